Background: an optimization exercise with open tools, aiming at small area, a short achievable clock period and few clock cycles. Do not read the settings as production practice. RTL that was checked went through simulation tests only; none was proved equivalent to the original. Order is by start time. A run may have started before the one above it ended, and the first run may already hold edits. Some runs may be left out. An edit can pass the tests and still lose a function that they never use. No functional check of the RTL was part of runs 3, 7 and 9. Power is estimated from default activity; no workload was simulated.

## flow/design.v

```verilog
module cco7_dec16 (
    input  wire        clk,
    input  wire        clr,
    input  wire        i_valid,
    input  wire        i_eos,
    input  wire [31:0] i_data,
    output wire        i_ready,
    output reg         o_valid,
    output reg         o_eos,
    output reg  [31:0] o_data,
    input  wire        o_ready,
    output reg         err,
    output reg         drained,
    output reg  [7:0]  err_code,
    output reg  [15:0] err_index,
    output reg  [31:0] err_value
);
    reg        pend_v;
    reg [9:0]  pend;
    reg [15:0] idx;
    wire [15:0] u        = i_data[15:0];
    wire        is_lead  = (u >= 16'hD800) && (u <= 16'hDBFF);
    wire        is_trail = (u >= 16'hDC00) && (u <= 16'hDFFF);
    wire        slot     = !o_valid || o_ready;
    assign i_ready = err ? !drained : slot;
    wire take = i_valid && i_ready;
    always @(posedge clk) begin
        if (clr) begin
            o_valid <= 1'b0;
            pend_v  <= 1'b0;
            idx     <= 16'd0;
            err     <= 1'b0;
            drained <= 1'b0;
        end else begin
            if (o_valid && o_ready)
                o_valid <= 1'b0;
            if (take && err) begin
                if (i_eos)
                    drained <= 1'b1;
            end else if (take) begin
                idx <= idx + 16'd1;
                if (i_eos) begin
                    if (pend_v) begin
                        err       <= 1'b1;
                        err_code  <= 8'h04;
                        err_index <= idx;
                        err_value <= {16'd0, 6'b110110, pend};
                    end else begin
                        o_valid <= 1'b1;
                        o_eos   <= 1'b1;
                        o_data  <= 32'd0;
                    end
                end else if (is_lead) begin
                    if (pend_v) begin
                        err       <= 1'b1;
                        err_code  <= 8'h01;
                        err_index <= idx;
                        err_value <= {16'd0, u};
                    end else begin
                        pend_v <= 1'b1;
                        pend   <= u[9:0];
                    end
                end else if (is_trail) begin
                    if (!pend_v) begin
                        err       <= 1'b1;
                        err_code  <= 8'h02;
                        err_index <= idx;
                        err_value <= {16'd0, u};
                    end else begin
                        pend_v  <= 1'b0;
                        o_valid <= 1'b1;
                        o_eos   <= 1'b0;
                        o_data  <= {12'd0, pend, u[9:0]} + 32'h00010000;
                    end
                end else begin
                    if (pend_v) begin
                        err       <= 1'b1;
                        err_code  <= 8'h03;
                        err_index <= idx;
                        err_value <= {16'd0, u};
                    end else begin
                        o_valid <= 1'b1;
                        o_eos   <= 1'b0;
                        o_data  <= {16'd0, u};
                    end
                end
            end
        end
    end
endmodule
module cco7_enc16 (
    input  wire        clk,
    input  wire        clr,
    input  wire        i_valid,
    input  wire        i_eos,
    input  wire [31:0] i_data,
    output wire        i_ready,
    output reg         o_valid,
    output reg         o_eos,
    output reg  [31:0] o_data,
    input  wire        o_ready,
    output reg         err,
    output reg         drained,
    output reg  [7:0]  err_code,
    output reg  [15:0] err_index,
    output reg  [31:0] err_value
);
    reg        trail_v;
    reg [15:0] trail;
    reg [15:0] idx;
    wire [31:0] cp       = i_data;
    wire        bad_rng  = cp[31] || (cp >= 32'h0010FFFF);
    wire        is_surr  = (cp >= 32'h0000D800) && (cp <= 32'h0000DFFF);
    wire [31:0] rest     = cp - 32'h00010000;
    wire        slot     = !o_valid || o_ready;
    assign i_ready = err ? !drained : (slot && !trail_v);
    wire take = i_valid && i_ready;
    always @(posedge clk) begin
        if (clr) begin
            o_valid <= 1'b0;
            trail_v <= 1'b0;
            idx     <= 16'd0;
            err     <= 1'b0;
            drained <= 1'b0;
        end else begin
            if (o_valid && o_ready)
                o_valid <= 1'b0;
            if (trail_v && slot) begin
                trail_v <= 1'b0;
                o_valid <= 1'b1;
                o_eos   <= 1'b0;
                o_data  <= {16'd0, trail};
            end
            if (take && err) begin
                if (i_eos)
                    drained <= 1'b1;
            end else if (take) begin
                idx <= idx + 16'd1;
                if (i_eos) begin
                    o_valid <= 1'b1;
                    o_eos   <= 1'b1;
                    o_data  <= 32'd0;
                end else if (bad_rng) begin
                    err       <= 1'b1;
                    err_code  <= 8'h05;
                    err_index <= idx;
                    err_value <= cp;
                end else if (is_surr) begin
                    err       <= 1'b1;
                    err_code  <= 8'h06;
                    err_index <= idx;
                    err_value <= cp;
                end else if (cp >= 32'h00010000) begin
                    o_valid <= 1'b1;
                    o_eos   <= 1'b0;
                    o_data  <= {16'd0, 6'b110110, rest[19:10]};
                    trail_v <= 1'b1;
                    trail   <= {6'b110111, rest[9:0]};
                end else begin
                    o_valid <= 1'b1;
                    o_eos   <= 1'b0;
                    o_data  <= cp;
                end
            end
        end
    end
endmodule
module cco7_dec8 #(
    parameter [20:0] FOUR_BYTE_MIN = 21'h80
) (
    input  wire        clk,
    input  wire        clr,
    input  wire        i_valid,
    input  wire        i_eos,
    input  wire [31:0] i_data,
    output wire        i_ready,
    output reg         o_valid,
    output reg         o_eos,
    output reg  [31:0] o_data,
    input  wire        o_ready,
    output reg         err,
    output reg         drained,
    output reg  [7:0]  err_code,
    output reg  [15:0] err_index,
    output reg  [31:0] err_value
);
    reg        acc_v;
    reg [20:0] acc;
    reg [1:0]  rem;
    reg [2:0]  tot;
    reg [15:0] idx;
    wire [7:0]  b       = i_data[7:0];
    wire [20:0] acc_nxt = {acc[14:0], b[5:0]};
    wire [1:0]  rem_nxt = rem - 2'd1;
    wire        short_ok = (acc_nxt > 21'h7F)
                        && ((tot != 3'd3) || (acc_nxt > 21'h7FF))
                        && ((tot != 3'd4) || (acc_nxt >= FOUR_BYTE_MIN));
    wire        slot    = !o_valid || o_ready;
    assign i_ready = err ? !drained : slot;
    wire take = i_valid && i_ready;
    always @(posedge clk) begin
        if (clr) begin
            o_valid <= 1'b0;
            acc_v   <= 1'b0;
            rem     <= 2'd0;
            tot     <= 3'd0;
            idx     <= 16'd0;
            err     <= 1'b0;
            drained <= 1'b0;
        end else begin
            if (o_valid && o_ready)
                o_valid <= 1'b0;
            if (take && err) begin
                if (i_eos)
                    drained <= 1'b1;
            end else if (take) begin
                idx <= idx + 16'd1;
                if (i_eos) begin
                    if (rem != 2'd0) begin
                        err       <= 1'b1;
                        drained   <= 1'b1;    
                        err_code  <= 8'h0C;
                        err_index <= idx;
                        err_value <= {30'd0, rem};
                    end else begin
                        o_valid <= 1'b1;
                        o_eos   <= 1'b1;
                        o_data  <= 32'd0;
                    end
                end else if (!b[7]) begin
                    if (acc_v) begin
                        err       <= 1'b1;
                        err_code  <= 8'h08;
                        err_index <= idx;
                        err_value <= {24'd0, b};
                    end else begin
                        o_valid <= 1'b1;
                        o_eos   <= 1'b0;
                        o_data  <= {24'd0, b};
                    end
                end else if (b[7:6] == 2'b10) begin
                    if (!acc_v) begin
                        err       <= 1'b1;
                        err_code  <= 8'h09;
                        err_index <= idx;
                        err_value <= {24'd0, b};
                    end else begin
                        acc <= acc_nxt;
                        rem <= rem_nxt;
                        if (rem_nxt == 2'd0) begin
                            if (!short_ok) begin
                                err       <= 1'b1;
                                err_code  <= 8'h0D;
                                err_index <= idx;
                                err_value <= {11'd0, acc_nxt};
                            end else begin
                                o_valid <= 1'b1;
                                o_eos   <= 1'b0;
                                o_data  <= {11'd0, acc_nxt};
                                acc_v   <= 1'b0;
                                tot     <= 3'd0;
                            end
                        end
                    end
                end else if (b[7:3] == 5'b11111) begin
                    err       <= 1'b1;
                    err_code  <= 8'h0B;
                    err_index <= idx;
                    err_value <= {24'd0, b};
                end else if (acc_v) begin
                    err       <= 1'b1;
                    err_code  <= 8'h0A;
                    err_index <= idx;
                    err_value <= {24'd0, b};
                end else begin
                    acc_v <= 1'b1;
                    if (b[7:3] == 5'b11110) begin
                        acc <= {18'd0, b[2:0]};
                        rem <= 2'd3;
                        tot <= 3'd4;
                    end else if (b[7:4] == 4'b1110) begin
                        acc <= {17'd0, b[3:0]};
                        rem <= 2'd2;
                        tot <= 3'd3;
                    end else begin
                        acc <= {16'd0, b[4:0]};
                        rem <= 2'd1;
                        tot <= 3'd2;
                    end
                end
            end
        end
    end
endmodule
module cco7_enc8 (
    input  wire        clk,
    input  wire        clr,
    input  wire        i_valid,
    input  wire        i_eos,
    input  wire [31:0] i_data,
    output wire        i_ready,
    output reg         o_valid,
    output reg         o_eos,
    output reg  [31:0] o_data,
    input  wire        o_ready,
    output reg         err,
    output reg         drained,
    output reg  [7:0]  err_code,
    output reg  [15:0] err_index,
    output reg  [31:0] err_value
);
    reg [1:0]  more;       
    reg [23:0] pending;    
    reg [15:0] idx;
    wire [31:0] cp      = i_data;
    wire        bad_rng = cp[31] || (cp >= 32'h0010FFFF);
    wire        slot    = !o_valid || o_ready;
    assign i_ready = err ? !drained : (slot && (more == 2'd0));
    wire take = i_valid && i_ready;
    always @(posedge clk) begin
        if (clr) begin
            o_valid <= 1'b0;
            more    <= 2'd0;
            idx     <= 16'd0;
            err     <= 1'b0;
            drained <= 1'b0;
        end else begin
            if (o_valid && o_ready)
                o_valid <= 1'b0;
            if ((more != 2'd0) && slot) begin
                more    <= more - 2'd1;
                pending <= {pending[15:0], 8'd0};
                o_valid <= 1'b1;
                o_eos   <= 1'b0;
                o_data  <= {24'd0, pending[23:16]};
            end
            if (take && err) begin
                if (i_eos)
                    drained <= 1'b1;
            end else if (take) begin
                idx <= idx + 16'd1;
                if (i_eos) begin
                    o_valid <= 1'b1;
                    o_eos   <= 1'b1;
                    o_data  <= 32'd0;
                end else if (bad_rng) begin
                    err       <= 1'b1;
                    err_code  <= 8'h05;
                    err_index <= idx;
                    err_value <= cp;
                end else if (cp < 32'h80) begin
                    o_valid <= 1'b1;
                    o_eos   <= 1'b0;
                    o_data  <= cp;
                end else if (cp < 32'h800) begin
                    o_valid <= 1'b1;
                    o_eos   <= 1'b0;
                    o_data  <= {24'd0, 3'b110, cp[10:6]};
                    more    <= 2'd1;
                    pending <= {2'b10, cp[5:0], 16'd0};
                end else if (cp < 32'h10000) begin
                    o_valid <= 1'b1;
                    o_eos   <= 1'b0;
                    o_data  <= {24'd0, 4'b1110, cp[15:12]};
                    more    <= 2'd2;
                    pending <= {2'b10, cp[11:6], 2'b10, cp[5:0], 8'd0};
                end else begin
                    o_valid <= 1'b1;
                    o_eos   <= 1'b0;
                    o_data  <= {24'd0, 5'b11110, cp[20:18]};
                    more    <= 2'd3;
                    pending <= {2'b10, cp[17:12], 2'b10, cp[11:6], 2'b10, cp[5:0]};
                end
            end
        end
    end
endmodule
module cco7_t7parse (
    input  wire        clk,
    input  wire        clr,
    input  wire        i_valid,
    input  wire        i_eos,
    input  wire [31:0] i_data,
    output wire        i_ready,
    output reg         o_valid,
    output reg         o_eos,
    output reg  [31:0] o_data,
    input  wire        o_ready,
    output reg         salt_load,
    output reg  [5:0]  salt_pos,
    output reg         err,
    output reg  [7:0]  err_code,
    output reg  [15:0] err_index,
    output reg  [31:0] err_value
);
    reg [15:0] idx;
    reg [3:0]  tens;
    reg [3:0]  hi;
    wire [15:0] u        = i_data[15:0];
    wire        is_dig   = (u >= 16'h0030) && (u <= 16'h0039);
    wire        is_uc    = (u >= 16'h0041) && (u <= 16'h0046);
    wire [3:0]  dig_val  = u[3:0];
    wire [3:0]  hex_val  = is_dig ? u[3:0] : (u[3:0] + 4'd9);
    wire [6:0]  salt     = tens * 7'd10 + {3'd0, dig_val};
    wire        slot     = !o_valid || o_ready;
    assign i_ready = !err && slot;
    wire take = i_valid && i_ready;
    always @(posedge clk) begin
        salt_load <= 1'b0;
        if (clr) begin
            o_valid <= 1'b0;
            idx     <= 16'd0;
            err     <= 1'b0;
        end else begin
            if (o_valid && o_ready)
                o_valid <= 1'b0;
            if (take) begin
                idx <= idx + 16'd1;
                if (i_eos) begin
                    o_valid <= 1'b1;
                    o_eos   <= 1'b1;
                    o_data  <= 32'd0;
                end else if (idx < 16'd2) begin
                    if (!is_dig) begin
                        err       <= 1'b1;
                        err_code  <= 8'h12;
                        err_index <= idx;
                        err_value <= {16'd0, u};
                    end else if (idx == 16'd0) begin
                        tens <= dig_val;
                    end else begin
                        salt_load <= 1'b1;
                        salt_pos  <= (salt >= 7'd54) ? (salt - 7'd54) : salt[5:0];
                    end
                end else begin
                    if (!(is_dig || is_uc)) begin
                        err       <= 1'b1;
                        err_code  <= 8'h13;
                        err_index <= idx;
                        err_value <= {16'd0, u};
                    end else if (!idx[0]) begin
                        hi <= hex_val;
                    end else begin
                        o_valid <= 1'b1;
                        o_eos   <= 1'b0;
                        o_data  <= {24'd0, hi, hex_val};
                    end
                end
            end
        end
    end
endmodule
module cco7_ksx (
    input  wire        clk,
    input  wire        clr,
    input  wire        load,
    input  wire [5:0]  load_pos,
    input  wire        i_valid,
    input  wire        i_eos,
    input  wire [31:0] i_data,
    output wire        i_ready,
    output reg         o_valid,
    output reg         o_eos,
    output reg  [31:0] o_data,
    input  wire        o_ready
);
    reg [5:0] pos;
    reg [7:0] key_byte;
    always @(*) begin
        case (pos)
            6'd0: key_byte = 8'h64;
            6'd1: key_byte = 8'h73;
            6'd2: key_byte = 8'h66;
            6'd3: key_byte = 8'h64;
            6'd4: key_byte = 8'h3B;
            6'd5: key_byte = 8'h6B;
            6'd6: key_byte = 8'h66;
            6'd7: key_byte = 8'h6F;
            6'd8: key_byte = 8'h41;
            6'd9: key_byte = 8'h2C;
            6'd10: key_byte = 8'h2E;
            6'd11: key_byte = 8'h69;
            6'd12: key_byte = 8'h79;
            6'd13: key_byte = 8'h65;
            6'd14: key_byte = 8'h77;
            6'd15: key_byte = 8'h72;
            6'd16: key_byte = 8'h6B;
            6'd17: key_byte = 8'h6C;
            6'd18: key_byte = 8'h64;
            6'd19: key_byte = 8'h4A;
            6'd20: key_byte = 8'h4B;
            6'd21: key_byte = 8'h44;
            6'd22: key_byte = 8'h48;
            6'd23: key_byte = 8'h53;
            6'd24: key_byte = 8'h55;
            6'd25: key_byte = 8'h42;
            6'd26: key_byte = 8'h73;
            6'd27: key_byte = 8'h67;
            6'd28: key_byte = 8'h76;
            6'd29: key_byte = 8'h63;
            6'd30: key_byte = 8'h61;
            6'd31: key_byte = 8'h36;
            6'd32: key_byte = 8'h39;
            6'd33: key_byte = 8'h38;
            6'd34: key_byte = 8'h33;
            6'd35: key_byte = 8'h34;
            6'd36: key_byte = 8'h6E;
            6'd37: key_byte = 8'h63;
            6'd38: key_byte = 8'h78;
            6'd39: key_byte = 8'h76;
            6'd40: key_byte = 8'h39;
            6'd41: key_byte = 8'h38;
            6'd42: key_byte = 8'h37;
            6'd43: key_byte = 8'h33;
            6'd44: key_byte = 8'h32;
            6'd45: key_byte = 8'h35;
            6'd46: key_byte = 8'h34;
            6'd47: key_byte = 8'h6B;
            6'd48: key_byte = 8'h3B;
            6'd49: key_byte = 8'h66;
            6'd50: key_byte = 8'h67;
            6'd51: key_byte = 8'h38;
            6'd52: key_byte = 8'h37;
            6'd53: key_byte = 8'h2E;
            default: key_byte = 8'h00;
        endcase
    end
    assign i_ready = !o_valid || o_ready;
    wire take = i_valid && i_ready;
    always @(posedge clk) begin
        if (clr) begin
            o_valid <= 1'b0;
        end else begin
            if (o_valid && o_ready)
                o_valid <= 1'b0;
            if (take) begin
                o_valid <= 1'b1;
                o_eos   <= i_eos;
                o_data  <= i_eos ? 32'd0 : {24'd0, i_data[7:0] ^ key_byte};
            end
        end
        if (load)
            pos <= load_pos;
        else if (take && !i_eos)
            pos <= (pos == 6'd53) ? 6'd0 : pos + 6'd1;
    end
endmodule
module cco7_t7fmt (
    input  wire        clk,
    input  wire        clr,
    input  wire [6:0]  salt,       
    input  wire        i_valid,
    input  wire        i_eos,
    input  wire [31:0] i_data,
    output wire        i_ready,
    output reg         o_valid,
    output reg         o_eos,
    output reg  [31:0] o_data,
    input  wire        o_ready
);
    reg [1:0] head;        
    reg [3:0] tens;
    reg [3:0] ones;
    reg       lo_v;
    reg [3:0] lo;
    function [15:0] hexchar;
        input [3:0] v;
        hexchar = (v <= 4'd9) ? (16'h0030 + {12'd0, v}) : (16'h0037 + {12'd0, v});
    endfunction
    wire slot = !o_valid || o_ready;
    assign i_ready = slot && (head == 2'd0) && !lo_v;
    wire take = i_valid && i_ready;
    always @(posedge clk) begin
        if (clr) begin
            o_valid <= 1'b0;
            head    <= 2'd2;
            tens    <= salt / 7'd10;
            ones    <= salt % 7'd10;
            lo_v    <= 1'b0;
        end else begin
            if (o_valid && o_ready)
                o_valid <= 1'b0;
            if (slot && (head == 2'd2)) begin
                head    <= 2'd1;
                o_valid <= 1'b1;
                o_eos   <= 1'b0;
                o_data  <= {16'd0, 12'h003, tens};
            end else if (slot && (head == 2'd1)) begin
                head    <= 2'd0;
                o_valid <= 1'b1;
                o_eos   <= 1'b0;
                o_data  <= {16'd0, 12'h003, ones};
            end else if (slot && lo_v) begin
                lo_v    <= 1'b0;
                o_valid <= 1'b1;
                o_eos   <= 1'b0;
                o_data  <= {16'd0, hexchar(lo)};
            end else if (take) begin
                o_valid <= 1'b1;
                if (i_eos) begin
                    o_eos  <= 1'b1;
                    o_data <= 32'd0;
                end else begin
                    o_eos  <= 1'b0;
                    o_data <= {16'd0, hexchar(i_data[7:4])};
                    lo_v   <= 1'b1;
                    lo     <= i_data[3:0];
                end
            end
        end
    end
endmodule
module cco7_core #(
    parameter [15:0] MAX_IN_LEN = 16'd1024
) (
    input  wire        clk,
    input  wire        rst,
    input  wire        req_valid,
    output wire        req_ready,
    input  wire [15:0] req_cmd,
    input  wire [15:0] req_len,
    input  wire        in_valid,
    output wire        in_ready,
    input  wire [31:0] in_data,
    output wire        out_valid,
    input  wire        out_ready,
    output wire [31:0] out_data,
    output reg         rsp_valid,
    output reg         rsp_err,
    output reg  [7:0]  rsp_code,
    output reg  [3:0]  rsp_stage,
    output reg  [15:0] rsp_index,
    output reg  [31:0] rsp_value
);
    localparam [3:0] OP_DEC16 = 4'd1, OP_ENC16 = 4'd2, OP_DEC8 = 4'd3,
                     OP_ENC8  = 4'd4, OP_T7DEC = 4'd5, OP_T7ENC = 4'd6,
                     OP_KSX   = 4'd7;
    localparam [3:0] ST_NONE = 4'd0, ST_ARG = 4'd1, ST_VALIDATE = 4'd2,
                     ST_DEC16 = 4'd4, ST_ENC8 = 4'd5, ST_DEC8 = 4'd8,
                     ST_ENC16 = 4'd9;
    reg        busy;
    reg [3:0]  op;
    reg [15:0] n;
    reg [15:0] cnt;
    reg        eos_sent;
    wire [3:0] c_op  = req_cmd[3:0];
    wire [6:0] c_ofs = req_cmd[10:4];
    wire bad_rsv     = (req_cmd[15:11] != 5'd0);
    wire bad_op      = (c_op == 4'd0) || (c_op > OP_KSX);
    wire bad_ofs     = (c_op != OP_T7ENC) && (c_op != OP_KSX) && (c_ofs != 7'd0);
    wire illegal     = bad_rsv || bad_op || bad_ofs;
    wire too_long    = (req_len > MAX_IN_LEN);
    wire arg_bad     = (c_op == OP_T7ENC) && (c_ofs > 7'd99);
    wire t7_parity   = (c_op == OP_T7DEC) && req_len[0];
    wire t7_short    = (c_op == OP_T7DEC) && (req_len == 16'd0);
    wire [5:0] ofs_pos = (c_ofs >= 7'd108) ? (c_ofs - 7'd108) :
                         (c_ofs >= 7'd54)  ? (c_ofs - 7'd54)  : c_ofs[5:0];
    assign req_ready = !busy;
    wire req_fire = req_valid && req_ready;
    wire clr      = rst || req_fire;
    wire        d16_iv, d16_ir, d16_ov, d16_oe, d16_or, d16_err, d16_drn;
    wire [31:0] d16_od;
    wire [7:0]  d16_ec; wire [15:0] d16_ei; wire [31:0] d16_evl;
    wire        e16_iv, e16_ie, e16_ir, e16_ov, e16_oe, e16_or, e16_err, e16_drn;
    wire [31:0] e16_id, e16_od;
    wire [7:0]  e16_ec; wire [15:0] e16_ei; wire [31:0] e16_evl;
    wire        d8_iv, d8_ie, d8_ir, d8_ov, d8_oe, d8_or, d8_err, d8_drn;
    wire [31:0] d8_id, d8_od;
    wire [7:0]  d8_ec; wire [15:0] d8_ei; wire [31:0] d8_evl;
    wire        e8_iv, e8_ie, e8_ir, e8_ov, e8_oe, e8_or, e8_err, e8_drn;
    wire [31:0] e8_id, e8_od;
    wire [7:0]  e8_ec; wire [15:0] e8_ei; wire [31:0] e8_evl;
    wire        tp_iv, tp_ir, tp_ov, tp_oe, tp_or, tp_err, tp_load;
    wire [31:0] tp_od;
    wire [5:0]  tp_pos;
    wire [7:0]  tp_ec; wire [15:0] tp_ei; wire [31:0] tp_evl;
    wire        kx_iv, kx_ie, kx_ir, kx_ov, kx_oe, kx_or;
    wire [31:0] kx_id, kx_od;
    wire        fm_iv, fm_ir, fm_ov, fm_oe, fm_or;
    wire [31:0] fm_od;
    wire        src_more  = (cnt != n);
    wire        src_valid = busy && (src_more ? in_valid : !eos_sent);
    wire        src_eos   = !src_more;
    reg         src_ready;
    always @(*) begin
        case (op)
            OP_DEC16, OP_T7ENC: src_ready = d16_ir;
            OP_ENC16:           src_ready = e16_ir;
            OP_DEC8:            src_ready = d8_ir;
            OP_ENC8:            src_ready = e8_ir;
            OP_T7DEC:           src_ready = tp_ir;
            OP_KSX:             src_ready = kx_ir;
            default:            src_ready = 1'b0;
        endcase
    end
    assign in_ready = busy && src_more && src_ready;
    wire   src_take = src_valid && src_ready;
    reg         fin_valid, fin_eos;
    reg  [31:0] fin_data;
    wire        fin_ready = busy && (fin_eos || out_ready);
    always @(*) begin
        case (op)
            OP_DEC16:          begin fin_valid = d16_ov; fin_eos = d16_oe; fin_data = d16_od; end
            OP_ENC16, OP_T7DEC:begin fin_valid = e16_ov; fin_eos = e16_oe; fin_data = e16_od; end
            OP_DEC8:           begin fin_valid = d8_ov;  fin_eos = d8_oe;  fin_data = d8_od;  end
            OP_ENC8:           begin fin_valid = e8_ov;  fin_eos = e8_oe;  fin_data = e8_od;  end
            OP_T7ENC:          begin fin_valid = fm_ov;  fin_eos = fm_oe;  fin_data = fm_od;  end
            OP_KSX:            begin fin_valid = kx_ov;  fin_eos = kx_oe;  fin_data = kx_od;  end
            default:           begin fin_valid = 1'b0;   fin_eos = 1'b0;   fin_data = 32'd0;  end
        endcase
    end
    assign out_valid = busy && fin_valid && !fin_eos;
    assign out_data  = fin_data;
    wire   done_ok   = busy && fin_valid && fin_eos;
    assign d16_iv = src_valid && ((op == OP_DEC16) || (op == OP_T7ENC));
    assign e16_iv = (op == OP_ENC16) ? src_valid : (op == OP_T7DEC) ? d8_ov : 1'b0;
    assign e16_ie = (op == OP_ENC16) ? src_eos   : d8_oe;
    assign e16_id = (op == OP_ENC16) ? in_data   : d8_od;
    assign d8_iv  = (op == OP_DEC8) ? src_valid : (op == OP_T7DEC) ? kx_ov : 1'b0;
    assign d8_ie  = (op == OP_DEC8) ? src_eos   : kx_oe;
    assign d8_id  = (op == OP_DEC8) ? in_data   : kx_od;
    assign e8_iv  = (op == OP_ENC8) ? src_valid : (op == OP_T7ENC) ? d16_ov : 1'b0;
    assign e8_ie  = (op == OP_ENC8) ? src_eos   : d16_oe;
    assign e8_id  = (op == OP_ENC8) ? in_data   : d16_od;
    assign tp_iv  = src_valid && (op == OP_T7DEC);
    assign kx_iv  = (op == OP_KSX) ? src_valid : (op == OP_T7DEC) ? tp_ov :
                    (op == OP_T7ENC) ? e8_ov : 1'b0;
    assign kx_ie  = (op == OP_KSX) ? src_eos : (op == OP_T7DEC) ? tp_oe : e8_oe;
    assign kx_id  = (op == OP_KSX) ? in_data : (op == OP_T7DEC) ? tp_od : e8_od;
    assign fm_iv  = (op == OP_T7ENC) && kx_ov;
    assign d16_or = (op == OP_T7ENC) ? e8_ir  : fin_ready;
    assign e8_or  = (op == OP_T7ENC) ? kx_ir  : fin_ready;
    assign tp_or  = kx_ir;
    assign kx_or  = (op == OP_T7DEC) ? d8_ir  : (op == OP_T7ENC) ? fm_ir : fin_ready;
    assign d8_or  = (op == OP_T7DEC) ? e16_ir : fin_ready;
    assign e16_or = fin_ready;
    assign fm_or  = fin_ready;
    cco7_dec16 u_dec16 (
        .clk(clk), .clr(clr),
        .i_valid(d16_iv), .i_eos(src_eos), .i_data(in_data), .i_ready(d16_ir),
        .o_valid(d16_ov), .o_eos(d16_oe), .o_data(d16_od), .o_ready(d16_or),
        .err(d16_err), .drained(d16_drn),
        .err_code(d16_ec), .err_index(d16_ei), .err_value(d16_evl)
    );
    cco7_enc16 u_enc16 (
        .clk(clk), .clr(clr),
        .i_valid(e16_iv), .i_eos(e16_ie), .i_data(e16_id), .i_ready(e16_ir),
        .o_valid(e16_ov), .o_eos(e16_oe), .o_data(e16_od), .o_ready(e16_or),
        .err(e16_err), .drained(e16_drn),
        .err_code(e16_ec), .err_index(e16_ei), .err_value(e16_evl)
    );
    cco7_dec8 u_dec8 (
        .clk(clk), .clr(clr),
        .i_valid(d8_iv), .i_eos(d8_ie), .i_data(d8_id), .i_ready(d8_ir),
        .o_valid(d8_ov), .o_eos(d8_oe), .o_data(d8_od), .o_ready(d8_or),
        .err(d8_err), .drained(d8_drn),
        .err_code(d8_ec), .err_index(d8_ei), .err_value(d8_evl)
    );
    cco7_enc8 u_enc8 (
        .clk(clk), .clr(clr),
        .i_valid(e8_iv), .i_eos(e8_ie), .i_data(e8_id), .i_ready(e8_ir),
        .o_valid(e8_ov), .o_eos(e8_oe), .o_data(e8_od), .o_ready(e8_or),
        .err(e8_err), .drained(e8_drn),
        .err_code(e8_ec), .err_index(e8_ei), .err_value(e8_evl)
    );
    cco7_t7parse u_t7parse (
        .clk(clk), .clr(clr),
        .i_valid(tp_iv), .i_eos(src_eos), .i_data(in_data), .i_ready(tp_ir),
        .o_valid(tp_ov), .o_eos(tp_oe), .o_data(tp_od), .o_ready(tp_or),
        .salt_load(tp_load), .salt_pos(tp_pos),
        .err(tp_err),
        .err_code(tp_ec), .err_index(tp_ei), .err_value(tp_evl)
    );
    cco7_ksx u_ksx (
        .clk(clk), .clr(clr),
        .load(req_fire || tp_load), .load_pos(req_fire ? ofs_pos : tp_pos),
        .i_valid(kx_iv), .i_eos(kx_ie), .i_data(kx_id), .i_ready(kx_ir),
        .o_valid(kx_ov), .o_eos(kx_oe), .o_data(kx_od), .o_ready(kx_or)
    );
    cco7_t7fmt u_t7fmt (
        .clk(clk), .clr(clr), .salt(c_ofs),
        .i_valid(fm_iv), .i_eos(kx_oe), .i_data(kx_od), .i_ready(fm_ir),
        .o_valid(fm_ov), .o_eos(fm_oe), .o_data(fm_od), .o_ready(fm_or)
    );
    wire f_d16 = d16_err;
    wire f_tp  = tp_err;
    wire f_e8  = e8_err  && ((op == OP_ENC8)  || e8_drn);
    wire f_d8  = d8_err  && ((op == OP_DEC8)  || d8_drn);
    wire f_e16 = e16_err && ((op == OP_ENC16) || e16_drn);
    always @(posedge clk) begin
        rsp_valid <= 1'b0;
        if (rst) begin
            busy <= 1'b0;
        end else if (req_fire) begin
            op       <= c_op;
            n        <= req_len;
            cnt      <= 16'd0;
            eos_sent <= 1'b0;
            if (illegal) begin
                rsp_valid <= 1'b1; rsp_err <= 1'b1; rsp_code <= 8'h1F;
                rsp_stage <= ST_NONE; rsp_index <= 16'd0; rsp_value <= {16'd0, req_cmd};
            end else if (too_long) begin
                rsp_valid <= 1'b1; rsp_err <= 1'b1; rsp_code <= 8'h1E;
                rsp_stage <= ST_NONE; rsp_index <= req_len; rsp_value <= {16'd0, MAX_IN_LEN};
            end else if (arg_bad) begin
                rsp_valid <= 1'b1; rsp_err <= 1'b1; rsp_code <= 8'h15;
                rsp_stage <= ST_ARG; rsp_index <= 16'd0; rsp_value <= {25'd0, c_ofs};
            end else if (t7_parity) begin
                rsp_valid <= 1'b1; rsp_err <= 1'b1; rsp_code <= 8'h10;
                rsp_stage <= ST_VALIDATE; rsp_index <= req_len; rsp_value <= {16'd0, req_len};
            end else if (t7_short) begin
                rsp_valid <= 1'b1; rsp_err <= 1'b1; rsp_code <= 8'h11;
                rsp_stage <= ST_VALIDATE; rsp_index <= 16'd0; rsp_value <= 32'd0;
            end else begin
                busy <= 1'b1;
            end
        end else if (busy) begin
            if (src_take) begin
                if (src_more)
                    cnt <= cnt + 16'd1;
                else
                    eos_sent <= 1'b1;
            end
            if (f_d16) begin
                busy <= 1'b0;
                rsp_valid <= 1'b1; rsp_err <= 1'b1; rsp_code <= d16_ec;
                rsp_stage <= ST_DEC16; rsp_index <= d16_ei; rsp_value <= d16_evl;
            end else if (f_tp) begin
                busy <= 1'b0;
                rsp_valid <= 1'b1; rsp_err <= 1'b1; rsp_code <= tp_ec;
                rsp_stage <= ST_VALIDATE; rsp_index <= tp_ei; rsp_value <= tp_evl;
            end else if (f_e8) begin
                busy <= 1'b0;
                rsp_valid <= 1'b1; rsp_err <= 1'b1; rsp_code <= e8_ec;
                rsp_stage <= ST_ENC8; rsp_index <= e8_ei; rsp_value <= e8_evl;
            end else if (f_d8) begin
                busy <= 1'b0;
                rsp_valid <= 1'b1; rsp_err <= 1'b1; rsp_code <= d8_ec;
                rsp_stage <= ST_DEC8; rsp_index <= d8_ei; rsp_value <= d8_evl;
            end else if (f_e16) begin
                busy <= 1'b0;
                rsp_valid <= 1'b1; rsp_err <= 1'b1; rsp_code <= e16_ec;
                rsp_stage <= ST_ENC16; rsp_index <= e16_ei; rsp_value <= e16_evl;
            end else if (done_ok) begin
                busy <= 1'b0;
                rsp_valid <= 1'b1; rsp_err <= 1'b0;
            end
        end
    end
endmodule
```

## flow/run.sh

```bash
#!/bin/bash
# synth_recipe.tcl (not shown) runs the flow's synth.tcl, then flattens the netlist and writes it again
# the make line also repeats each setting of config.mk as NAME=value (left out here)
make -C /OpenROAD-flow-scripts/flow DESIGN_CONFIG=/design/flow/config.mk WORK_HOME=/design/flow/orfs CLKGATE_MAP_FILE= SYNTH_SCRIPT=/design/flow/synth_recipe.tcl finish
```

## flow/config.mk

```make
export PLATFORM = sky130hd
export DESIGN_NAME = cco7_core
export DESIGN_NICKNAME = cco7_core
export VERILOG_FILES = /design/flow/design.v
export SDC_FILE = /design/flow/constraint.sdc
export NUM_CORES = 4
export LEC_CHECK = 0
export CAP_MARGIN = 20
export CORE_MARGIN = 2
export CORE_UTILIZATION = 40
export PLACE_DENSITY = 0.6
export SLEW_MARGIN = 20
```

## flow/constraint.sdc

```tcl
create_clock -name core_clock -period 10.0 [get_ports {clk}]
set_input_delay 2.0000 -clock core_clock [delete_from_list [all_inputs] [get_ports {clk}]]
set_output_delay 2.0000 -clock core_clock [all_outputs]
set_load 0.01 [all_outputs]
```

==> flow_summary_export.csv, run 1 <==
group,metric,value,unit
status,outcome,"finished clean",
logic_synthesis,ys_types,104,
cells_and_area,fill_cells,7424,
power,p_total,6480,µW
place,place_ws,2.85,ns
worst_hold_path,worstHoldStart,"u_enc8.idx[2]",
logic_synthesis,syn_inst,3077,
cells_and_area,drive_above_1_share,9.00,%
timing,min_period,7.23,ns
timing,rsz0062_at_grt,"no",
clock_network,clk_pin_slew,0.06,ns
cells_and_area,nets,3303,
global_route,antenna_found_initial,2,
cells_and_area,final_area,0.0386,mm²
clock_network,cts_setup_buffers,0,
setup_path,start_kind,"input pin",
setup_path,worst_r2r_path_depth,15,
power,power.leakage,0.0139,µW
setup_path,timing.critical_path.to,"in_ready",
global_route,grt_max_degree,72,
setup_path,slowest_stage,"o41ai_2",
setup_path,required,8.00,ns
floorplan,die-area,0.0856,mm²
timing,setup_tns,0,ns
setup_path,path_cells,"clkdlybuf4s50_1, o41ai_2, a211oi_2, o21bai_2, a21oi_1, o21ai_0, a41o_1, nor2_1, clkdlybuf4s50_1",
logic_synthesis,yosysSeqAreaShare,56.2,%
setup_path,crit_path_frequent_cell,"clkdlybuf4s50_1",
clock_network,clock_latency,0.63,ns
timing,max_freq,0.138,GHz
setup_path,max_stage_delay,0.90,ns
floorplan,die_w,293,µm
timing,finalSetupViolations,0,
clock_network,cts_root_buf,"clkbuf_16",
logic_synthesis,async_reset_ff_share,0,%
timing,period_share,72.3,%
cells_and_area,post-route-util,46.9,%
setup_path,crit_buf_inv,2,
worst_hold_path,min_path_type,"reg -> reg",
power,ir_drop,0.110,mV
place,place_area,0.0360,mm²
logic_synthesis,synth-main-ff-cell,"edfxtp_1",
route,remaining_drc_errors,0,
place,hpwl,75900,µm
floorplan,ios,166,
setup_path,critical_path_arrival,5.23,ns
logic_synthesis,synth_edf_count,544,
setup_path,path_max_fanout,9,
clock_network,clk_path_buf_depth,3,
setup_path,crit_start,"out_ready",
timing,worst_pin_slew,1.11,ns
logic_synthesis,synth_area,0.0333,mm²
route,avgRoutedWirePerCell,24.6,µm
logic_synthesis,synth-seq-cells,663,
floorplan,std_cell_rows,105,
power,cellPowerDensity,168,mW/mm²
setup_path,rrSetupSlack,4.59,ns
cells_and_area,multi_input_area,0.0135,mm²
place,gp_congestion,0.948,
setup_path,r2r_end,"u_ksx.key_byte[4]",
route,drt_iter0_drc,3069,
global_route,grt_pass1_vias,24248,
place,portBuffers,162,
global_route,grt_pass1_wl,157000,µm
logic_synthesis,yosysWarnings,8,
setup_path,crit_family,"compound AO/OA/AOI/OAI gates",
timing,final.setup_skew,0.0314,ns
timing,final-hold-violation-count,0,
setup_path,critical_path_cell_count,9,
clock_network,cts_buffers,74,
floorplan,core-area,0.0822,mm²
clock_network,cts_num_sinks,663,
route,wl,106000,µm
clock_network,cts_hold_buf,0,
global_route,grt_use_total,24.3,%
route,first_pass_iters,8,
timing,maxSlewHeadroom,25.0,%
route,vias_per_cell,5.89,
cells_and_area,syn_to_final_growth,15.7,%
timing,report.final.slew_viol_count,0,
clock_network,cts_tree,"done",
cells_and_area,ff_latch_area,0.0187,mm²
clock_network,cts_resized,0,
timing,setup_ws,2.77,ns
setup_path,end_kind,"output pin",
route,num_vias,25420,
route,ant_nets,0,
floorplan,fp.dieH,293,µm
setup_path,timing.rr.start,"op[2]",
clock_network,h-tree-depth,3,
setup_path,crit_type,"in -> out",
global_route,grt_overflow,0,
flow_run,drv_cap,0,
logic_synthesis,avgSynthCellArea,10.8,µm²
floorplan,initial_utilization,40.5,%
-- state kept, by name (all words and copies together) (netlist names), 21 cells and up --
signal and cells:
u_enc8.pending 24, u_enc16.err_value 32, u_dec16.err_value 32, u_enc8.o_data 32, u_dec16.o_data 21, u_enc16.o_data 32
rsp_value 32, u_enc8.err_value 32, u_dec8.err_value 21, u_dec8.o_data 21
-- Yosys cell counts (20+ instances only) --
library cell,number,area (µm²)
a211oi_1,64,480
mux2i_1,122,1220
clkbuf_1,124,465
xnor2_1,49,429
mux2_2,52,586
inv_1,102,383
dfxtp_1,119,2380
and3_1,58,363
nand4_1,35,219
xor2_1,80,701
edfxtp_1,544,16300
a222oi_1,29,290
a22oi_1,24,180
nor2b_1,29,181
nor3_1,63,315
nand3_1,69,345
nor2_1,320,1200
a21oi_1,188,941
buf_1,20,75.1
and2_1,95,594
nand2_1,294,1100
o21ai_0,140,701
a31oi_1,32,200
nor4_1,26,163
buf_2,24,120
or3_1,28,175
ha_1,48,601
-- cell usage in the layout, fill, tap and decap left out, drive strengths merged, types with 29 or more instances in the layout --
master         instances
and2                  95
a31oi                 32
inv                  105
edfxtp               544
and3                  58
nor4                  30
nand4                 35
xnor2                 49
nand3                 71
nand2                294
o21ai                148
buf                   53
xor2                  80
dfxtp                119
a222oi                29
nor2b                 29
a211oi                67
nor3                  64
mux2                  55
a21oi                195
ha                    48
mux2i                122
clkbuf               102
clkdlybuf4s50        162
nor2                 323
-- per-stage QoR --
stage	instances	hold WS (ns)
final	4316	0.442
after detailed placement	4178	0.425
after global routing	4315	0.458
after global placement	4177	0.419
after CTS	4315	0.438
after floorplan	3079	0.408
-- worst register-to-register path, cell delays in order, from the launching register on --
cell and delay, ns:
edfxtp_1 0.83, nand4bb_1 0.91, nand2_1 0.28, nand3_1 0.12, o21a_1 0.35, a211oi_4 0.59, nor2_4 0.15, inv_4 0.24
mux2_2 0.42, inv_1 0.12, ha_1 0.31, inv_1 0.19, nor2_1 0.07, o31ai_1 0.38, nor2_1 0.09, a221oi_1 0.28
-- cell type report --
class / instances / area share, %
clock buffer: 102 / 5.40
clock inverter: 35 / 1.17
antenna: 1 / 0.00649
timing repair buffer: 215 / 5.25
multi-input combinational: 2125 / 35.1
inverter: 105 / 1.04
tap: 1070 / 3.47
sequential: 663 / 48.6
-- worst min path at each step --
stage / end / depth (start not counted)
global placement: u_enc8.err_index[2] / 0
CTS: u_enc8.err_index[2] / 0
finish: u_enc8.err_index[2] / 0
detailed placement: u_enc8.err_index[2] / 0
global route: u_enc8.err_index[2] / 0
floorplan: u_enc8.err_index[2] / 0
-- power by group --
group / switching [µW] / leakage [µW] / internal (µW) / total, µW
sequential: 58.4 / 0.00616 / 3050 / 3110
clock: 1140 / 0.00124 / 1700 / 2840
combinational: 333 / 0.00653 / 198 / 531
total: 1530 / 0.0139 / 4950 / 6480
-- logic make-up (layout without fill, tap and decap cells) --
| family | count (synthesis) | after routing | share of synthesized area [%] |
|---|---|---|---|
| other cells | 1 | 4 | 0.0113 |
| mux | 177 | 177 | 5.54 |
| xor+xnor | 129 | 129 | 3.39 |
| flops | 663 | 663 | 56.2 |
| buf+inv | 291 | 457 | 3.65 |
| fa+ha+maj | 52 | 52 | 1.98 |
| simple gates | 1097 | 1097 | 16.0 |
| compound gates | 667 | 667 | 13.2 |
-- per-layer routing --
layer / routed length (µm) / GRT usage, %
met5: 10 / 0
met3: 10200 / 4.76
met1: 44600 / 34.1
met2: 47500 / 37.1
met4: 3890 / 9.28
Testbench counts, summed over its fixed seeds: cycles 135,860.
==> run 2, diff against run 1 <==
==> flow/design.v (replaced) <==
module cco7_core #(
    parameter [15:0] MAX_IN_LEN = 16'd1024
) (
    input  wire        clk,
    input  wire        rst,
    input  wire        req_valid,
    output wire        req_ready,
    input  wire [15:0] req_cmd,
    input  wire [15:0] req_len,
    input  wire        in_valid,
    output wire        in_ready,
    input  wire [31:0] in_data,
    output wire        out_valid,
    input  wire        out_ready,
    output wire [31:0] out_data,
    output wire        rsp_valid,
    output reg         rsp_err,
    output wire [7:0]  rsp_code,
    output reg  [3:0]  rsp_stage,
    output reg  [15:0] rsp_index,
    output reg  [31:0] rsp_value
);
    localparam [2:0] OP_DEC16 = 3'd1, OP_ENC16 = 3'd2, OP_DEC8 = 3'd3,
                     OP_ENC8  = 3'd4, OP_T7DEC = 3'd5, OP_T7ENC = 3'd6,
                     OP_KSX   = 3'd7;
    localparam [3:0] ST_NONE = 4'd0, ST_ARG = 4'd1, ST_VALIDATE = 4'd2,
                     ST_DEC16 = 4'd4, ST_ENC8 = 4'd5, ST_DEC8 = 4'd8,
                     ST_ENC16 = 4'd9;
    reg        busy;       
    reg        done_q;     
    reg [2:0]  op;
    reg [10:0] rem;        
    reg        more;       
    reg [10:0] cnt;        
    reg [10:0] cpc;        
    reg        ov;
    reg [20:0] od;
    reg [31:0] q;
    reg [2:0]  qc;
    reg        ph;         
    reg        nox;        
    reg [9:0]  pd;
    reg        pv;
    reg [5:0]  pos;
    reg [3:0]  hi;         
    reg [4:0]  ecode;
    assign req_ready = !busy;
    wire act  = busy && !done_q;
    wire slot = !ov || out_ready;
    assign out_valid = ov;
    assign out_data  = {11'd0, od};
    assign rsp_valid = done_q && slot;
    assign rsp_code  = {3'd0, ecode};
    wire o1 = (op == OP_DEC16), o2 = (op == OP_ENC16), o3 = (op == OP_DEC8),
         o4 = (op == OP_ENC8),  o5 = (op == OP_T7DEC), o6 = (op == OP_T7ENC),
         o7 = (op == OP_KSX);
    function [7:0] keyb;
        input [5:0] p;
        case (p)
            6'd0: keyb = 8'h64;  6'd1: keyb = 8'h73;  6'd2: keyb = 8'h66;
            6'd3: keyb = 8'h64;  6'd4: keyb = 8'h3B;  6'd5: keyb = 8'h6B;
            6'd6: keyb = 8'h66;  6'd7: keyb = 8'h6F;  6'd8: keyb = 8'h41;
            6'd9: keyb = 8'h2C;  6'd10: keyb = 8'h2E; 6'd11: keyb = 8'h69;
            6'd12: keyb = 8'h79; 6'd13: keyb = 8'h65; 6'd14: keyb = 8'h77;
            6'd15: keyb = 8'h72; 6'd16: keyb = 8'h6B; 6'd17: keyb = 8'h6C;
            6'd18: keyb = 8'h64; 6'd19: keyb = 8'h4A; 6'd20: keyb = 8'h4B;
            6'd21: keyb = 8'h44; 6'd22: keyb = 8'h48; 6'd23: keyb = 8'h53;
            6'd24: keyb = 8'h55; 6'd25: keyb = 8'h42; 6'd26: keyb = 8'h73;
            6'd27: keyb = 8'h67; 6'd28: keyb = 8'h76; 6'd29: keyb = 8'h63;
            6'd30: keyb = 8'h61; 6'd31: keyb = 8'h36; 6'd32: keyb = 8'h39;
            6'd33: keyb = 8'h38; 6'd34: keyb = 8'h33; 6'd35: keyb = 8'h34;
            6'd36: keyb = 8'h6E; 6'd37: keyb = 8'h63; 6'd38: keyb = 8'h78;
            6'd39: keyb = 8'h76; 6'd40: keyb = 8'h39; 6'd41: keyb = 8'h38;
            6'd42: keyb = 8'h37; 6'd43: keyb = 8'h33; 6'd44: keyb = 8'h32;
            6'd45: keyb = 8'h35; 6'd46: keyb = 8'h34; 6'd47: keyb = 8'h6B;
            6'd48: keyb = 8'h3B; 6'd49: keyb = 8'h66; 6'd50: keyb = 8'h67;
            6'd51: keyb = 8'h38; 6'd52: keyb = 8'h37; 6'd53: keyb = 8'h2E;
            default: keyb = 8'h00;
        endcase
    endfunction
    function [15:0] hexc;
        input [3:0] v;
        hexc = (v <= 4'd9) ? (16'h0030 + {12'd0, v}) : (16'h0037 + {12'd0, v});
    endfunction
    wire [7:0] kb   = keyb(pos);
    wire [5:0] posi = (pos == 6'd53) ? 6'd0 : pos + 6'd1;
    wire [3:0] c_op  = req_cmd[3:0];
    wire [6:0] c_ofs = req_cmd[10:4];
    wire bad_rsv   = (req_cmd[15:11] != 5'd0);
    wire bad_op    = (c_op == 4'd0) || c_op[3];
    wire bad_ofs   = (c_op != 4'd6) && (c_op != 4'd7) && (c_ofs != 7'd0);
    wire illegal   = bad_rsv || bad_op || bad_ofs;
    wire too_long  = (req_len > MAX_IN_LEN);
    wire arg_bad   = (c_op == 4'd6) && (c_ofs > 7'd99);
    wire t7_parity = (c_op == 4'd5) && req_len[0];
    wire t7_short  = (c_op == 4'd5) && (req_len == 16'd0);
    wire d_bad     = illegal || too_long || arg_bad || t7_parity || t7_short;
    wire [5:0] ofs_pos = (c_ofs >= 7'd108) ? (c_ofs - 7'd108) :
                         (c_ofs >= 7'd54)  ? (c_ofs - 7'd54)  : c_ofs[5:0];
    wire [3:0] s_tens = c_ofs / 7'd10;
    wire [3:0] s_ones = c_ofs % 7'd10;
    wire [15:0] u        = in_data[15:0];
    wire        is_lead  = (u[15:10] == 6'b110110);
    wire        is_trail = (u[15:10] == 6'b110111);
    wire        is_dig   = (u >= 16'h0030) && (u <= 16'h0039);
    wire        is_uc    = (u >= 16'h0041) && (u <= 16'h0046);
    wire [3:0]  hexv     = u[6] ? {1'b1, u[2:0] + 3'd1} : u[3:0];
    wire        rem1     = (rem == 11'd1);
    wire [10:0] cnt1     = cnt + 11'd1;
    wire        emit_lo = slot && (qc != 3'd0) && ph;      
    wire [2:0]  qa      = qc - {2'd0, emit_lo};
    reg         opr;
    always @(*) begin
        case (op)
            OP_DEC16, OP_DEC8, OP_KSX: opr = slot;
            OP_ENC16: opr = slot && !pv;
            OP_ENC8:  opr = slot && (qc == 3'd0);
            OP_T7DEC: opr = !cnt[0] || (slot && !pv);
            OP_T7ENC: opr = pv ? (qa == 3'd0) : (qa[2:1] == 2'd0);
            default:  opr = 1'b0;
        endcase
    end
    assign in_ready = act && more && opr;
    wire take = in_valid && in_ready;
    wire last = take && rem1;
    wire [4:0]  pr_hi = {1'b0, pd[9:6]} + 5'd1;
    wire [20:0] pair  = {pr_hi, pd[5:0], u[9:0]};
    wire        pair_bad = (pd == 10'h3FF) && (u[9:0] == 10'h3FF);    
    wire [7:0]  b8    = o5 ? {hi ^ kb[7:4], hexv ^ kb[3:0]} : in_data[7:0];
    wire        accv  = (qc[1:0] != 2'd0);
    wire [20:0] accn  = {q[14:0], b8[5:0]};
    wire [1:0]  remn  = qc[1:0] - 2'd1;
    wire        sok   = (q[14:1] != 14'd0) && (!ph || (q[14:5] != 10'd0));
    reg         d8_err, d8_emit;
    reg  [4:0]  d8_code;
    reg  [20:0] d8_val;
    reg  [20:0] d8_q;
    reg  [1:0]  d8_qc;
    reg         d8_ph;
    always @(*) begin
        d8_err = 1'b0; d8_emit = 1'b0; d8_code = 5'h08;
        d8_val = {13'd0, b8};
        d8_q = accn; d8_qc = qc[1:0]; d8_ph = ph;
        if (!b8[7]) begin
            if (accv) begin d8_err = 1'b1; d8_code = 5'h08; end
            else d8_emit = 1'b1;
        end else if (b8[7:6] == 2'b10) begin
            if (!accv) begin d8_err = 1'b1; d8_code = 5'h09; end
            else begin
                d8_qc = remn;
                if (remn == 2'd0) begin
                    d8_val = accn;
                    if (!sok) begin d8_err = 1'b1; d8_code = 5'h0D; end
                    else d8_emit = 1'b1;
                end
            end
        end else if (b8[7:3] == 5'b11111) begin
            d8_err = 1'b1; d8_code = 5'h0B;
        end else if (accv) begin
            d8_err = 1'b1; d8_code = 5'h0A;
        end else if (b8[7:3] == 5'b11110) begin
            d8_q = {18'd0, b8[2:0]}; d8_qc = 2'd3; d8_ph = 1'b0;
        end else if (b8[7:4] == 4'b1110) begin
            d8_q = {17'd0, b8[3:0]}; d8_qc = 2'd2; d8_ph = 1'b1;
        end else begin
            d8_q = {16'd0, b8[4:0]}; d8_qc = 2'd1; d8_ph = 1'b0;
        end
    end
    wire [20:0] d8_cp = d8_val;    
    wire [31:0] e16_cp  = o5 ? {11'd0, d8_cp} : in_data;
    wire        e16_bad = e16_cp[31] || (e16_cp >= 32'h0010FFFF);
    wire        e16_sur = (e16_cp[31:11] == 21'h1B);
    wire        e16_sup = (e16_cp[20:16] != 5'd0);
    wire [15:0] e16_lead = {6'b110110, e16_cp[19:16] - 4'd1, e16_cp[15:10]};
    wire [20:0] e8_cp = o6 ? (is_trail ? pair : {5'd0, u}) : in_data[20:0];
    wire        e8_bad = in_data[31] || (in_data >= 32'h0010FFFF);
    reg  [31:0] e8_b;
    reg  [2:0]  e8_k;
    always @(*) begin
        if (e8_cp[20:7] == 14'd0) begin
            e8_b = {1'b0, e8_cp[6:0], 24'd0}; e8_k = 3'd1;
        end else if (e8_cp[20:11] == 10'd0) begin
            e8_b = {3'b110, e8_cp[10:6], 2'b10, e8_cp[5:0], 16'd0}; e8_k = 3'd2;
        end else if (e8_cp[20:16] == 5'd0) begin
            e8_b = {4'b1110, e8_cp[15:12], 2'b10, e8_cp[11:6], 2'b10, e8_cp[5:0], 8'd0};
            e8_k = 3'd3;
        end else begin
            e8_b = {5'b11110, e8_cp[20:18], 2'b10, e8_cp[17:12], 2'b10, e8_cp[11:6],
                    2'b10, e8_cp[5:0]};
            e8_k = 3'd4;
        end
    end
    wire [7:0] fx  = q[31:24] ^ (nox ? 8'd0 : kb);
    wire [15:0] fch = hexc(ph ? fx[3:0] : fx[7:4]);
    wire [6:0] salt    = {3'd0, hi} * 7'd10 + {3'd0, u[3:0]};
    wire [5:0] salt_p  = (salt >= 7'd54) ? (salt - 7'd54) : salt[5:0];
    wire pe8 = rsp_err && (rsp_stage == ST_DEC8);    
    reg        e_we, e_fin;
    reg [4:0]  e_code;
    reg [3:0]  e_stage;
    reg [15:0] e_idx;
    reg [31:0] e_val;
    always @(*) begin
        e_we = 1'b0; e_fin = 1'b0; e_code = 5'h01; e_stage = ST_DEC16;
        e_idx = {5'd0, cnt}; e_val = {16'd0, u};
        if (take) begin
            case (op)
                OP_DEC16, OP_T7ENC: begin
                    e_stage = ST_DEC16;
                    if (is_lead) begin
                        if (pv) begin e_we = 1'b1; e_fin = 1'b1; e_code = 5'h01; end
                        else if (rem1) begin
                            e_we = 1'b1; e_fin = 1'b1; e_code = 5'h04; e_idx = {5'd0, cnt1};
                        end
                    end else if (is_trail) begin
                        if (!pv) begin e_we = 1'b1; e_fin = 1'b1; e_code = 5'h02; end
                        else if (o6 && pair_bad && !rsp_err) begin
                            e_we = 1'b1; e_code = 5'h05; e_stage = ST_ENC8;
                            e_idx = {5'd0, cpc}; e_val = 32'h0010FFFF;
                        end
                    end else if (pv) begin
                        e_we = 1'b1; e_fin = 1'b1; e_code = 5'h03;
                    end
                end
                OP_ENC16: begin
                    e_stage = ST_ENC16; e_val = in_data;
                    if (e16_bad) begin e_we = 1'b1; e_fin = 1'b1; e_code = 5'h05; end
                    else if (e16_sur) begin e_we = 1'b1; e_fin = 1'b1; e_code = 5'h06; end
                end
                OP_ENC8: begin
                    e_stage = ST_ENC8; e_val = in_data; e_code = 5'h05;
                    if (e8_bad) begin e_we = 1'b1; e_fin = 1'b1; end
                end
                OP_DEC8: begin
                    e_stage = ST_DEC8; e_code = d8_code; e_val = {11'd0, d8_val};
                    if (d8_err) begin e_we = 1'b1; e_fin = 1'b1; end
                    else if (rem1 && (d8_qc != 2'd0)) begin
                        e_we = 1'b1; e_fin = 1'b1; e_code = 5'h0C;
                        e_idx = {5'd0, cnt1}; e_val = {30'd0, d8_qc};
                    end
                end
                OP_T7DEC: begin
                    e_stage = ST_VALIDATE;
                    if (cnt[10:1] == 10'd0) begin
                        if (!is_dig) begin e_we = 1'b1; e_fin = 1'b1; e_code = 5'h12; end
                    end else if (!(is_dig || is_uc)) begin
                        e_we = 1'b1; e_fin = 1'b1; e_code = 5'h13;
                    end else if (cnt[0]) begin
                        if (!pe8) begin
                            if (d8_err) begin
                                e_we = 1'b1; e_code = d8_code; e_stage = ST_DEC8;
                                e_idx = {6'd0, cnt[10:1] - 10'd1}; e_val = {11'd0, d8_val};
                            end else if (rem1 && (d8_qc != 2'd0)) begin
                                e_we = 1'b1; e_code = 5'h0C; e_stage = ST_DEC8;
                                e_idx = {6'd0, cnt[10:1]}; e_val = {30'd0, d8_qc};
                            end else if (d8_emit && (e16_bad || e16_sur) && !rsp_err) begin
                                e_we = 1'b1; e_code = e16_bad ? 5'h05 : 5'h06;
                                e_stage = ST_ENC16; e_idx = {5'd0, cpc};
                                e_val = {11'd0, d8_cp};
                            end
                        end
                    end
                end
                default: ;
            endcase
        end
    end
    always @(posedge clk) begin
        if (rst) begin
            busy   <= 1'b0;
            done_q <= 1'b0;
            ov     <= 1'b0;
        end else if (!busy) begin
            if (req_valid) begin
                busy    <= 1'b1;
                op      <= c_op[2:0];
                rem     <= req_len[10:0];
                more    <= (req_len != 16'd0);
                cnt     <= 11'd0;
                cpc     <= 11'd0;
                pv      <= 1'b0;
                qc      <= 3'd0;
                nox     <= 1'b1;
                pos     <= ofs_pos;
                rsp_err <= d_bad;
                done_q  <= d_bad || ((req_len == 16'd0) && (c_op != 4'd5) && (c_op != 4'd6));
                if (illegal) begin
                    ecode <= 5'h1F; rsp_stage <= ST_NONE; rsp_index <= 16'd0;
                    rsp_value <= {16'd0, req_cmd};
                end else if (too_long) begin
                    ecode <= 5'h1E; rsp_stage <= ST_NONE; rsp_index <= req_len;
                    rsp_value <= {16'd0, MAX_IN_LEN};
                end else if (arg_bad) begin
                    ecode <= 5'h15; rsp_stage <= ST_ARG; rsp_index <= 16'd0;
                    rsp_value <= {25'd0, c_ofs};
                end else if (t7_parity) begin
                    ecode <= 5'h10; rsp_stage <= ST_VALIDATE; rsp_index <= req_len;
                    rsp_value <= {16'd0, req_len};
                end else begin
                    ecode <= 5'h11; rsp_stage <= ST_VALIDATE; rsp_index <= 16'd0;
                    rsp_value <= 32'd0;
                end
                if (c_op == 4'd6 && !d_bad) begin
                    od  <= {5'd0, hexc(s_tens)};
                    ov  <= 1'b1;
                    q   <= {s_tens, s_ones, 24'd0};
                    qc  <= 3'd1;
                    ph  <= 1'b1;
                end
            end
        end else begin
            if (rsp_valid) begin
                busy   <= 1'b0;
                done_q <= 1'b0;
            end
            if (ov && out_ready)
                ov <= 1'b0;
            if (e_we) begin
                rsp_err   <= 1'b1;
                ecode     <= e_code;
                rsp_stage <= e_stage;
                rsp_index <= e_idx;
                rsp_value <= e_val;
            end
            if (e_fin)
                done_q <= 1'b1;
            if (take) begin
                rem  <= rem - 11'd1;
                more <= !rem1;
                cnt  <= cnt1;
            end
            if (act) begin
                case (op)
                    OP_DEC16: if (take) begin
                        if (is_lead) begin
                            pv <= 1'b1; pd <= u[9:0];
                        end else begin
                            pv <= 1'b0;
                            od <= is_trail ? pair : {5'd0, u};
                            ov <= 1'b1;
                            if (rem1) done_q <= 1'b1;
                        end
                    end
                    OP_ENC16, OP_T7DEC: begin
                        if (pv && slot) begin
                            od <= {5'd0, 6'b110111, pd};
                            ov <= 1'b1;
                            pv <= 1'b0;
                            if (!more) done_q <= 1'b1;
                        end
                        if (take && o2) begin
                            if (e16_sup) begin
                                od <= {5'd0, e16_lead};
                                pv <= 1'b1; pd <= e16_cp[9:0];
                            end else begin
                                od <= e16_cp[20:0];
                                if (rem1) done_q <= 1'b1;
                            end
                            ov <= 1'b1;
                        end
                        if (take && o5) begin
                            if (cnt[10:1] == 10'd0) begin
                                if (!cnt[0]) hi <= u[3:0];
                                else begin
                                    pos <= salt_p;
                                    if (rem1) done_q <= 1'b1;
                                end
                            end else if (!cnt[0]) begin
                                hi <= hexv;
                            end else begin
                                pos <= posi;
                                q   <= {11'd0, d8_q};
                                qc  <= {1'b0, d8_qc};
                                ph  <= d8_ph;
                                if (d8_emit) begin
                                    cpc <= cpc + 11'd1;
                                    if (e16_sup) begin
                                        od <= {5'd0, e16_lead};
                                        pv <= 1'b1; pd <= e16_cp[9:0];
                                    end else begin
                                        od <= d8_cp;
                                    end
                                    ov <= 1'b1;
                                end
                                if (rem1 && !(d8_emit && e16_sup)) done_q <= 1'b1;
                            end
                        end
                    end
                    OP_DEC8: if (take) begin
                        q  <= {11'd0, d8_q};
                        qc <= {1'b0, d8_qc};
                        ph <= d8_ph;
                        if (d8_emit) begin
                            od <= d8_cp;
                            ov <= 1'b1;
                        end
                        if (rem1) done_q <= 1'b1;
                    end
                    OP_ENC8: begin
                        if ((qc != 3'd0) && slot) begin
                            od <= {13'd0, q[31:24]};
                            ov <= 1'b1;
                            q  <= {q[23:0], 8'd0};
                            qc <= qc - 3'd1;
                            if ((qc == 3'd1) && !more) done_q <= 1'b1;
                        end else if (take) begin
                            od <= {13'd0, e8_b[31:24]};
                            ov <= 1'b1;
                            q  <= {e8_b[23:0], 8'd0};
                            qc <= e8_k - 3'd1;
                            if (rem1 && (e8_k == 3'd1)) done_q <= 1'b1;
                        end
                    end
                    OP_T7ENC: begin
                        if (slot && (qc != 3'd0)) begin
                            od <= {5'd0, fch};
                            ov <= 1'b1;
                            ph <= !ph;
                            if (ph) begin
                                nox <= 1'b0;
                                if (!nox) pos <= posi;
                            end
                        end
                        if (take && is_lead) begin
                            pv <= 1'b1; pd <= u[9:0];
                        end else if (take) begin
                            pv  <= 1'b0;
                            cpc <= cpc + 11'd1;
                        end
                        if (take && !is_lead) begin
                            q  <= (qa == 3'd0) ? e8_b : {(emit_lo ? q[23:16] : q[31:24]), e8_b[31:8]};
                            qc <= qa + e8_k;
                        end else begin
                            if (emit_lo) q <= {q[23:0], 8'd0};
                            qc <= qa;
                            if (!more && !pv && ((emit_lo && (qc == 3'd1)) || rsp_err)) done_q <= 1'b1;
                        end
                    end
                    OP_KSX: if (take) begin
                        od  <= {13'd0, in_data[7:0] ^ kb};
                        ov  <= 1'b1;
                        pos <= posi;
                        if (rem1) done_q <= 1'b1;
                    end
                    default: ;
                endcase
            end
        end
    end
endmodule
==> run 2 against run 1 <==
Compared with the run above:
- highest routed layer is now met4
- cell area shrank 47%
- clock skew shrank 0.014 ns
- power shrank 63%
- worst hold slack gained 0.19 ns
==> flow_summary_export.csv, run 2 <==
group,metric,value,unit
status,outcome,"finished clean",
setup_path,timing.rr.start,"hi[2]",
timing,period_share,72.6,%
place,portBuffers,151,
logic_synthesis,synth_edf_count,174,
setup_path,required,8.00,ns
logic_synthesis,synth_top_cells_by_count,"nand2_1, nor2_1, a21oi_1, o21ai_0, edfxtp_1",
logic_synthesis,synth-seq-cells,184,
setup_path,worst_r2r_path_depth,15,
logic_synthesis,synth-main-ff-cell,"edfxtp_1",
timing,min_period,7.26,ns
global_route,grt_pass1_wl,124000,µm
timing,final-hold-violation-count,0,
cells_and_area,multi_input_area,0.0116,mm²
floorplan,initial_utilization,40.6,%
clock_network,cts_num_sinks,184,
setup_path,start_kind,"input pin",
cells_and_area,ff_latch_area,0.00543,mm²
logic_synthesis,synth_most_common_cell,"nand2_1",
route,vias_per_cell,7.01,
setup_path,rrSetupSlack,4.34,ns
timing,rsz0062_at_grt,"no",
global_route,grt_pass1_vias,18630,
logic_synthesis,ys_types,103,
clock_network,cts_setup_buffers,0,
timing,final.setup_skew,0.0175,ns
timing,finalSetupViolations,0,
route,drt_iter0_drc,3106,
floorplan,std_cell_rows,77,
floorplan,die_w,216,µm
setup_path,r2r_end,"rsp_value[26]",
logic_synthesis,synth_area,0.0180,mm²
power,ir_drop,0.0855,mV
floorplan,core-area,0.0444,mm²
clock_network,cts_resized,0,
clock_network,cts_hold_buf,0,
route,ant_nets,0,
clock_network,cts_buffers,17,
global_route,grt_overflow,0,
timing,report.final.slew_viol_count,0,
global_route,grt_use_total,35.1,%
timing,max_freq,0.138,GHz
timing,worst_pin_slew,1.20,ns
floorplan,die-area,0.0468,mm²
clock_network,clock_latency,0.48,ns
worst_hold_path,whs_path_depth,2,
place,hpwl,61500,µm
clock_network,cts_tree,"done",
route,avgRoutedWirePerCell,28.9,µm
route,remaining_drc_errors,0,
cells_and_area,syn_to_final_growth,13.9,%
route,first_pass_iters,8,
cells_and_area,final_common_cell,"nand2_1",
cells_and_area,fill_cells,4397,
power,cellPowerDensity,115,mW/mm²
flow_run,drv_cap,0,
worst_hold_path,worstHoldStart,"od[20]",
logic_synthesis,yosysWarnings,1,
clock_network,clk_pin_slew,0.07,ns
setup_path,crit_type,"in -> out",
cells_and_area,n_antenna_cell,0,
route,num_vias,20452,
logic_synthesis,avgSynthCellArea,7.94,µm²
cells_and_area,drive_above_1_share,6.49,%
cells_and_area,reg_top3,"q (32), rsp_value (32), od (21)",
setup_path,end_kind,"output pin",
worst_hold_path,min_path_type,"reg -> reg",
cells_and_area,nets,2440,
cells_and_area,post-route-util,46.3,%
worst_hold_path,holdPathEnd,"od[20]",
timing,maxSlewHeadroom,19.7,%
logic_synthesis,yosysSeqAreaShare,30.1,%
floorplan,ios,166,
logic_synthesis,yosysTopAreaCell,"edfxtp_1",
logic_synthesis,synthDominantCellAreaShare,29.0,%
floorplan,fp.dieH,216,µm
setup_path,path_max_fanout,10,
cells_and_area,final_cell_mix,"nand2_1, nor2_1, a21oi_1, o21ai_0, edfxtp_1",
setup_path,critical_path_arrival,5.26,ns
clock_network,cts_root_buf,"clkbuf_16",
clock_network,h-tree-depth,4,
setup_path,crit_start,"out_ready",
global_route,antenna_found_initial,1,
timing,setup_tns,0,ns
place,gp_congestion,1.03,
logic_synthesis,syn_inst,2273,
global_route,grt_max_degree,84,
logic_synthesis,async_reset_ff_share,0,%
power,power.leakage,0.00689,µW
logic_synthesis,netlist_top_cells_area,"edfxtp_1, a21oi_1, o21ai_0, nand2_1, nor2_1",
clock_network,clk_path_buf_depth,2,
route,wl,84500,µm
run 2: cell count changes after synthesis, moves of 60 or more:
| cell | before | now |
|---|---|---|
| dfxtp_1 | 119 | 10 |
| edfxtp_1 | 544 | 174 |
| xor2_1 | 80 | 20 |
| mux2i_1 | 122 | 30 |
| nand2_1 | 294 | 233 |
| nor2_1 | 320 | 197 |
| and2_1 | 95 | 31 |
run 2: worst max-delay path, cell delays in order:
cell,delay (ns)
clkdlybuf4s50_1,0.48
nor2b_1,0.64
nor2_1,0.24
ha_1,0.25
ha_1,0.19
xnor2_1,0.28
o2111ai_1,0.18
o211ai_2,0.20
and2_1,0.24
clkdlybuf4s50_1,0.56
run 2: power breakdown:
group	switching, µW	leakage [µW]	internal [µW]	total (µW)
Sequential	63.2	0.00170	892	955
Combinational	461	0.00491	243	705
Clock	358	0.000281	355	712
run 2: logic make-up after synthesis:
family          synth area share (%)
compound gates                  31.8
simple gates                    22.3
buf+inv                         6.20
flops                           30.1
xor+xnor                        2.95
fa+ha+maj                       4.08
mux                             2.50
other cells                   0.0208
run 2: how the worst max path moves through the flow:
stage / endpoint / slack, ns / cells past startpoint
2_1_floorplan: ecode[0] / 2.05 / 14
3_5_place_dp: rsp_value[17] / 2.77 / 16
5_1_grt: in_ready / 2.57 / 10
4_1_cts: in_ready / 2.80 / 10
6_report: in_ready / 2.74 / 10
3_3_place_gp: rsp_index[7] / 2.84 / 16
run 2: metrics by stage:
stage | setup WS (ns) | hold slack [ns] | total power, µW | std cells | area (µm²)
after global routing | 2.57 | 0.670 | 2450 | 2919 | 20500
after detailed placement | 2.77 | 0.614 | 1640 | 2887 | 19900
after floorplan | 2.05 | 0.548 | 1380 | 2286 | 18100
final | 2.74 | 0.629 | 2370 | 2919 | 20500
after CTS | 2.80 | 0.630 | 2350 | 2919 | 20500
after global placement | 2.84 | 0.600 | 1640 | 2887 | 19900
run 2: per-layer routing:
layer	up-vias	wire (µm)	track usage, %	part of all wire [%]
met1	9720	34100	48.3	40
met2	1629	34000	49.4	40
met5	-	0	0	0
met3	318	11300	9.92	13
met4	0	5160	18.8	6.1
li1	8785	-	-	-
run 2: area by class of cell:
class	count	share of cell area, %
tap	592	3.61
clock buffer	18	2.09
timing repair buffer	205	9.39
sequential	184	26.4
inverter	66	1.21
multi-input combinational	1840	56.5
clock inverter	14	0.761
Testbench counts for the RTL of run 2, summed over its fixed seeds: cycles 125,545.
==> run 3, diff against run 2 <==
--- a/flow/design.v
+++ b/flow/design.v
@@ -55,33 +55,10 @@
          o4 = (op == OP_ENC8),  o5 = (op == OP_T7DEC), o6 = (op == OP_T7ENC),
          o7 = (op == OP_KSX);
-    function [7:0] keyb;
-        input [5:0] p;
-        case (p)
-            6'd0: keyb = 8'h64;  6'd1: keyb = 8'h73;  6'd2: keyb = 8'h66;
-            6'd3: keyb = 8'h64;  6'd4: keyb = 8'h3B;  6'd5: keyb = 8'h6B;
-            6'd6: keyb = 8'h66;  6'd7: keyb = 8'h6F;  6'd8: keyb = 8'h41;
-            6'd9: keyb = 8'h2C;  6'd10: keyb = 8'h2E; 6'd11: keyb = 8'h69;
-            6'd12: keyb = 8'h79; 6'd13: keyb = 8'h65; 6'd14: keyb = 8'h77;
-            6'd15: keyb = 8'h72; 6'd16: keyb = 8'h6B; 6'd17: keyb = 8'h6C;
-            6'd18: keyb = 8'h64; 6'd19: keyb = 8'h4A; 6'd20: keyb = 8'h4B;
-            6'd21: keyb = 8'h44; 6'd22: keyb = 8'h48; 6'd23: keyb = 8'h53;
-            6'd24: keyb = 8'h55; 6'd25: keyb = 8'h42; 6'd26: keyb = 8'h73;
-            6'd27: keyb = 8'h67; 6'd28: keyb = 8'h76; 6'd29: keyb = 8'h63;
-            6'd30: keyb = 8'h61; 6'd31: keyb = 8'h36; 6'd32: keyb = 8'h39;
-            6'd33: keyb = 8'h38; 6'd34: keyb = 8'h33; 6'd35: keyb = 8'h34;
-            6'd36: keyb = 8'h6E; 6'd37: keyb = 8'h63; 6'd38: keyb = 8'h78;
-            6'd39: keyb = 8'h76; 6'd40: keyb = 8'h39; 6'd41: keyb = 8'h38;
-            6'd42: keyb = 8'h37; 6'd43: keyb = 8'h33; 6'd44: keyb = 8'h32;
-            6'd45: keyb = 8'h35; 6'd46: keyb = 8'h34; 6'd47: keyb = 8'h6B;
-            6'd48: keyb = 8'h3B; 6'd49: keyb = 8'h66; 6'd50: keyb = 8'h67;
-            6'd51: keyb = 8'h38; 6'd52: keyb = 8'h37; 6'd53: keyb = 8'h2E;
-            default: keyb = 8'h00;
-        endcase
-    endfunction
+    localparam [431:0] KEY_TABLE = 432'h2E373867663B6B343532333738397678636E3433383936616376677342555348444B4A646C6B72776579692E2C416F666B3B64667364;
     function [15:0] hexc;
         input [3:0] v;
         hexc = (v <= 4'd9) ? (16'h0030 + {12'd0, v}) : (16'h0037 + {12'd0, v});
     endfunction
-    wire [7:0] kb   = keyb(pos);
+    wire [7:0] kb   = KEY_TABLE[{pos, 3'd0} +: 8];
     wire [5:0] posi = (pos == 6'd53) ? 6'd0 : pos + 6'd1;
     wire [3:0] c_op  = req_cmd[3:0];
@@ -110,15 +87,25 @@
     wire        emit_lo = slot && (qc != 3'd0) && ph;      
     wire [2:0]  qa      = qc - {2'd0, emit_lo};
-    reg         opr;
+    reg         rdy_a, rdy_b;
     always @(*) begin
+        rdy_a = 1'b0; rdy_b = 1'b0;
         case (op)
-            OP_DEC16, OP_DEC8, OP_KSX: opr = slot;
-            OP_ENC16: opr = slot && !pv;
-            OP_ENC8:  opr = slot && (qc == 3'd0);
-            OP_T7DEC: opr = !cnt[0] || (slot && !pv);
-            OP_T7ENC: opr = pv ? (qa == 3'd0) : (qa[2:1] == 2'd0);
-            default:  opr = 1'b0;
+            OP_DEC16, OP_DEC8, OP_KSX: begin rdy_a = !ov; rdy_b = 1'b1; end
+            OP_ENC16: begin rdy_a = !ov && !pv; rdy_b = !pv; end
+            OP_ENC8:  begin rdy_a = !ov && (qc == 3'd0); rdy_b = (qc == 3'd0); end
+            OP_T7DEC: begin rdy_a = !cnt[0] || (!ov && !pv); rdy_b = !pv; end
+            OP_T7ENC: begin
+                if (pv) begin
+                    rdy_a = (qc == 3'd0) || ((qc == 3'd1) && ph && !ov);
+                    rdy_b = (qc == 3'd1) && ph;
+                end else begin
+                    rdy_a = (qc[2:1] == 2'd0) || ((qc == 3'd2) && ph && !ov);
+                    rdy_b = (qc == 3'd2) && ph;
+                end
+            end
+            default: ;
         endcase
     end
+    wire opr = rdy_a || (rdy_b && out_ready);
     assign in_ready = act && more && opr;
     wire take = in_valid && in_ready;
--- a/flow/config.mk
+++ b/flow/config.mk
@@ -10,3 +10,4 @@
 export CORE_UTILIZATION = 40
 export PLACE_DENSITY = 0.6
+export SETUP_SLACK_MARGIN = 5
 export SLEW_MARGIN = 20
==> run 3 against run 2 <==
Compared with the run above:
- sequential power is 4.9% lower
- core utilization rose by 4.2 points
- critical path depth down 1
- sequential cell count down 7
- first-iteration DRC count increased by 5.2%
- combinational power rose by 8.8%
- clock skew about the same
- largest power group unchanged
- still clean on timing, DRC and antenna
- fmax rose by 45%
- power grew 2.4%
- worst hold slack lost 0.016 ns
- cell area up 6.0%
- critical path type is now in -> reg
==> flow_summary_export.csv, run 3 <==
group,metric,value,unit
status,outcome,"finished clean",
logic_synthesis,yosysTopAreaCell,"edfxtp_1",
route,vias_per_cell,6.89,
timing,setup_ws,4.98,ns
route,wl,88400,µm
timing,period_share,50.2,%
setup_path,slowest_stage,"clkdlybuf4s50_1",
setup_path,crit_path_frequent_cell,"o21ai_0",
timing,report.final.slew_viol_count,0,
floorplan,die-area,0.0455,mm²
setup_path,max_stage_delay,0.73,ns
floorplan,fp.dieH,213,µm
floorplan,initial_utilization,40.6,%
place,placedCellCount,2828,
timing,rsz0062_at_grt,"yes",
logic_synthesis,synth_edf_count,174,
clock_network,cts_buffers,17,
place,place_ws,3.07,ns
power,ir_drop,0.137,mV
clock_network,cts_num_sinks,177,
global_route,grt_pass1_wl,127000,µm
power,cellPowerDensity,112,mW/mm²
logic_synthesis,async_reset_ff_share,0,%
cells_and_area,multi_input_area,0.0120,mm²
logic_synthesis,synth_area,0.0175,mm²
timing,setup_tns,0,ns
route,num_vias,20339,
setup_path,start_kind,"input pin",
clock_network,clock_latency,0.52,ns
timing,finalSetupViolations,0,
power,combPwrFrac,31.6,%
logic_synthesis,synth-seq-cells,177,
timing,worst_pin_slew,1.26,ns
clock_network,cts_tree,"done",
setup_path,worst_r2r_path_depth,22,
route,drt_iter0_drc,3269,
floorplan,std_cell_rows,76,
route,ant_nets,0,
global_route,grt_pass1_vias,18691,
cells_and_area,fill_cells,4254,
global_route,grt_max_degree,77,
floorplan,ios,166,
cells_and_area,fin_cells,2952,
route,first_pass_iters,6,
setup_path,end_kind,"register",
power,switching_share,36.3,%
timing,final.setup_skew,0.0175,ns
setup_path,path_max_fanout,18,
worst_hold_path,min_path_type,"reg -> reg",
setup_path,required,10.31,ns
route,avgRoutedWirePerCell,29.9,µm
setup_path,crit_family,"simple AND/OR/NAND/NOR gates",
timing,min_period,5.02,ns
setup_path,critical_path_arrival,5.34,ns
place,hpwl,61900,µm
flow_run,drv_cap,0,
setup_path,crit_buf_inv,2,
logic_synthesis,synth-main-ff-cell,"edfxtp_1",
global_route,antenna_found_initial,2,
clock_network,cts_hold_buf,0,
route,remaining_drc_errors,0,
global_route,grt_use_total,38.4,%
cells_and_area,final_common_cell,"nor2_1",
power,pwr-share-seq,37.4,%
setup_path,path_cells,"clkdlybuf4s50_1, nor4_4, nand3_4, nor2_1, and2_1, inv_1, o21ai_0, o21ai_0, a21oi_1",
setup_path,rrSetupSlack,5.13,ns
clock_network,h-tree-depth,4,
timing,final-hold-violation-count,0,
cells_and_area,final_cell_mix,"nor2_1, nand2_1, a21oi_1, edfxtp_1, o21ai_0",
timing,maxSlewHeadroom,15.1,%
logic_synthesis,ys_types,101,
power,power.leakage,0.00753,µW
timing,hold_slack,0.612,ns
logic_synthesis,netlist_top_cells_area,"edfxtp_1, a21oi_1, nor2_1, nand2_1, o21ai_0",
setup_path,timing.rr.start,"pos[0]",
timing,max_freq,0.199,GHz
logic_synthesis,synthDominantCellAreaShare,29.8,%
global_route,grt_overflow,0,
logic_synthesis,syn_inst,2220,
worst_hold_path,whs_path_depth,2,
logic_synthesis,synth_most_common_cell,"nor2_1",
place,gp_congestion,1.03,
clock_network,cts_root_buf,"clkbuf_16",
cells_and_area,nets,2476,
place,portBuffers,151,
setup_path,crit_type,"in -> reg",
floorplan,die_w,213,µm
setup_path,r2r_end,"rsp_value[5]",
power,net-switching-power,882,µW
floorplan,core-area,0.0432,mm²
worst_hold_path,worstHoldStart,"q[15]",
cells_and_area,syn_to_final_growth,24.2,%
power,intPower,1550,µW
cells_and_area,drive_above_1_share,15.3,%
logic_synthesis,yosysWarnings,1,
clock_network,clk_pin_slew,0.07,ns
cells_and_area,ff_latch_area,0.00529,mm²
logic_synthesis,avgSynthCellArea,7.90,µm²
logic_synthesis,synth_top_cells_by_count,"nor2_1, nand2_1, a21oi_1, edfxtp_1, clkbuf_1",
cells_and_area,reg_top3,"q (32), rsp_value (32), od (21)",
logic_synthesis,yosysSeqAreaShare,30.1,%
power,power_frac_clock,31.1,%
clock_network,clk_path_buf_depth,2,
worst_hold_path,holdPathEnd,"q[23]",
## run 3: worst max-delay path by stage
stage               slack [ns]            to        from  depth (start not counted)
floorplan                 4.22      ecode[0]      pos[1]                         20
global placement          2.62         q[30]  req_cmd[3]                          7
detailed placement        3.07         q[27]  req_cmd[7]                         11
CTS                       4.96         od[1]  req_cmd[5]                         21
global route              4.80         od[1]  req_cmd[5]                         23
finish                    4.98  rsp_value[1]  req_cmd[3]                          9
## run 3: final cells by class
type	instances	area share [%]
Multi-Input combinational cell	1796	55.2
Clock inverter	15	0.913
Clock buffer	17	1.95
Tap cell	585	3.36
Inverter	57	1.17
Timing Repair Buffer	304	13.1
Antenna cell	1	0.0115
Sequential cell	177	24.3
## run 3: what timing repair did
item | in CTS | in global routing
endpoints found under the hold margin | 0 | 0
setup endpoints to repair | 230 | 172
setup buffers | 61 | 25
pin swaps | 30 | 23
cloned | 3 | 2
resized for setup | 156 | 77
## run 3: metal layers
layer,up-vias,GRT usage (%),wire [µm]
met5,-,1.62,69
li1,8709,-,-
met4,2,17.7,4780
met2,1618,55.5,36300
met3,310,12.3,12400
met1,9700,51.8,34800
## run 3: power by group through the flow
stage | sequential (µW) | clock (µW) | combinational [µW]
after floorplan | 897 | 0 | 423
after global placement | 924 | 0 | 649
after detailed placement | 925 | 0 | 650
after CTS | 904 | 762 | 713
after global routing | 909 | 781 | 805
final | 908 | 754 | 767
## run 3: worst reg2reg max path: cells and delay by family (launching register included)
family | cells | cell delay, ns
AOI/OAI and AO/OA | 9 | 1.72
buffers and inverters | 6 | 0.97
and+or+nand+nor | 4 | 0.68
adders and majority gates | 2 | 0.51
DFF | 1 | 0.49
xor gates and xnor gates | 1 | 0.22
## run 3: logic make-up after synthesis
logic type / count (synthesis) / synth area share [%]
AND/OR/NAND/NOR: 820 / 22.5
other: 1 / 0.0214
buffers and inverters: 261 / 6.17
adder cells (fa/ha/maj): 55 / 4.04
XOR/XNOR: 70 / 3.54
AO/OA/AOI/OAI: 785 / 30.6
flip-flops: 177 / 30.1
multiplexers: 51 / 3.03
## run 3: stage by stage
stage	instance area, µm²	total power [µW]	util (%)
CTS	21400	2380	49.5
detailed placement	19700	1580	45.7
floorplan	17900	1320	-
global route	21800	2500	50.5
finish	21800	2430	50.5
global placement	19700	1570	45.6
==> run 4, diff against run 3 <==
==> flow/design.v (replaced) <==
module cco7_core #(
    parameter [15:0] MAX_IN_LEN = 16'd1024
) (
    input  wire        clk,
    input  wire        rst,
    input  wire        req_valid,
    output wire        req_ready,
    input  wire [15:0] req_cmd,
    input  wire [15:0] req_len,
    input  wire        in_valid,
    output wire        in_ready,
    input  wire [31:0] in_data,
    output wire        out_valid,
    input  wire        out_ready,
    output wire [31:0] out_data,
    output wire        rsp_valid,
    output reg         rsp_err,
    output wire [7:0]  rsp_code,
    output reg  [3:0]  rsp_stage,
    output wire [15:0] rsp_index,
    output wire [31:0] rsp_value
);
    localparam [2:0] OP_DEC16 = 3'd1, OP_ENC16 = 3'd2, OP_DEC8 = 3'd3,
                     OP_ENC8  = 3'd4, OP_T7DEC = 3'd5, OP_T7ENC = 3'd6,
                     OP_KSX   = 3'd7;
    localparam [3:0] ST_NONE = 4'd0, ST_ARG = 4'd1, ST_VALIDATE = 4'd2,
                     ST_DEC16 = 4'd4, ST_ENC8 = 4'd5, ST_DEC8 = 4'd8,
                     ST_ENC16 = 4'd9;
    reg        busy;       
    reg        done_q;     
    reg [2:0]  op;
    reg [10:0] rem;        
    reg        more;       
    reg [15:0] cnt;        
    reg [10:0] cpc;        
    reg        ov;
    reg [20:0] od;
    reg [31:0] q;
    reg [2:0]  qc;
    reg        ph;         
    reg        nox;        
    reg [9:0]  pd;
    reg        pv;
    reg [5:0]  pos;
    reg [3:0]  hi;         
    reg [4:0]  ecode;
    reg        isel;       
    reg        vod;        
    reg        vk;         
    assign req_ready = !busy;
    wire act  = busy && !done_q;
    wire slot = !ov || out_ready;
    assign out_valid = ov;
    assign out_data  = {11'd0, od};
    assign rsp_valid = done_q && slot;
    assign rsp_code  = {3'd0, ecode};
    assign rsp_index = isel ? {5'd0, cpc} : cnt;
    assign rsp_value = vk ? 32'h0010FFFF : vod ? {11'd0, od} : q;
    wire o1 = (op == OP_DEC16), o2 = (op == OP_ENC16), o3 = (op == OP_DEC8),
         o4 = (op == OP_ENC8),  o5 = (op == OP_T7DEC), o6 = (op == OP_T7ENC),
         o7 = (op == OP_KSX);
    localparam [431:0] KEY_TABLE = 432'h2E373867663B6B343532333738397678636E3433383936616376677342555348444B4A646C6B72776579692E2C416F666B3B64667364;
    function [15:0] hexc;
        input [3:0] v;
        hexc = (v <= 4'd9) ? (16'h0030 + {12'd0, v}) : (16'h0037 + {12'd0, v});
    endfunction
    wire [7:0] kb   = KEY_TABLE[{pos, 3'd0} +: 8];
    wire [5:0] posi = (pos == 6'd53) ? 6'd0 : pos + 6'd1;
    wire [3:0] c_op  = req_cmd[3:0];
    wire [6:0] c_ofs = req_cmd[10:4];
    wire bad_rsv   = (req_cmd[15:11] != 5'd0);
    wire bad_op    = (c_op == 4'd0) || c_op[3];
    wire bad_ofs   = (c_op != 4'd6) && (c_op != 4'd7) && (c_ofs != 7'd0);
    wire illegal   = bad_rsv || bad_op || bad_ofs;
    wire too_long  = (req_len > MAX_IN_LEN);
    wire arg_bad   = (c_op == 4'd6) && (c_ofs > 7'd99);
    wire t7_parity = (c_op == 4'd5) && req_len[0];
    wire t7_short  = (c_op == 4'd5) && (req_len == 16'd0);
    wire d_bad     = illegal || too_long || arg_bad || t7_parity || t7_short;
    wire [5:0] ofs_pos = (c_ofs >= 7'd108) ? (c_ofs - 7'd108) :
                         (c_ofs >= 7'd54)  ? (c_ofs - 7'd54)  : c_ofs[5:0];
    wire [3:0] s_tens = c_ofs / 7'd10;
    wire [3:0] s_ones = c_ofs % 7'd10;
    wire [15:0] u        = in_data[15:0];
    wire        is_lead  = (u[15:10] == 6'b110110);
    wire        is_trail = (u[15:10] == 6'b110111);
    wire        is_dig   = (u >= 16'h0030) && (u <= 16'h0039);
    wire        is_uc    = (u >= 16'h0041) && (u <= 16'h0046);
    wire [3:0]  hexv     = u[6] ? {1'b1, u[2:0] + 3'd1} : u[3:0];
    wire        rem1     = (rem == 11'd1);
    wire        emit_lo = slot && (qc != 3'd0) && ph;      
    wire [2:0]  qa      = qc - {2'd0, emit_lo};
    reg         rdy_a, rdy_b;
    always @(*) begin
        rdy_a = 1'b0; rdy_b = 1'b0;
        case (op)
            OP_DEC16, OP_DEC8, OP_KSX: begin rdy_a = !ov; rdy_b = 1'b1; end
            OP_ENC16: begin rdy_a = !ov && !pv; rdy_b = !pv; end
            OP_ENC8:  begin rdy_a = !ov && (qc == 3'd0); rdy_b = (qc == 3'd0); end
            OP_T7DEC: begin rdy_a = !cnt[0] || (!ov && !pv); rdy_b = !pv; end
            OP_T7ENC: begin
                if (pv) begin
                    rdy_a = (qc == 3'd0) || ((qc == 3'd1) && ph && !ov);
                    rdy_b = (qc == 3'd1) && ph;
                end else begin
                    rdy_a = (qc[2:1] == 2'd0) || ((qc == 3'd2) && ph && !ov);
                    rdy_b = (qc == 3'd2) && ph;
                end
            end
            default: ;
        endcase
    end
    wire opr = rdy_a || (rdy_b && out_ready);
    assign in_ready = act && more && opr;
    wire take = in_valid && in_ready;
    wire last = take && rem1;
    wire [4:0]  pr_hi = {1'b0, pd[9:6]} + 5'd1;
    wire [20:0] pair  = {pr_hi, pd[5:0], u[9:0]};
    wire        pair_bad = (pd == 10'h3FF) && (u[9:0] == 10'h3FF);    
    wire [7:0]  b8    = o5 ? {hi ^ kb[7:4], hexv ^ kb[3:0]} : in_data[7:0];
    wire        accv  = (qc[1:0] != 2'd0);
    wire [20:0] accn  = {q[14:0], b8[5:0]};
    wire [1:0]  remn  = qc[1:0] - 2'd1;
    wire        sok   = (q[14:1] != 14'd0) && (!ph || (q[14:5] != 10'd0));
    reg         d8_err, d8_emit;
    reg  [4:0]  d8_code;
    reg  [20:0] d8_val;
    reg  [20:0] d8_q;
    reg  [1:0]  d8_qc;
    reg         d8_ph;
    always @(*) begin
        d8_err = 1'b0; d8_emit = 1'b0; d8_code = 5'h08;
        d8_val = {13'd0, b8};
        d8_q = accn; d8_qc = qc[1:0]; d8_ph = ph;
        if (!b8[7]) begin
            if (accv) begin d8_err = 1'b1; d8_code = 5'h08; end
            else d8_emit = 1'b1;
        end else if (b8[7:6] == 2'b10) begin
            if (!accv) begin d8_err = 1'b1; d8_code = 5'h09; end
            else begin
                d8_qc = remn;
                if (remn == 2'd0) begin
                    d8_val = accn;
                    if (!sok) begin d8_err = 1'b1; d8_code = 5'h0D; end
                    else d8_emit = 1'b1;
                end
            end
        end else if (b8[7:3] == 5'b11111) begin
            d8_err = 1'b1; d8_code = 5'h0B;
        end else if (accv) begin
            d8_err = 1'b1; d8_code = 5'h0A;
        end else if (b8[7:3] == 5'b11110) begin
            d8_q = {18'd0, b8[2:0]}; d8_qc = 2'd3; d8_ph = 1'b0;
        end else if (b8[7:4] == 4'b1110) begin
            d8_q = {17'd0, b8[3:0]}; d8_qc = 2'd2; d8_ph = 1'b1;
        end else begin
            d8_q = {16'd0, b8[4:0]}; d8_qc = 2'd1; d8_ph = 1'b0;
        end
    end
    wire [20:0] d8_cp = d8_val;    
    wire [31:0] e16_cp  = o5 ? {11'd0, d8_cp} : in_data;
    wire        e16_bad = e16_cp[31] || (e16_cp >= 32'h0010FFFF);
    wire        e16_sur = (e16_cp[31:11] == 21'h1B);
    wire        e16_sup = (e16_cp[20:16] != 5'd0);
    wire [15:0] e16_lead = {6'b110110, e16_cp[19:16] - 4'd1, e16_cp[15:10]};
    wire [20:0] e8_cp = o6 ? (is_trail ? pair : {5'd0, u}) : in_data[20:0];
    wire        e8_bad = in_data[31] || (in_data >= 32'h0010FFFF);
    reg  [31:0] e8_b;
    reg  [2:0]  e8_k;
    always @(*) begin
        if (e8_cp[20:7] == 14'd0) begin
            e8_b = {1'b0, e8_cp[6:0], 24'd0}; e8_k = 3'd1;
        end else if (e8_cp[20:11] == 10'd0) begin
            e8_b = {3'b110, e8_cp[10:6], 2'b10, e8_cp[5:0], 16'd0}; e8_k = 3'd2;
        end else if (e8_cp[20:16] == 5'd0) begin
            e8_b = {4'b1110, e8_cp[15:12], 2'b10, e8_cp[11:6], 2'b10, e8_cp[5:0], 8'd0};
            e8_k = 3'd3;
        end else begin
            e8_b = {5'b11110, e8_cp[20:18], 2'b10, e8_cp[17:12], 2'b10, e8_cp[11:6],
                    2'b10, e8_cp[5:0]};
            e8_k = 3'd4;
        end
    end
    wire [7:0] fx  = q[31:24] ^ (nox ? 8'd0 : kb);
    wire [15:0] fch = hexc(ph ? fx[3:0] : fx[7:4]);
    wire [6:0] salt    = {3'd0, hi} * 7'd10 + {3'd0, u[3:0]};
    wire [5:0] salt_p  = (salt >= 7'd54) ? (salt - 7'd54) : salt[5:0];
    wire        lo5  = o5 && (cnt[10:1] != 10'd0) && cnt[0];    
    wire        v5ok = (cnt[10:1] == 10'd0) ? is_dig : (is_dig || is_uc);
    wire        pe8  = rsp_err && (rsp_stage == ST_DEC8);       
    wire        e16e = e16_bad || e16_sur;
    reg        ie;
    reg [4:0]  ie_code;
    reg [3:0]  ie_stage;
    always @(*) begin
        ie = 1'b0; ie_code = 5'h01; ie_stage = ST_DEC16;
        case (op)
            OP_DEC16, OP_T7ENC: begin
                ie_stage = ST_DEC16;
                if (is_lead) begin ie = pv; ie_code = 5'h01; end
                else if (is_trail) begin ie = !pv; ie_code = 5'h02; end
                else begin ie = pv; ie_code = 5'h03; end
            end
            OP_ENC16: begin
                ie = e16e; ie_stage = ST_ENC16; ie_code = e16_bad ? 5'h05 : 5'h06;
            end
            OP_ENC8: begin
                ie = e8_bad; ie_stage = ST_ENC8; ie_code = 5'h05;
            end
            OP_DEC8: begin
                ie = d8_err; ie_stage = ST_DEC8; ie_code = d8_code;
            end
            OP_T7DEC: begin
                ie = !v5ok; ie_stage = ST_VALIDATE;
                ie_code = (cnt[10:1] == 10'd0) ? 5'h12 : 5'h13;
            end
            default: ;
        endcase
    end
    wire [31:0] ie_val = o3 ? {11'd0, d8_val} : (o2 || o4) ? in_data : {16'd0, u};
    wire        take_ie = take && ie;
    wire ee04 = act && !more && (o1 || o6) && pv;
    wire ee0c = act && !more && o3 && accv;
    wire h5_d8  = !pe8 && d8_err;
    wire h5_0c  = !pe8 && !d8_err && rem1 && (d8_qc != 2'd0);
    wire h5_e16 = !rsp_err && d8_emit && e16e;
    wire ld5    = !rsp_err && d8_emit && !e16e;      
    wire h6     = o6 && is_trail && pv && pair_bad && !rsp_err;
    wire t1 = take && o1, t2 = take && o2, t3 = take && o3, t4 = take && o4,
         t6 = take && o6, t7 = take && o7;
    wire t5s = take && o5 && (cnt[10:1] == 10'd0) && cnt[0];    
    wire t5h = take && o5 && !cnt[0];                           
    wire t5l = take && lo5;                                     
    wire em4 = o4 && (qc != 3'd0) && slot;
    wire em6 = o6 && (qc != 3'd0) && slot;
    wire tr  = (o2 || o5) && pv && slot;
    wire ld_cp = (t1 && !is_lead) || (t2 && !e16_sup) || (t3 && d8_emit) ||
                 (t5l && ((ld5 && !e16_sup) || h5_d8 || h5_e16));
    wire ld_ld = (t2 && e16_sup) || (t5l && ld5 && e16_sup);
    wire ld_tr = tr && !(o5 && rsp_err);
    wire ld_by = em4 || t4 || t7;
    wire [20:0] cp_v = (o3 || o5) ? d8_val : (o1 && is_trail) ? pair : {5'd0, u};
    wire [7:0]  by_v = o7 ? (in_data[7:0] ^ kb) : (qc != 3'd0) ? q[31:24] : e8_b[31:24];
    wire [20:0] od_n = ({21{ld_cp}} & cp_v) |
                       ({21{ld_ld}} & {5'd0, e16_lead}) |
                       ({21{ld_tr}} & {5'd0, 6'b110111, pd}) |
                       ({21{ld_by}} & {13'd0, by_v}) |
                       ({21{em6}}   & {5'd0, fch});
    wire od_en = ld_cp || ld_ld || ld_tr || ld_by || em6;
    wire ov_set = od_en || (tr && o5);
    wire        ld_err = take_ie || ee04 || ee0c || (t5l && h5_0c);
    wire [31:0] err_v  = take_ie ? ie_val :
                         ee04 ? {16'd0, 6'b110110, pd} :
                         {30'd0, ee0c ? qc[1:0] : d8_qc};
    wire        q_d8   = t3 || t5l;
    wire        q_sh   = em4 || (o6 && emit_lo && !(t6 && !is_lead));
    wire        q_e8   = t4 || (t6 && !is_lead);
    wire [31:0] e8_q   = o4 ? {e8_b[23:0], 8'd0} :
                         (qa == 3'd0) ? e8_b : {(emit_lo ? q[23:16] : q[31:24]), e8_b[31:8]};
    wire [31:0] q_n    = ld_err ? err_v :
                         (({32{q_d8}} & {11'd0, d8_q}) |
                          ({32{q_sh}} & {q[23:0], 8'd0}) |
                          ({32{q_e8}} & e8_q));
    wire q_en = ld_err || q_d8 || q_sh || q_e8;
    wire [2:0] qc_n = q_d8 ? {1'b0, d8_qc} :
                      o4   ? (t4 ? e8_k - 3'd1 : qc - 3'd1) :
                      (qa + ((t6 && !is_lead) ? e8_k : 3'd0));
    wire qc_en = q_d8 || em4 || t4 || o6;
    wire ph_n  = q_d8 ? d8_ph : !ph;
    wire pv_set = (t1 && is_lead) || (t6 && is_lead) || ld_ld;
    wire pv_clr = t1 || t6 || tr;
    wire [9:0] pd_n = o5 ? d8_val[9:0] : u[9:0];
    wire pos_inc = t7 || t5l || (em6 && ph && !nox);
    wire cpc_inc = (t5l && ld5) || (t6 && !is_lead && !rsp_err && !(is_trail && pair_bad));
    wire fin = take_ie || ee04 || ee0c ||
               (rem1 && ((t1 && !is_lead) || (t2 && !e16_sup) || (t3 && (d8_qc == 2'd0)) ||
                         (t4 && (e8_k == 3'd1)) || t5s || (t5l && !(ld5 && e16_sup)) || t7)) ||
               (!more && tr) ||
               (em4 && (qc == 3'd1) && !more) ||
               (o6 && !more && !pv && ((emit_lo && (qc == 3'd1)) || rsp_err));
    wire h5 = t5l && (h5_d8 || h5_0c || h5_e16);
    wire h6t = t6 && h6;
    always @(posedge clk) begin
        if (rst) begin
            busy   <= 1'b0;
            done_q <= 1'b0;
            ov     <= 1'b0;
        end else if (!busy) begin
            if (req_valid) begin
                busy    <= 1'b1;
                op      <= c_op[2:0];
                rem     <= req_len[10:0];
                more    <= (req_len != 16'd0);
                cnt     <= (!illegal && (too_long || t7_parity)) ? req_len : 16'd0;
                cpc     <= 11'd0;
                pv      <= 1'b0;
                qc      <= 3'd0;
                nox     <= 1'b1;
                pos     <= ofs_pos;
                isel    <= 1'b0;
                vod     <= 1'b0;
                vk      <= 1'b0;
                rsp_err <= d_bad;
                done_q  <= d_bad || ((req_len == 16'd0) && (c_op != 4'd5) && (c_op != 4'd6));
                if (illegal) begin
                    ecode <= 5'h1F; rsp_stage <= ST_NONE; q <= {16'd0, req_cmd};
                end else if (too_long) begin
                    ecode <= 5'h1E; rsp_stage <= ST_NONE; q <= {16'd0, MAX_IN_LEN};
                end else if (arg_bad) begin
                    ecode <= 5'h15; rsp_stage <= ST_ARG; q <= {25'd0, c_ofs};
                end else if (t7_parity) begin
                    ecode <= 5'h10; rsp_stage <= ST_VALIDATE; q <= {16'd0, req_len};
                end else if (t7_short) begin
                    ecode <= 5'h11; rsp_stage <= ST_VALIDATE; q <= 32'd0;
                end else begin
                    q <= {s_tens, s_ones, 24'd0};
                end
                if (c_op == 4'd6 && !d_bad) begin
                    od  <= {9'd0, 8'h03, s_tens};    
                    ov  <= 1'b1;
                    qc  <= 3'd1;
                    ph  <= 1'b1;
                end
            end
        end else begin
            if (rsp_valid) begin
                busy   <= 1'b0;
                done_q <= 1'b0;
            end
            if (take) begin
                rem  <= rem - 11'd1;
                more <= !rem1;
                if (!ie)
                    cnt[10:0] <= cnt[10:0] + 11'd1;
            end
            if (act) begin
                if (fin) done_q <= 1'b1;
                if (od_en) od <= od_n;
                if (ov_set) ov <= 1'b1;
                else if (out_ready) ov <= 1'b0;
                if (q_en) q <= q_n;
                if (qc_en) qc <= qc_n;
                if (q_d8 || em6) ph <= ph_n;
                if (em6 && ph) nox <= 1'b0;
                if (pv_set) pv <= 1'b1;
                else if (pv_clr) pv <= 1'b0;
                if (pv_set) pd <= pd_n;
                if (t5h) hi <= hexv;
                if (t5s) pos <= salt_p;
                else if (pos_inc) pos <= posi;
                if (cpc_inc) cpc <= cpc + 11'd1;
                else if (t5l && h5_d8) cpc <= {1'b0, cnt[10:1] - 10'd1};
                else if (t5l && h5_0c) cpc <= {1'b0, cnt[10:1]};
                if (take_ie) begin
                    rsp_err <= 1'b1; ecode <= ie_code; rsp_stage <= ie_stage;
                    isel <= 1'b0; vod <= 1'b0; vk <= 1'b0;
                end else if (ee04) begin
                    rsp_err <= 1'b1; ecode <= 5'h04; rsp_stage <= ST_DEC16;
                    isel <= 1'b0; vod <= 1'b0; vk <= 1'b0;
                end else if (ee0c) begin
                    rsp_err <= 1'b1; ecode <= 5'h0C; rsp_stage <= ST_DEC8;
                end else if (h5) begin
                    rsp_err <= 1'b1; isel <= 1'b1; vod <= !h5_0c;
                    ecode <= h5_d8 ? d8_code : h5_0c ? 5'h0C : (e16_bad ? 5'h05 : 5'h06);
                    rsp_stage <= h5_e16 ? ST_ENC16 : ST_DEC8;
                end else if (h6t) begin
                    rsp_err <= 1'b1; ecode <= 5'h05; rsp_stage <= ST_ENC8;
                    isel <= 1'b1; vk <= 1'b1;
                end
            end else if (ov && out_ready) begin
                ov <= 1'b0;
            end
        end
    end
endmodule
==> run 4 against run 3 <==
Compared with the run above:
- clock power shrank 5.3%
- via count decreased by 13%
- critical path depth increased by 1
- sequential cell count down 40
- final cell count is 11% lower
- synthesized cell count shrank 13%
- setup slack worse by 0.095 ns
- count of clock-buffer cells in the layout is the same
- first-iteration DRC count shrank 20%
- largest cell class unchanged
==> flow_summary_export.csv, run 4 <==
group,metric,value,unit
place,portBuffers,151,
setup_path,worst_r2r_path_depth,19,
floorplan,die-area,0.0397,mm²
setup_path,crit_family,"compound AO/OA/AOI/OAI gates",
logic_synthesis,avgSynthCellArea,7.87,µm²
power,ir_drop,0.127,mV
timing,maxSlewHeadroom,31.2,%
floorplan,std_cell_rows,71,
global_route,grt_pass1_wl,111000,µm
floorplan,core-area,0.0376,mm²
timing,setup_ws,4.88,ns
worst_hold_path,whs_path_depth,2,
logic_synthesis,netlist_top_cells_area,"edfxtp_1, a21oi_1, nand2_1, nor2_1, o21ai_0",
route,drt_iter0_drc,2623,
route,ant_nets,0,
worst_hold_path,min_path_type,"reg -> reg",
cells_and_area,final_common_cell,"nand2_1",
clock_network,clk_pin_slew,0.07,ns
logic_synthesis,synth_edf_count,134,
logic_synthesis,synthDominantCellAreaShare,26.4,%
setup_path,r2r_end,"ecode[2]",
timing,worst_pin_slew,1.03,ns
cells_and_area,largest-register,"q",
route,vias_per_cell,6.78,
status,outcome,"finished clean",
cells_and_area,fill_cells,3638,
worst_hold_path,holdPathEnd,"ov",
timing,hold_slack,0.635,ns
setup_path,critical_path_arrival,5.32,ns
cells_and_area,largest_register_ffs,32,
route,first_pass_iters,9,
setup_path,timing.rr.start,"pos[1]",
clock_network,cts_root_buf,"clkbuf_16",
route,remaining_drc_errors,0,
clock_network,clock_latency,0.46,ns
route,wl,76000,µm
timing,setup_tns,0,ns
setup_path,path_cells,"clkdlybuf4s50_1, nor2_1, a21oi_1, or2_2, o31ai_2, a21oi_1, a222oi_1, a311oi_1, a32oi_1, nand3_2",
timing,max_freq,0.195,GHz
global_route,grt_overflow,0,
cells_and_area,syn_to_final_growth,28.1,%
timing,final-hold-violation-count,0,
timing,min_period,5.12,ns
timing,final.setup_skew,0.0191,ns
logic_synthesis,synth_most_common_cell,"nand2_1",
logic_synthesis,syn_inst,1940,
global_route,grt_max_degree,48,
setup_path,start_kind,"input pin",
timing,report.final.slew_viol_count,0,
clock_network,cts_buffers,17,
logic_synthesis,yosysSeqAreaShare,26.8,%
route,avgRoutedWirePerCell,29.1,µm
place,hpwl,55600,µm
clock_network,cts_num_sinks,137,
setup_path,crit_type,"in -> reg",
global_route,grt_use_total,37.9,%
setup_path,path_max_fanout,12,
setup_path,slowest_stage,"clkdlybuf4s50_1",
logic_synthesis,synth-main-ff-cell,"edfxtp_1",
power,power.leakage,0.00692,µW
setup_path,crit_path_frequent_cell,"a21oi_1",
global_route,antenna_found_initial,1,
logic_synthesis,yosysTopAreaCell,"edfxtp_1",
setup_path,max_stage_delay,0.76,ns
logic_synthesis,ys_types,110,
setup_path,required,10.20,ns
timing,period_share,51.2,%
logic_synthesis,synth_area,0.0153,mm²
route,num_vias,17729,
timing,rsz0062_at_grt,"yes",
logic_synthesis,synth-seq-cells,137,
setup_path,rrSetupSlack,5.14,ns
floorplan,die_w,199,µm
timing,finalSetupViolations,0,
cells_and_area,final_cell_mix,"nand2_1, nor2_1, edfxtp_1, a21oi_1, clkdlybuf4s50_1",
place,place_ws,2.44,ns
cells_and_area,reg_top3,"q (32), od (21), cnt (16)",
setup_path,crit_buf_inv,1,
setup_path,end_kind,"register",
clock_network,h-tree-depth,4,
logic_synthesis,async_reset_ff_share,0,%
logic_synthesis,synth_top_cells_by_count,"nand2_1, nor2_1, a21oi_1, edfxtp_1, o21ai_0",
flow_run,drv_cap,0,
floorplan,initial_utilization,40.6,%
global_route,grt_pass1_vias,16655,
place,gp_congestion,1.08,
cells_and_area,drive_above_1_share,17.7,%
power,cellPowerDensity,110,mW/mm²
logic_synthesis,yosysWarnings,1,
clock_network,cts_tree,"done",
worst_hold_path,worstHoldStart,"ov",
floorplan,ios,166,
floorplan,fp.dieH,199,µm
cells_and_area,nets,2209,
clock_network,clk_path_buf_depth,2,
[run 4: changes by cell type in the layout (fill, tap and decap cells not counted), sizes merged, moves of 21 or more]
cell	before	now
a211o	5	26
a21oi	195	140
a221oi	46	14
nand2	210	185
edfxtp	174	134
o21ai	159	125
nor2	244	172
[run 4: routing by layer]
| metal | part of all wire, % | global-route usage [%] | vias up |
|---|---|---|---|
| met4 | 7.0 | 21.5 | 0 |
| met5 | 0 | 0 | - |
| met2 | 42 | 56.2 | 1358 |
| met3 | 12 | 9.38 | 296 |
| met1 | 39 | 50.3 | 8389 |
| li1 | - | - | 7686 |
[run 4: logic make-up after synthesis]
| logic type | after synthesis | synth area share (%) |
|---|---|---|
| buffers and inverters | 217 | 6.08 |
| flip-flops | 137 | 26.8 |
| AO/OA/AOI/OAI | 664 | 30.6 |
| XOR/XNOR | 65 | 3.73 |
| AND/OR/NAND/NOR | 756 | 25.1 |
| multiplexers | 50 | 3.47 |
| other | 1 | 0.0246 |
| adder cells (fa/ha/maj) | 50 | 4.23 |
[run 4: what timing repair did]
| item | CTS | global route |
|---|---|---|
| setup buffers | 61 | 25 |
| setup endpoints to repair | 204 | 170 |
| hold buffers | 0 | 0 |
| gates cloned | 3 | 1 |
| pin swaps | 32 | 39 |
| gates resized for setup | 195 | 72 |
[run 4: how the worst max path moves through the flow]
stage	startpoint	end	slack, ns	cells after the start
floorplan	in_data[0]	q[0]	4.73	14
global placement	req_cmd[6]	od[0]	2.49	14
detailed placement	req_cmd[6]	od[0]	2.44	15
CTS	in_data[14]	q[16]	5.00	13
global route	req_cmd[6]	q[26]	4.78	19
finish	in_data[20]	q[25]	4.88	10
[run 4: worst reg2reg max path: stages, from the launching register on]
cell and delay (ns):
edfxtp_1 0.49, ha_2 0.26, ha_1 0.23, mux2_4 0.29
a32oi_4 0.34, nand3_2 0.25, a21oi_4 0.34, a22oi_1 0.12
ha_2 0.23, o21ai_2 0.11, a211oi_2 0.12, or2_2 0.34
and2_2 0.26, o211ai_1 0.15, buf_4 0.18, buf_4 0.12
nand3_1 0.09, nor4bb_4 0.21, a211oi_4 0.31, buf_6 0.17
[run 4: cell type report]
class | count | area [µm²] | share of cell area (%)
clock inverter | 15 | 203 | 1.04
sequential | 137 | 4090 | 20.9
tap | 511 | 639 | 3.27
multi-input combinational | 1600 | 11200 | 57.5
antenna | 1 | 2.50 | 0.0128
inverter | 49 | 224 | 1.15
clock buffer | 17 | 425 | 2.18
timing repair buffer | 286 | 2720 | 13.9
[run 4: power by group]
| part | total (µW) | internal [µW] | switching [µW] |
|---|---|---|---|
| Clock | 714 | 404 | 311 |
| Sequential | 729 | 672 | 56.9 |
| Combinational | 715 | 287 | 428 |
| Total | 2160 | 1360 | 795 |
[run 4: through the flow]
stage,area (µm²),utilization [%],std cells,power [µW]
final,19600,52.0,2616,2160
after global routing,19600,52.0,2615,2220
after CTS,19100,50.8,2589,2120
after detailed placement,17300,46.1,2493,1350
after global placement,17300,46.0,2492,1340
after floorplan,15600,-,1953,1100
Testbench counts for the RTL of run 4, summed over its fixed seeds: cycles 125,549.
==> run 5, diff against run 4 <==
==> flow/flow/run.sh (new file) <==
#!/bin/bash
set -euo pipefail
bash standard.sh SETUP_SLACK_MARGIN=6 finish > standard_flow.log 2>&1
==> flow/standard.sh (new file) <==
#!/bin/bash
# synth_recipe.tcl (not shown) runs the flow's synth.tcl, then flattens the netlist and writes it again
# the make line also repeats each setting of config.mk as NAME=value (left out here)
make -C /OpenROAD-flow-scripts/flow DESIGN_CONFIG=/design/flow/config.mk WORK_HOME=/design/flow/orfs CLKGATE_MAP_FILE= SYNTH_SCRIPT=/design/flow/synth_recipe.tcl "${@:-finish}"
removed: flow/run.sh
==> run 5 against run 4 <==
Compared with the run above:
- still clean
- setup slack better by 0.084 ns
- register-to-register slack gained 0.11 ns
- final cell count grew 8.1%
- global-route usage rose by 5.4 points
- via count increased by 9.9%
- die area did not move
- first-iteration DRC count rose by 11%
- clock power shrank 6.9%
- sequential share of layout area fell by 3.6 points
- synthesized cell count stayed put
==> flow_summary_export.csv, run 5 <==
group,metric,value,unit
clock_network,clock_latency,0.47,ns
floorplan,fp.dieH,199,µm
clock_network,cts_num_sinks,137,
floorplan,core-area,0.0376,mm²
place,hpwl,58400,µm
logic_synthesis,synth-main-ff-cell,"edfxtp_1",
clock_network,cts_root_buf,"clkbuf_16",
route,num_vias,19492,
route,ant_nets,0,
route,remaining_drc_errors,0,
power,power.leakage,0.00866,µW
place,gp_congestion,1.03,
global_route,grt_overflow,0,
logic_synthesis,yosysTopAreaCell,"edfxtp_1",
logic_synthesis,syn_inst,1940,
power,ir_drop,0.134,mV
timing,finalSetupViolations,0,
logic_synthesis,synth_top_cells_by_count,"nand2_1, nor2_1, a21oi_1, edfxtp_1, o21ai_0",
clock_network,clk_path_buf_depth,2,
floorplan,std_cell_rows,71,
logic_synthesis,yosysSeqAreaShare,26.8,%
cells_and_area,largest_register_ffs,32,
setup_path,crit_type,"in -> reg",
global_route,grt_pass1_vias,17962,
power,p_total,2300,µW
route,avgRoutedWirePerCell,31.0,µm
floorplan,ios,166,
global_route,antenna_found_initial,5,
logic_synthesis,avgSynthCellArea,7.87,µm²
status,outcome,"finished clean",
logic_synthesis,yosysWarnings,1,
clock_network,cts_tree,"done",
clock_network,clk_pin_slew,0.07,ns
cells_and_area,reg_top3,"q (32), od (21), cnt (16)",
logic_synthesis,synthDominantCellAreaShare,26.4,%
timing,setup_tns,0,ns
clock_network,h-tree-depth,4,
route,vias_per_cell,6.89,
timing,period_share,50.3,%
timing,final.setup_skew,0.0160,ns
floorplan,initial_utilization,40.6,%
timing,min_period,5.03,ns
cells_and_area,nets,2420,
cells_and_area,largest-register,"q",
logic_synthesis,synth_area,0.0153,mm²
cells_and_area,syn_to_final_growth,54.5,%
global_route,grt_use_total,43.4,%
logic_synthesis,netlist_top_cells_area,"edfxtp_1, a21oi_1, nand2_1, nor2_1, o21ai_0",
floorplan,die_w,199,µm
timing,hold_slack,0.657,ns
setup_path,required,10.30,ns
timing,report.final.slew_viol_count,0,
timing,maxSlewHeadroom,16.4,%
timing,worst_pin_slew,1.24,ns
worst_hold_path,min_path_type,"reg -> reg",
power,cellPowerDensity,97.4,mW/mm²
timing,max_freq,0.199,GHz
logic_synthesis,async_reset_ff_share,0,%
global_route,grt_max_degree,64,
cells_and_area,drive_above_1_share,35.6,%
clock_network,cts_buffers,17,
setup_path,start_kind,"input pin",
setup_path,path_max_fanout,7,
logic_synthesis,ys_types,110,
floorplan,die-area,0.0397,mm²
cells_and_area,final_common_cell,"buf_4",
setup_path,critical_path_arrival,5.34,ns
route,wl,87700,µm
route,first_pass_iters,10,
setup_path,end_kind,"register",
global_route,grt_pass1_wl,124000,µm
place,portBuffers,151,
timing,final-hold-violation-count,0,
logic_synthesis,synth-seq-cells,137,
flow_run,drv_cap,0,
timing,rsz0062_at_grt,"yes",
logic_synthesis,synth_most_common_cell,"nand2_1",
route,drt_iter0_drc,2906,
cells_and_area,final_cell_mix,"buf_4, nand2_1, nor2_1, edfxtp_1, a21oi_1",
logic_synthesis,synth_edf_count,134,
-- run 5: cell counts after synthesis --
No cell type changed its count.
-- run 5: power breakdown --
part | switching [µW] | internal [µW]
logic | 521 | 384
registers | 53.4 | 672
clock network | 300 | 365
-- run 5: area by class of cell --
type / instances / area [µm²]
Clock buffer: 20 / 467
Clock inverter: 12 / 116
Fill cell: 3159 / 14000
Multi-Input combinational cell: 1603 / 12900
Timing Repair Buffer: 494 / 5080
Antenna cell: 3 / 7.51
Inverter: 49 / 239
Sequential cell: 137 / 4090
Tap cell: 511 / 639
-- run 5: kinds of logic after synthesis --
| logic type | after synthesis | synth area share (%) |
|---|---|---|
| compound gates | 664 | 30.6 |
| xor+xnor | 65 | 3.73 |
| fa+ha+maj | 50 | 4.23 |
| buf+inv | 217 | 6.08 |
| flops | 137 | 26.8 |
| mux | 50 | 3.47 |
| other cells | 1 | 0.0246 |
| simple gates | 756 | 25.1 |
-- run 5: worst max-delay path, stage by stage --
cell and delay (ns):
buf_12 0.08, clkinvlp_4 0.12, buf_6 0.16, ha_4 0.16, nand2b_4 0.18, a21oi_4 0.18
o21bai_1 0.08, a41o_1 0.20, a221oi_4 0.29, a21o_1 0.20, nand2_2 0.08, xnor2_2 0.16
ha_2 0.20, o21ai_1 0.07, o21ai_1 0.08, or3_4 0.40, a211oi_4 0.22, buf_6 0.16
a21oi_2 0.09, a31oi_1 0.21
-- run 5: through the flow --
stage                     cells  worst slack (ns)  utilization (%)  cell area (µm²)
final                      2829              4.97             62.8            23600
after CTS                  2749              5.00             58.7            22000
after detailed placement   2489              2.95             46.8            17600
after global routing       2827              4.79             62.7            23600
after floorplan            1953              4.73                -            16100
after global placement     2488              3.05             46.8            17600
-- run 5: routing by layer --
layer  share of wire, %  global-route usage [%]  wire length, µm
met1                 36                    54.9            32000
met2                 42                    63.5            36500
met3                 13                    14.5            11800
met4                8.3                    26.6             7240
met5               0.16                       0              136
-- run 5: worst paths after layout --
path,startpoint,endpoint,slack (ns),cells after the start
setup / recovery,req_cmd[6],od[0],4.97,20
hold / removal,cpc[0],cpc[0],0.66,1
setup reg to reg,pos[1],q[24],5.25,20
hold reg to reg,cpc[0],cpc[0],0.66,1
-- run 5: timing repair --
action,CTS,global route
pin swaps,152,119
hold buffers,0,0
cloned,15,2
setup buffers,213,75
gates resized for setup,606,188
endpoints found under the setup margin,260,232
==> run 6, diff against run 5 <==
--- a/flow/design.v
+++ b/flow/design.v
@@ -78,8 +78,10 @@
     wire t7_short  = (c_op == 4'd5) && (req_len == 16'd0);
     wire d_bad     = illegal || too_long || arg_bad || t7_parity || t7_short;
-    wire [5:0] ofs_pos = (c_ofs >= 7'd108) ? (c_ofs - 7'd108) :
-                         (c_ofs >= 7'd54)  ? (c_ofs - 7'd54)  : c_ofs[5:0];
-    wire [3:0] s_tens = c_ofs / 7'd10;
-    wire [3:0] s_ones = c_ofs % 7'd10;
+    localparam [1023:0] MOD54_TABLE = 1024'h131211100F0E0D0C0B0A090807060504030201003534333231302F2E2D2C2B2A292827262524232221201F1E1D1C1B1A191817161514131211100F0E0D0C0B0A090807060504030201003534333231302F2E2D2C2B2A292827262524232221201F1E1D1C1B1A191817161514131211100F0E0D0C0B0A09080706050403020100;
+    localparam [1023:0] BCD_TABLE = 1024'h0000000000000000000000000000000000000000000000000000000099989796959493929190898887868584838281807978777675747372717069686766656463626160595857565554535251504948474645444342414039383736353433323130292827262524232221201918171615141312111009080706050403020100;
+    wire [5:0] ofs_pos = MOD54_TABLE[{c_ofs, 3'd0} +: 6];
+    wire [7:0] ofs_bcd = BCD_TABLE[{c_ofs, 3'd0} +: 8];
+    wire [3:0] s_tens = ofs_bcd[7:4];
+    wire [3:0] s_ones = ofs_bcd[3:0];
     wire [15:0] u        = in_data[15:0];
     wire        is_lead  = (u[15:10] == 6'b110110);
@@ -159,8 +161,13 @@
     end
     wire [20:0] d8_cp = d8_val;    
+    wire        d8_cmp  = accv && (b8[7:6] == 2'b10) && (remn == 2'd0);
+    wire        b5_bad  = d8_cmp && ((q[14:0] > 15'h43FF) ||
+                                     ((q[14:0] == 15'h43FF) && (b8[5:0] == 6'h3F)));
+    wire        b5_sur  = d8_cmp && (q[14:5] == 10'h01B);
+    wire        b5_sup  = d8_cmp && (q[14:10] != 5'd0);
     wire [31:0] e16_cp  = o5 ? {11'd0, d8_cp} : in_data;
-    wire        e16_bad = e16_cp[31] || (e16_cp >= 32'h0010FFFF);
-    wire        e16_sur = (e16_cp[31:11] == 21'h1B);
-    wire        e16_sup = (e16_cp[20:16] != 5'd0);
+    wire        e16_bad = o5 ? b5_bad : (in_data[31] || (in_data >= 32'h0010FFFF));
+    wire        e16_sur = o5 ? b5_sur : (in_data[31:11] == 21'h1B);
+    wire        e16_sup = o5 ? b5_sup : (in_data[20:16] != 5'd0);
     wire [15:0] e16_lead = {6'b110110, e16_cp[19:16] - 4'd1, e16_cp[15:10]};
     wire [20:0] e8_cp = o6 ? (is_trail ? pair : {5'd0, u}) : in_data[20:0];
@@ -184,6 +191,7 @@
     wire [7:0] fx  = q[31:24] ^ (nox ? 8'd0 : kb);
     wire [15:0] fch = hexc(ph ? fx[3:0] : fx[7:4]);
-    wire [6:0] salt    = {3'd0, hi} * 7'd10 + {3'd0, u[3:0]};
-    wire [5:0] salt_p  = (salt >= 7'd54) ? (salt - 7'd54) : salt[5:0];
+    localparam [2047:0] SALT_TABLE = 2048'h0000000000000000000000000000000000000000000000000000000000000000000000000000000000000000000000000000000000000000000000000000000000000000000000000000000000000000000000000000000000000000000000000000000000002D2C2B2A292827262524000000000000232221201F1E1D1C1B1A000000000000191817161514131211100000000000000F0E0D0C0B0A090807060000000000000504030201003534333200000000000031302F2E2D2C2B2A292800000000000027262524232221201F1E0000000000001D1C1B1A191817161514000000000000131211100F0E0D0C0B0A00000000000009080706050403020100;
+    wire [7:0] salt_i  = {hi, u[3:0]};
+    wire [5:0] salt_p  = SALT_TABLE[{salt_i, 3'd0} +: 6];
     wire        lo5  = o5 && (cnt[10:1] != 10'd0) && cnt[0];    
     wire        v5ok = (cnt[10:1] == 10'd0) ? is_dig : (is_dig || is_uc);
==> flow/run.sh (new file) <==
#!/bin/bash
# synth_recipe.tcl (not shown) runs the flow's synth.tcl, then flattens the netlist and writes it again
# the make line also repeats each setting of config.mk as NAME=value (left out here)
make -C /OpenROAD-flow-scripts/flow DESIGN_CONFIG=/design/flow/config.mk WORK_HOME=/design/flow/orfs CLKGATE_MAP_FILE= SYNTH_SCRIPT=/design/flow/synth_recipe.tcl finish
removed: flow/flow/run.sh
removed: flow/standard.sh
==> run 6 against run 5 <==
Compared with the run above:
- still clean on timing, DRC and antenna
- non-clock buffer count is 227 lower
- via count is 11% lower
- clock skew is 0.0059 ns lower
- power is 12% lower
- critical path type unchanged
- largest cell class unchanged
==> flow_summary_export.csv, run 6 <==
group,metric,value,unit
status,outcome,"finished clean",
logic_synthesis,syn_inst,1915,
route,ant_nets,0,
floorplan,std_cell_rows,70,
timing,min_period,5.06,ns
floorplan,core-area,0.0365,mm²
timing,finalSetupViolations,0,
logic_synthesis,avgSynthCellArea,7.73,µm²
place,gp_congestion,1.06,
timing,rsz0062_at_grt,"yes",
route,drt_iter0_drc,2508,
worst_hold_path,min_path_type,"reg -> reg",
cells_and_area,post-route-util,51.1,%
route,wl,75400,µm
route,first_pass_iters,9,
route,num_vias,17361,
timing,final.setup_skew,0.0100,ns
logic_synthesis,synth_area,0.0148,mm²
clock_network,cts_num_sinks,137,
cells_and_area,fin_cells,2529,
route,remaining_drc_errors,0,
setup_path,crit_type,"in -> reg",
timing,period_share,50.6,%
global_route,grt_pass1_wl,109000,µm
logic_synthesis,synth_edf_count,134,
flow_run,drv_cap,0,
place,portBuffers,151,
logic_synthesis,synth-main-ff-cell,"edfxtp_1",
global_route,grt_use_total,38.3,%
cells_and_area,largest-register,"q",
route,vias_per_cell,6.86,
clock_network,clk_path_buf_depth,2,
logic_synthesis,synthDominantCellAreaShare,27.2,%
global_route,grt_overflow,0,
clock_network,h-tree-depth,4,
cells_and_area,n_antenna_cell,0,
logic_synthesis,synth-seq-cells,137,
timing,maxSlewHeadroom,19.5,%
setup_path,path_max_fanout,8,
cells_and_area,fill_cells,3579,
logic_synthesis,netlist_top_cells_area,"edfxtp_1, a21oi_1, nand2_1, o21ai_0, nor2_1",
cells_and_area,largest_register_ffs,32,
clock_network,clk_pin_slew,0.07,ns
cells_and_area,reg_top3,"q (32), od (21), cnt (16)",
place,placedCellCount,2424,
global_route,grt_pass1_vias,16170,
cells_and_area,drive_above_1_share,15.7,%
timing,report.final.slew_viol_count,0,
logic_synthesis,synth_most_common_cell,"nand2_1",
setup_path,start_kind,"input pin",
timing,final-hold-violation-count,0,
cells_and_area,final_common_cell,"nand2_1",
setup_path,required,10.20,ns
route,avgRoutedWirePerCell,29.8,µm
clock_network,cts_buffers,17,
cells_and_area,syn_to_final_growth,26.1,%
global_route,antenna_found_initial,0,
clock_network,clock_latency,0.44,ns
global_route,grt_max_degree,67,
power,cellPowerDensity,108,mW/mm²
timing,worst_pin_slew,1.19,ns
floorplan,fp.dieH,196,µm
floorplan,die-area,0.0386,mm²
clock_network,cts_hold_buf,0,
logic_synthesis,yosysTopAreaCell,"edfxtp_1",
cells_and_area,nets,2164,
logic_synthesis,yosysWarnings,1,
logic_synthesis,ys_types,101,
cells_and_area,final_cell_mix,"nand2_1, nor2_1, a21oi_1, o21ai_0, edfxtp_1",
place,hpwl,53500,µm
floorplan,die_w,196,µm
setup_path,end_kind,"register",
power,power.leakage,0.00679,µW
setup_path,critical_path_arrival,5.26,ns
logic_synthesis,yosysSeqAreaShare,27.6,%
clock_network,cts_tree,"done",
power,ir_drop,0.118,mV
logic_synthesis,synth_top_cells_by_count,"nand2_1, nor2_1, a21oi_1, o21ai_0, edfxtp_1",
timing,max_freq,0.198,GHz
timing,setup_tns,0,ns
floorplan,initial_utilization,40.5,%
logic_synthesis,async_reset_ff_share,0,%
floorplan,ios,166,
clock_network,cts_root_buf,"clkbuf_16",
run 6: cells by family after synthesis:
group,synth area share (%)
AND/OR/NAND/NOR,24.7
multiplexers,3.48
adder cells (fa/ha/maj),4.02
AO/OA/AOI/OAI,29.7
other,0.0253
XOR/XNOR,3.78
buffers and inverters,6.71
flip-flops,27.6
run 6: stage by stage:
stage / hold WS [ns] / setup WS [ns] / cell area [µm²] / power (µW)
4_1_cts: 0.619 / 4.97 / 18200 / 1980
3_3_place_gp: 0.606 / 2.16 / 16600 / 1300
5_1_grt: 0.670 / 5.00 / 18700 / 2090
6_report: 0.624 / 4.94 / 18700 / 2020
3_5_place_dp: 0.611 / 2.94 / 16700 / 1300
2_1_floorplan: 0.569 / 4.70 / 15000 / 1060
run 6: final cells by class:
class | instances | area [µm²] | area share [%]
Tap cell | 468 | 586 | 3.14
Clock buffer | 18 | 429 | 2.30
Sequential cell | 137 | 4090 | 21.9
Multi-Input combinational cell | 1569 | 10500 | 56.3
Timing Repair Buffer | 267 | 2700 | 14.4
Inverter | 56 | 229 | 1.23
Clock inverter | 14 | 136 | 0.731
run 6: timing repair:
action                                  CTS  global route
hold endpoints to repair                  0             0
endpoints found under the setup margin  201           151
resized for setup                       157            77
cloned                                    8             1
pin swaps                                19            24
setup buffers                            40            24
run 6: final timing paths:
check | start | end | slack, ns | depth (start not counted)
worst max-delay path | in_data[8] | q[9] | 4.94 | 14
worst min-delay path | done_q | done_q | 0.62 | 2
worst max register to register | pos[0] | q[9] | 5.16 | 15
worst min register to register | done_q | done_q | 0.62 | 2
run 6: power breakdown:
part / total, µW / switching, µW / internal [µW]
Combinational: 653 / 399 / 253
Sequential: 725 / 54.5 / 670
Clock: 645 / 297 / 349
run 6: layer usage:
metal  routed length (µm)  global-route usage [%]  vias to the layer above
li1                     -                       -                     7444
met1                28400                    48.6                     8296
met2                32000                    57.3                     1297
met3                 9860                    12.5                      324
met4                 5060                    21.6                        0
met5                    0                       0                        -
run 6: critical path, cell delays in order:
cell and delay, ns:
clkdlybuf4s15_1 0.51, nor3_1 0.33, buf_4 0.22, and4_1 0.24, nand4b_1 0.18, a21oi_2 0.26
nand2b_4 0.18, o41ai_4 0.08, a31o_4 0.24, and3b_2 0.31, buf_12 0.15, a31oi_4 0.09
buf_12 0.18, bufbuf_16 0.27
Testbench counts for the RTL of run 6, summed over its fixed seeds: cycles 125,549.
==> run 7, diff against run 6 <==
--- a/flow/design.v
+++ b/flow/design.v
@@ -1,2 +1,10 @@
+module cco7_hsk (
+    input  wire a,
+    input  wire b,
+    input  wire r,
+    output wire y
+);
+    assign y = a | (b & r);
+endmodule
 module cco7_core #(
     parameter [15:0] MAX_IN_LEN = 16'd1024
@@ -17,5 +25,5 @@
     output reg         rsp_err,
     output wire [7:0]  rsp_code,
-    output reg  [3:0]  rsp_stage,
+    output wire [3:0]  rsp_stage,
     output wire [15:0] rsp_index,
     output wire [31:0] rsp_value
@@ -53,6 +61,19 @@
     assign out_valid = ov;
     assign out_data  = {11'd0, od};
-    assign rsp_valid = done_q && slot;
+    cco7_hsk u_rsp (.a(done_q && !ov), .b(done_q), .r(out_ready), .y(rsp_valid));
     assign rsp_code  = {3'd0, ecode};
+    reg [3:0] stg;
+    always @(*) begin
+        case (ecode)
+            5'h1F, 5'h1E: stg = ST_NONE;
+            5'h15:        stg = ST_ARG;
+            5'h10, 5'h11, 5'h12, 5'h13: stg = ST_VALIDATE;
+            5'h01, 5'h02, 5'h03, 5'h04: stg = ST_DEC16;
+            5'h05:        stg = (o4 || o6) ? ST_ENC8 : ST_ENC16;
+            5'h06:        stg = ST_ENC16;
+            default:      stg = ST_DEC8;
+        endcase
+    end
+    assign rsp_stage = stg;
     assign rsp_index = isel ? {5'd0, cpc} : cnt;
     assign rsp_value = vk ? 32'h0010FFFF : vod ? {11'd0, od} : q;
@@ -113,6 +134,5 @@
         endcase
     end
-    wire opr = rdy_a || (rdy_b && out_ready);
-    assign in_ready = act && more && opr;
+    cco7_hsk u_in (.a(act && more && rdy_a), .b(act && more && rdy_b), .r(out_ready), .y(in_ready));
     wire take = in_valid && in_ready;
     wire last = take && rem1;
@@ -196,5 +216,5 @@
     wire        lo5  = o5 && (cnt[10:1] != 10'd0) && cnt[0];    
     wire        v5ok = (cnt[10:1] == 10'd0) ? is_dig : (is_dig || is_uc);
-    wire        pe8  = rsp_err && (rsp_stage == ST_DEC8);       
+    wire        pe8  = rsp_err && ecode[3];                     
     wire        e16e = e16_bad || e16_sur;
     reg        ie;
@@ -245,35 +265,39 @@
     wire ld_cp = (t1 && !is_lead) || (t2 && !e16_sup) || (t3 && d8_emit) ||
                  (t5l && ((ld5 && !e16_sup) || h5_d8 || h5_e16));
+    wire ld_qc = t5l && h5_0c;
     wire ld_ld = (t2 && e16_sup) || (t5l && ld5 && e16_sup);
     wire ld_tr = tr && !(o5 && rsp_err);
     wire ld_by = em4 || t4 || t7;
     wire [20:0] cp_v = (o3 || o5) ? d8_val : (o1 && is_trail) ? pair : {5'd0, u};
-    wire [7:0]  by_v = o7 ? (in_data[7:0] ^ kb) : (qc != 3'd0) ? q[31:24] : e8_b[31:24];
+    wire [5:0]  c6   = (qc[1:0] == 2'd1) ? q[5:0] : (qc[1:0] == 2'd2) ? q[11:6] : q[17:12];
+    wire [7:0]  by_v = o7 ? (in_data[7:0] ^ kb) : (qc != 3'd0) ? {2'b10, c6} : e8_b[31:24];
     wire [20:0] od_n = ({21{ld_cp}} & cp_v) |
                        ({21{ld_ld}} & {5'd0, e16_lead}) |
                        ({21{ld_tr}} & {5'd0, 6'b110111, pd}) |
                        ({21{ld_by}} & {13'd0, by_v}) |
-                       ({21{em6}}   & {5'd0, fch});
-    wire od_en = ld_cp || ld_ld || ld_tr || ld_by || em6;
+                       ({21{em6}}   & {5'd0, fch}) |
+                       ({21{ld_qc}} & {19'd0, d8_qc});
+    wire od_en = ld_cp || ld_ld || ld_tr || ld_by || em6 || ld_qc;
     wire ov_set = od_en || (tr && o5);
-    wire        ld_err = take_ie || ee04 || ee0c || (t5l && h5_0c);
-    wire [31:0] err_v  = take_ie ? ie_val :
-                         ee04 ? {16'd0, 6'b110110, pd} :
-                         {30'd0, ee0c ? qc[1:0] : d8_qc};
-    wire        q_d8   = t3 || t5l;
-    wire        q_sh   = em4 || (o6 && emit_lo && !(t6 && !is_lead));
-    wire        q_e8   = t4 || (t6 && !is_lead);
-    wire [31:0] e8_q   = o4 ? {e8_b[23:0], 8'd0} :
-                         (qa == 3'd0) ? e8_b : {(emit_lo ? q[23:16] : q[31:24]), e8_b[31:8]};
-    wire [31:0] q_n    = ld_err ? err_v :
-                         (({32{q_d8}} & {11'd0, d8_q}) |
-                          ({32{q_sh}} & {q[23:0], 8'd0}) |
-                          ({32{q_e8}} & e8_q));
-    wire q_en = ld_err || q_d8 || q_sh || q_e8;
-    wire [2:0] qc_n = q_d8 ? {1'b0, d8_qc} :
+    wire        q_u    = t1 || (t6 && ie) || (take && o5 && !v5ok);
+    wire        q_in   = t2 || t4;
+    wire        q_d8   = t3 || (t5l && v5ok);
+    wire        q_sh   = o6 && emit_lo && !(t6 && (!is_lead || ie));
+    wire        q_e8   = t6 && !is_lead && !ie;
+    wire        q_ee   = ee04 || ee0c;
+    wire [31:0] e8_q   = (qa == 3'd0) ? e8_b : {(emit_lo ? q[23:16] : q[31:24]), e8_b[31:8]};
+    wire [20:0] d8_qv  = (o3 && ie) ? d8_val : d8_q;
+    wire [31:0] q_n    = ({32{q_u}}  & {16'd0, u}) |
+                         ({32{q_in}} & in_data) |
+                         ({32{q_d8}} & {11'd0, d8_qv}) |
+                         ({32{q_sh}} & {q[23:0], 8'd0}) |
+                         ({32{q_e8}} & e8_q) |
+                         ({32{q_ee}} & (ee04 ? {16'd0, 6'b110110, pd} : {30'd0, qc[1:0]}));
+    wire q_en = q_u || q_in || q_d8 || q_sh || q_e8 || q_ee;
+    wire [2:0] qc_n = (t3 || t5l) ? {1'b0, d8_qc} :
                       o4   ? (t4 ? e8_k - 3'd1 : qc - 3'd1) :
                       (qa + ((t6 && !is_lead) ? e8_k : 3'd0));
-    wire qc_en = q_d8 || em4 || t4 || o6;
-    wire ph_n  = q_d8 ? d8_ph : !ph;
+    wire qc_en = t3 || t5l || em4 || t4 || o6;
+    wire ph_n  = (t3 || t5l) ? d8_ph : !ph;
     wire pv_set = (t1 && is_lead) || (t6 && is_lead) || ld_ld;
     wire pv_clr = t1 || t6 || tr;
@@ -312,13 +336,13 @@
                 done_q  <= d_bad || ((req_len == 16'd0) && (c_op != 4'd5) && (c_op != 4'd6));
                 if (illegal) begin
-                    ecode <= 5'h1F; rsp_stage <= ST_NONE; q <= {16'd0, req_cmd};
+                    ecode <= 5'h1F; q <= {16'd0, req_cmd};
                 end else if (too_long) begin
-                    ecode <= 5'h1E; rsp_stage <= ST_NONE; q <= {16'd0, MAX_IN_LEN};
+                    ecode <= 5'h1E; q <= {16'd0, MAX_IN_LEN};
                 end else if (arg_bad) begin
-                    ecode <= 5'h15; rsp_stage <= ST_ARG; q <= {25'd0, c_ofs};
+                    ecode <= 5'h15; q <= {25'd0, c_ofs};
                 end else if (t7_parity) begin
-                    ecode <= 5'h10; rsp_stage <= ST_VALIDATE; q <= {16'd0, req_len};
+                    ecode <= 5'h10; q <= {16'd0, req_len};
                 end else if (t7_short) begin
-                    ecode <= 5'h11; rsp_stage <= ST_VALIDATE; q <= 32'd0;
+                    ecode <= 5'h11; q <= 32'd0;
                 end else begin
                     q <= {s_tens, s_ones, 24'd0};
@@ -349,5 +373,5 @@
                 if (q_en) q <= q_n;
                 if (qc_en) qc <= qc_n;
-                if (q_d8 || em6) ph <= ph_n;
+                if (t3 || t5l || em6) ph <= ph_n;
                 if (em6 && ph) nox <= 1'b0;
                 if (pv_set) pv <= 1'b1;
@@ -360,18 +384,20 @@
                 else if (t5l && h5_d8) cpc <= {1'b0, cnt[10:1] - 10'd1};
                 else if (t5l && h5_0c) cpc <= {1'b0, cnt[10:1]};
-                if (take_ie) begin
-                    rsp_err <= 1'b1; ecode <= ie_code; rsp_stage <= ie_stage;
+                if (take && (o1 || o2 || o3 || o4)) begin
+                    rsp_err <= ie; ecode <= ie_code;
+                    isel <= 1'b0; vod <= 1'b0; vk <= 1'b0;
+                end else if (take_ie) begin
+                    rsp_err <= 1'b1; ecode <= ie_code;
                     isel <= 1'b0; vod <= 1'b0; vk <= 1'b0;
                 end else if (ee04) begin
-                    rsp_err <= 1'b1; ecode <= 5'h04; rsp_stage <= ST_DEC16;
+                    rsp_err <= 1'b1; ecode <= 5'h04;
                     isel <= 1'b0; vod <= 1'b0; vk <= 1'b0;
                 end else if (ee0c) begin
-                    rsp_err <= 1'b1; ecode <= 5'h0C; rsp_stage <= ST_DEC8;
+                    rsp_err <= 1'b1; ecode <= 5'h0C;
                 end else if (h5) begin
-                    rsp_err <= 1'b1; isel <= 1'b1; vod <= !h5_0c;
+                    rsp_err <= 1'b1; isel <= 1'b1; vod <= 1'b1;
                     ecode <= h5_d8 ? d8_code : h5_0c ? 5'h0C : (e16_bad ? 5'h05 : 5'h06);
-                    rsp_stage <= h5_e16 ? ST_ENC16 : ST_DEC8;
                 end else if (h6t) begin
-                    rsp_err <= 1'b1; ecode <= 5'h05; rsp_stage <= ST_ENC8;
+                    rsp_err <= 1'b1; ecode <= 5'h05;
                     isel <= 1'b1; vk <= 1'b1;
                 end
==> flow/flow/run.sh (new file) <==
#!/bin/bash
# Standard ORFS layout through standard.sh (standard synthesis unchanged), with
#  - the ports buffered with the smallest plain buffer instead of the default choice,
set -euo pipefail
bash standard.sh "BUFFER_PORTS_ARGS=-buffer_cell sky130_fd_sc_hd__buf_1" SETUP_SLACK_MARGIN=5.5 finish > standard_flow.log 2>&1
==> flow/standard.sh (new file) <==
#!/bin/bash
# synth_recipe.tcl (not shown) runs the flow's synth.tcl, then flattens the netlist and writes it again
# the make line also repeats each setting of config.mk as NAME=value (left out here)
make -C /OpenROAD-flow-scripts/flow DESIGN_CONFIG=/design/flow/config.mk WORK_HOME=/design/flow/orfs CLKGATE_MAP_FILE= SYNTH_SCRIPT=/design/flow/synth_recipe.tcl "${@:-finish}"
--- a/flow/config.mk
+++ b/flow/config.mk
@@ -12,2 +12,4 @@
 export SETUP_SLACK_MARGIN = 5
 export SLEW_MARGIN = 20
+export SYNTH_HIERARCHICAL = 1
+export SYNTH_MINIMUM_KEEP_SIZE = 0
removed: flow/run.sh
==> run 7 against run 6 <==
Compared with the run above:
- critical endpoint is now ecode[0]
- critical path type is now reg -> reg
- synthesized area hardly changed
- non-clock buffer count is 1 higher
- highest routed layer is now met5
- global-route usage is 3.0 points lower
- core utilization is 2.0 points lower
==> flow_summary_export.csv, run 7 <==
group,metric,value,unit
logic_synthesis,yosys-mux-area-fraction,3.88,%
worst_hold_path,min_path_type,"reg -> reg",
timing,period_share,45.7,%
timing,setup_tns,0,ns
floorplan,core-area,0.0365,mm²
setup_path,r2r_end,"ecode[0]",
route,vias_per_cell,6.72,
cells_and_area,fin_cells,2539,
setup_path,timing.rr.start,"q[10]",
worst_hold_path,whs_path_depth,2,
cells_and_area,largest_register_ffs,32,
route,dr.max_layer_used,"met5",
logic_synthesis,synth_comb_area_leader,"compound AO/OA/AOI/OAI gates",
route,avgRoutedWirePerCell,27.9,µm
global_route,grt_max_degree,80,
logic_synthesis,synthAdderAreaFrac,4.02,%
logic_synthesis,synth_xor_area_share,3.67,%
floorplan,die_w,196,µm
flow_run,drv_cap,0,
route,first_pass_iters,6,
logic_synthesis,ys_types,110,
clock_network,cts_tree,"done",
setup_path,start_kind,"register",
setup_path,required,10.11,ns
logic_synthesis,synth_most_common_cell,"nand2_1",
status,outcome,"finished clean",
route,wl_met2,30400,µm
route,ant_nets,0,
logic_synthesis,avgSynthCellArea,7.68,µm²
cells_and_area,n_antenna_cell,0,
setup_path,worst_r2r_path_depth,9,
clock_network,cts_buffers,17,
power,cellPowerDensity,116,mW/mm²
place,placedCellCount,2428,
setup_path,path_max_fanout,8,
setup_path,max_stage_delay,0.93,ns
cells_and_area,reg_top3,"q (32), od (21), cnt (16)",
global_route,grt_use_total,35.3,%
timing,final.setup_skew,0.0175,ns
timing,hold_slack,0.698,ns
route,drt_iter0_drc,2404,
logic_synthesis,yosysSeqAreaShare,26.8,%
cells_and_area,nets,2174,
clock_network,cts_root_buf,"clkbuf_16",
logic_synthesis,yosysWarnings,7,
global_route,antenna_found_initial,1,
floorplan,ios,166,
logic_synthesis,yosysTopAreaCell,"edfxtp_1",
timing,rsz0062_at_grt,"yes",
floorplan,fp.dieH,196,µm
global_route,grt_pass1_wl,102000,µm
route,wl,70800,µm
floorplan,std_cell_rows,70,
setup_path,slowest_stage,"nor3_1",
timing,maxSlewHeadroom,19.9,%
setup_path,rrSetupSlack,5.43,ns
route,wl_met3,8140,µm
place,gp_congestion,1.01,
cells_and_area,final_common_cell,"nand2_1",
timing,min_period,4.57,ns
timing,max_freq,0.219,GHz
logic_synthesis,netlist_top_cells_area,"edfxtp_1, a21oi_1, nand2_1, nor2_1, o21ai_0",
power,ir_drop,0.135,mV
cells_and_area,largest-register,"q",
logic_synthesis,synth-main-ff-cell,"edfxtp_1",
logic_synthesis,synth_top_cells_by_count,"nand2_1, nor2_1, a21oi_1, edfxtp_1, o21ai_0",
logic_synthesis,synthDominantCellAreaShare,26.4,%
worst_hold_path,worstHoldStart,"cpc[10]",
setup_path,crit_buf_inv,0,
place,hpwl,51100,µm
global_route,grt_pass1_vias,15474,
place,portBuffers,151,
floorplan,initial_utilization,40.5,%
logic_synthesis,synth_compound_area_share,29.0,%
setup_path,path_cells,"nor4_1, nand2_1, nor3_1, a21oi_1, a211oi_2, a31oi_4, or2_1, and3_4, a311oi_4",
cells_and_area,drive_above_1_share,16.7,%
clock_network,clock_latency,0.45,ns
clock_network,h-tree-depth,4,
route,remaining_drc_errors,0,
setup_path,crit_type,"reg -> reg",
floorplan,die-area,0.0386,mm²
route,wl_met1,28500,µm
power,p_total,2080,µW
route,num_vias,17054,
global_route,grt_overflow,0,
clock_network,cts_num_sinks,133,
setup_path,end_kind,"register",
logic_synthesis,synth_area,0.0148,mm²
worst_hold_path,holdPathEnd,"cpc[10]",
clock_network,clk_pin_slew,0.07,ns
logic_synthesis,syn_inst,1928,
timing,worst_pin_slew,1.19,ns
setup_path,crit_family,"simple AND/OR/NAND/NOR gates",
cells_and_area,syn_to_final_growth,21.3,%
setup_path,critical_path_arrival,4.68,ns
clock_network,cts_hold_buf,0,
power,power.leakage,0.00618,µW
timing,finalSetupViolations,0,
clock_network,clk_path_buf_depth,2,
logic_synthesis,async_reset_ff_share,0,%
logic_synthesis,synth_edf_count,130,
cells_and_area,final_cell_mix,"nand2_1, nor2_1, a21oi_1, buf_1, edfxtp_1",
timing,report.final.slew_viol_count,0,
timing,final-hold-violation-count,0,
logic_synthesis,synth-seq-cells,133,
logic_synthesis,synth-simple-area-share,26.0,%
==> run 7: cell families after synthesis <==
family	Yosys count
AO/OA/AOI/OAI	633
multiplexers	55
AND/OR/NAND/NOR	778
buffers and inverters	219
adder cells (fa/ha/maj)	47
flip-flops	133
other	1
XOR/XNOR	62
==> run 7: cell type report <==
type                       instances  area, µm²
timing repair buffer             268       1760
inverter                          46        208
clock inverter                    14        200
clock buffer                      18        429
sequential                       133       3970
multi-input combinational       1592      10800
tap                              468        586
fill                            3635      18600
==> run 7: layer usage <==
layer / vias to the layer above / GRT usage, %
li1: 7492 / -
met1: 8179 / 47.2
met2: 1157 / 54.2
met3: 224 / 7.44
met4: 2 / 17.3
met5: - / 0
==> run 7: how the worst max path moves through the flow <==
stage	startpoint	end	slack [ns]	cells after the start
after CTS	in_data[1]	od[13]	5.49	16
after floorplan	req_cmd[5]	od[0]	5.13	10
after detailed placement	in_data[1]	od[17]	3.65	11
after global placement	in_data[1]	od[18]	3.90	11
after global routing	in_data[11]	qc[2]	5.37	15
final	q[10]	ecode[0]	5.43	9
==> run 7: per-stage QoR <==
step / setup slack, ns / area, µm² / util [%]
after floorplan: 5.13 / 15200 / -
after global placement: 3.90 / 15800 / 43.2
after detailed placement: 3.65 / 15800 / 43.2
after CTS: 5.49 / 17300 / 47.4
after global routing: 5.37 / 18000 / 49.2
final: 5.43 / 18000 / 49.2
==> run 7: worst reg2reg max path, delay by kind of cell (launching register included) <==
family	cells	cell delay [ns]
AO/OA/AOI/OAI	4	1.28
flip-flops	1	0.57
AND/OR/NAND/NOR	5	2.38
==> run 7: where the power goes <==
part | switching [µW] | internal, µW
registers | 51.4 | 652
logic | 436 | 234
clock network | 285 | 420
==> run 7: what timing repair did <==
| action | 4_1_cts | 5_1_grt |
|---|---|---|
| setup endpoints to repair | 178 | 133 |
| resized for setup | 109 | 86 |
| gates cloned | 3 | 4 |
| setup buffers | 45 | 27 |
| pin swaps | 29 | 22 |
==> run 7: Yosys stat by module (local to each module, per instance) <==
| module | copies in the design | cells inside |
|---|---|---|
| cco7_hsk | 2 | 1 |
| cco7_core | 1 | 1926 |
==> run 8, diff against run 7 <==
--- a/flow/design.v
+++ b/flow/design.v
@@ -1,10 +1,2 @@
-module cco7_hsk (
-    input  wire a,
-    input  wire b,
-    input  wire r,
-    output wire y
-);
-    assign y = a | (b & r);
-endmodule
 module cco7_core #(
     parameter [15:0] MAX_IN_LEN = 16'd1024
@@ -61,5 +53,5 @@
     assign out_valid = ov;
     assign out_data  = {11'd0, od};
-    cco7_hsk u_rsp (.a(done_q && !ov), .b(done_q), .r(out_ready), .y(rsp_valid));
+    assign rsp_valid = done_q && slot;
     assign rsp_code  = {3'd0, ecode};
     reg [3:0] stg;
@@ -134,5 +126,6 @@
         endcase
     end
-    cco7_hsk u_in (.a(act && more && rdy_a), .b(act && more && rdy_b), .r(out_ready), .y(in_ready));
+    wire opr = rdy_a || (rdy_b && out_ready);
+    assign in_ready = act && more && opr;
     wire take = in_valid && in_ready;
     wire last = take && rem1;
@@ -265,39 +258,35 @@
     wire ld_cp = (t1 && !is_lead) || (t2 && !e16_sup) || (t3 && d8_emit) ||
                  (t5l && ((ld5 && !e16_sup) || h5_d8 || h5_e16));
-    wire ld_qc = t5l && h5_0c;
     wire ld_ld = (t2 && e16_sup) || (t5l && ld5 && e16_sup);
     wire ld_tr = tr && !(o5 && rsp_err);
     wire ld_by = em4 || t4 || t7;
     wire [20:0] cp_v = (o3 || o5) ? d8_val : (o1 && is_trail) ? pair : {5'd0, u};
-    wire [5:0]  c6   = (qc[1:0] == 2'd1) ? q[5:0] : (qc[1:0] == 2'd2) ? q[11:6] : q[17:12];
-    wire [7:0]  by_v = o7 ? (in_data[7:0] ^ kb) : (qc != 3'd0) ? {2'b10, c6} : e8_b[31:24];
+    wire [7:0]  by_v = o7 ? (in_data[7:0] ^ kb) : (qc != 3'd0) ? q[31:24] : e8_b[31:24];
     wire [20:0] od_n = ({21{ld_cp}} & cp_v) |
                        ({21{ld_ld}} & {5'd0, e16_lead}) |
                        ({21{ld_tr}} & {5'd0, 6'b110111, pd}) |
                        ({21{ld_by}} & {13'd0, by_v}) |
-                       ({21{em6}}   & {5'd0, fch}) |
-                       ({21{ld_qc}} & {19'd0, d8_qc});
-    wire od_en = ld_cp || ld_ld || ld_tr || ld_by || em6 || ld_qc;
+                       ({21{em6}}   & {5'd0, fch});
+    wire od_en = ld_cp || ld_ld || ld_tr || ld_by || em6;
     wire ov_set = od_en || (tr && o5);
-    wire        q_u    = t1 || (t6 && ie) || (take && o5 && !v5ok);
-    wire        q_in   = t2 || t4;
-    wire        q_d8   = t3 || (t5l && v5ok);
-    wire        q_sh   = o6 && emit_lo && !(t6 && (!is_lead || ie));
-    wire        q_e8   = t6 && !is_lead && !ie;
-    wire        q_ee   = ee04 || ee0c;
-    wire [31:0] e8_q   = (qa == 3'd0) ? e8_b : {(emit_lo ? q[23:16] : q[31:24]), e8_b[31:8]};
-    wire [20:0] d8_qv  = (o3 && ie) ? d8_val : d8_q;
-    wire [31:0] q_n    = ({32{q_u}}  & {16'd0, u}) |
-                         ({32{q_in}} & in_data) |
-                         ({32{q_d8}} & {11'd0, d8_qv}) |
-                         ({32{q_sh}} & {q[23:0], 8'd0}) |
-                         ({32{q_e8}} & e8_q) |
-                         ({32{q_ee}} & (ee04 ? {16'd0, 6'b110110, pd} : {30'd0, qc[1:0]}));
-    wire q_en = q_u || q_in || q_d8 || q_sh || q_e8 || q_ee;
-    wire [2:0] qc_n = (t3 || t5l) ? {1'b0, d8_qc} :
+    wire        ld_err = take_ie || ee04 || ee0c || (t5l && h5_0c);
+    wire [31:0] err_v  = take_ie ? ie_val :
+                         ee04 ? {16'd0, 6'b110110, pd} :
+                         {30'd0, ee0c ? qc[1:0] : d8_qc};
+    wire        q_d8   = t3 || t5l;
+    wire        q_sh   = em4 || (o6 && emit_lo && !(t6 && !is_lead));
+    wire        q_e8   = t4 || (t6 && !is_lead);
+    wire [31:0] e8_q   = o4 ? {e8_b[23:0], 8'd0} :
+                         (qa == 3'd0) ? e8_b : {(emit_lo ? q[23:16] : q[31:24]), e8_b[31:8]};
+    wire [31:0] q_n    = ld_err ? err_v :
+                         (({32{q_d8}} & {11'd0, d8_q}) |
+                          ({32{q_sh}} & {q[23:0], 8'd0}) |
+                          ({32{q_e8}} & e8_q));
+    wire q_en = ld_err || q_d8 || q_sh || q_e8;
+    wire [2:0] qc_n = q_d8 ? {1'b0, d8_qc} :
                       o4   ? (t4 ? e8_k - 3'd1 : qc - 3'd1) :
                       (qa + ((t6 && !is_lead) ? e8_k : 3'd0));
-    wire qc_en = t3 || t5l || em4 || t4 || o6;
-    wire ph_n  = (t3 || t5l) ? d8_ph : !ph;
+    wire qc_en = q_d8 || em4 || t4 || o6;
+    wire ph_n  = q_d8 ? d8_ph : !ph;
     wire pv_set = (t1 && is_lead) || (t6 && is_lead) || ld_ld;
     wire pv_clr = t1 || t6 || tr;
@@ -373,5 +362,5 @@
                 if (q_en) q <= q_n;
                 if (qc_en) qc <= qc_n;
-                if (t3 || t5l || em6) ph <= ph_n;
+                if (q_d8 || em6) ph <= ph_n;
                 if (em6 && ph) nox <= 1'b0;
                 if (pv_set) pv <= 1'b1;
@@ -384,8 +373,5 @@
                 else if (t5l && h5_d8) cpc <= {1'b0, cnt[10:1] - 10'd1};
                 else if (t5l && h5_0c) cpc <= {1'b0, cnt[10:1]};
-                if (take && (o1 || o2 || o3 || o4)) begin
-                    rsp_err <= ie; ecode <= ie_code;
-                    isel <= 1'b0; vod <= 1'b0; vk <= 1'b0;
-                end else if (take_ie) begin
+                if (take_ie) begin
                     rsp_err <= 1'b1; ecode <= ie_code;
                     isel <= 1'b0; vod <= 1'b0; vk <= 1'b0;
@@ -396,5 +382,5 @@
                     rsp_err <= 1'b1; ecode <= 5'h0C;
                 end else if (h5) begin
-                    rsp_err <= 1'b1; isel <= 1'b1; vod <= 1'b1;
+                    rsp_err <= 1'b1; isel <= 1'b1; vod <= !h5_0c;
                     ecode <= h5_d8 ? d8_code : h5_0c ? 5'h0C : (e16_bad ? 5'h05 : 5'h06);
                 end else if (h6t) begin
==> flow/flow/run.sh (replaced) <==
#!/bin/bash
# Standard ORFS layout through standard.sh (standard synthesis unchanged), with
#  - the ports buffered with the smallest plain buffer instead of the default choice,
set -euo pipefail
bash standard.sh "BUFFER_PORTS_ARGS=-buffer_cell sky130_fd_sc_hd__buf_1" SETUP_SLACK_MARGIN=5.0 finish > standard_flow.log 2>&1
--- a/flow/config.mk
+++ b/flow/config.mk
@@ -12,4 +12,2 @@
 export SETUP_SLACK_MARGIN = 5
 export SLEW_MARGIN = 20
-export SYNTH_HIERARCHICAL = 1
-export SYNTH_MINIMUM_KEEP_SIZE = 0
==> run 8 against run 7 <==
Compared with the run above:
- register-to-register slack worse by 0.27 ns
- sequential share of layout area up 1.5 points
- global-route usage up 0.25 points
- clock skew down 0.0051 ns
==> flow_summary_export.csv, run 8 <==
group,metric,value,unit
timing,period_share,49.5,%
floorplan,core-area,0.0356,mm²
logic_synthesis,synth-main-ff-cell,"edfxtp_1",
global_route,antenna_found_initial,0,
route,first_pass_iters,9,
setup_path,crit_type,"in -> reg",
global_route,grt.busiest_layer,"met2",
power,net-switching-power,677,µW
logic_synthesis,syn_inst,1887,
cells_and_area,largest-register,"q",
timing,worst_pin_slew,1.12,ns
setup_path,end_kind,"register",
floorplan,fp.dieH,194,µm
cells_and_area,nets,2108,
clock_network,cts_buffers,17,
logic_synthesis,synthAdderAreaFrac,4.21,%
setup_path,critical_path_arrival,5.16,ns
logic_synthesis,ys_types,95,
global_route,grt_pass1_wl,101000,µm
setup_path,crit_start,"in_data[0]",
route,ant_nets,0,
logic_synthesis,avgSynthCellArea,7.66,µm²
logic_synthesis,async_reset_ff_share,0,%
power,power.leakage,0.00580,µW
power,intPower,1270,µW
logic_synthesis,synth_most_common_cell,"nand2_1",
cells_and_area,fin_cells,2465,
worst_hold_path,min_path_type,"reg -> reg",
cells_and_area,final_common_cell,"nand2_1",
clock_network,clk_path_buf_depth,2,
setup_path,r2r_end,"od[3]",
timing,setup_tns,0,ns
cells_and_area,syn_to_final_growth,16.3,%
logic_synthesis,synth_xor_area_share,4.00,%
power,power_frac_clock,36.6,%
setup_path,path_cells,"buf_1, buf_6, inv_1, ha_1, nand2_1, o21ai_0, xnor2_2, o2111ai_1, o311ai_1, and2_2, o21ai_0, nor3b_4, buf_4",
cells_and_area,reg_top3,"q (32), od (21), cnt (16)",
power,switching_share,34.8,%
logic_synthesis,yosysTopAreaCell,"edfxtp_1",
clock_network,cts_hold_buf,0,
place,hpwl,50600,µm
setup_path,start_kind,"input pin",
route,remaining_drc_errors,0,
route,vias_per_cell,6.72,
route,avgRoutedWirePerCell,27.9,µm
timing,final.setup_skew,0.0124,ns
timing,report.final.slew_viol_count,0,
clock_network,cts_root_buf,"clkbuf_16",
global_route,grt_util_met1,46.9,%
status,outcome,"finished clean",
global_route,grt_max_degree,70,
global_route,use_met2,53.3,%
logic_synthesis,synth-simple-area-share,25.1,%
power,combPwrFrac,27.0,%
place,placedCellCount,2395,
global_route,grt_use_total,35.5,%
logic_synthesis,synthDominantCellAreaShare,27.0,%
clock_network,h-tree-depth,4,
global_route,grt.met3_usage,6.73,%
timing,maxSlewHeadroom,25.0,%
logic_synthesis,synth-seq-cells,133,
power,cellPowerDensity,116,mW/mm²
flow_run,drv_cap,0,
setup_path,crit_path_frequent_cell,"o21ai_0",
cells_and_area,drive_above_1_share,12.4,%
timing,min_period,4.95,ns
logic_synthesis,synth_compound_area_share,28.8,%
logic_synthesis,netlist_top_cells_area,"edfxtp_1, a21oi_1, nand2_1, o21ai_0, nor2_1",
cells_and_area,final_cell_mix,"nand2_1, nor2_1, a21oi_1, buf_1, o21ai_0",
floorplan,die_w,194,µm
setup_path,timing.critical_path.to,"pd[9]",
cells_and_area,n_antenna_cell,0,
setup_path,slowest_stage,"o311ai_1",
power,ir_drop,0.132,mV
power,pwr-share-seq,36.3,%
logic_synthesis,yosysWarnings,1,
clock_network,clk_pin_slew,0.06,ns
floorplan,die-area,0.0377,mm²
route,wl,68900,µm
clock_network,cts_tree,"done",
route,drt_iter0_drc,1909,
logic_synthesis,synth_area,0.0145,mm²
floorplan,initial_utilization,40.6,%
floorplan,ios,166,
timing,final-hold-violation-count,0,
setup_path,timing.rr.start,"pos[1]",
clock_network,cts_num_sinks,133,
worst_hold_path,whs_path_depth,2,
route,num_vias,16559,
logic_synthesis,synth_comb_area_leader,"compound AO/OA/AOI/OAI gates",
setup_path,path_max_fanout,13,
setup_path,max_stage_delay,0.45,ns
logic_synthesis,synth_edf_count,130,
timing,max_freq,0.202,GHz
logic_synthesis,yosysSeqAreaShare,27.4,%
setup_path,worst_r2r_path_depth,16,
global_route,grt_pass1_vias,15293,
floorplan,std_cell_rows,69,
place,portBuffers,151,
cells_and_area,largest_register_ffs,32,
logic_synthesis,synth_top_cells_by_count,"nand2_1, nor2_1, a21oi_1, o21ai_0, edfxtp_1",
setup_path,required,10.21,ns
clock_network,clock_latency,0.46,ns
setup_path,rrSetupSlack,5.16,ns
place,gp_congestion,1.03,
timing,rsz0062_at_grt,"yes",
timing,finalSetupViolations,0,
global_route,grt_overflow,0,
logic_synthesis,yosys-mux-area-fraction,3.92,%
-- run 8: power by group through the flow --
stage / sequential, µW / combinational, µW / clock (µW)
after global placement: 715 / 473 / 0
after CTS: 704 / 495 / 715
final: 706 / 526 / 712
after global routing: 709 / 560 / 735
after detailed placement: 715 / 476 / 0
after floorplan: 679 / 331 / 0
-- run 8: stage by stage --
stage	cell area, µm²	setup slack (ns)	power, µW	hold WS, ns	util, %
floorplan	14600	5.01	1010	0.578	-
global placement	15400	3.20	1190	0.611	43.2
detailed placement	15400	3.44	1190	0.628	43.3
CTS	16400	4.91	1910	0.643	46.2
global route	16800	4.98	2000	0.663	47.2
finish	16800	5.05	1940	0.638	47.2
-- run 8: routing by layer --
metal / vias to the layer above / share of wire (%)
met3: 249 / 11
li1: 7277 / -
met2: 1118 / 43
met5: - / 0
met4: 0 / 7.3
met1: 7915 / 39
-- run 8: worst min-delay path by stage --
stage                     endpoint    start  slack [ns]
after floorplan            cpc[10]  cpc[10]        0.58
after global placement     cpc[10]  cpc[10]        0.61
after detailed placement   cpc[10]  cpc[10]        0.63
after CTS                  cpc[10]  cpc[10]        0.64
after global routing       cpc[10]  cpc[10]        0.66
final                      cpc[10]  cpc[10]        0.64
-- run 8: layout make-up --
type	instances	area [µm²]
Fill cell	3672	18800
Multi-Input combinational cell	1549	10000
Sequential cell	133	3970
Timing Repair Buffer	242	1380
Tap cell	461	577
Clock buffer	17	425
Clock inverter	15	211
Inverter	48	191
-- run 8: repair_timing --
item | 4_1_cts | 5_1_grt
resized for setup | 54 | 42
cloned | 1 | 0
setup endpoints to repair | 156 | 132
setup buffers | 12 | 25
pin swaps | 5 | 10
-- run 8: logic make-up (layout without fill, tap and decap cells) --
| family | Yosys count | after routing |
|---|---|---|
| adder cells (fa/ha/maj) | 48 | 48 |
| other | 1 | 14 |
| AND/OR/NAND/NOR | 742 | 742 |
| XOR/XNOR | 66 | 66 |
| buffers and inverters | 219 | 322 |
| multiplexers | 54 | 54 |
| flip-flops | 133 | 133 |
| AO/OA/AOI/OAI | 624 | 625 |
-- run 8: critical path: cells and delay by family --
kind	cells	cell delay, ns
AO/OA/AOI/OAI	4	1.15
XOR/XNOR	1	0.39
adder cells (fa/ha/maj)	1	0.32
buffers and inverters	4	0.65
AND/OR/NAND/NOR	3	0.63
Testbench counts for the RTL of run 8, summed over its fixed seeds: cycles 125,549.
==> run 9, diff against run 8 <==
==> flow/design.v: back to that of run 7 <==
==> flow/flow/run.sh (replaced) <==
#!/bin/bash
# Standard ORFS layout through standard.sh (standard synthesis unchanged), with
#  - the ports buffered with the smallest plain buffer instead of the default choice,
set -euo pipefail
bash standard.sh "BUFFER_PORTS_ARGS=-buffer_cell sky130_fd_sc_hd__buf_1" SETUP_SLACK_MARGIN=5.3 finish > standard_flow.log 2>&1
--- a/flow/config.mk
+++ b/flow/config.mk
@@ -6,4 +6,5 @@
 export NUM_CORES = 4
 export LEC_CHECK = 0
+export ABC_AREA = 1
 export CAP_MARGIN = 20
 export CORE_MARGIN = 2
@@ -12,2 +13,4 @@
 export SETUP_SLACK_MARGIN = 5
 export SLEW_MARGIN = 20
+export SYNTH_HIERARCHICAL = 1
+export SYNTH_MINIMUM_KEEP_SIZE = 0
==> run 9 against run 8 <==
Compared with the run above:
- die area down 1.0%
- sequential cell count unchanged
- critical endpoint is now qc[2]
- largest cell class unchanged
- critical path type unchanged
- combinational power up 7.4%
==> flow_summary_export.csv, run 9 <==
group,metric,value,unit
floorplan,die-area,0.0373,mm²
timing,final.setup_skew,0.0184,ns
cells_and_area,final_cell_mix,"nand2_1, nor2_1, inv_1, o21ai_0, buf_1",
floorplan,die_w,193,µm
logic_synthesis,synth_area,0.0143,mm²
timing,finalSetupViolations,0,
setup_path,end_kind,"register",
global_route,grt_use_total,39.2,%
cells_and_area,drive_above_1_share,13.8,%
route,drt_iter0_drc,2128,
route,first_pass_iters,6,
cells_and_area,largest-register,"q",
floorplan,core-area,0.0354,mm²
clock_network,cts_buffers,17,
worst_hold_path,worstHoldStart,"busy",
route,ant_nets,0,
setup_path,max_stage_delay,0.42,ns
status,outcome,"finished clean",
logic_synthesis,synth_most_common_cell,"nand2_1",
setup_path,r2r_end,"od[10]",
setup_path,start_kind,"input pin",
power,net-switching-power,736,µW
floorplan,initial_utilization,40.4,%
global_route,grt_overflow,0,
global_route,grt_max_degree,69,
logic_synthesis,synth_top_cells_by_count,"nand2_1, nor2_1, inv_1, o21ai_0, a21oi_1",
setup_path,slowest_stage,"fa_1",
setup_path,timing.rr.start,"qc[1]",
clock_network,clk_path_buf_depth,2,
timing,maxSlewHeadroom,23.3,%
logic_synthesis,yosysWarnings,7,
logic_synthesis,netlist_top_cells_area,"edfxtp_1, nand2_1, o21ai_0, nor2_1, inv_1",
clock_network,cts_root_buf,"clkbuf_16",
timing,max_freq,0.215,GHz
logic_synthesis,avgSynthCellArea,6.51,µm²
setup_path,worst_r2r_path_depth,21,
logic_synthesis,yosysSeqAreaShare,27.7,%
place,placedCellCount,2729,
logic_synthesis,syn_inst,2195,
timing,period_share,46.4,%
worst_hold_path,min_path_type,"reg -> reg",
cells_and_area,largest_register_ffs,32,
route,wl,74300,µm
global_route,antenna_found_initial,2,
floorplan,fp.dieH,193,µm
power,cellPowerDensity,113,mW/mm²
setup_path,path_max_fanout,7,
power,switching_share,38.3,%
global_route,grt_pass1_wl,106000,µm
worst_hold_path,holdPathEnd,"busy",
cells_and_area,reg_top3,"q (32), od (21), cnt (16)",
global_route,grt_pass1_vias,15800,
timing,min_period,4.64,ns
place,gp_congestion,1.09,
flow_run,drv_cap,0,
setup_path,crit_path_frequent_cell,"nor2_4",
timing,final-hold-violation-count,0,
setup_path,crit_type,"in -> reg",
cells_and_area,nets,2495,
clock_network,h-tree-depth,4,
power,combPwrFrac,29.4,%
place,portBuffers,151,
route,remaining_drc_errors,0,
timing,worst_pin_slew,1.14,ns
route,num_vias,17556,
setup_path,rrSetupSlack,5.36,ns
setup_path,path_cells,"buf_4, inv_4, nand4_1, nor2_2, nand2_2, o21ai_1, nand3_2, nor2_4, buf_4, nor2_4, nor2_2, buf_6, nor2_4, ha_4, fa_1, xnor2_1, xor2_1, a21oi_1",
power,intPower,1190,µW
worst_hold_path,whs_path_depth,1,
route,vias_per_cell,6.15,
clock_network,cts_hold_buf,0,
setup_path,critical_path_arrival,4.85,ns
setup_path,required,10.21,ns
clock_network,cts_num_sinks,133,
logic_synthesis,async_reset_ff_share,0,%
place,hpwl,57100,µm
cells_and_area,final_common_cell,"nand2_1",
cells_and_area,fin_cells,2854,
power,power.leakage,0.00691,µW
timing,rsz0062_at_grt,"yes",
power,ir_drop,0.127,mV
route,avgRoutedWirePerCell,26.0,µm
timing,setup_tns,0,ns
clock_network,clk_pin_slew,0.07,ns
floorplan,std_cell_rows,69,
power,power_frac_clock,34.4,%
logic_synthesis,synth-seq-cells,133,
timing,report.final.slew_viol_count,0,
logic_synthesis,ys_types,70,
logic_synthesis,synth_edf_count,130,
clock_network,cts_tree,"done",
floorplan,ios,166,
logic_synthesis,yosysTopAreaCell,"edfxtp_1",
logic_synthesis,synth-main-ff-cell,"edfxtp_1",
logic_synthesis,synthDominantCellAreaShare,27.3,%
clock_network,clock_latency,0.46,ns
cells_and_area,syn_to_final_growth,19.3,%
power,pwr-share-seq,36.2,%
-- run 9: Yosys stat by module, one instance, submodules excluded --
module,times used,flip-flops and latches,area [µm²],cells inside
cco7_core,1,133,14300,2189
cco7_hsk,2,0,11.3,3
-- run 9: what timing repair did --
item | CTS | global route
setup buffers | 32 | 51
setup endpoints to repair | 207 | 156
gates resized for setup | 109 | 101
endpoints found under the hold margin | 0 | 0
gates cloned | 6 | 3
pin swaps | 8 | 31
-- run 9: kinds of logic after synthesis --
logic type / count (synthesis) / share of synthesized area, %
simple gates: 1033 / 31.5
compound gates: 553 / 22.9
buf+inv: 393 / 11.5
flops: 133 / 27.7
fa+ha+maj: 47 / 4.16
xor+xnor: 35 / 2.14
other cells: 1 / 0.0262
-- run 9: critical path: cells and delay by family --
kind / cells / cell delay (ns)
and+or+nand+nor: 8 / 0.97
buffers and inverters: 4 / 0.52
xor gates and xnor gates: 2 / 0.34
adders and majority gates: 2 / 0.59
AOI/OAI and AO/OA: 2 / 0.43
-- run 9: stage by stage --
step                      worst slack, ns  util, %  hold WS [ns]  total power [µW]  area, µm²
after global routing                 5.23     48.2         0.644              1980      17100
after global placement               3.11     42.6         0.583              1190      15100
final                                5.36     48.2         0.598              1920      17100
after CTS                            5.29     46.0         0.596              1870      16300
after floorplan                      5.08        -         0.550              1010      14400
after detailed placement             3.05     42.6         0.586              1190      15100
-- run 9: how the worst max path moves through the flow --
stage                            from  endpoint  slack, ns  cells past startpoint
after CTS                  in_data[7]     pd[8]       5.29                     16
after global placement          qc[0]      q[2]       3.11                     23
after floorplan            in_data[1]      q[0]       5.08                     22
final                     in_data[13]     qc[2]       5.36                     18
after global routing      in_data[13]     qc[2]       5.23                     18
after detailed placement   in_data[3]     q[31]       3.05                     15
-- run 9: power by group through the flow --
stage               clock network, µW  logic (µW)  registers (µW)
floorplan                           0         330             680
global placement                    0         489             705
detailed placement                  0         487             705
CTS                               661         517             693
global route                      680         606             698
finish                            662         565             696
-- run 9: final cells by class --
cell class	count	area, µm²
fillers	3822	18300
multi-input cells	1683	9240
flip-flops and latches	133	3970
repair buffers	247	1460
inverters	291	1190
well taps	461	577
clock buffers	19	433
clock inverters	13	149
repair inverters	6	45.0
diodes	1	2.50
-- run 9: per-layer routing --
metal | track usage, % | share of wire (%) | vias to the layer above
met1 | 50.1 | 39 | 8231
li1 | - | - | 7861
met3 | 8.07 | 10 | 276
met4 | 24.2 | 7.3 | 4
met5 | 0 | 0.035 | -
met2 | 60.8 | 43 | 1184
==> run 10, diff against run 9 <==
--- a/flow/design.v
+++ b/flow/design.v
@@ -87,5 +87,4 @@
     endfunction
     wire [7:0] kb   = KEY_TABLE[{pos, 3'd0} +: 8];
-    wire [5:0] posi = (pos == 6'd53) ? 6'd0 : pos + 6'd1;
     wire [3:0] c_op  = req_cmd[3:0];
     wire [6:0] c_ofs = req_cmd[10:4];
@@ -211,7 +210,7 @@
     wire [7:0] fx  = q[31:24] ^ (nox ? 8'd0 : kb);
     wire [15:0] fch = hexc(ph ? fx[3:0] : fx[7:4]);
-    localparam [2047:0] SALT_TABLE = 2048'h0000000000000000000000000000000000000000000000000000000000000000000000000000000000000000000000000000000000000000000000000000000000000000000000000000000000000000000000000000000000000000000000000000000000002D2C2B2A292827262524000000000000232221201F1E1D1C1B1A000000000000191817161514131211100000000000000F0E0D0C0B0A090807060000000000000504030201003534333200000000000031302F2E2D2C2B2A292800000000000027262524232221201F1E0000000000001D1C1B1A191817161514000000000000131211100F0E0D0C0B0A00000000000009080706050403020100;
-    wire [7:0] salt_i  = {hi, u[3:0]};
-    wire [5:0] salt_p  = SALT_TABLE[{salt_i, 3'd0} +: 6];
+    localparam [127:0] TENS_TABLE = {8'd0, 8'd0, 8'd0, 8'd0, 8'd0, 8'd0, 8'd36, 8'd26,
+                                     8'd16, 8'd6, 8'd50, 8'd40, 8'd30, 8'd20, 8'd10, 8'd0};
+    wire [5:0] tens_p = TENS_TABLE[{u[3:0], 3'd0} +: 6];
     wire        lo5  = o5 && (cnt[10:1] != 10'd0) && cnt[0];    
     wire        v5ok = (cnt[10:1] == 10'd0) ? is_dig : (is_dig || is_uc);
@@ -248,4 +247,6 @@
     wire [31:0] ie_val = o3 ? {11'd0, d8_val} : (o2 || o4) ? in_data : {16'd0, u};
     wire        take_ie = take && ie;
+    wire        ie16 = is_lead ? pv : is_trail ? !pv : pv;
+    wire        ie5  = !v5ok;
     wire ee04 = act && !more && (o1 || o6) && pv;
     wire ee0c = act && !more && o3 && accv;
@@ -280,9 +281,9 @@
     wire od_en = ld_cp || ld_ld || ld_tr || ld_by || em6 || ld_qc;
     wire ov_set = od_en || (tr && o5);
-    wire        q_u    = t1 || (t6 && ie) || (take && o5 && !v5ok);
+    wire        q_u    = t1 || (t6 && ie16) || (take && o5 && ie5);
     wire        q_in   = t2 || t4;
     wire        q_d8   = t3 || (t5l && v5ok);
-    wire        q_sh   = o6 && emit_lo && !(t6 && (!is_lead || ie));
-    wire        q_e8   = t6 && !is_lead && !ie;
+    wire        q_sh   = o6 && emit_lo && !(t6 && (!is_lead || ie16));
+    wire        q_e8   = t6 && !is_lead && !ie16;
     wire        q_ee   = ee04 || ee0c;
     wire [31:0] e8_q   = (qa == 3'd0) ? e8_b : {(emit_lo ? q[23:16] : q[31:24]), e8_b[31:8]};
@@ -304,4 +305,7 @@
     wire [9:0] pd_n = o5 ? d8_val[9:0] : u[9:0];
     wire pos_inc = t7 || t5l || (em6 && ph && !nox);
+    wire t5t = take && o5 && (cnt[10:0] == 11'd0);              
+    wire [5:0] psum = pos + {2'd0, t5s ? u[3:0] : 4'd1};
+    wire [5:0] pnxt = (psum >= 6'd54) ? psum - 6'd54 : psum;
     wire cpc_inc = (t5l && ld5) || (t6 && !is_lead && !rsp_err && !(is_trail && pair_bad));
     wire fin = take_ie || ee04 || ee0c ||
@@ -363,5 +367,5 @@
                 rem  <= rem - 11'd1;
                 more <= !rem1;
-                if (!ie)
+                if (!((o6 && ie16) || (o5 && ie5)))
                     cnt[10:0] <= cnt[10:0] + 11'd1;
             end
@@ -379,12 +383,13 @@
                 if (pv_set) pd <= pd_n;
                 if (t5h) hi <= hexv;
-                if (t5s) pos <= salt_p;
-                else if (pos_inc) pos <= posi;
-                if (cpc_inc) cpc <= cpc + 11'd1;
+                if (t5t) pos <= tens_p;
+                else if (t5s || pos_inc) pos <= pnxt;
+                if (take && (o1 || o2 || o3 || o4)) cpc <= cnt[10:0];    
+                else if (cpc_inc) cpc <= cpc + 11'd1;
                 else if (t5l && h5_d8) cpc <= {1'b0, cnt[10:1] - 10'd1};
                 else if (t5l && h5_0c) cpc <= {1'b0, cnt[10:1]};
                 if (take && (o1 || o2 || o3 || o4)) begin
                     rsp_err <= ie; ecode <= ie_code;
-                    isel <= 1'b0; vod <= 1'b0; vk <= 1'b0;
+                    isel <= 1'b1; vod <= 1'b0; vk <= 1'b0;
                 end else if (take_ie) begin
                     rsp_err <= 1'b1; ecode <= ie_code;
@@ -394,5 +399,5 @@
                     isel <= 1'b0; vod <= 1'b0; vk <= 1'b0;
                 end else if (ee0c) begin
-                    rsp_err <= 1'b1; ecode <= 5'h0C;
+                    rsp_err <= 1'b1; ecode <= 5'h0C; isel <= 1'b0;
                 end else if (h5) begin
                     rsp_err <= 1'b1; isel <= 1'b1; vod <= 1'b1;
==> run 10 against run 9 <==
Compared with the run above:
- still clean
- clock power is 7.4% higher
- global-route usage is 0.58 points lower
- final cell count is 2.6% lower
- non-clock buffer count is 2 lower
- synthesized area is 2.3% lower
- count of clock-buffer cells in the layout is 2 lower
- die area is 2.2% lower
- sequential share of layout area is 0.44 points higher
- core utilization is 0.40 points higher
- critical path type unchanged
- largest cell class unchanged
- highest routed layer is now met4
==> flow_summary_export.csv, run 10 <==
group,metric,value,unit
route,avgRoutedWirePerCell,25.8,µm
timing,worst_pin_slew,1.16,ns
cells_and_area,largest-register,"q",
cells_and_area,post-route-util,48.6,%
setup_path,crit_family,"simple AND/OR/NAND/NOR gates",
cells_and_area,fin_cells,2781,
setup_path,crit_type,"in -> reg",
status,outcome,"finished clean",
logic_synthesis,synth-seq-cells,133,
route,drt_iter0_drc,1997,
logic_synthesis,yosysSeqAreaShare,28.4,%
cells_and_area,final_cell_mix,"nand2_1, nor2_1, inv_1, o21ai_0, a21oi_1",
place,gp_congestion,1.15,
cells_and_area,final_common_cell,"nand2_1",
logic_synthesis,synth-main-ff-cell,"edfxtp_1",
global_route,grt_overflow,0,
cells_and_area,nets,2431,
clock_network,clk_path_buf_depth,2,
floorplan,die-area,0.0364,mm²
logic_synthesis,synth_top_cells_by_count,"nand2_1, inv_1, nor2_1, o21ai_0, a21oi_1",
clock_network,clk_pin_slew,0.07,ns
setup_path,crit_path_frequent_cell,"nand2_4",
timing,report.final.slew_viol_count,0,
logic_synthesis,yosysTopAreaCell,"edfxtp_1",
route,first_pass_iters,18,
route,remaining_drc_errors,0,
logic_synthesis,synthDominantCellAreaShare,27.9,%
cells_and_area,largest_register_ffs,32,
global_route,antenna_found_initial,2,
cells_and_area,drive_above_1_share,13.7,%
timing,hold_slack,0.609,ns
timing,period_share,46.6,%
timing,rsz0062_at_grt,"no",
setup_path,end_kind,"register",
global_route,grt_pass1_vias,15730,
floorplan,die_w,191,µm
place,portBuffers,151,
power,ir_drop,0.138,mV
logic_synthesis,syn_inst,2130,
route,vias_per_cell,6.14,
setup_path,critical_path_arrival,4.86,ns
global_route,grt_pass1_wl,103000,µm
timing,finalSetupViolations,0,
power,cellPowerDensity,122,mW/mm²
power,power.leakage,0.00673,µW
timing,final.setup_skew,0.0165,ns
setup_path,crit_buf_inv,1,
setup_path,slowest_stage,"fa_1",
clock_network,cts_tree,"done",
flow_run,drv_cap,0,
logic_synthesis,synth_area,0.0140,mm²
timing,min_period,4.66,ns
setup_path,start_kind,"input pin",
clock_network,cts_num_sinks,133,
place,placedCellCount,2670,
logic_synthesis,avgSynthCellArea,6.56,µm²
route,ant_nets,0,
logic_synthesis,yosysWarnings,7,
clock_network,cts_buffers,17,
logic_synthesis,synth_edf_count,130,
route,num_vias,17086,
floorplan,fp.dieH,191,µm
floorplan,std_cell_rows,68,
global_route,grt_max_degree,75,
clock_network,clock_latency,0.47,ns
logic_synthesis,ys_types,65,
global_route,grt_use_total,38.7,%
timing,setup_tns,0,ns
route,wl,71700,µm
logic_synthesis,netlist_top_cells_area,"edfxtp_1, nand2_1, o21ai_0, inv_1, nor2_1",
timing,final-hold-violation-count,0,
clock_network,h-tree-depth,4,
timing,max_freq,0.215,GHz
cells_and_area,fill_cells,3722,
floorplan,core-area,0.0345,mm²
setup_path,required,10.20,ns
clock_network,cts_root_buf,"clkbuf_16",
worst_hold_path,min_path_type,"reg -> reg",
timing,maxSlewHeadroom,22.3,%
setup_path,path_max_fanout,7,
floorplan,ios,166,
setup_path,max_stage_delay,0.45,ns
cells_and_area,syn_to_final_growth,19.8,%
place,hpwl,55300,µm
cells_and_area,reg_top3,"q (32), od (21), cnt (16)",
setup_path,path_cells,"buf_2, nand4_1, nor2_2, nand2_4, o21ai_4, nand2_1, nor2_1, nand3_2, nor2_4, nand2_4, a21oi_2, ha_1, fa_1, a221oi_2, o22ai_1",
logic_synthesis,synth_most_common_cell,"nand2_1",
floorplan,initial_utilization,40.6,%
logic_synthesis,async_reset_ff_share,0,%
## run 10: worst paths after layout
path,from,end,slack [ns],cells after the start
max,in_data[14],qc[1],5.34,15
min reg2reg,done_q,done_q,0.61,2
max reg2reg,ph,q[15],5.38,19
min,done_q,done_q,0.61,2
## run 10: modules after synthesis (local to each module, per instance)
module,area [µm²],cells inside
cco7_hsk,11.3,3
cco7_core,14000,2124
## run 10: power by group
| part | internal, µW | leakage (µW) | switching [µW] |
|---|---|---|---|
| registers | 656 | 0.00124 | 53.0 |
| logic | 186 | 0.00517 | 439 |
| clock network | 406 | 0.000314 | 306 |
## run 10: kinds of logic after synthesis
logic type,after synthesis,synth area share (%)
flops,133,28.4
other cells,1,0.0268
compound gates,562,23.8
simple gates,982,30.4
fa+ha+maj,50,4.58
buf+inv,373,11.0
xor+xnor,29,1.82
## run 10: worst reg2reg max path, stage by stage (launching register included)
cell	delay, ns
edfxtp_1	0.62
clkinvlp_4	0.38
a211oi_2	0.29
o211ai_1	0.12
nand3_1	0.12
nand3_1	0.10
o32ai_1	0.13
inv_1	0.08
nand2_2	0.10
nand2_4	0.06
buf_4	0.18
nor2_2	0.16
nand2_1	0.28
nor2_4	0.29
inv_1	0.22
nor2_4	0.32
clkinvlp_4	0.29
o21ai_1	0.32
a221oi_1	0.11
a32oi_1	0.27
## run 10: stage by stage
| step | instance area [µm²] | setup slack (ns) | power [µW] |
|---|---|---|---|
| 2_1_floorplan | 14100 | 5.31 | 1050 |
| 3_3_place_gp | 14900 | 3.31 | 1270 |
| 3_5_place_dp | 14900 | 3.31 | 1260 |
| 4_1_cts | 16000 | 5.30 | 1990 |
| 5_1_grt | 16700 | 5.14 | 2120 |
| 6_report | 16700 | 5.34 | 2050 |
## run 10: repair_timing
action                                  in CTS  in global routing
hold buffers                                 0                  0
pin swaps                                   10                 19
endpoints found under the setup margin     203                142
gates resized for setup                     96                 81
gates cloned                                 1                  2
setup buffers                               23                 52
## run 10: metal layers
metal / global-route usage, % / part of all wire (%) / vias to the layer above
met1: 49.7 / 39 / 8042
met4: 24.2 / 7.6 / 0
met3: 8.41 / 10 / 276
li1: - / - / 7686
met5: 0 / 0 / -
met2: 58.8 / 43 / 1082
## run 10: layout make-up
class                           count  area, µm²  share of cell area, %
Multi-Input combinational cell   1638       9040                   54.0
Clock inverter                     15        210                   1.26
Inverter                          276       1110                   6.61
Antenna cell                        1       2.50                 0.0149
Clock buffer                       17        425                   2.54
Timing Repair inverter              1       7.51                 0.0448
Tap cell                          455        569                   3.40
Timing Repair Buffer              245       1420                   8.48
Sequential cell                   133       3970                   23.7
Testbench counts for the RTL of run 10, summed over its fixed seeds: cycles 125,549.
==> run 11, diff against run 10 <==
--- a/flow/config.mk
+++ b/flow/config.mk
@@ -9,6 +9,6 @@
 export CAP_MARGIN = 20
 export CORE_MARGIN = 2
-export CORE_UTILIZATION = 40
-export PLACE_DENSITY = 0.6
+export CORE_UTILIZATION = 50
+export PLACE_DENSITY = 0.65
 export SETUP_SLACK_MARGIN = 5
 export SLEW_MARGIN = 20
==> run 11 against run 10 <==
Compared with the run above:
- combinational power fell by 2%
- fmax fell by 1.6%
- non-clock buffer count fell by 4
- setup slack got worse by 0.074 ns
- clock skew fell by 0.0032 ns
- power fell by 0.88%
- worst hold slack improved by 0.0054 ns
- synthesized area did not move
- sequential power barely moved
- die area fell by 20%
- critical endpoint is now q[15]
- largest cell class unchanged
- highest routed layer is now met5
==> flow_summary_export.csv, run 11 <==
group,metric,value,unit
logic_synthesis,synth-main-ff-cell,"edfxtp_1",
logic_synthesis,synth_edf_count,130,
worst_hold_path,whs_path_depth,2,
global_route,grt_use_total,46.1,%
place,place_ws,3.48,ns
clock_network,h-tree-depth,4,
place,gp_congestion,1.16,
timing,setup_ws,5.27,ns
route,vias_per_cell,6.55,
cells_and_area,final_common_cell,"nand2_1",
clock_network,cts_buffers,17,
timing,maxSlewHeadroom,34.7,%
clock_network,cts_num_sinks,133,
clock_network,clk_path_buf_depth,2,
logic_synthesis,yosysWarnings,7,
floorplan,ios,166,
logic_synthesis,synth_area,0.0140,mm²
global_route,grt_pass1_wl,99700,µm
cells_and_area,largest-register,"q",
setup_path,crit_start,"ph",
route,first_pass_iters,10,
floorplan,core-area,0.0276,mm²
setup_path,start_kind,"register",
global_route,grt_overflow,0,
timing,final.setup_skew,0.0133,ns
timing,finalSetupViolations,0,
global_route,grt_max_degree,67,
logic_synthesis,synthDominantCellAreaShare,27.9,%
cells_and_area,fill_cells,2750,
worst_hold_path,min_path_type,"reg -> reg",
power,ir_drop,0.108,mV
logic_synthesis,ys_types,65,
setup_path,path_max_fanout,10,
place,portBuffers,151,
timing,report.final.slew_viol_count,0,
floorplan,die-area,0.0293,mm²
clock_network,cts_root_buf,"clkbuf_16",
status,outcome,"finished clean",
timing,min_period,4.73,ns
power,power.leakage,0.00671,µW
timing,setup_tns,0,ns
setup_path,worst_r2r_path_depth,19,
logic_synthesis,synth_most_common_cell,"nand2_1",
global_route,antenna_found_initial,5,
logic_synthesis,yosysTopAreaCell,"edfxtp_1",
global_route,grt_pass1_vias,15845,
power,cellPowerDensity,122,mW/mm²
setup_path,crit_type,"reg -> reg",
cells_and_area,reg_top3,"q (32), od (21), cnt (16)",
logic_synthesis,avgSynthCellArea,6.56,µm²
logic_synthesis,netlist_top_cells_area,"edfxtp_1, nand2_1, o21ai_0, inv_1, nor2_1",
logic_synthesis,synth-seq-cells,133,
setup_path,required,10.25,ns
logic_synthesis,async_reset_ff_share,0,%
floorplan,fp.dieH,171,µm
cells_and_area,syn_to_final_growth,19.1,%
cells_and_area,nets,2426,
clock_network,clock_latency,0.46,ns
logic_synthesis,syn_inst,2130,
floorplan,std_cell_rows,61,
clock_network,clk_pin_slew,0.07,ns
setup_path,timing.rr.start,"ph",
cells_and_area,drive_above_1_share,13.1,%
timing,rsz0062_at_grt,"yes",
logic_synthesis,synth_top_cells_by_count,"nand2_1, inv_1, nor2_1, o21ai_0, a21oi_1",
route,avgRoutedWirePerCell,25.4,µm
route,ant_nets,0,
clock_network,cts_hold_buf,0,
cells_and_area,final_area,0.0166,mm²
floorplan,initial_utilization,50.6,%
clock_network,cts_tree,"done",
setup_path,critical_path_arrival,4.98,ns
place,hpwl,50800,µm
timing,final-hold-violation-count,0,
timing,max_freq,0.211,GHz
route,wl,68700,µm
flow_run,drv_cap,0,
timing,period_share,47.3,%
route,remaining_drc_errors,0,
logic_synthesis,yosysSeqAreaShare,28.4,%
cells_and_area,final_cell_mix,"nand2_1, nor2_1, inv_1, o21ai_0, a21oi_1",
route,num_vias,17692,
floorplan,die_w,171,µm
worst_hold_path,worstHoldStart,"done_q",
route,drt_iter0_drc,2667,
place,place_area,0.0147,mm²
setup_path,end_kind,"register",
cells_and_area,largest_register_ffs,32,
timing,worst_pin_slew,0.970,ns
run 11: final cells by class:
class / instances / area, µm² / share of cell area, %
multi-input cells: 1637 / 9080 / 54.6
flip-flops and latches: 133 / 3970 / 23.8
repair buffers: 241 / 1390 / 8.35
inverters: 276 / 1110 / 6.66
well taps: 378 / 473 / 2.84
clock buffers: 17 / 425 / 2.56
clock inverters: 15 / 186 / 1.12
repair inverters: 1 / 7.51 / 0.0451
diodes: 2 / 5.00 / 0.0301
run 11: metal layers:
metal,global-route usage [%],wire length (µm)
met5,0,108
met4,30.4,5690
met3,17.3,10300
met2,66.9,28100
met1,56.9,24500
run 11: stage by stage:
stage,utilization (%),hold slack [ns],power (µW),std cells
after floorplan,-,0.550,1050,2143
after global placement,53.4,0.595,1240,2591
after detailed placement,53.4,0.592,1250,2591
after CTS,58.0,0.601,1960,2659
after global routing,60.2,0.613,2080,2699
final,60.2,0.615,2030,2700
run 11: kinds of logic after synthesis:
logic type                 share of synthesized area, %
adders and majority gates                          4.58
AOI/OAI and AO/OA                                  23.8
other                                            0.0268
xor gates and xnor gates                           1.82
and+or+nand+nor                                    30.4
DFF                                                28.4
buffers and inverters                              11.0
run 11: modules after synthesis (local to each module, per instance):
| module | times used | cells inside | cell area [µm²] | flip-flops and latches |
|---|---|---|---|---|
| cco7_hsk | 2 | 3 | 11.3 | 0 |
| cco7_core | 1 | 2124 | 14000 | 133 |
run 11: worst paths after layout:
path	endpoint	slack, ns
worst max-delay path	q[15]	5.27
worst min-delay path	done_q	0.61
worst max register to register	q[15]	5.27
worst min register to register	done_q	0.61
run 11: critical path, cell delays in order (launching register included):
cell	delay (ns)
edfxtp_1	0.60
clkinvlp_4	0.33
a211oi_1	0.28
o211ai_1	0.12
nand3_1	0.16
nand3_2	0.11
o32ai_1	0.13
inv_1	0.08
nand2_2	0.10
nand2_4	0.07
buf_4	0.17
nor2_2	0.14
nand2_1	0.30
nor2_4	0.37
inv_1	0.27
nor2_4	0.32
clkinvlp_4	0.23
o21ai_1	0.30
a221oi_1	0.10
a32oi_1	0.35
run 11: where the power goes:
part / switching, µW / total, µW / internal [µW]
clock: 322 / 703 / 381
combinational: 431 / 614 / 183
sequential: 54.3 / 710 / 656
run 11: what timing repair did:
item	CTS	global route
gates cloned	2	1
setup endpoints to repair	207	153
setup buffers	34	38
resized for setup	98	82
hold endpoints to repair	0	0
pin swaps	13	21
==> run 12, diff against run 11 <==
--- a/flow/design.v
+++ b/flow/design.v
@@ -53,7 +53,4 @@
     reg [3:0]  hi;         
     reg [4:0]  ecode;
-    reg        isel;       
-    reg        vod;        
-    reg        vk;         
     assign req_ready = !busy;
     wire act  = busy && !done_q;
@@ -76,4 +73,8 @@
     end
     assign rsp_stage = stg;
+    wire c_lo = !ecode[4];
+    wire vk   = o6 && (ecode == 5'h05);
+    wire vod  = o5 && c_lo;
+    wire isel = c_lo && ((o1 && (ecode != 5'h04)) || o2 || (o3 && (ecode != 5'h0C)) || o4 || o5 || vk);
     assign rsp_index = isel ? {5'd0, cpc} : cnt;
     assign rsp_value = vk ? 32'h0010FFFF : vod ? {11'd0, od} : q;
@@ -334,7 +335,4 @@
                 nox     <= 1'b1;
                 pos     <= ofs_pos;
-                isel    <= 1'b0;
-                vod     <= 1'b0;
-                vk      <= 1'b0;
                 rsp_err <= d_bad;
                 done_q  <= d_bad || ((req_len == 16'd0) && (c_op != 4'd5) && (c_op != 4'd6));
@@ -391,19 +389,15 @@
                 if (take && (o1 || o2 || o3 || o4)) begin
                     rsp_err <= ie; ecode <= ie_code;
-                    isel <= 1'b1; vod <= 1'b0; vk <= 1'b0;
                 end else if (take_ie) begin
                     rsp_err <= 1'b1; ecode <= ie_code;
-                    isel <= 1'b0; vod <= 1'b0; vk <= 1'b0;
                 end else if (ee04) begin
                     rsp_err <= 1'b1; ecode <= 5'h04;
-                    isel <= 1'b0; vod <= 1'b0; vk <= 1'b0;
                 end else if (ee0c) begin
-                    rsp_err <= 1'b1; ecode <= 5'h0C; isel <= 1'b0;
+                    rsp_err <= 1'b1; ecode <= 5'h0C;
                 end else if (h5) begin
-                    rsp_err <= 1'b1; isel <= 1'b1; vod <= 1'b1;
+                    rsp_err <= 1'b1;
                     ecode <= h5_d8 ? d8_code : h5_0c ? 5'h0C : (e16_bad ? 5'h05 : 5'h06);
                 end else if (h6t) begin
                     rsp_err <= 1'b1; ecode <= 5'h05;
-                    isel <= 1'b1; vk <= 1'b1;
                 end
             end else if (ov && out_ready) begin
--- a/flow/config.mk
+++ b/flow/config.mk
@@ -9,6 +9,6 @@
 export CAP_MARGIN = 20
 export CORE_MARGIN = 2
-export CORE_UTILIZATION = 50
-export PLACE_DENSITY = 0.65
+export CORE_UTILIZATION = 40
+export PLACE_DENSITY = 0.6
 export SETUP_SLACK_MARGIN = 5
 export SLEW_MARGIN = 20
==> run 12 against run 11 <==
Compared with the run above:
- cell area rose by 0.11%
- combinational power down 11%
- critical path depth rose by 3
- critical endpoint is now od[1]
- final cell count rose by 2.4%
- via count decreased by 3.2%
- setup slack better by 0.058 ns
- critical path type is now in -> reg
- count of clock-buffer cells in the layout grew 1
- synthesized cell count down 0.66%
==> flow_summary_export.csv, run 12 <==
group,metric,value,unit
cells_and_area,nets,2416,
setup_path,end_kind,"register",
timing,worst_pin_slew,1.14,ns
logic_synthesis,avgSynthCellArea,6.53,µm²
power,ir_drop,0.130,mV
route,num_vias,17123,
global_route,grt_overflow,0,
logic_synthesis,synth_area,0.0138,mm²
route,vias_per_cell,6.19,
logic_synthesis,syn_inst,2116,
clock_network,cts_buffers,17,
clock_network,cts_tree,"done",
setup_path,path_max_fanout,12,
route,avgRoutedWirePerCell,25.9,µm
logic_synthesis,async_reset_ff_share,0,%
clock_network,clk_path_buf_depth,2,
clock_network,cts_hold_buf,0,
timing,final.setup_skew,0.0163,ns
logic_synthesis,synth_most_common_cell,"nand2_1",
power,power.leakage,0.00664,µW
timing,max_freq,0.214,GHz
cells_and_area,multi_input_area,0.00909,mm²
cells_and_area,fill_cells,3662,
global_route,antenna_found_initial,0,
setup_path,critical_path_arrival,4.83,ns
place,placedCellCount,2664,
cells_and_area,syn_to_final_growth,20.6,%
logic_synthesis,synth-seq-cells,130,
floorplan,die-area,0.0360,mm²
timing,setup_tns,0,ns
cells_and_area,fin_cells,2766,
clock_network,h-tree-depth,4,
route,wl,71500,µm
route,remaining_drc_errors,0,
setup_path,max_stage_delay,0.24,ns
logic_synthesis,ys_types,65,
cells_and_area,final_cell_mix,"nand2_1, inv_1, nor2_1, o21ai_0, a21oi_1",
floorplan,core-area,0.0343,mm²
timing,finalSetupViolations,0,
logic_synthesis,synthDominantCellAreaShare,27.6,%
clock_network,cts_root_buf,"clkbuf_16",
cells_and_area,final_common_cell,"nand2_1",
cells_and_area,largest-register,"q",
clock_network,clock_latency,0.46,ns
status,outcome,"finished clean",
timing,hold_slack,0.633,ns
flow_run,drv_cap,0,
setup_path,slowest_stage,"nor2_1",
logic_synthesis,netlist_top_cells_area,"edfxtp_1, nand2_1, o21ai_0, inv_1, nor2_1",
place,hpwl,54600,µm
setup_path,start_kind,"input pin",
route,first_pass_iters,6,
floorplan,die_w,190,µm
logic_synthesis,synth_top_cells_by_count,"nand2_1, inv_1, nor2_1, o21ai_0, a21oi_1",
timing,rsz0062_at_grt,"yes",
timing,min_period,4.67,ns
place,portBuffers,151,
floorplan,ios,166,
global_route,grt_pass1_wl,102000,µm
floorplan,fp.dieH,190,µm
clock_network,cts_num_sinks,130,
setup_path,path_cells,"buf_2, inv_2, nand2_2, nor3_4, buf_4, nand2_4, o22ai_4, nor2_1, nand3_4, inv_4, nand2_4, inv_2, nand2_1, o211ai_1, o21a_1, inv_2, a21oi_1, o21ai_1, a21oi_1, nand3_1, nand2_1, nand2_1",
global_route,grt_use_total,38.4,%
global_route,grt_max_degree,47,
logic_synthesis,yosysWarnings,7,
clock_network,clk_pin_slew,0.07,ns
setup_path,required,10.16,ns
place,gp_congestion,1.10,
floorplan,initial_utilization,40.3,%
worst_hold_path,min_path_type,"reg -> reg",
floorplan,std_cell_rows,68,
global_route,grt_pass1_vias,15522,
route,drt_iter0_drc,2380,
cells_and_area,drive_above_1_share,13.4,%
cells_and_area,ff_latch_area,0.00387,mm²
timing,period_share,46.7,%
logic_synthesis,synth-main-ff-cell,"edfxtp_1",
logic_synthesis,yosysSeqAreaShare,28.0,%
timing,report.final.slew_viol_count,0,
cells_and_area,post-route-util,48.6,%
logic_synthesis,yosysTopAreaCell,"edfxtp_1",
timing,maxSlewHeadroom,23.6,%
route,ant_nets,0,
timing,final-hold-violation-count,0,
power,cellPowerDensity,112,mW/mm²
cells_and_area,largest_register_ffs,32,
logic_synthesis,synth_edf_count,127,
setup_path,crit_type,"in -> reg",
cells_and_area,reg_top3,"q (32), od (21), cnt (16)",
-- run 12: cell count changes after synthesis, sizes merged, moves of 6 or more --
| cell | previous run | this run |
|---|---|---|
| o31ai | 3 | 9 |
| o2111ai | 9 | 3 |
| buf | 48 | 35 |
| nor2 | 260 | 254 |
| o221ai | 13 | 7 |
| nand3 | 140 | 150 |
| nand4 | 24 | 34 |
| nand2 | 479 | 465 |
| o211ai | 29 | 37 |
| o22ai | 24 | 33 |
| clkbuf | 49 | 60 |
-- run 12: cell families (layout without fill, tap and decap cells) --
group                      count (synthesis)  in the layout  share of synthesized area, %
and+or+nand+nor                          967            970                          30.2
AOI/OAI and AO/OA                        558            559                          23.9
buffers and inverters                    374            551                          11.0
DFF                                      130            130                          28.0
adders and majority gates                 50             50                          4.64
xor gates and xnor gates                  35             35                          2.22
other                                      1             15                        0.0271
muxes                                      1              1                        0.0725
-- run 12: timing repair --
action	4_1_cts	5_1_grt
cloned	2	4
gates resized for setup	94	85
endpoints found under the setup margin	198	155
setup buffers	37	24
pin swaps	17	19
-- run 12: worst max-delay path: cells and delay by family --
family | cells | cell delay [ns]
and+or+nand+nor | 10 | 1.14
AOI/OAI and AO/OA | 6 | 0.81
buffers and inverters | 6 | 0.88
-- run 12: metal layers --
layer  global-route usage [%]  part of all wire (%)
met5                        0                     0
met4                     20.7                   6.5
met3                     8.63                    10
met2                     59.0                    43
met1                     50.3                    40
-- run 12: cell type report --
cell class / instances / share of cell area [%]
multi-input combinational: 1629 / 54.6
tap: 455 / 3.42
inverter: 279 / 6.78
timing repair buffer: 240 / 8.53
antenna: 1 / 0.0150
clock inverter: 14 / 0.856
sequential: 130 / 23.3
clock buffer: 18 / 2.58
-- run 12: path summary, 6_finish.rpt --
path	start	endpoint	slack, ns	cells past startpoint
setup / recovery	in_data[13]	od[1]	5.33	22
hold / removal	done_q	done_q	0.63	2
setup reg to reg	op[0]	od[1]	5.40	24
hold reg to reg	done_q	done_q	0.63	2
-- run 12: Yosys stat by module (local to each module, per instance) --
module	cells	times used
cco7_core	2110	1
cco7_hsk	3	2
-- run 12: where the power goes --
part,total (µW),switching [µW],leakage [µW],internal [µW]
Clock,648,297,0.000277,351
Sequential,670,36.0,0.00120,634
Combinational,546,389,0.00516,158
Total,1860,721,0.00664,1140
-- run 12: metrics by stage --
step           power [µW]  setup WS [ns]  area [µm²]
5_1_grt              1930           5.21       16700
2_1_floorplan         981           5.30       14000
4_1_cts              1820           5.29       16100
3_3_place_gp         1170           3.37       14800
6_report             1860           5.33       16700
3_5_place_dp         1160           3.26       14800
Testbench counts for the RTL of run 12, summed over its fixed seeds: cycles 125,549.
==> run 13, diff against run 12 <==
==> flow/flow/run.sh (replaced) <==
#!/bin/bash
# Standard ORFS layout through standard.sh (standard synthesis unchanged), with
#  - the ports buffered with the smallest plain buffer instead of the default choice,
#  - clock tree synthesis without dummy balancing loads.
# Each tool's output is in orfs/logs/; make's own output is in standard_flow.log.
set -euo pipefail
bash standard.sh "BUFFER_PORTS_ARGS=-buffer_cell sky130_fd_sc_hd__buf_1" SETUP_SLACK_MARGIN=5.3 \
  "CTS_ARGS=-sink_clustering_enable -repair_clock_nets -dont_use_dummy_load" finish > standard_flow.log 2>&1
==> run 13 against run 12 <==
Compared with the run above:
- via count is 0.19% lower
- global-route usage shrank 0.055 points
- sequential share of layout area hardly changed
- critical path type unchanged
- die area stayed put
- wire length down 0.19%
- final cell count up 0.33%
- sequential cell count is the same
- count of clock-buffer cells in the layout decreased by 1
- largest power group unchanged
- clock power shrank 19%
- setup slack worse by 0.13 ns
- synthesized area unchanged
- cell area grew 0.11%
==> flow_summary_export.csv, run 13 <==
group,metric,value,unit
status,outcome,"finished clean",
setup_path,crit_type,"in -> reg",
timing,period_share,48.1,%
setup_path,slowest_stage,"nor2_4",
logic_synthesis,synth-seq-cells,130,
setup_path,crit_start,"in_data[13]",
clock_network,clk_pin_slew,0.06,ns
cells_and_area,drive_above_1_share,13.9,%
timing,max_freq,0.208,GHz
setup_path,required,10.15,ns
logic_synthesis,synth_area,0.0138,mm²
worst_hold_path,min_path_type,"reg -> reg",
place,portBuffers,151,
global_route,grt_pass1_vias,15486,
clock_network,cts_num_sinks,130,
global_route,grt_use_total,38.4,%
timing,rsz0062_at_grt,"yes",
cells_and_area,ff_latch_area,0.00387,mm²
cells_and_area,fill_cells,3644,
place,gp_congestion,1.10,
timing,setup_tns,0,ns
logic_synthesis,synthDominantCellAreaShare,27.6,%
floorplan,core-area,0.0343,mm²
setup_path,start_kind,"input pin",
setup_path,timing.critical_path.to,"od[1]",
logic_synthesis,synth_most_common_cell,"nand2_1",
setup_path,timing.rr.start,"ph",
cells_and_area,largest_register_ffs,32,
logic_synthesis,synth_edf_count,127,
clock_network,cts_buffers,17,
route,wl,71400,µm
logic_synthesis,yosysSeqAreaShare,28.0,%
place,place_ws,3.26,ns
cells_and_area,fin_cells,2775,
timing,min_period,4.81,ns
setup_path,end_kind,"register",
logic_synthesis,yosysTopAreaCell,"edfxtp_1",
setup_path,r2r_end,"pos[3]",
cells_and_area,final_common_cell,"nand2_1",
floorplan,fp.dieH,190,µm
global_route,grt_overflow,0,
timing,finalSetupViolations,0,
cells_and_area,syn_to_final_growth,20.7,%
logic_synthesis,netlist_top_cells_area,"edfxtp_1, nand2_1, o21ai_0, inv_1, nor2_1",
worst_hold_path,whs_path_depth,2,
clock_network,h-tree-depth,4,
cells_and_area,final_area,0.0167,mm²
timing,final-hold-violation-count,0,
worst_hold_path,worstHoldStart,"done_q",
clock_network,clock_latency,0.46,ns
floorplan,die-area,0.0360,mm²
clock_network,cts_tree,"done",
logic_synthesis,yosysWarnings,7,
place,placedCellCount,2664,
timing,setup_ws,5.19,ns
timing,worst_pin_slew,1.11,ns
global_route,grt_pass1_wl,102000,µm
power,power.leakage,0.00670,µW
setup_path,crit_path_frequent_cell,"nand2_1",
power,cellPowerDensity,105,mW/mm²
cells_and_area,reg_top3,"q (32), od (21), cnt (16)",
logic_synthesis,ys_types,65,
route,ant_nets,0,
logic_synthesis,async_reset_ff_share,0,%
global_route,antenna_found_initial,0,
route,vias_per_cell,6.16,
logic_synthesis,avgSynthCellArea,6.53,µm²
setup_path,path_max_fanout,7,
setup_path,critical_path_arrival,4.96,ns
timing,final.setup_skew,0.0221,ns
setup_path,rrSetupSlack,5.45,ns
timing,maxSlewHeadroom,25.3,%
setup_path,worst_r2r_path_depth,25,
cells_and_area,final_cell_mix,"nand2_1, inv_1, nor2_1, o21ai_0, a21oi_1",
setup_path,path_cells,"buf_2, inv_4, nand2_2, nor3_4, nand2_4, buf_12, o21ai_4, nand2_1, inv_2, nand4_4, nor2_4, buf_4, nand2_1, o211ai_1, o21a_1, inv_2, a21oi_1, o21ai_1, a21oi_1, nand3_1, nand2_1, nand2_1",
cells_and_area,largest-register,"q",
cells_and_area,multi_input_area,0.00907,mm²
global_route,grt_max_degree,47,
route,remaining_drc_errors,0,
place,hpwl,54600,µm
route,num_vias,17091,
floorplan,initial_utilization,40.3,%
clock_network,clk_path_buf_depth,2,
clock_network,cts_root_buf,"clkbuf_16",
setup_path,max_stage_delay,0.29,ns
floorplan,die_w,190,µm
logic_synthesis,synth-main-ff-cell,"edfxtp_1",
logic_synthesis,synth_top_cells_by_count,"nand2_1, inv_1, nor2_1, o21ai_0, a21oi_1",
route,drt_iter0_drc,2389,
route,avgRoutedWirePerCell,25.7,µm
flow_run,drv_cap,0,
place,place_area,0.0148,mm²
power,ir_drop,0.134,mV
route,first_pass_iters,9,
logic_synthesis,syn_inst,2116,
cells_and_area,nets,2439,
floorplan,ios,166,
floorplan,std_cell_rows,68,
timing,report.final.slew_viol_count,0,
==> run 13: cell counts after synthesis <==
Identical to the previous run, type by type.
==> run 13: modules after synthesis (local to each module, per instance) <==
module,flip-flops and latches,cells inside,cell area [µm²],times used
cco7_core,130,2110,13800,1
cco7_hsk,0,3,11.3,2
==> run 13: layer usage <==
layer	vias to the layer above	share of wire, %	track usage, %
li1	7675	-	-
met1	7982	40	50.4
met2	1185	43	59.2
met3	249	11	8.10
met4	0	6.2	20.5
met5	-	0	0
==> run 13: final cells by class <==
cell class	count	area share, %
Multi-Input combinational cell	1627	54.4
Sequential cell	130	23.2
Timing Repair Buffer	265	9.61
Inverter	279	6.76
Tap cell	455	3.41
Clock buffer	17	2.55
Antenna cell	2	0.0300
==> run 13: kinds of logic (layout without fill, tap and decap cells) <==
kind of cell,after synthesis,count (layout),synth area share [%]
simple gates,967,968,30.2
compound gates,558,559,23.9
buf+inv,374,561,11.0
flops,130,130,28.0
fa+ha+maj,50,50,4.64
xor+xnor,35,35,2.22
other cells,1,16,0.0271
mux,1,1,0.0725
==> run 13: power by group <==
group	internal, µW	total [µW]	switching [µW]
clock network	293	526	232
logic	163	552	389
registers	635	670	35.3
total	1090	1750	657
==> run 13: worst min-delay path by stage <==
stage / to / slack (ns)
2_1_floorplan: done_q / 0.55
3_3_place_gp: done_q / 0.58
3_5_place_dp: done_q / 0.60
4_1_cts: done_q / 0.60
5_1_grt: done_q / 0.64
6_report: done_q / 0.60
==> run 13: worst max-delay path, delay by kind of cell <==
family / cells / cell delay, ns
AND/OR/NAND/NOR: 10 / 1.20
AO/OA/AOI/OAI: 6 / 1.03
buffers and inverters: 6 / 0.71
==> run 13: timing repair <==
action,CTS,global route
hold buffers,0,0
resized for setup,94,95
pin swaps,15,20
endpoints found under the setup margin,198,143
setup buffers,38,49
cloned,2,1
==> run 13: metrics by stage <==
| stage | hold slack [ns] | total power (µW) | util [%] |
|---|---|---|---|
| after floorplan | 0.550 | 981 | - |
| after global placement | 0.584 | 1170 | 43.2 |
| after detailed placement | 0.596 | 1160 | 43.2 |
| after CTS | 0.605 | 1710 | 46.5 |
| after global routing | 0.640 | 1820 | 48.6 |
| final | 0.604 | 1750 | 48.6 |
==> run 14, diff against run 13 <==
==> flow/flow/run.sh (replaced) <==
#!/bin/bash
# Standard ORFS layout through standard.sh (standard synthesis unchanged), with
#  - the ports buffered with the smallest plain buffer instead of the default choice,
set -euo pipefail
bash standard.sh "BUFFER_PORTS_ARGS=-buffer_cell sky130_fd_sc_hd__buf_1" SETUP_SLACK_MARGIN=5.15 finish > standard_flow.log 2>&1
==> run 14 against run 13 <==
Compared with the run above:
- worst hold slack improved by 0.011 ns
- power up 9.5%
- setup slack got worse by 0.0090 ns
- clock power is 33% higher
- sequential share of layout area grew 0.25 points
- register-to-register slack lost 0.17 ns
- synthesized cell count stayed put
- still clean
- clock skew decreased by 0.0058 ns
==> flow_summary_export.csv, run 14 <==
group,metric,value,unit
status,outcome,"finished clean",
clock_network,cts_tree,"done",
global_route,grt_max_degree,48,
logic_synthesis,yosysSeqAreaShare,28.0,%
setup_path,crit_type,"in -> reg",
cells_and_area,largest-register,"q",
logic_synthesis,avgSynthCellArea,6.53,µm²
route,avgRoutedWirePerCell,26.6,µm
timing,rsz0062_at_grt,"yes",
timing,setup_ws,5.18,ns
logic_synthesis,synth_top_cells_by_count,"nand2_1, inv_1, nor2_1, o21ai_0, a21oi_1",
cells_and_area,syn_to_final_growth,19.4,%
setup_path,max_stage_delay,0.37,ns
route,vias_per_cell,6.21,
place,portBuffers,151,
logic_synthesis,async_reset_ff_share,0,%
timing,max_freq,0.208,GHz
flow_run,drv_cap,0,
timing,period_share,48.2,%
place,hpwl,56600,µm
logic_synthesis,yosysTopAreaCell,"edfxtp_1",
global_route,grt_pass1_wl,105000,µm
logic_synthesis,synth_edf_count,127,
place,place_area,0.0148,mm²
cells_and_area,final_cell_mix,"nand2_1, inv_1, nor2_1, o21ai_0, a21oi_1",
place,place_ws,2.95,ns
global_route,antenna_found_initial,0,
setup_path,end_kind,"register",
route,num_vias,17197,
route,first_pass_iters,5,
timing,finalSetupViolations,0,
clock_network,clk_path_buf_depth,2,
setup_path,start_kind,"input pin",
floorplan,core-area,0.0343,mm²
logic_synthesis,synth-main-ff-cell,"edfxtp_1",
timing,worst_pin_slew,1.19,ns
cells_and_area,reg_top3,"q (32), od (21), cnt (16)",
logic_synthesis,synth_most_common_cell,"nand2_1",
clock_network,clock_latency,0.47,ns
cells_and_area,largest_register_ffs,32,
cells_and_area,post-route-util,48.1,%
floorplan,fp.dieH,190,µm
cells_and_area,n_antenna_cell,0,
global_route,grt_pass1_vias,15779,
cells_and_area,drive_above_1_share,12.8,%
place,gp_congestion,1.03,
logic_synthesis,synthDominantCellAreaShare,27.6,%
timing,hold_slack,0.615,ns
clock_network,cts_buffers,17,
clock_network,cts_num_sinks,130,
global_route,grt_overflow,0,
setup_path,critical_path_arrival,5.04,ns
route,remaining_drc_errors,0,
floorplan,die_w,190,µm
setup_path,path_max_fanout,11,
cells_and_area,nets,2421,
clock_network,clk_pin_slew,0.07,ns
route,drt_iter0_drc,1988,
floorplan,die-area,0.0360,mm²
timing,setup_tns,0,ns
clock_network,cts_root_buf,"clkbuf_16",
timing,report.final.slew_viol_count,0,
setup_path,path_cells,"buf_1, nand2_1, nor2_1, nand4_1, nor3_1, o21ai_0, nand2_1, nand2_1, nand4_1, a21oi_4, inv_1, nand2_2, nor2_4, a21oi_4, buf_12",
timing,maxSlewHeadroom,20.0,%
route,ant_nets,0,
worst_hold_path,min_path_type,"reg -> reg",
timing,final-hold-violation-count,0,
setup_path,required,10.23,ns
timing,final.setup_skew,0.0162,ns
clock_network,h-tree-depth,4,
cells_and_area,final_common_cell,"nand2_1",
cells_and_area,final_area,0.0165,mm²
logic_synthesis,syn_inst,2116,
route,wl,73600,µm
logic_synthesis,synth-seq-cells,130,
floorplan,initial_utilization,40.3,%
power,power.leakage,0.00663,µW
power,cellPowerDensity,116,mW/mm²
floorplan,std_cell_rows,68,
setup_path,slowest_stage,"buf_1",
cells_and_area,fill_cells,3686,
global_route,grt_use_total,39.9,%
floorplan,ios,166,
timing,min_period,4.82,ns
logic_synthesis,netlist_top_cells_area,"edfxtp_1, nand2_1, o21ai_0, inv_1, nor2_1",
logic_synthesis,synth_area,0.0138,mm²
logic_synthesis,ys_types,65,
setup_path,crit_path_frequent_cell,"nand2_1",
logic_synthesis,yosysWarnings,7,
power,ir_drop,0.129,mV
run 14: cell counts after synthesis:
No cell type changed its count.
run 14: power by group:
| part | internal (µW) | leakage [µW] | switching [µW] |
|---|---|---|---|
| Clock | 382 | 0.000305 | 318 |
| Sequential | 634 | 0.00120 | 38.1 |
| Combinational | 154 | 0.00512 | 388 |
| Total | 1170 | 0.00663 | 744 |
run 14: Yosys stat by module, one instance, submodules excluded:
module / area [µm²] / flip-flops and latches / times used
cco7_core: 13800 / 130 / 1
cco7_hsk: 11.3 / 0 / 2
run 14: routing by layer:
layer	routed length (µm)	GRT usage, %
met5	0	0
met4	5030	23.3
met3	6790	7.27
met2	32400	62.5
met1	29400	51.5
run 14: final cells by class:
cell class / instances / area [µm²] / area share [%]
tap: 455 / 569 / 3.45
clock buffer: 17 / 425 / 2.58
clock inverter: 15 / 185 / 1.12
multi-input combinational: 1627 / 8970 / 54.4
timing repair inverter: 1 / 7.51 / 0.0455
timing repair buffer: 246 / 1370 / 8.31
inverter: 279 / 1100 / 6.65
sequential: 130 / 3870 / 23.5
run 14: final timing paths:
path | slack, ns | to | depth (start not counted) | startpoint
worst min-delay path | 0.61 | done_q | 2 | done_q
worst min register to register | 0.61 | done_q | 2 | done_q
worst max register to register | 5.28 | pos[3] | 28 | ph
worst max-delay path | 5.18 | od[4] | 15 | in_data[5]
run 14: what timing repair did:
item,in CTS,in global routing
setup buffers,33,36
cloned,2,2
endpoints found under the setup margin,195,150
pin swaps,13,16
resized for setup,79,72
hold buffers,0,0
run 14: cells by family after synthesis:
kind of cell	Yosys count	share of synthesized area [%]
other	1	0.0271
multiplexers	1	0.0725
buffers and inverters	374	11.0
AND/OR/NAND/NOR	967	30.2
AO/OA/AOI/OAI	558	23.9
XOR/XNOR	35	2.22
flip-flops	130	28.0
adder cells (fa/ha/maj)	50	4.64
run 14: worst max-delay path: cells and delay by family:
family / cells / cell delay, ns
AND/OR/NAND/NOR: 9 / 1.96
buffers and inverters: 3 / 0.72
AO/OA/AOI/OAI: 3 / 0.32
run 14: metrics by stage:
stage | power (µW) | instances
floorplan | 979 | 2129
global placement | 1170 | 2664
detailed placement | 1170 | 2665
CTS | 1880 | 2732
global route | 1970 | 2770
finish | 1910 | 2770
==> run 15, diff against run 14 <==
==> flow/flow/run.sh (replaced) <==
#!/bin/bash
# Standard ORFS layout through standard.sh (standard synthesis unchanged), with
#  - the ports buffered with the smallest plain buffer instead of the default choice,
set -euo pipefail
bash standard.sh "BUFFER_PORTS_ARGS=-buffer_cell sky130_fd_sc_hd__buf_1" SETUP_SLACK_MARGIN=5.4 finish > standard_flow.log 2>&1
--- a/flow/config.mk
+++ b/flow/config.mk
@@ -15,2 +15,3 @@
 export SYNTH_HIERARCHICAL = 1
 export SYNTH_MINIMUM_KEEP_SIZE = 0
+export TNS_END_PERCENT = 10
==> run 15 against run 14 <==
Compared with the run above:
- wire length fell by 3.0%
- clock skew grew 0.014 ns
- setup slack better by 0.14 ns
- global-route usage fell by 1.6 points
- first-iteration DRC count rose by 32%
- synthesized area unchanged
- largest power group is now registers
==> flow_summary_export.csv, run 15 <==
group,metric,value,unit
route,first_pass_iters,7,
timing,maxSlewHeadroom,16.1,%
setup_path,timing.rr.start,"ph",
power,intPower,1170,µW
setup_path,worst_r2r_path_depth,24,
logic_synthesis,syn_inst,2116,
floorplan,ios,166,
setup_path,slowest_stage,"o21ai_0",
cells_and_area,final_common_cell,"nand2_1",
clock_network,clk_path_buf_depth,2,
cells_and_area,nets,2454,
global_route,grt_use_total,38.2,%
timing,setup_tns,0,ns
cells_and_area,largest-register,"q",
global_route,antenna_found_initial,2,
timing,report.final.slew_viol_count,0,
global_route,grt_pass1_wl,102000,µm
setup_path,max_stage_delay,0.54,ns
timing,worst_pin_slew,1.25,ns
setup_path,path_cells,"clkbuf_2, inv_2, nand2_2, nor3_4, buf_6, nand2_8, buf_4, o21ai_1, nand3_1, o21ai_0, a21oi_1, nor3_1, a2111oi_0, buf_4, nand3_1",
logic_synthesis,async_reset_ff_share,0,%
setup_path,crit_start,"in_data[13]",
cells_and_area,ff_latch_area,0.00387,mm²
cells_and_area,drive_above_1_share,15.3,%
logic_synthesis,synthDominantCellAreaShare,27.6,%
timing,final-hold-violation-count,0,
clock_network,h-tree-depth,4,
cells_and_area,syn_to_final_growth,23.6,%
setup_path,critical_path_arrival,5.03,ns
cells_and_area,multi_input_area,0.00923,mm²
logic_synthesis,synth-main-ff-cell,"edfxtp_1",
floorplan,die_w,190,µm
logic_synthesis,synth_top_cells_by_count,"nand2_1, inv_1, nor2_1, o21ai_0, a21oi_1",
cells_and_area,reg_top3,"q (32), od (21), cnt (16)",
power,net-switching-power,725,µW
place,gp_congestion,1.08,
route,ant_nets,0,
logic_synthesis,synth_most_common_cell,"nand2_1",
setup_path,timing.critical_path.to,"od[5]",
setup_path,r2r_end,"od[2]",
logic_synthesis,synth-seq-cells,130,
route,remaining_drc_errors,0,
status,outcome,"finished clean",
flow_run,drv_cap,0,
floorplan,initial_utilization,40.3,%
route,wl,71300,µm
logic_synthesis,synth_edf_count,127,
logic_synthesis,yosysTopAreaCell,"edfxtp_1",
timing,min_period,4.68,ns
logic_synthesis,yosysWarnings,7,
power,cellPowerDensity,111,mW/mm²
clock_network,clk_pin_slew,0.08,ns
timing,final.setup_skew,0.0303,ns
timing,finalSetupViolations,0,
floorplan,fp.dieH,190,µm
logic_synthesis,avgSynthCellArea,6.53,µm²
setup_path,required,10.34,ns
global_route,grt_pass1_vias,15769,
clock_network,cts_tree,"done",
global_route,grt_max_degree,51,
worst_hold_path,min_path_type,"reg -> reg",
setup_path,critical_path_cell_count,15,
clock_network,cts_root_buf,"clkbuf_16",
logic_synthesis,ys_types,65,
route,avgRoutedWirePerCell,25.4,µm
power,ir_drop,0.133,mV
power,pwr-share-seq,35.6,%
setup_path,crit_type,"in -> reg",
clock_network,cts_num_sinks,130,
power,p_total,1900,µW
timing,max_freq,0.214,GHz
setup_path,rrSetupSlack,5.45,ns
setup_path,crit_family,"compound AO/OA/AOI/OAI gates",
route,num_vias,17509,
global_route,grt_overflow,0,
power,switching_share,38.2,%
setup_path,start_kind,"input pin",
logic_synthesis,yosysSeqAreaShare,28.0,%
timing,rsz0062_at_grt,"yes",
clock_network,cts_buffers,17,
clock_network,cts_hold_buf,0,
floorplan,std_cell_rows,68,
setup_path,path_max_fanout,6,
floorplan,core-area,0.0343,mm²
timing,period_share,46.8,%
cells_and_area,largest_register_ffs,32,
cells_and_area,fill_cells,3550,
route,vias_per_cell,6.24,
clock_network,clock_latency,0.48,ns
power,combPwrFrac,29.3,%
cells_and_area,final_cell_mix,"nand2_1, inv_1, nor2_1, o21ai_0, a21oi_1",
setup_path,crit_buf_inv,5,
floorplan,die-area,0.0360,mm²
setup_path,end_kind,"register",
logic_synthesis,netlist_top_cells_area,"edfxtp_1, nand2_1, o21ai_0, inv_1, nor2_1",
place,portBuffers,151,
place,hpwl,53700,µm
logic_synthesis,synth_area,0.0138,mm²
power,power.leakage,0.00683,µW
power,power_frac_clock,35.1,%
route,drt_iter0_drc,2634,
-- run 15: worst min path at each step --
stage            from  endpoint  slack [ns]  cells after the start
5_1_grt        done_q    done_q        0.64                      2
4_1_cts        done_q    done_q        0.61                      2
3_3_place_gp   done_q    done_q        0.58                      2
6_report       done_q    done_q        0.62                      2
3_5_place_dp   done_q    done_q        0.61                      2
2_1_floorplan  done_q    done_q        0.55                      2
-- run 15: per-stage QoR --
step / instances / setup slack [ns] / area [µm²] / util, % / hold WS, ns
finish: 2804 / 5.32 / 17100 / 49.8 / 0.617
global route: 2803 / 5.30 / 17100 / 49.8 / 0.635
CTS: 2733 / 5.23 / 16000 / 46.7 / 0.613
global placement: 2660 / 3.35 / 14800 / 43.1 / 0.584
detailed placement: 2660 / 3.45 / 14800 / 43.1 / 0.609
floorplan: 2129 / 5.29 / 14000 / - / 0.550
-- run 15: power groups by stage --
stage / clock [µW] / sequential (µW) / combinational [µW]
2_1_floorplan: 0 / 665 / 316
3_3_place_gp: 0 / 685 / 475
3_5_place_dp: 0 / 685 / 474
4_1_cts: 667 / 672 / 500
5_1_grt: 686 / 676 / 596
6_report: 666 / 674 / 556
-- run 15: layer usage --
layer	part of all wire (%)	GRT usage, %
met2	43	58.2
met3	11	8.78
met5	0.014	0
met4	6.8	20.9
met1	39	50.2
-- run 15: worst register-to-register path: cells and delay by family (launching register included) --
family,cells,cell delay [ns]
flip-flops,1,0.53
buffers and inverters,8,1.16
AO/OA/AOI/OAI,6,1.07
AND/OR/NAND/NOR,10,1.48
-- run 15: cell type report --
cell class                 instances  share of cell area (%)
timing repair inverter             1                  0.0293
sequential                       130                    22.7
timing repair buffer             277                    9.78
clock buffer                      18                    2.51
clock inverter                    14                   0.916
tap                              455                    3.33
antenna                            1                  0.0147
inverter                         279                    6.63
multi-input combinational       1629                    54.1
-- run 15: Yosys stat by module (local to each module, per instance) --
module,copies in the design,cells inside,flops+latches,area (µm²)
cco7_hsk,2,3,0,11.3
cco7_core,1,2110,130,13800
-- run 15: cells by family after synthesis --
logic type	after synthesis	synth area share, %
buffers and inverters	374	11.0
multiplexers	1	0.0725
AO/OA/AOI/OAI	558	23.9
XOR/XNOR	35	2.22
flip-flops	130	28.0
other	1	0.0271
AND/OR/NAND/NOR	967	30.2
adder cells (fa/ha/maj)	50	4.64
-- run 15: repair_timing --
| item | in CTS | in global routing |
|---|---|---|
| resized for setup | 88 | 125 |
| pin swaps | 16 | 37 |
| endpoints found under the setup margin | 227 | 168 |
| endpoints found under the hold margin | 0 | 0 |
| gates cloned | 2 | 5 |
| setup buffers | 39 | 65 |
==> run 16, diff against run 15 <==
==> flow/flow/run.sh (replaced) <==
#!/bin/bash
# Standard ORFS layout through standard.sh (standard synthesis unchanged), with
#  - the ports buffered with the smallest plain buffer instead of the default choice,
set -euo pipefail
bash standard.sh "BUFFER_PORTS_ARGS=-buffer_cell sky130_fd_sc_hd__buf_1" SETUP_SLACK_MARGIN=5.3 finish > standard_flow.log 2>&1
==> run 16 against run 15 <==
Compared with the run above:
- synthesized area did not move
- largest cell class unchanged
- via count fell by 1.7%
- sequential power barely moved
- cell area fell by 1.7%
- clock skew fell by 0.012 ns
- non-clock buffer count fell by 13
- worst hold slack improved by 0.025 ns
- final cell count fell by 0.50%
- count of clock-buffer cells in the layout fell by 1
- global-route usage fell by 0.31 points
==> flow_summary_export.csv, run 16 <==
group,metric,value,unit
status,outcome,"finished clean",
setup_path,end_kind,"register",
floorplan,std_cell_rows,68,
timing,worst_pin_slew,1.14,ns
route,drt_iter0_drc,2154,
timing,rsz0062_at_grt,"yes",
global_route,use_met2,58.2,%
global_route,grt_util_met1,49.7,%
clock_network,clk_pin_slew,0.08,ns
floorplan,core-area,0.0343,mm²
logic_synthesis,synth-seq-cells,130,
setup_path,slowest_stage,"nor3_1",
timing,finalSetupViolations,0,
cells_and_area,syn_to_final_growth,21.4,%
setup_path,critical_path_arrival,5.06,ns
cells_and_area,final_cell_mix,"nand2_1, inv_1, nor2_1, o21ai_0, a21oi_1",
place,gp_congestion,1.09,
cells_and_area,largest_register_ffs,32,
logic_synthesis,synth_most_common_cell,"nand2_1",
logic_synthesis,synth_compound_area_share,23.9,%
setup_path,path_max_fanout,14,
timing,period_share,48.0,%
setup_path,crit_path_frequent_cell,"nand2_1",
global_route,grt_overflow,0,
logic_synthesis,netlist_top_cells_area,"edfxtp_1, nand2_1, o21ai_0, inv_1, nor2_1",
logic_synthesis,ys_types,65,
route,num_vias,17212,
power,cellPowerDensity,111,mW/mm²
timing,final-hold-violation-count,0,
cells_and_area,multi_input_area,0.00905,mm²
power,ir_drop,0.123,mV
cells_and_area,drive_above_1_share,14.1,%
place,place_area,0.0148,mm²
global_route,grt.busiest_layer,"met2",
timing,final.setup_skew,0.0182,ns
logic_synthesis,yosys-mux-area-fraction,0.0725,%
logic_synthesis,syn_inst,2116,
clock_network,cts_buffers,17,
route,vias_per_cell,6.17,
global_route,grt_use_total,37.9,%
global_route,grt.met3_usage,8.14,%
setup_path,required,10.25,ns
floorplan,ios,166,
cells_and_area,reg_top3,"q (32), od (21), cnt (16)",
place,hpwl,54100,µm
route,first_pass_iters,8,
setup_path,max_stage_delay,0.37,ns
logic_synthesis,synth-simple-area-share,30.2,%
logic_synthesis,async_reset_ff_share,0,%
logic_synthesis,synth_top_cells_by_count,"nand2_1, inv_1, nor2_1, o21ai_0, a21oi_1",
route,avgRoutedWirePerCell,25.3,µm
clock_network,cts_root_buf,"clkbuf_16",
logic_synthesis,synthAdderAreaFrac,4.64,%
clock_network,cts_tree,"done",
route,remaining_drc_errors,0,
floorplan,fp.dieH,190,µm
logic_synthesis,synth-main-ff-cell,"edfxtp_1",
cells_and_area,final_common_cell,"nand2_1",
logic_synthesis,synth_area,0.0138,mm²
cells_and_area,fill_cells,3634,
clock_network,clk_path_buf_depth,2,
flow_run,drv_cap,0,
logic_synthesis,synthDominantCellAreaShare,27.6,%
timing,maxSlewHeadroom,23.2,%
logic_synthesis,yosysSeqAreaShare,28.0,%
floorplan,die-area,0.0360,mm²
global_route,antenna_found_initial,3,
cells_and_area,ff_latch_area,0.00387,mm²
logic_synthesis,avgSynthCellArea,6.53,µm²
clock_network,h-tree-depth,4,
timing,min_period,4.80,ns
cells_and_area,final_area,0.0168,mm²
cells_and_area,largest-register,"q",
setup_path,path_cells,"buf_1, nand2_1, nor2_1, nand4_1, nor3_1, o21ai_0, nand2_1, nand2_1, nand4_1, buf_4, nand2_8, clkinvlp_4, clkbuf_2, o21ai_0, a221oi_1",
clock_network,cts_num_sinks,130,
floorplan,die_w,190,µm
power,power.leakage,0.00674,µW
route,ant_nets,0,
global_route,grt_pass1_wl,101000,µm
logic_synthesis,yosysWarnings,7,
setup_path,crit_type,"in -> reg",
timing,report.final.slew_viol_count,0,
setup_path,start_kind,"input pin",
place,portBuffers,151,
global_route,grt_max_degree,64,
floorplan,initial_utilization,40.3,%
logic_synthesis,synth_comb_area_leader,"simple AND/OR/NAND/NOR gates",
route,wl,70700,µm
cells_and_area,nets,2440,
worst_hold_path,min_path_type,"reg -> reg",
logic_synthesis,yosysTopAreaCell,"edfxtp_1",
timing,setup_tns,0,ns
logic_synthesis,synth_xor_area_share,2.22,%
global_route,grt_pass1_vias,15449,
clock_network,clock_latency,0.46,ns
timing,max_freq,0.208,GHz
logic_synthesis,synth_edf_count,127,
[run 16: cell counts after synthesis]
Identical to the previous run, type by type.
[run 16: power by group]
group,internal (µW),total [µW],switching (µW)
Clock,354,656,303
Sequential,634,675,40.5
Combinational,158,539,381
Total,1150,1870,724
[run 16: logic make-up (layout without fill, tap and decap cells)]
group,Yosys count,in the layout
other,1,15
XOR/XNOR,35,35
flip-flops,130,130
adder cells (fa/ha/maj),50,50
AO/OA/AOI/OAI,558,559
AND/OR/NAND/NOR,967,969
buffers and inverters,374,576
multiplexers,1,1
[run 16: worst max-delay path, delay by kind of cell]
family	cells	cell delay, ns
simple gates	8	1.70
buf+inv	4	0.80
compound gates	3	0.56
[run 16: final timing paths]
path	from	endpoint	slack [ns]	depth (start not counted)
worst min register to register	busy	ecode[4]	0.64	1
worst max register to register	ph	pos[3]	5.38	28
worst max-delay path	in_data[4]	cpc[2]	5.20	15
worst min-delay path	busy	ecode[4]	0.64	1
[run 16: final cells by class]
cell class              count  area share [%]
multi-input cells        1628            54.0
inverters                 279            6.65
flip-flops and latches    130            23.1
repair buffers            264            9.37
diodes                      1          0.0149
well taps                 455            3.39
clock inverters            15           0.955
clock buffers              17            2.54
repair inverters            1          0.0298
[run 16: metrics by stage]
step | total power, µW | setup slack (ns) | utilization (%) | hold slack [ns] | cells
2_1_floorplan | 980 | 5.26 | - | 0.550 | 2129
3_3_place_gp | 1160 | 3.28 | 43.1 | 0.602 | 2660
3_5_place_dp | 1160 | 3.23 | 43.1 | 0.595 | 2660
4_1_cts | 1820 | 5.02 | 45.9 | 0.622 | 2708
5_1_grt | 1940 | 5.22 | 48.9 | 0.648 | 2789
6_report | 1870 | 5.20 | 48.9 | 0.642 | 2790
[run 16: layer usage]
metal	vias up	part of all wire, %
met5	-	0.031
met4	4	6.2
met3	233	10
met2	1199	44
met1	8085	40
li1	7691	-
[run 16: Yosys stat by module, one instance, submodules excluded]
module / area [µm²] / flip-flops and latches / times used
cco7_hsk: 11.3 / 0 / 2
cco7_core: 13800 / 130 / 1
[run 16: repair_timing]
action,4_1_cts,5_1_grt
pin swaps,9,26
setup endpoints to repair,211,168
setup buffers,15,77
endpoints found under the hold margin,0,0
cloned,1,4
gates resized for setup,59,115
hold buffers,0,0

afterwards: timing with drivers on the ports:
In the flow no input, the clock included, has a driving cell. The finished layouts below were timed again as built, in two steps.
Step 1 (the two cells are an assumption about what drives the block):
set clk [get_ports {clk}]
set_driving_cell -lib_cell sky130_fd_sc_hd__clkbuf_16 $clk
set_driving_cell -lib_cell sky130_fd_sc_hd__buf_2 [delete_from_list [all_inputs] $clk]
Step 2 moves the port delays by t, midway between the first and last clock arrival at a register: inputs arrive t later, outputs are due t later. That takes back most of the time a late clock gives input paths.
Slacks: ideal ports / drivers / drivers and shift; pairs: ideal ports / drivers.
run	t (ns)	setup WS [ns]	worst setup path at the end
run 1	0.682	2.769 / 2.743 / 2.743	input to output
run 2	0.539	2.736 / 2.715 / 2.497	input to register
run 3	0.562	4.976 / 4.970 / 4.408	input to register
run 4	0.508	4.881 / 4.907 / 4.400	input to register
run 5	0.517	4.966 / 4.955 / 4.438	input to register
run 6	0.491	4.944 / 4.972 / 4.481	input to register
run 7	0.497	5.434 / 5.434 / 4.983	input to register
run 8	0.508	5.053 / 5.016 / 4.574	input to register
run 9	0.508	5.359 / 5.362 / 4.873	input to register
run 10	0.514	5.342 / 5.347 / 4.857	input to register
run 11	0.502	5.268 / 5.268 / 4.793	input to register
run 12	0.508	5.326 / 5.345 / 4.844	input to register
run 13	0.502	5.191 / 5.215 / 4.713	input to register
run 14	0.521	5.182 / 5.215 / 4.694	input to register
run 15	0.522	5.318 / 5.349 / 4.827	input to register
run 16	0.510	5.197 / 5.225 / 4.715	input to register
After both steps every run listed still meets setup and hold. For run 3, which loses most, drivers alone change the setup slack by -0.006 ns; drivers and shift together by -0.568 ns.
